What follows belongs to an exercise in optimizing a design on an open flow for small area; a production flow would make more cautious choices. At most, simulation tests tie the RTL to the original design; equivalence was not proved. Order is by start time. A run may have started before the one above it ended, and the first run may already hold edits. Not every run is shown, and edits may drop behaviour that the tests do not exercise. For runs 12 and 17, only the layout was checked, not whether the RTL still works. The clock port is modelled as an ideal driver; clocking choices that lean on that would not hold on a real chip. Power and IR drop assume default switching activity.

### design.v
module pxc_decoder (
    input             clk,
    input             rst,
    input             start,
    input      [3:0]  op,
    input      [4:0]  fmt,
    input      [10:0] width,
    input      [10:0] height,
    input      [23:0] in_len,
    output            busy,
    output reg        done,
    output reg [2:0]  sel_codec,
    output reg        sel_ov,
    output reg        sel_lr,
    output reg [1:0]  err,
    output reg [10:0] err_info,
    output reg        w_rsvd,
    output reg        w_dim,
    output reg        w_fmt,
    output reg        w_trunc,
    output reg        w_fallback,
    output reg [31:0] hdr,
    output            in_re,
    output     [21:0] in_addr,
    input      [31:0] in_rdata,
    output            pal_re,
    output     [7:0]  pal_raddr,
    input      [31:0] pal_rdata,
    output reg        pal_we,
    output reg [7:0]  pal_waddr,
    output reg [31:0] pal_wdata,
    output reg        out_we,
    output reg [21:0] out_addr,
    output reg [31:0] out_data
);
    localparam ERR_NONE    = 2'd0;
    localparam ERR_TRUNC   = 2'd1;
    localparam ERR_ILLEGAL = 2'd2;
    localparam C_NONE = 3'd0, C_I1 = 3'd1, C_I2 = 3'd2, C_I4 = 3'd3, C_I8 = 3'd4,
               C_565  = 3'd5, C_888 = 3'd6, C_8888 = 3'd7;
    localparam S_IDLE  = 4'd0;
    localparam S_START = 4'd1;    
    localparam S_HDR   = 4'd2;    
    localparam S_DIM   = 4'd3;    
    localparam S_RES   = 4'd4;    
    localparam S_PRD   = 4'd5;    
    localparam S_PWR   = 4'd6;    
    localparam S_RD0   = 4'd7;    
    localparam S_RD1   = 4'd8;    
    localparam S_RD2   = 4'd9;    
    localparam S_PIX   = 4'd10;   
    localparam S_PAL   = 4'd11;   
    localparam S_FIN   = 4'd12;   
    reg [3:0]  state;
    reg [3:0]  op_r;
    reg [4:0]  fmt_r;
    reg [10:0] w_r, h_r;
    reg [23:0] len_r;
    reg [31:0] hdr_new;
    reg [21:0] n_r;         
    reg [23:0] pl_r;        
    reg [23:0] base_r;      
    reg [23:0] dlen_r;      
    reg [8:0]  pj;          
    reg [21:0] pix;         
    reg [26:0] bitpos;      
    reg [31:0] w0, w1;
    assign busy = (state != S_IDLE);
    wire        indexed = (sel_codec >= C_I1) && (sel_codec <= C_I8);
    reg  [5:0]  bpp;
    reg  [2:0]  bytes_pp;
    reg  [8:0]  entries;
    always @(*) begin
        case (sel_codec)
            C_I1:    begin bpp = 6'd1;  bytes_pp = 3'd0; entries = 9'd2;   end
            C_I2:    begin bpp = 6'd2;  bytes_pp = 3'd0; entries = 9'd4;   end
            C_I4:    begin bpp = 6'd4;  bytes_pp = 3'd0; entries = 9'd16;  end
            C_I8:    begin bpp = 6'd8;  bytes_pp = 3'd1; entries = 9'd256; end
            C_565:   begin bpp = 6'd16; bytes_pp = 3'd2; entries = 9'd0;   end
            C_888:   begin bpp = 6'd24; bytes_pp = 3'd3; entries = 9'd0;   end
            default: begin bpp = 6'd32; bytes_pp = 3'd4; entries = 9'd0;   end
        endcase
    end
    wire [10:0] pal_bytes = {entries, 2'b00};
    wire [24:0] n2 = {2'b00, n_r, 1'b0};
    wire [24:0] n3 = {2'b00, n_r, 1'b0} + {3'b000, n_r};
    wire [24:0] n4 = {1'b0, n_r, 2'b00};
    wire [24:0] pl = {1'b0, pl_r};
    wire        fmt_indexed = (fmt_r >= 5'd7) && (fmt_r <= 5'd10);
    reg  [2:0]  r_codec;
    reg         r_ov, r_lr, r_fb;
    always @(*) begin
        r_codec = C_565;
        r_ov    = 1'b0;
        r_lr    = 1'b0;
        r_fb    = 1'b0;
        if (op_r == 4'd0) begin
            if (pl == n2)      r_codec = C_565;
            else if (pl == n3) r_codec = C_888;
            else begin         r_codec = C_565; r_fb = 1'b1; end
        end else if (op_r <= 4'd7) begin
            r_codec = op_r[2:0];
        end else if (pl == n2) begin
            r_codec = C_565;
            r_ov    = (fmt_r != 5'd4);
        end else if (pl == n4) begin
            r_codec = C_8888;
            r_ov    = (fmt_r != 5'd5);
        end else if (fmt_indexed) begin
            r_codec = fmt_r[2:0] - 3'd6;           
        end else if (fmt_r == 5'd4) begin
            if (pl == n3) r_codec = C_888;
            else begin    r_codec = C_565; r_fb = 1'b1; end
        end else if (fmt_r == 5'd5) begin
            r_codec = C_8888;
        end else begin
            r_codec = C_565;
            r_lr    = 1'b1;
            r_fb    = 1'b1;
        end
    end
    wire [23:0] byte_pos = bitpos[26:3];
    wire [24:0] byte_end = {1'b0, byte_pos} + {22'd0, bytes_pp};
    wire        present  = indexed ? (byte_pos < dlen_r)
                                   : (byte_end <= {1'b0, dlen_r});
    wire        straddle = (sel_codec == C_888) && byte_pos[1];
    wire [63:0] both_words = {w1, w0};
    wire [63:0] win_full   = both_words >> {byte_pos[1:0], 3'b000};
    wire [7:0]  b0 = win_full[7:0];
    wire [7:0]  b1 = win_full[15:8];
    wire [7:0]  b2 = win_full[23:16];
    wire [7:0]  b3 = win_full[31:24];
    wire [3:0] shift = 4'd8 - bpp[3:0] - {1'b0, bitpos[2:0]};
    wire [7:0] idx_raw = b0 >> shift;
    reg  [7:0] idx;
    always @(*) begin
        case (sel_codec)
            C_I1:    idx = {7'd0, idx_raw[0]};
            C_I2:    idx = {6'd0, idx_raw[1:0]};
            C_I4:    idx = {4'd0, idx_raw[3:0]};
            default: idx = idx_raw;
        endcase
    end
    wire [15:0] p565 = {b1, b0};
    wire [4:0]  r5 = p565[15:11];
    wire [5:0]  g6 = p565[10:5];
    wire [4:0]  c5 = p565[4:0];
    reg  [31:0] tc_pix;
    always @(*) begin
        case (sel_codec)
            C_565:   tc_pix = {8'hFF, c5, c5[4:2], g6, g6[5:4], r5, r5[4:2]};
            C_888:   tc_pix = {8'hFF, b2, b1, b0};
            default: tc_pix = {b3, b2, b1, b0};
        endcase
    end
    wire        px_live  = (state == S_RD0) && (pix != n_r);
    wire        rd_hdr   = (state == S_START) && (op_r == 4'd10) && (len_r >= 24'd4);
    wire        rd_pal   = (state == S_PRD);
    wire        rd_first = px_live && present;
    wire        rd_second = (state == S_RD1) && straddle;
    wire [21:0] pix_word = base_r[23:2] + byte_pos[23:2] + {21'd0, rd_second};
    assign in_re   = rd_hdr || rd_pal || rd_first || rd_second;
    assign in_addr = rd_hdr ? 22'd0 :
                     rd_pal ? base_r[23:2] + {13'd0, pj} :
                              pix_word;
    assign pal_re    = indexed && ((px_live && !present) || (state == S_PIX));
    assign pal_raddr = (state == S_PIX) ? idx : 8'd0;
    always @(posedge clk) begin
        if (rst) begin
            state      <= S_IDLE;
            done       <= 1'b0;
            sel_codec  <= C_NONE;
            sel_ov     <= 1'b0;
            sel_lr     <= 1'b0;
            err        <= ERR_NONE;
            err_info   <= 11'd0;
            w_rsvd     <= 1'b0;
            w_dim      <= 1'b0;
            w_fmt      <= 1'b0;
            w_trunc    <= 1'b0;
            w_fallback <= 1'b0;
            hdr        <= 32'd0;
            pal_we     <= 1'b0;
            pal_waddr  <= 8'd0;
            pal_wdata  <= 32'd0;
            out_we     <= 1'b0;
            out_addr   <= 22'd0;
            out_data   <= 32'd0;
            op_r       <= 4'd0;
            fmt_r      <= 5'd0;
            w_r        <= 11'd0;
            h_r        <= 11'd0;
            len_r      <= 24'd0;
            hdr_new    <= 32'd0;
            n_r        <= 22'd0;
            pl_r       <= 24'd0;
            base_r     <= 24'd0;
            dlen_r     <= 24'd0;
            pj         <= 9'd0;
            pix        <= 22'd0;
            bitpos     <= 27'd0;
            w0         <= 32'd0;
            w1         <= 32'd0;
        end else begin
            done   <= 1'b0;
            pal_we <= 1'b0;
            out_we <= 1'b0;
            case (state)
                S_IDLE: begin
                    if (start) begin
                        op_r       <= op;
                        fmt_r      <= fmt;
                        w_r        <= width;
                        h_r        <= height;
                        len_r      <= in_len;
                        sel_codec  <= C_NONE;
                        sel_ov     <= 1'b0;
                        sel_lr     <= 1'b0;
                        err        <= ERR_NONE;
                        err_info   <= 11'd0;
                        w_rsvd     <= 1'b0;
                        w_dim      <= 1'b0;
                        w_fmt      <= 1'b0;
                        w_trunc    <= 1'b0;
                        w_fallback <= 1'b0;
                        state      <= S_START;
                    end
                end
                S_START: begin
                    if (op_r > 4'd10) begin
                        err      <= ERR_ILLEGAL;
                        err_info <= {7'd0, op_r};
                        state    <= S_FIN;
                    end else if (op_r == 4'd10) begin
                        if (len_r < 24'd4) begin
                            err      <= ERR_TRUNC;
                            err_info <= 11'd4;
                            state    <= S_FIN;
                        end else begin
                            state <= S_HDR;
                        end
                    end else begin
                        state <= S_DIM;
                    end
                end
                S_HDR: begin
                    hdr_new <= in_rdata;
                    fmt_r   <= in_rdata[4:0];
                    w_r     <= in_rdata[20:10];
                    h_r     <= in_rdata[31:21];
                    w_rsvd  <= (in_rdata[7:5] != 3'd0);
                    w_dim   <= (in_rdata[20:10] == 11'd0) || (in_rdata[31:21] == 11'd0);
                    w_fmt   <= (in_rdata[4:0] >= 5'd11);
                    state   <= S_DIM;
                end
                S_DIM: begin
                    n_r    <= w_r * h_r;
                    pl_r   <= (op_r == 4'd10) ? len_r - 24'd4 : len_r;
                    base_r <= (op_r == 4'd10) ? 24'd4 : 24'd0;
                    state  <= S_RES;
                end
                S_RES: begin
                    sel_codec  <= r_codec;
                    sel_ov     <= r_ov;
                    sel_lr     <= r_lr;
                    w_fallback <= r_fb;
                    pix        <= 22'd0;
                    bitpos     <= 27'd0;
                    pj         <= 9'd0;
                    dlen_r     <= pl_r;
                    if (op_r == 4'd8) begin
                        state <= S_FIN;
                    end else if (op_r >= 4'd9 && r_codec >= C_I1 && r_codec <= C_I8) begin
                        state <= S_PRD;
                    end else begin
                        state <= S_RD0;
                    end
                end
                S_PRD: begin
                    if (pl_r < {13'd0, pal_bytes}) begin
                        err       <= ERR_TRUNC;
                        err_info  <= pal_bytes;
                        sel_codec <= C_NONE;
                        state     <= S_FIN;
                    end else begin
                        state <= S_PWR;
                    end
                end
                S_PWR: begin
                    pal_we    <= 1'b1;
                    pal_waddr <= pj[7:0];
                    pal_wdata <= {in_rdata[31:24], in_rdata[7:0], in_rdata[15:8], in_rdata[23:16]};
                    pj        <= pj + 9'd1;
                    if (pj + 9'd1 == entries) begin
                        base_r <= base_r + {13'd0, pal_bytes};
                        dlen_r <= pl_r - {13'd0, pal_bytes};
                        state  <= S_RD0;
                    end else begin
                        state <= S_PRD;
                    end
                end
                S_RD0: begin
                    if (pix == n_r) begin
                        state <= S_FIN;
                    end else if (present) begin
                        state <= S_RD1;
                    end else begin
                        w_trunc <= 1'b1;
                        if (indexed) begin
                            state <= S_PAL;
                        end else begin
                            out_we   <= 1'b1;
                            out_addr <= pix;
                            out_data <= 32'd0;
                            pix      <= pix + 22'd1;
                            bitpos   <= bitpos + {21'd0, bpp};
                        end
                    end
                end
                S_RD1: begin
                    w0    <= in_rdata;
                    state <= straddle ? S_RD2 : S_PIX;
                end
                S_RD2: begin
                    w1    <= in_rdata;
                    state <= S_PIX;
                end
                S_PIX: begin
                    if (indexed) begin
                        state <= S_PAL;
                    end else begin
                        out_we   <= 1'b1;
                        out_addr <= pix;
                        out_data <= tc_pix;
                        pix      <= pix + 22'd1;
                        bitpos   <= bitpos + {21'd0, bpp};
                        state    <= S_RD0;
                    end
                end
                S_PAL: begin
                    out_we   <= 1'b1;
                    out_addr <= pix;
                    out_data <= pal_rdata;
                    pix      <= pix + 22'd1;
                    bitpos   <= bitpos + {21'd0, bpp};
                    state    <= S_RD0;
                end
                S_FIN: begin
                    if (op_r == 4'd10 && err == ERR_NONE) hdr <= hdr_new;
                    done  <= 1'b1;
                    state <= S_IDLE;
                end
                default: state <= S_IDLE;
            endcase
        end
    end
endmodule
### run.sh
#!/bin/bash
# synth_recipe.tcl (not shown) runs the flow's synth.tcl, then flattens the netlist and writes it again
# the make line also repeats each setting of config.mk as NAME=value (left out here)
make -C /OpenROAD-flow-scripts/flow DESIGN_CONFIG=/design/flow/config.mk WORK_HOME=/design/flow/orfs CLKGATE_MAP_FILE= SYNTH_SCRIPT=/design/flow/synth_recipe.tcl finish
### config.mk
export PLATFORM = sky130hd
export DESIGN_NAME = pxc_decoder
export DESIGN_NICKNAME = pxc_decoder
export VERILOG_FILES = /design/flow/design.v
export SDC_FILE = /design/flow/constraint.sdc
export NUM_CORES = 4
export LEC_CHECK = 0
export CAP_MARGIN = 20
export CORE_MARGIN = 2
export CORE_UTILIZATION = 40
export SLEW_MARGIN = 20
### constraint.sdc
create_clock -name core_clock -period 10.0 [get_ports {clk}]
set_input_delay 2.0000 -clock core_clock [delete_from_list [all_inputs] [get_ports {clk}]]
set_output_delay 2.0000 -clock core_clock [all_outputs]
set_load 0.01 [all_outputs]
==> results of run 1 <==
-- cell families (layout without fill, tap and decap cells) --
kind of cell	Yosys count	count (layout)	share of synthesized area [%]
AO/OA/AOI/OAI	856	856	17.8
XOR/XNOR	244	244	7.27
adder cells (fa/ha/maj)	273	273	13.9
buffers and inverters	417	618	5.44
flip-flops	445	445	30.3
multiplexers	79	79	2.81
other	1	5	0.0128
AND/OR/NAND/NOR	1475	1475	22.5
-- area by class of cell --
cell class,instances,area (sq um)
Antenna cell,1,2.50
Clock buffer,70,1510
Clock inverter,32,447
Fill cell,7204,37800
Inverter,175,657
Multi-Input combinational cell,2931,19000
Sequential cell,445,8910
Tap cell,959,1200
Timing Repair Buffer,341,3340
-- registers in the layout, summed over array words and instances, names as in the netlist, 5 cells and up --
signal	cells
pl_r	24
pal_waddr	8
bitpos	27
fmt_r	5
pix	22
out_data	32
hdr	32
n_r	22
w0	32
pj	9
out_addr	22
h_r	11
w1	24
hdr_new	32
len_r	24
err_info	7
pal_wdata	32
w_r	11
base_r	22
dlen_r	24
-- metal layers --
layer  routed length (um)  vias up
li1                     -    13344
met1                43500    12520
met2                44000      658
met3                 5790      150
met4                 2770       16
met5                  107        -
-- where the power goes --
part / switching [mW] / internal (mW) / total, mW
logic: 1.01 / 0.635 / 1.64
clock network: 0.863 / 1.26 / 2.13
registers: 0.265 / 1.90 / 2.17
total: 2.14 / 3.80 / 5.94
-- final timing paths --
path,startpoint,end,cells after the start
setup / recovery,sel_codec[1],in_re,20
hold / removal,hdr[0],hdr[0],2
setup reg to reg,sel_codec[1],bitpos[0],22
hold reg to reg,hdr[0],hdr[0],2
-- worst reg2reg max path: stages, from the launching register on --
cell                      delay (ps)
sky130_fd_sc_hd__dfxtp_1         530
sky130_fd_sc_hd__nor2b_1         150
sky130_fd_sc_hd__o21ai_1         720
sky130_fd_sc_hd__inv_1           130
sky130_fd_sc_hd__ha_1            360
sky130_fd_sc_hd__a21o_1          130
sky130_fd_sc_hd__a21oi_1         110
sky130_fd_sc_hd__nor2_1          430
sky130_fd_sc_hd__nand2_1         320
sky130_fd_sc_hd__nor3_1          310
sky130_fd_sc_hd__xnor2_1         160
sky130_fd_sc_hd__ha_1            270
sky130_fd_sc_hd__a21o_1          160
sky130_fd_sc_hd__a21o_1          170
sky130_fd_sc_hd__a21oi_1         140
sky130_fd_sc_hd__nor2b_1          60
sky130_fd_sc_hd__o31ai_1         300
sky130_fd_sc_hd__nand3_2         150
sky130_fd_sc_hd__o21ai_0         370
sky130_fd_sc_hd__a21oi_4          90
sky130_fd_sc_hd__buf_4           430
sky130_fd_sc_hd__nor2b_1         350
sky130_fd_sc_hd__a22o_1          230
-- metrics by stage --
step           power [mW]  hold WS, ps
6_report             5.94          451
5_1_grt              6.27          463
4_1_cts              5.97          454
3_5_place_dp         3.84          446
3_3_place_gp         3.83          438
2_1_floorplan        3.24          433
-- cells in the final DEF (no fill, tap or decap), types with 119 or more instances in the layout --
master                            Yosys  final
sky130_fd_sc_hd__a21oi_1            384    383
sky130_fd_sc_hd__o21ai_0            120    119
sky130_fd_sc_hd__dfxtp_1            445    443
sky130_fd_sc_hd__ha_1               184    184
sky130_fd_sc_hd__nand2_1            711    710
sky130_fd_sc_hd__nor2_1             329    327
sky130_fd_sc_hd__inv_1              173    173
sky130_fd_sc_hd__xnor2_1            155    155
sky130_fd_sc_hd__clkdlybuf4s50_1      0    301
==> results.json, run 1 <==
{
  "ir_worst_vdd_v": 0.000122,
  "boundaryPins": 307,
  "pre_cts_ws_ps": 2010,
  "crit_fanout": 12,
  "maxCapViolations": 0,
  "use_met3_pct": 4.79,
  "syn2layout_area_growth_pct": 19.3,
  "design.final.nets": 4343,
  "final_cells": 4954,
  "use_met2_pct": 40.3,
  "crit_family": "compound AO/OA/AOI/OAI gates",
  "ys_async_sr_fraction_pct": 0,
  "post-synth-top-count-cell": "sky130_fd_sc_hd__nand2_1",
  "report.final.slew_viol_count": 0,
  "top_cells_by_area_in_the_synthesized_netlist": "sky130_fd_sc_hd__dfxtp_1, sky130_fd_sc_hd__nand2_1, sky130_fd_sc_hd__ha_1, sky130_fd_sc_hd__a21oi_1, sky130_fd_sc_hd__fa_1",
  "synth.cell_area_sq_um": 29400,
  "slowest_stage": "sky130_fd_sc_hd__o21ai_1",
  "drc": 0,
  "crit_type": "reg2out",
  "post-synth-top-area-fraction_pct": 30.3,
  "critical_path_required_ps": 8000,
  "ctsRootBufferMaster": "sky130_fd_sc_hd__clkbuf_16",
  "crit_path_frequent_cell": "sky130_fd_sc_hd__a21o_1",
  "critical_path_buf_inv_count": 2,
  "clk_transition_reported_paths_ps": 70,
  "numPortBuffers": 302,
  "cts_tree": "done",
  "grt_setup_unrepaired": "false",
  "drt-wirelength-per-cell_um": 19.4,
  "rrSetupSlack_ps": 3760,
  "drt-total-wl_um": 96100,
  "dpl.cell_count": 4850,
  "fin_crit_ps": 8780,
  "final_min_period_over_clock_period_pct": 87.8,
  "drtAntennaViolNets": 0,
  "drt_iter0_drc": 1853,
  "drtPass1Iterations": 5,
  "synth_area_per_cell_sq_um": 7.76,
  "ys_seq_area_share_pct": 30.3,
  "die_width_um": 275,
  "pin_count_of_the_biggest_net_entering_global_routing": 103,
  "crit_path_max_incr_delay_ps": 720,
  "postSynthRegisterBits": 445,
  "tightest_slew_ps": 1080,
  "critPathArrivalTime_ps": 6780,
  "detailedPlacementHpwl_um": 72100,
  "synth-main-ff-cell": "sky130_fd_sc_hd__dfxtp_1",
  "final_worst_path_setup_slack_ps": 1220,
  "grt_pass1_wl_um": 148000,
  "synth-warning-count": 1,
  "clkLatencyLatePin_ps": 660,
  "h-tree-depth": 2,
  "max_slew_margin_pct": 27.7,
  "netlist_instances": 3790,
  "route.detailed.vias_per_inst": 5.39,
  "track_usage_pct": 24.8,
  "cell_chain_of_the_critical_path": "nor2b_1, o21ai_1, inv_1, ha_1, a21o_1, a21oi_1, nor2_1, nand2_1, nor3_1, xnor2_1, ha_1, a21o_1, a21o_1, a21oi_1, nor2b_1, o31ai_1, nand3_2, or2_2, o21ai_0, clkdlybuf4s50_1",
  "final_layout_size_suffix_gt1_share_pct": 5.13,
  "cts_hold_buffers": 0,
  "core_sq_um": 72800,
  "clock.fmax_mhz": 114,
  "clock-skew-final_ps": 57.9,
  "worst_setup_path_start_kind": "flip-flop",
  "critical_path.endpoint_type": "primary output",
  "hp-class": "reg2reg",
  "die_h_um": 275,
  "gp_routability_congestion": 0.928,
  "p_per_area_nw_per_um2": 169,
  "synth-edff-count": 0,
  "timing_hold_violations_final": 0,
  "synth.lib_cells_used.distinct": 84,
  "via_count": 26688,
  "netlist_top_cells_count": "sky130_fd_sc_hd__nand2_1, sky130_fd_sc_hd__dfxtp_1, sky130_fd_sc_hd__a21oi_1",
  "dieArea_sq_um": 75700,
  "max-clock-path-buffers": 3,
  "post_synthesis_cell_type_with_the_largest_combined_area": "sky130_fd_sc_hd__dfxtp_1",
  "numClockSinks": 445,
  "post_cts_resized": 0,
  "row_cnt": 99,
  "starting_density_pct": 40.4,
  "grt-ovfl-total": 0,
  "post_dp_cell_area_sq_um": 33100,
  "outcome": "timing/DRC/antenna clean",
  "cts_buffer_count": 54,
  "final.setup.tns_ps": 0,
  "grt_busiest_layer": "met2",
  "timing.final.setup_violations": 0,
  "post_cts_buffers": 0,
  "grt_pass1_vias": 25136,
  "layout.cell_area.non_filler_sq_um": 35100,
  "power.leakage_nw": 13.4,
  "met1_usage_pct": 33.2,
  "finish.utilization_pct": 48.1,
  "antenna_found_initial": 10
}
==> run 2: changes to the inputs <==
==> design.v (replaced) <==
module pxc_decoder (
    input             clk,
    input             rst,
    input             start,
    input      [3:0]  op,
    input      [4:0]  fmt,
    input      [10:0] width,
    input      [10:0] height,
    input      [23:0] in_len,
    output            busy,
    output            done,
    output     [2:0]  sel_codec,
    output reg        sel_ov,
    output reg        sel_lr,
    output reg [1:0]  err,
    output reg [10:0] err_info,
    output reg        w_rsvd,
    output reg        w_dim,
    output reg        w_fmt,
    output reg        w_trunc,
    output reg        w_fallback,
    output reg [31:0] hdr,
    output            in_re,
    output     [21:0] in_addr,
    input      [31:0] in_rdata,
    output            pal_re,
    output     [7:0]  pal_raddr,
    input      [31:0] pal_rdata,
    output            pal_we,
    output     [7:0]  pal_waddr,
    output     [31:0] pal_wdata,
    output            out_we,
    output     [21:0] out_addr,
    output     [31:0] out_data
);
    localparam [4:0]
        S_IDLE   = 5'd0,
        S_FIN    = 5'd1,
        S_CHK    = 5'd2,
        S_CHK2   = 5'd3,
        S_HDR    = 5'd4,
        S_MUL    = 5'd5,
        S_DEC1   = 5'd6,
        S_RINIT  = 5'd7,
        S_RA2    = 5'd8,
        S_RC2    = 5'd9,
        S_RA3    = 5'd10,
        S_RC3    = 5'd11,
        S_RA4    = 5'd12,
        S_RC4    = 5'd13,
        S_POST   = 5'd14,
        S_PLINIT = 5'd15,
        S_PLCHK  = 5'd16,
        S_PRD    = 5'd17,
        S_PWR    = 5'd18,
        S_DINIT  = 5'd19,
        S_DADD   = 5'd20,
        S_PX     = 5'd21,
        S_ST     = 5'd22,
        S_IX     = 5'd23,
        S_WR     = 5'd24,
        S_WR2    = 5'd25,
        S_END    = 5'd26,
        S_HR     = 5'd27,
        S_HL     = 5'd28;
    reg [4:0]  state;
    reg [3:0]  op_r;
    reg [4:0]  fmt_r;
    reg [10:0] w_r, h_r;
    reg [23:0] len_r;
    reg [22:0] c;         
    reg [26:0] P;         
    reg [2:0]  codec;
    wire is10    = (op_r == 4'd10);
    wire indexed = (codec == 3'd1) || (codec == 3'd2) || (codec == 3'd3) || (codec == 3'd4);
    wire pal     = op_r[3] && (op_r[0] || op_r[1]) && indexed;    
    wire h_zero  = (h_r == 11'd0);
    wire [10:0] h_dec = h_r - 11'd1;
    reg [4:0] bpp_m1;
    reg [7:0] k_m1;
    always @(*) begin
        case (codec)
            3'd1:    begin bpp_m1 = 5'd0;  k_m1 = 8'd1;   end
            3'd2:    begin bpp_m1 = 5'd1;  k_m1 = 8'd3;   end
            3'd3:    begin bpp_m1 = 5'd3;  k_m1 = 8'd15;  end
            3'd4:    begin bpp_m1 = 5'd7;  k_m1 = 8'd255; end
            3'd5:    begin bpp_m1 = 5'd15; k_m1 = 8'd0;   end
            3'd6:    begin bpp_m1 = 5'd23; k_m1 = 8'd0;   end
            default: begin bpp_m1 = 5'd31; k_m1 = 8'd0;   end
        endcase
    end
    wire [24:0] cmp  = {1'b0, len_r} + {1'b0, ~P[26:3]};
    wire        pres = cmp[24];                  
    wire        eq   = (cmp[23:0] == 24'd0);     
    reg         k_use;
    always @(*) begin
        case (state)
            S_PLINIT: k_use = 1'b1;
            S_DINIT:  k_use = pal;
            default:  k_use = 1'b0;
        endcase
    end
    wire [21:0] hk    = {21'd0, is10} + (k_use ? {14'd0, k_m1} + 22'd1 : 22'd0);
    wire [26:0] kload = {hk - 22'd1, 5'b11111};      
    reg  [5:0]  step;
    always @(*) begin
        case (state)
            S_PWR:   step = 6'd32;
            S_PX:    step = 6'd16;
            S_WR2:   step = 6'd8;
            default: step = {1'b0, bpp_m1} + 6'd1;
        endcase
    end
    wire p_add_c = (state == S_RA2) || (state == S_RA3) || (state == S_RA4) || (state == S_DADD);
    wire p_load  = (state == S_CHK) || (state == S_RINIT) || (state == S_PLINIT) ||
                   (state == S_DINIT) || (state == S_END);
    wire [26:0] p_a   = p_load ? 27'd0 : P;
    wire [26:0] p_b   = p_add_c ? {{4{c[22]}}, c} : p_load ? kload : ~{21'd0, step};
    wire        p_cin = !p_load;
    wire [26:0] p_sum = p_a + p_b + {26'd0, p_cin};
    wire [22:0] c_sum = c + ((state == S_MUL) ? {12'd0, w_r} : 23'h7FFFFF);
    wire        straddle = (codec == 3'd6) && !P[4];
    reg  [1:0]  bsel;
    always @(*) begin
        case (codec)
            3'd5:    bsel = {P[4], 1'b0};
            3'd6:    bsel = {state == S_WR2, P[3]};
            3'd7:    bsel = 2'd0;
            default: bsel = P[4:3];
        endcase
    end
    wire [47:0] win = {fmt_r, w_r, in_rdata};
    wire [31:0] sh  = win >> {bsel, 3'b000};
    wire [7:0]  bsh = sh[7:0] >> (~P[2:0]);
    reg  [7:0]  idx;
    always @(*) begin
        case (codec)
            3'd1:    idx = {7'd0, bsh[0]};
            3'd2:    idx = {6'd0, bsh[1:0]};
            3'd3:    idx = {4'd0, bsh[3:0]};
            default: idx = bsh;
        endcase
    end
    wire [4:0]  r5 = sh[15:11];
    wire [5:0]  g6 = sh[10:5];
    wire [4:0]  b5 = sh[4:0];
    reg  [31:0] tc;
    always @(*) begin
        case (codec)
            3'd5:    tc = {8'hFF, b5, b5[4:2], g6, g6[5:4], r5, r5[4:2]};
            3'd6:    tc = {8'hFF, sh[23:0]};
            default: tc = sh;
        endcase
    end
    assign busy      = (state != S_IDLE) && (state != S_FIN);
    assign done      = (state == S_FIN);
    assign sel_codec = (err != 2'd0) ? 3'd0 : codec;
    always @(*) begin
        err_info = 11'd0;
        if (err == 2'd2) err_info = {7'd0, op_r};
        else if (err == 2'd1) begin
            case (codec)
                3'd0:    err_info = 11'd4;
                3'd1:    err_info = 11'd8;
                3'd2:    err_info = 11'd16;
                3'd3:    err_info = 11'd64;
                default: err_info = 11'd1024;
            endcase
        end
    end
    assign in_re     = (state == S_CHK2) || (state == S_PRD) || (state == S_PX) ||
                       (state == S_ST) || (state == S_HR);
    assign in_addr   = P[26:5];
    assign pal_re    = (state == S_IX);
    assign pal_raddr = pres ? idx : 8'd0;
    assign pal_we    = (state == S_PWR);
    assign pal_waddr = h_r[7:0];
    assign pal_wdata = {in_rdata[31:24], in_rdata[7:0], in_rdata[15:8], in_rdata[23:16]};
    assign out_we    = (state == S_WR) || (state == S_WR2);
    assign out_addr  = c[21:0];
    assign out_data  = indexed ? pal_rdata : (pres ? tc : 32'd0);
    wire idle_like = (state == S_IDLE) || (state == S_FIN);
    always @(posedge clk) begin
        if (p_add_c || p_load || state == S_PWR || state == S_WR || state == S_WR2 ||
            (state == S_PX && straddle && pres && !c[22]))
            P <= p_sum;
    end
    always @(posedge clk) begin
        if (rst) begin
            state      <= S_IDLE;
            codec      <= 3'd0;
            sel_ov     <= 1'b0;
            sel_lr     <= 1'b0;
            err        <= 2'd0;
            w_rsvd     <= 1'b0;
            w_dim      <= 1'b0;
            w_fmt      <= 1'b0;
            w_trunc    <= 1'b0;
            w_fallback <= 1'b0;
            hdr        <= 32'd0;
        end else begin
            case (state)
                S_IDLE, S_FIN: begin
                    if (start) begin
                        op_r       <= op;
                        fmt_r      <= fmt;
                        w_r        <= width;
                        h_r        <= height;
                        len_r      <= in_len;
                        c          <= 23'd0;
                        codec      <= 3'd0;
                        sel_ov     <= 1'b0;
                        sel_lr     <= 1'b0;
                        err        <= 2'd0;
                        w_rsvd     <= 1'b0;
                        w_dim      <= 1'b0;
                        w_fmt      <= 1'b0;
                        w_trunc    <= 1'b0;
                        w_fallback <= 1'b0;
                        state      <= S_CHK;
                    end else begin
                        state      <= S_IDLE;
                    end
                end
                S_CHK: begin
                    if (op_r > 4'd10) begin
                        err   <= 2'd2;
                        state <= S_FIN;
                    end else if (is10) begin
                        state <= S_CHK2;
                    end else begin
                        state <= S_MUL;
                    end
                end
                S_CHK2: begin
                    if (!pres) begin
                        err   <= 2'd1;
                        state <= S_FIN;
                    end else begin
                        state <= S_HDR;
                    end
                end
                S_HDR: begin
                    fmt_r  <= in_rdata[4:0];
                    w_r    <= in_rdata[20:10];
                    h_r    <= in_rdata[31:21];
                    w_rsvd <= (in_rdata[7:5] != 3'd0);
                    w_fmt  <= (in_rdata[4:0] >= 5'd11);
                    state  <= S_MUL;
                end
                S_MUL: begin
                    if (h_zero) begin
                        state <= S_DEC1;
                    end else begin
                        c   <= c_sum;
                        h_r <= h_dec;
                    end
                end
                S_DEC1: begin
                    c     <= c_sum;
                    state <= S_RINIT;
                end
                S_RINIT: begin
                    w_dim <= is10 && c[22];
                    if (op_r != 4'd0 && op_r <= 4'd7) begin
                        codec <= op_r[2:0];
                        state <= S_DINIT;
                    end else begin
                        h_r   <= 11'd15;
                        state <= S_RA2;
                    end
                end
                S_RA2, S_RA3, S_RA4: begin
                    if (h_zero) state <= state + 5'd1;
                    else        h_r   <= h_dec;
                end
                S_RC2: begin
                    if (eq) begin
                        codec  <= 3'd5;
                        sel_ov <= (op_r != 4'd0) && (fmt_r != 5'd4);
                        state  <= S_POST;
                    end else begin
                        h_r    <= 11'd7;
                        state  <= S_RA3;
                    end
                end
                S_RC3: begin
                    if (op_r == 4'd0) begin
                        codec      <= eq ? 3'd6 : 3'd5;
                        w_fallback <= !eq;
                        state      <= S_POST;
                    end else begin
                        w_fallback <= eq;        
                        h_r        <= 11'd7;
                        state      <= S_RA4;
                    end
                end
                S_RC4: begin
                    state <= S_POST;
                    if (eq) begin
                        codec      <= 3'd7;
                        sel_ov     <= (fmt_r != 5'd5);
                        w_fallback <= 1'b0;
                    end else if (fmt_r >= 5'd7 && fmt_r <= 5'd10) begin
                        codec      <= fmt_r[2:0] + 3'd2;
                        w_fallback <= 1'b0;
                    end else if (fmt_r == 5'd4) begin
                        codec      <= w_fallback ? 3'd6 : 3'd5;
                        w_fallback <= !w_fallback;
                    end else if (fmt_r == 5'd5) begin
                        codec      <= 3'd7;
                        w_fallback <= 1'b0;
                    end else begin
                        codec      <= 3'd5;
                        sel_lr     <= 1'b1;
                        w_fallback <= 1'b1;
                    end
                end
                S_POST: begin
                    if (op_r == 4'd8)   state <= S_FIN;
                    else if (pal)       state <= S_PLINIT;
                    else                state <= S_DINIT;
                end
                S_PLINIT: begin
                    h_r   <= {3'd0, k_m1};
                    state <= S_PLCHK;
                end
                S_PLCHK: begin
                    if (!pres) begin
                        err   <= 2'd1;
                        state <= S_FIN;
                    end else begin
                        state <= S_PRD;
                    end
                end
                S_PRD: state <= S_PWR;
                S_PWR: begin
                    if (h_zero) state <= S_DINIT;
                    else begin
                        h_r   <= h_dec;
                        state <= S_PRD;
                    end
                end
                S_DINIT: begin
                    h_r   <= {6'd0, bpp_m1};
                    state <= S_DADD;
                end
                S_DADD: begin
                    if (h_zero) state <= S_PX;
                    else        h_r   <= h_dec;
                end
                S_PX: begin
                    if (c[22]) begin
                        state <= S_END;
                    end else begin
                        if (!pres) w_trunc <= 1'b1;
                        if (indexed)                state <= S_IX;
                        else if (straddle && pres)  state <= S_ST;
                        else                        state <= S_WR;
                    end
                end
                S_ST: begin
                    fmt_r <= in_rdata[15:11];
                    w_r   <= in_rdata[10:0];
                    state <= S_WR2;
                end
                S_IX: state <= S_WR;
                S_WR, S_WR2: begin
                    c     <= c_sum;
                    state <= S_PX;
                end
                S_END: state <= is10 ? S_HR : S_FIN;
                S_HR:  state <= S_HL;
                S_HL: begin
                    hdr   <= in_rdata;
                    state <= S_FIN;
                end
                default: state <= S_IDLE;
            endcase
        end
    end
endmodule
==> run 2 against run 1 <==
Net effect: still clean; design area is 51% lower; combinational power is about 90% higher; flip-flop and latch count is 291 lower; wire length is 46% lower; maximum frequency is 33% higher; non-clock buffer count is 11 lower; setup slack better by 2200 ps; clock power is 68% lower; via count is 48% lower; register-to-register slack better by 350 ps; largest cell class unchanged.
==> results.json, run 2 <==
{
  "outcome": "timing/DRC/antenna clean",
  "synth-warning-count": 1,
  "pin_count_of_the_biggest_net_entering_global_routing": 69,
  "max-clock-path-buffers": 2,
  "layout_commonest_cell": "sky130_fd_sc_hd__clkdlybuf4s50_1",
  "grt_pass1_vias": 13133,
  "critPathArrivalTime_ps": 4580,
  "track_usage_pct": 28.4,
  "drtPass1Iterations": 6,
  "synth-edff-count": 105,
  "numPortBuffers": 302,
  "ys_async_sr_fraction_pct": 0,
  "hp-class": "reg2reg",
  "via_count": 13822,
  "numClockSinks": 154,
  "crit_path_frequent_cell": "sky130_fd_sc_hd__mux2i_1",
  "netlist_instances": 1719,
  "antenna_found_initial": 0,
  "fin_crit_ps": 6580,
  "cts_tree": "done",
  "h-tree-depth": 4,
  "layout.filler_cells": 3248,
  "critical_path_required_ps": 8000,
  "cts_buffer_count": 17,
  "timing_hold_violations_final": 0,
  "row_cnt": 67,
  "cts_hold_buffers": 0,
  "starting_density_pct": 40.9,
  "max_slew_margin_pct": 34.8,
  "drt-wirelength-per-cell_um": 22.2,
  "post_dp_cell_area_sq_um": 16600,
  "top_cells_by_area_in_the_synthesized_netlist": "sky130_fd_sc_hd__edfxtp_1, sky130_fd_sc_hd__ha_1, sky130_fd_sc_hd__nand2_1, sky130_fd_sc_hd__dfxtp_1, sky130_fd_sc_hd__a21oi_1",
  "wl_met2_um": 24400,
  "post-synth-top-count-cell": "sky130_fd_sc_hd__nand2_1",
  "tightest_slew_ps": 971,
  "die_width_um": 190,
  "drt_iter0_drc": 1423,
  "grt_setup_unrepaired": "false",
  "core_sq_um": 33700,
  "grt-ovfl-total": 0,
  "final_layout_size_suffix_gt1_share_pct": 6.45,
  "clk_transition_reported_paths_ps": 80,
  "synth.cell_area_sq_um": 13800,
  "seq_area_sq_um": 4130,
  "final_cell_mix": "sky130_fd_sc_hd__clkdlybuf4s50_1, sky130_fd_sc_hd__nand2_1, sky130_fd_sc_hd__a21oi_1",
  "clock.fmax_mhz": 152,
  "route.detailed.vias_per_inst": 5.87,
  "post_cts_buffers": 0,
  "synth_area_per_cell_sq_um": 8.02,
  "number_of_flip_flops_in_the_largest_register": 32,
  "registers.top_by_ff_count": "hdr",
  "boundaryPins": 307,
  "maxCapViolations": 0,
  "clkLatencyLatePin_ps": 460,
  "met3_routed_length_um": 3860,
  "p_per_area_nw_per_um2": 285,
  "crit_family": "buffers and inverters",
  "multiInputGateArea_sq_um": 8450,
  "design.final.nets": 2106,
  "dieArea_sq_um": 36000,
  "netlist_top_cells_count": "sky130_fd_sc_hd__nand2_1, sky130_fd_sc_hd__a21oi_1, sky130_fd_sc_hd__nor2_1",
  "post-synth-top-area-fraction_pct": 22.9,
  "ctsRootBufferMaster": "sky130_fd_sc_hd__clkbuf_16",
  "timing.final.setup_violations": 0,
  "detail_route.wirelength.met1_um": 22700,
  "power.leakage_nw": 6.37,
  "syn2layout_area_growth_pct": 24.9,
  "gp_routability_congestion": 0.948,
  "worst_setup_path_start_kind": "input port",
  "grt_pass1_wl_um": 78700,
  "die_h_um": 190,
  "final_min_period_over_clock_period_pct": 65.8,
  "largest_registers": "hdr x32, P x27, len_r x24",
  "crit_type": "in2out",
  "cell_chain_of_the_critical_path": "clkdlybuf4s50_1, mux2i_1, mux2i_1, mux2i_1, o21ai_0, o21ai_0, nor3_1, clkdlybuf4s50_1",
  "synth.lib_cells_used.distinct": 85,
  "synth-main-ff-cell": "sky130_fd_sc_hd__edfxtp_1",
  "ir_worst_vdd_v": 0.000144,
  "post_cts_resized": 0,
  "clock-skew-final_ps": 15.2,
  "postSynthRegisterBits": 154,
  "slowest_stage": "sky130_fd_sc_hd__clkdlybuf4s50_1",
  "ys_seq_area_share_pct": 30.0,
  "final.setup.tns_ps": 0,
  "drc": 0,
  "dr.max_layer_used": "met4",
  "post_synthesis_cell_type_with_the_largest_combined_area": "sky130_fd_sc_hd__edfxtp_1",
  "critical_path.endpoint_type": "primary output",
  "crit_path_max_incr_delay_ps": 620,
  "drt-total-wl_um": 52300,
  "critical_path_buf_inv_count": 2,
  "diodes": 0,
  "crit_fanout": 5,
  "report.final.slew_viol_count": 0,
  "detailedPlacementHpwl_um": 40000,
  "drtAntennaViolNets": 0,
  "layout.cell_area.non_filler_sq_um": 17200
}
==> run 2: cell count changes in the layout (fill, tap and decap cells not counted), moves of 68 or more <==
cell / previous run / this run
sky130_fd_sc_hd__xnor2_1: 155 / 39
sky130_fd_sc_hd__inv_1: 173 / 64
sky130_fd_sc_hd__ha_1: 184 / 85
sky130_fd_sc_hd__fa_1: 89 / 4
sky130_fd_sc_hd__nand2_1: 710 / 267
sky130_fd_sc_hd__xor2_1: 89 / 21
sky130_fd_sc_hd__edfxtp_1: 0 / 105
sky130_fd_sc_hd__nor2_1: 327 / 131
sky130_fd_sc_hd__a21oi_1: 383 / 139
sky130_fd_sc_hd__dfxtp_1: 443 / 49
==> run 2: worst paths after layout <==
check / from / end / slack, ps / depth (start not counted)
hold / removal: w_rsvd / w_rsvd / 450 / 2
hold reg to reg: w_rsvd / w_rsvd / 450 / 2
setup / recovery: in_rdata[13] / pal_raddr[1] / 3420 / 8
setup reg to reg: state[0] / P[25] / 4110 / 20
==> run 2: worst reg2reg max path, stage by stage (launching register included) <==
cell and delay (ps):
sky130_fd_sc_hd__dfxtp_1 360, sky130_fd_sc_hd__inv_1 120, sky130_fd_sc_hd__ha_1 480, sky130_fd_sc_hd__nor2b_1 510
sky130_fd_sc_hd__nor3b_1 120, sky130_fd_sc_hd__a211oi_2 250, sky130_fd_sc_hd__buf_4 340, sky130_fd_sc_hd__nor3_1 110
sky130_fd_sc_hd__buf_4 210, sky130_fd_sc_hd__and2_1 190, sky130_fd_sc_hd__fa_1 410, sky130_fd_sc_hd__a21o_1 220
sky130_fd_sc_hd__a41oi_1 300, sky130_fd_sc_hd__a32oi_1 200, sky130_fd_sc_hd__a21oi_1 230, sky130_fd_sc_hd__o2111ai_1 210
sky130_fd_sc_hd__o22ai_1 290, sky130_fd_sc_hd__o21ai_0 260, sky130_fd_sc_hd__a41o_1 340, sky130_fd_sc_hd__o41ai_1 370
sky130_fd_sc_hd__xnor2_1 130
==> run 2: logic make-up after synthesis <==
| logic type | share of synthesized area [%] |
|---|---|
| compound gates | 22.3 |
| xor+xnor | 3.81 |
| fa+ha+maj | 8.30 |
| buf+inv | 9.10 |
| flops | 30.0 |
| mux | 4.60 |
| other cells | 0.0272 |
| simple gates | 21.9 |
==> run 2: where the power goes <==
part | internal, mW | leakage (nW) | switching, mW
registers | 0.945 | 1.38 | 0.167
clock network | 0.339 | 0.294 | 0.342
logic | 1.32 | 4.69 | 1.80
==> run 2: through the flow <==
stage / std cells / hold WS [ps] / worst slack [ps] / util, % / power (mW)
CTS: 2356 / 457 / 3480 / 51.1 / 4.88
global route: 2356 / 477 / 3200 / 51.1 / 5.25
floorplan: 1722 / 476 / 4900 / - / 3.21
detailed placement: 2324 / 446 / 3520 / 49.3 / 4.18
global placement: 2324 / 442 / 3560 / 49.3 / 4.16
finish: 2356 / 452 / 3420 / 51.1 / 4.91
==> run 2: final cells by class <==
cell class,instances,area share [%]
tap,448,3.26
clock buffer,17,2.47
timing repair buffer,330,18.7
clock inverter,15,0.995
multi-input combinational,1326,49.1
sequential,154,24.0
inverter,66,1.44
==> run 2: layer usage <==
| layer | GRT usage [%] | vias to the layer above |
|---|---|---|
| met4 | 9.69 | 0 |
| met3 | 4.32 | 78 |
| met2 | 45.8 | 638 |
| met1 | 38.9 | 6584 |
| li1 | - | 6522 |
| met5 | 0 | - |
==> run 3: changes to the inputs <==
--- a/config.mk
+++ b/config.mk
@@ -5,6 +5,7 @@
 export SDC_FILE = /design/flow/constraint.sdc
 export NUM_CORES = 4
 export LEC_CHECK = 0
+export ABC_AREA = 1
 export CAP_MARGIN = 20
 export CORE_MARGIN = 2
 export CORE_UTILIZATION = 40
==> run 3 against run 2 <==
Net effect: total power fell by 15%; sequential power fell by about 10%; flip-flop and latch count did not move; first-iteration DRC count rose by 0.91%; design area rose by 0.75%; synthesized cell count rose by 17%; wire length rose by 0.23%; via count rose by 5.2%; area after synthesis rose by 1.1%; cell count rose by 14%; setup slack got worse by 170 ps; global-route usage fell by 0.15 points; critical endpoint is now pal_raddr[0].
==> results.json, run 3 <==
{
  "route.detailed.vias_per_inst": 5.42,
  "layout_commonest_cell": "sky130_fd_sc_hd__nand2_1",
  "layout.cell_area.non_filler_sq_um": 17300,
  "post-synth-top-area-fraction_pct": 22.6,
  "post_cts_buffers": 0,
  "crit_fanout": 4,
  "largest_registers": "hdr x32, P x27, len_r x24",
  "boundaryPins": 307,
  "grt_pass1_wl_um": 78700,
  "grt_pass1_vias": 13564,
  "cell_chain_of_the_critical_path": "clkdlybuf4s50_1, inv_1, o21ai_0, o21ai_0, nand2_1, nand3_1, o211ai_1, o21ai_1, nor2_1, clkdlybuf4s50_1",
  "final_worst_path_setup_slack_ps": 3250,
  "timing_hold_violations_final": 0,
  "clock-skew-final_ps": 15.7,
  "post-synth-top-count-cell": "sky130_fd_sc_hd__nand2_1",
  "drc": 0,
  "pin_count_of_the_biggest_net_entering_global_routing": 58,
  "drt_iter0_drc": 1436,
  "synth.lib_cells_used.distinct": 69,
  "drtAntennaViolNets": 0,
  "clkLatencyLatePin_ps": 460,
  "grt-ovfl-total": 0,
  "outcome": "timing/DRC/antenna clean",
  "p_per_area_nw_per_um2": 239,
  "fin_crit_ps": 6750,
  "cts_hold_buffers": 0,
  "dieArea_sq_um": 36300,
  "worst_hold_slack_ps": 467,
  "crit-reg2reg-launch": "codec[2]",
  "antenna_found_initial": 0,
  "synth_area_per_cell_sq_um": 6.91,
  "slowest_stage": "sky130_fd_sc_hd__o21ai_0",
  "ir_worst_vdd_v": 0.000136,
  "design.final.nets": 2425,
  "starting_density_pct": 40.4,
  "cts_tree": "done",
  "final_layout_size_suffix_gt1_share_pct": 5.84,
  "track_usage_pct": 28.3,
  "number_of_flip_flops_in_the_largest_register": 32,
  "core_sq_um": 34500,
  "critical_path.endpoint": "pal_raddr[0]",
  "synth-edff-count": 105,
  "row_cnt": 68,
  "timing.critical_path.from": "in_rdata[9]",
  "max-clock-path-buffers": 2,
  "grt_setup_unrepaired": "false",
  "syn2layout_area_growth_pct": 24.5,
  "power.leakage_nw": 7.57,
  "finish.utilization_pct": 50.3,
  "final_cells": 2682,
  "crit_type": "in2out",
  "netlist_top_cells_count": "sky130_fd_sc_hd__nand2_1, sky130_fd_sc_hd__inv_1, sky130_fd_sc_hd__nor2_1",
  "die_h_um": 191,
  "final_min_period_over_clock_period_pct": 67.5,
  "gp_routability_congestion": 0.960,
  "die_width_um": 191,
  "diodes": 0,
  "critical_path_required_ps": 8000,
  "report.final.slew_viol_count": 0,
  "timing.final.setup_violations": 0,
  "netlist_instances": 2016,
  "ys_async_sr_fraction_pct": 0,
  "drt-total-wl_um": 52400,
  "h-tree-depth": 4,
  "final_cell_mix": "sky130_fd_sc_hd__nand2_1, sky130_fd_sc_hd__clkdlybuf4s50_1, sky130_fd_sc_hd__inv_1",
  "clk_transition_reported_paths_ps": 80,
  "power.total_mw": 4.15,
  "max_slew_margin_pct": 19.1,
  "tightest_slew_ps": 1200,
  "post_synthesis_cell_type_with_the_largest_combined_area": "sky130_fd_sc_hd__edfxtp_1",
  "registers.top_by_ff_count": "hdr",
  "via_count": 14544,
  "numPortBuffers": 302,
  "reg2regPathDepth": 25,
  "numClockSinks": 154,
  "synth.cell_area_sq_um": 13900,
  "dpl.cell_count": 2650,
  "synth-warning-count": 1,
  "critical_path.endpoint_type": "primary output",
  "final.setup.tns_ps": 0,
  "drtPass1Iterations": 5,
  "maxCapViolations": 0,
  "clock.fmax_mhz": 148,
  "detailedPlacementHpwl_um": 41800,
  "synth-main-ff-cell": "sky130_fd_sc_hd__edfxtp_1",
  "postSynthRegisterBits": 154,
  "post_cts_resized": 0,
  "ys_seq_area_share_pct": 29.7,
  "pre_cts_ws_ps": 3430,
  "worst_setup_path_start_kind": "input port",
  "top_cells_by_area_in_the_synthesized_netlist": "sky130_fd_sc_hd__edfxtp_1, sky130_fd_sc_hd__nand2_1, sky130_fd_sc_hd__ha_1, sky130_fd_sc_hd__dfxtp_1, sky130_fd_sc_hd__inv_1",
  "cts_buffer_count": 17,
  "hp-class": "reg2reg",
  "regToRegEndpoint": "P[24]",
  "ctsRootBufferMaster": "sky130_fd_sc_hd__clkbuf_16",
  "post_dp_cell_area_sq_um": 16700,
  "drt-wirelength-per-cell_um": 19.5,
  "rrSetupSlack_ps": 4540,
  "crit_path_max_incr_delay_ps": 970,
  "critPathArrivalTime_ps": 4750
}
## run 3: cell type report
cell class                      count  area, sq um
Multi-Input combinational cell   1457         7920
Tap cell                          455          569
Fill cell                        3449        17100
Sequential cell                   154         4130
Clock inverter                     13          148
Clock buffer                       19          454
Inverter                          271         1020
Timing Repair Buffer              313         3110
## run 3: critical path, delay by kind of cell
kind	cells	cell delay (ps)
AOI/OAI and AO/OA	4	1300
and+or+nand+nor	3	310
buffers and inverters	3	1140
## run 3: per-layer routing
metal  up-vias  track usage, %  wire (um)  part of all wire (%)
met5         -               0          0                     0
li1       7064               -          -                     -
met1      6815            39.8      23800                    45
met3        53            4.40       3600                   6.9
met2       612            45.5      24100                    46
met4         0            6.56        892                   1.7
## run 3: worst min-delay path by stage
stage               slack (ps)  depth (start not counted)       end     start
CTS                        470                          2    w_rsvd    w_rsvd
global route               490                          2    w_rsvd    w_rsvd
detailed placement         460                          2    w_rsvd    w_rsvd
global placement           450                          2    w_rsvd    w_rsvd
finish                     470                          2    w_rsvd    w_rsvd
floorplan                  480                          2  state[1]  state[1]
## run 3: cell families (layout without fill, tap and decap cells)
group / count (synthesis) / in the layout / synth area share, %
buffers and inverters: 408 / 616 / 13.7
adder cells (fa/ha/maj): 89 / 89 / 8.21
AO/OA/AOI/OAI: 467 / 467 / 19.5
AND/OR/NAND/NOR: 857 / 857 / 26.3
XOR/XNOR: 38 / 38 / 2.49
flip-flops: 154 / 154 / 29.7
multiplexers: 2 / 2 / 0.144
other: 1 / 4 / 0.0269
## run 3: report_power, final
group	switching (mW)	total (mW)	leakage [nW]	internal, mW
clock network	0.318	0.688	0.298	0.370
registers	0.111	0.994	1.38	0.883
logic	1.52	2.47	5.89	0.950
==> run 4: changes to the inputs <==
--- a/design.v
+++ b/design.v
@@ -36,33 +36,35 @@
     localparam [4:0]
         S_IDLE   = 5'd0,
         S_FIN    = 5'd1,
-        S_CHK    = 5'd2,
-        S_CHK2   = 5'd3,
-        S_HDR    = 5'd4,
-        S_MUL    = 5'd5,
-        S_DEC1   = 5'd6,
+        S_CHK    = 5'd2,     
+        S_CHK2   = 5'd3,     
+        S_HDR    = 5'd4,     
+        S_MUL    = 5'd5,     
+        S_DEC1   = 5'd6,     
         S_RINIT  = 5'd7,
-        S_RA2    = 5'd8,
-        S_RC2    = 5'd9,
-        S_RA3    = 5'd10,
-        S_RC3    = 5'd11,
-        S_RA4    = 5'd12,
-        S_RC4    = 5'd13,
+        S_RA2    = 5'd8,     
+        S_RC2    = 5'd9,     
+        S_RA3    = 5'd10,    
+        S_RC3    = 5'd11,    
+        S_RA4    = 5'd12,    
+        S_RC4    = 5'd13,    
         S_POST   = 5'd14,
         S_PLINIT = 5'd15,
-        S_PLCHK  = 5'd16,
-        S_PRD    = 5'd17,
-        S_PWR    = 5'd18,
+        S_PLCHK  = 5'd16,    
+        S_PRD    = 5'd17,    
+        S_PWR    = 5'd18,    
         S_DINIT  = 5'd19,
-        S_DADD   = 5'd20,
-        S_PX     = 5'd21,
-        S_ST     = 5'd22,
-        S_IX     = 5'd23,
-        S_WR     = 5'd24,
-        S_WR2    = 5'd25,
-        S_END    = 5'd26,
-        S_HR     = 5'd27,
-        S_HL     = 5'd28;
+        S_DADD   = 5'd20,    
+        S_PX     = 5'd21,    
+        S_CLO    = 5'd22,    
+        S_R1     = 5'd23,    
+        S_CHI    = 5'd24,    
+        S_R2     = 5'd25,    
+        S_IX     = 5'd26,    
+        S_WR     = 5'd27,    
+        S_END    = 5'd28,
+        S_HR     = 5'd29,    
+        S_HL     = 5'd30;    
     reg [4:0]  state;
     reg [3:0]  op_r;
     reg [4:0]  fmt_r;
@@ -70,12 +72,22 @@
     reg [23:0] len_r;
     reg [22:0] c;         
     reg [26:0] P;         
+    reg        pres_r;    
     reg [2:0]  codec;
     wire is10    = (op_r == 4'd10);
-    wire indexed = (codec == 3'd1) || (codec == 3'd2) || (codec == 3'd3) || (codec == 3'd4);
-    wire pal     = op_r[3] && (op_r[0] || op_r[1]) && indexed;    
+    wire op_ill  = op_r[3] & (op_r[2] | (op_r[1] & op_r[0]));           
+    wire indexed = ~codec[2] ? (codec[1] | codec[0]) : ~(codec[1] | codec[0]);
+    wire pal     = op_r[3] & (op_r[1] | op_r[0]) & indexed;             
     wire h_zero  = (h_r == 11'd0);
-    wire [10:0] h_dec = h_r - 11'd1;
+    wire f_idx   = ~fmt_r[4] & ((fmt_r[3:0] == 4'd7) | (fmt_r[3] & ~fmt_r[2] & ~(fmt_r[1] & fmt_r[0])));
+    wire [10:0] h_dec;
+    wire [11:0] h_bw;
+    assign h_bw[0] = 1'b1;
+    genvar gi;
+    generate for (gi = 0; gi < 11; gi = gi + 1) begin : g_hdec
+        assign h_dec[gi]   = h_r[gi] ^ h_bw[gi];
+        assign h_bw[gi+1]  = h_bw[gi] & ~h_r[gi];
+    end endgenerate
     reg [4:0] bpp_m1;
     reg [7:0] k_m1;
     always @(*) begin
@@ -89,10 +101,7 @@
             default: begin bpp_m1 = 5'd31; k_m1 = 8'd0;   end
         endcase
     end
-    wire [24:0] cmp  = {1'b0, len_r} + {1'b0, ~P[26:3]};
-    wire        pres = cmp[24];                  
-    wire        eq   = (cmp[23:0] == 24'd0);     
-    reg         k_use;
+    reg k_use;
     always @(*) begin
         case (state)
             S_PLINIT: k_use = 1'b1;
@@ -100,38 +109,97 @@
             default:  k_use = 1'b0;
         endcase
     end
-    wire [21:0] hk    = {21'd0, is10} + (k_use ? {14'd0, k_m1} + 22'd1 : 22'd0);
-    wire [26:0] kload = {hk - 22'd1, 5'b11111};      
-    reg  [5:0]  step;
+    reg [8:0] kv_lo;
+    always @(*) begin
+        if (!k_use)     kv_lo = is10 ? 9'd0 : 9'h1FF;
+        else if (is10)  kv_lo = {1'b0, k_m1} + 9'd1;
+        else            kv_lo = {1'b0, k_m1};
+    end
+    wire [26:0] kload = {{13{~is10 & ~k_use}}, kv_lo, 5'b11111};
+    reg [5:0] step;
     always @(*) begin
         case (state)
             S_PWR:   step = 6'd32;
-            S_PX:    step = 6'd16;
-            S_WR2:   step = 6'd8;
-            default: step = {1'b0, bpp_m1} + 6'd1;
+            S_CLO:   step = 6'd8;
+            S_CHI:   step = 6'd8;
+            default: begin
+                case (codec)
+                    3'd1:    step = 6'd1;
+                    3'd2:    step = 6'd2;
+                    3'd3:    step = 6'd4;
+                    3'd7:    step = 6'd32;
+                    default: step = 6'd8;
+                endcase
+            end
         endcase
     end
     wire p_add_c = (state == S_RA2) || (state == S_RA3) || (state == S_RA4) || (state == S_DADD);
     wire p_load  = (state == S_CHK) || (state == S_RINIT) || (state == S_PLINIT) ||
                    (state == S_DINIT) || (state == S_END);
-    wire [26:0] p_a   = p_load ? 27'd0 : P;
-    wire [26:0] p_b   = p_add_c ? {{4{c[22]}}, c} : p_load ? kload : ~{21'd0, step};
-    wire        p_cin = !p_load;
-    wire [26:0] p_sum = p_a + p_b + {26'd0, p_cin};
-    wire [22:0] c_sum = c + ((state == S_MUL) ? {12'd0, w_r} : 23'h7FFFFF);
-    wire        straddle = (codec == 3'd6) && !P[4];
-    reg  [1:0]  bsel;
+    wire p_step  = (state == S_PWR) || (state == S_CLO) || (state == S_CHI) || (state == S_WR);
+    wire [26:0] p_a = p_load ? 27'd0 : P;
+    wire [26:0] p_b = p_add_c ? {{4{c[22]}}, c} :
+                      p_load  ? kload :
+                      p_step  ? ~{21'd0, step} :
+                                {~len_r, 3'b111};
+    wire [13:0] p_cy;
+    wire [26:0] p_sum;
+    wire [13:0] p_e;                 
+    assign p_cy[0] = ~p_load;
+    assign p_e[3]  = 1'b1;
+    generate for (gi = 0; gi < 13; gi = gi + 1) begin : g_plo
+        assign p_cy[gi+1] = (p_a[gi] & p_b[gi]) | (p_a[gi] & p_cy[gi]) | (p_b[gi] & p_cy[gi]);
+        assign p_sum[gi]  = ((p_a[gi] | p_b[gi] | p_cy[gi]) & ~p_cy[gi+1]) | (p_a[gi] & p_b[gi] & p_cy[gi]);
+        if (gi >= 3) begin : g_e
+            assign p_e[gi+1] = p_e[gi] & p_sum[gi];
+        end
+    end endgenerate
+    wire [14:0] q0_cy, q1_cy;
+    wire [13:0] q0_sum, q1_sum;
+    wire [14:0] q0_e, q1_e;
+    assign q0_cy[0] = 1'b0;
+    assign q1_cy[0] = 1'b1;
+    assign q0_e[0]  = 1'b1;
+    assign q1_e[0]  = 1'b1;
+    generate for (gi = 0; gi < 14; gi = gi + 1) begin : g_phi
+        wire a = p_a[gi+13];
+        wire b = p_b[gi+13];
+        assign q0_cy[gi+1] = (a & b) | (a & q0_cy[gi]) | (b & q0_cy[gi]);
+        assign q0_sum[gi]  = ((a | b | q0_cy[gi]) & ~q0_cy[gi+1]) | (a & b & q0_cy[gi]);
+        assign q0_e[gi+1]  = q0_e[gi] & q0_sum[gi];
+        assign q1_cy[gi+1] = (a & b) | (a & q1_cy[gi]) | (b & q1_cy[gi]);
+        assign q1_sum[gi]  = ((a | b | q1_cy[gi]) & ~q1_cy[gi+1]) | (a & b & q1_cy[gi]);
+        assign q1_e[gi+1]  = q1_e[gi] & q1_sum[gi];
+    end endgenerate
+    assign p_sum[26:13] = p_cy[13] ? q1_sum : q0_sum;
+    wire p_cout = p_cy[13] ? q1_cy[14] : q0_cy[14];
+    wire pres = ~p_cout;                                     
+    wire eq   = p_e[13] & (p_cy[13] ? q1_e[14] : q0_e[14]);  
+    wire        mul = (state == S_MUL);
+    wire [10:0] c_b = w_r | {11{~mul}};
+    wire [11:0] c_cy;
+    wire [22:0] c_sum;
+    assign c_cy[0] = 1'b0;
+    generate for (gi = 0; gi < 11; gi = gi + 1) begin : g_cadd
+        assign c_cy[gi+1] = (c[gi] & c_b[gi]) | (c[gi] & c_cy[gi]) | (c_b[gi] & c_cy[gi]);
+        assign c_sum[gi]  = ((c[gi] | c_b[gi] | c_cy[gi]) & ~c_cy[gi+1]) | (c[gi] & c_b[gi] & c_cy[gi]);
+    end endgenerate
+    wire [12:0] c_t;
+    assign c_t[0] = mul ? c_cy[11] : ~c_cy[11];
+    generate for (gi = 0; gi < 12; gi = gi + 1) begin : g_cinc
+        assign c_sum[gi+11] = c[gi+11] ^ c_t[gi];
+        assign c_t[gi+1]    = c_t[gi] & (c[gi+11] ^ ~mul);
+    end endgenerate
+    reg [7:0] bs;
     always @(*) begin
-        case (codec)
-            3'd5:    bsel = {P[4], 1'b0};
-            3'd6:    bsel = {state == S_WR2, P[3]};
-            3'd7:    bsel = 2'd0;
-            default: bsel = P[4:3];
+        case (P[4:3])
+            2'd0:    bs = in_rdata[7:0];
+            2'd1:    bs = in_rdata[15:8];
+            2'd2:    bs = in_rdata[23:16];
+            default: bs = in_rdata[31:24];
         endcase
     end
-    wire [47:0] win = {fmt_r, w_r, in_rdata};
-    wire [31:0] sh  = win >> {bsel, 3'b000};
-    wire [7:0]  bsh = sh[7:0] >> (~P[2:0]);
+    wire [7:0]  bsh = bs >> (~P[2:0]);
     reg  [7:0]  idx;
     always @(*) begin
         case (codec)
@@ -141,15 +209,14 @@
             default: idx = bsh;
         endcase
     end
-    wire [4:0]  r5 = sh[15:11];
-    wire [5:0]  g6 = sh[10:5];
-    wire [4:0]  b5 = sh[4:0];
+    wire [15:0] H   = {fmt_r, w_r};
+    wire [15:0] p16 = {H[15:8], bs};
     reg  [31:0] tc;
     always @(*) begin
         case (codec)
-            3'd5:    tc = {8'hFF, b5, b5[4:2], g6, g6[5:4], r5, r5[4:2]};
-            3'd6:    tc = {8'hFF, sh[23:0]};
-            default: tc = sh;
+            3'd5:    tc = {8'hFF, p16[4:0], p16[4:2], p16[10:5], p16[10:9], p16[15:11], p16[15:13]};
+            3'd6:    tc = {8'hFF, H[7:0], H[15:8], bs};
+            default: tc = in_rdata;
         endcase
     end
     assign busy      = (state != S_IDLE) && (state != S_FIN);
@@ -157,8 +224,8 @@
     assign sel_codec = (err != 2'd0) ? 3'd0 : codec;
     always @(*) begin
         err_info = 11'd0;
-        if (err == 2'd2) err_info = {7'd0, op_r};
-        else if (err == 2'd1) begin
+        if (err[1]) err_info = {7'd0, op_r};
+        else if (err[0]) begin
             case (codec)
                 3'd0:    err_info = 11'd4;
                 3'd1:    err_info = 11'd8;
@@ -169,20 +236,18 @@
         end
     end
     assign in_re     = (state == S_CHK2) || (state == S_PRD) || (state == S_PX) ||
-                       (state == S_ST) || (state == S_HR);
+                       (state == S_R1) || (state == S_R2) || (state == S_HR);
     assign in_addr   = P[26:5];
     assign pal_re    = (state == S_IX);
-    assign pal_raddr = pres ? idx : 8'd0;
+    assign pal_raddr = pres_r ? idx : 8'd0;
     assign pal_we    = (state == S_PWR);
     assign pal_waddr = h_r[7:0];
     assign pal_wdata = {in_rdata[31:24], in_rdata[7:0], in_rdata[15:8], in_rdata[23:16]};
-    assign out_we    = (state == S_WR) || (state == S_WR2);
+    assign out_we    = (state == S_WR);
     assign out_addr  = c[21:0];
-    assign out_data  = indexed ? pal_rdata : (pres ? tc : 32'd0);
-    wire idle_like = (state == S_IDLE) || (state == S_FIN);
+    assign out_data  = indexed ? pal_rdata : (pres_r ? tc : 32'd0);
     always @(posedge clk) begin
-        if (p_add_c || p_load || state == S_PWR || state == S_WR || state == S_WR2 ||
-            (state == S_PX && straddle && pres && !c[22]))
+        if (p_add_c || p_load || p_step)
             P <= p_sum;
     end
     always @(posedge clk) begin
@@ -223,7 +288,7 @@
                     end
                 end
                 S_CHK: begin
-                    if (op_r > 4'd10) begin
+                    if (op_ill) begin
                         err   <= 2'd2;
                         state <= S_FIN;
                     end else if (is10) begin
@@ -245,7 +310,7 @@
                     w_r    <= in_rdata[20:10];
                     h_r    <= in_rdata[31:21];
                     w_rsvd <= (in_rdata[7:5] != 3'd0);
-                    w_fmt  <= (in_rdata[4:0] >= 5'd11);
+                    w_fmt  <= in_rdata[4] | (in_rdata[3] & (in_rdata[2] | (in_rdata[1] & in_rdata[0])));
                     state  <= S_MUL;
                 end
                 S_MUL: begin
@@ -261,23 +326,31 @@
                     state <= S_RINIT;
                 end
                 S_RINIT: begin
-                    w_dim <= is10 && c[22];
-                    if (op_r != 4'd0 && op_r <= 4'd7) begin
-                        codec <= op_r[2:0];
-                        state <= S_DINIT;
-                    end else begin
+                    w_dim <= is10 & c[22];
+                    if (op_r[3] | (op_r[2:0] == 3'd0)) begin
                         h_r   <= 11'd15;
                         state <= S_RA2;
+                    end else begin
+                        codec <= op_r[2:0];
+                        state <= S_DINIT;
                     end
                 end
-                S_RA2, S_RA3, S_RA4: begin
-                    if (h_zero) state <= state + 5'd1;
+                S_RA2: begin
+                    if (h_zero) state <= S_RC2;
+                    else        h_r   <= h_dec;
+                end
+                S_RA3: begin
+                    if (h_zero) state <= S_RC3;
+                    else        h_r   <= h_dec;
+                end
+                S_RA4: begin
+                    if (h_zero) state <= S_RC4;
                     else        h_r   <= h_dec;
                 end
                 S_RC2: begin
                     if (eq) begin
                         codec  <= 3'd5;
-                        sel_ov <= (op_r != 4'd0) && (fmt_r != 5'd4);
+                        sel_ov <= op_r[3] & (fmt_r != 5'd4);
                         state  <= S_POST;
                     end else begin
                         h_r    <= 11'd7;
@@ -285,7 +358,7 @@
                     end
                 end
                 S_RC3: begin
-                    if (op_r == 4'd0) begin
+                    if (!op_r[3]) begin
                         codec      <= eq ? 3'd6 : 3'd5;
                         w_fallback <= !eq;
                         state      <= S_POST;
@@ -301,7 +374,7 @@
                         codec      <= 3'd7;
                         sel_ov     <= (fmt_r != 5'd5);
                         w_fallback <= 1'b0;
-                    end else if (fmt_r >= 5'd7 && fmt_r <= 5'd10) begin
+                    end else if (f_idx) begin
                         codec      <= fmt_r[2:0] + 3'd2;
                         w_fallback <= 1'b0;
                     end else if (fmt_r == 5'd4) begin
@@ -350,22 +423,30 @@
                     else        h_r   <= h_dec;
                 end
                 S_PX: begin
+                    pres_r <= pres;
                     if (c[22]) begin
                         state <= S_END;
                     end else begin
                         if (!pres) w_trunc <= 1'b1;
                         if (indexed)                state <= S_IX;
-                        else if (straddle && pres)  state <= S_ST;
+                        else if (codec == 3'd6)     state <= S_CLO;
+                        else if (codec == 3'd5)     state <= S_CHI;
                         else                        state <= S_WR;
                     end
                 end
-                S_ST: begin
-                    fmt_r <= in_rdata[15:11];
-                    w_r   <= in_rdata[10:0];
-                    state <= S_WR2;
-                end
-                S_IX: state <= S_WR;
-                S_WR, S_WR2: begin
+                S_CLO: begin
+                    w_r[7:0] <= bs;
+                    state    <= S_R1;
+                end
+                S_R1:  state <= S_CHI;
+                S_CHI: begin
+                    fmt_r    <= bs[7:3];
+                    w_r[10:8] <= bs[2:0];
+                    state    <= S_R2;
+                end
+                S_R2:  state <= S_WR;
+                S_IX:  state <= S_WR;
+                S_WR: begin
                     c     <= c_sum;
                     state <= S_PX;
                 end
==> flow/run.sh (new file) <==
#!/bin/bash
# The standard layout (standard.sh: the standard synthesis and ORFS flow), with two
# changes to how the layout is built:
#  - global placement buffers every port with the smallest buffer, buf_1, instead of
#    the default choice; every input and output port still gets its own buffer;
#  - clock tree synthesis builds the tree from clkbuf_8 and adds no dummy loads.
# make's full output goes to make_finish.log here; each ORFS step keeps its own log
# under orfs/logs.
set -euo pipefail
bash standard.sh \
  "BUFFER_PORTS_ARGS=-buffer_cell sky130_fd_sc_hd__buf_1" \
  "CTS_ARGS=-sink_clustering_enable -repair_clock_nets -dont_use_dummy_load -buf_list sky130_fd_sc_hd__clkbuf_8" \
  finish > make_finish.log 2>&1
==> standard.sh (new file) <==
#!/bin/bash
# synth_recipe.tcl (not shown) runs the flow's synth.tcl, then flattens the netlist and writes it again
# the make line also repeats each setting of config.mk as NAME=value (left out here)
make -C /OpenROAD-flow-scripts/flow DESIGN_CONFIG=/design/flow/config.mk WORK_HOME=/design/flow/orfs CLKGATE_MAP_FILE= SYNTH_SCRIPT=/design/flow/synth_recipe.tcl "${@:-finish}"
removed: run.sh
==> run 4 against run 3 <==
Net effect: still clean; clock-buffer cell count is 2 lower; sequential power is 2.8% lower; global-route usage hardly changed; hold slack worse by 14 ps; register-to-register slack worse by 4000 ps; total power is 37% lower; maximum frequency is 28% lower; critical path depth is 25 higher; wire length is 17% lower; non-clock buffer count is 23 higher; setup slack worse by 2700 ps.
==> results.json, run 4 <==
{
  "synth-warning-count": 1,
  "rrSetupSlack_ps": 560,
  "route.detailed.vias_per_inst": 5.39,
  "clk_transition_reported_paths_ps": 80,
  "synth-edff-count": 106,
  "drt-wirelength-per-cell_um": 20.4,
  "synth.lib_cells_used.distinct": 48,
  "comb_power_share_pct": 49.2,
  "post_dp_cell_area_sq_um": 12500,
  "layout.cell_area.non_filler_sq_um": 12800,
  "critical_path_required_ps": 10380,
  "grt_setup_unrepaired": "false",
  "synth-main-ff-cell": "sky130_fd_sc_hd__edfxtp_1",
  "regToRegEndpoint": "codec[1]",
  "largest_registers": "hdr x32, P x27, len_r x24",
  "cts_tree": "done",
  "boundaryPins": 307,
  "clkLatencyLatePin_ps": 470,
  "crit_type": "reg2reg",
  "drtPass1Iterations": 7,
  "final.setup.tns_ps": 0,
  "critPathArrivalTime_ps": 9820,
  "track_usage_pct": 28.3,
  "drt-total-wl_um": 43500,
  "ir_worst_vdd_v": 0.0000834,
  "antenna_found_initial": 0,
  "core_sq_um": 28500,
  "row_cnt": 62,
  "netlist_top_cells_count": "sky130_fd_sc_hd__nand2_1, sky130_fd_sc_hd__nor2_1, sky130_fd_sc_hd__inv_1",
  "drtAntennaViolNets": 0,
  "die_h_um": 174,
  "crit_path_max_incr_delay_ps": 590,
  "top_cells_by_area_in_the_synthesized_netlist": "sky130_fd_sc_hd__edfxtp_1, sky130_fd_sc_hd__nand2_1, sky130_fd_sc_hd__dfxtp_1, sky130_fd_sc_hd__fa_1, sky130_fd_sc_hd__buf_4",
  "ctsRootBufferMaster": "sky130_fd_sc_hd__clkbuf_8",
  "seqPwrFrac_pct": 36.7,
  "timing.final.setup_violations": 0,
  "power_switching_share_pct": 44.6,
  "grt_pass1_wl_um": 64800,
  "numPortBuffers": 302,
  "holdCritStartpoint": "sel_lr",
  "final_cells": 2132,
  "max-clock-path-buffers": 2,
  "crit_path_frequent_cell": "sky130_fd_sc_hd__fa_1",
  "power.leakage_nw": 5.49,
  "pin_count_of_the_biggest_net_entering_global_routing": 40,
  "outcome": "timing/DRC/antenna clean",
  "tightest_slew_ps": 1200,
  "synth.cell_area_sq_um": 11500,
  "grt-ovfl-total": 0,
  "ys_seq_area_share_pct": 36.1,
  "post-synth-top-count-cell": "sky130_fd_sc_hd__nand2_1",
  "final_layout_size_suffix_gt1_share_pct": 5.66,
  "post-synth-top-area-fraction_pct": 27.6,
  "die_width_um": 174,
  "power_switching_mw": 1.17,
  "post_synthesis_cell_type_with_the_largest_combined_area": "sky130_fd_sc_hd__edfxtp_1",
  "layout_commonest_cell": "sky130_fd_sc_hd__nand2_1",
  "h-tree-depth": 4,
  "post_cts_resized": 0,
  "crit-reg2reg-launch": "codec[1]",
  "netlist_instances": 1532,
  "final_cell_mix": "sky130_fd_sc_hd__nand2_1, sky130_fd_sc_hd__buf_1, sky130_fd_sc_hd__nor2_1",
  "report.final.slew_viol_count": 0,
  "crit_fanout": 7,
  "syn2layout_area_growth_pct": 10.9,
  "clock-skew-final_ps": 29.6,
  "clock.fmax_mhz": 106,
  "p_int_mw": 1.46,
  "via_count": 11496,
  "worst_hold_slack_ps": 453,
  "drc": 0,
  "p_per_area_nw_per_um2": 206,
  "critical_path.endpoint_type": "flip-flop",
  "registers.top_by_ff_count": "hdr",
  "reg2regPathDepth": 35,
  "post_cts_buffers": 0,
  "maxCapViolations": 0,
  "slowest_stage": "sky130_fd_sc_hd__fa_1",
  "gp_routability_congestion": 0.966,
  "final_min_period_over_clock_period_pct": 94.4,
  "synth_area_per_cell_sq_um": 7.53,
  "hold_path_depth": 2,
  "fin_crit_ps": 9440,
  "pwr-share-clk_pct": 14.0,
  "hp-class": "reg2reg",
  "postSynthRegisterBits": 155,
  "min_delay_worst_endpoint": "sel_lr",
  "dieArea_sq_um": 30200,
  "number_of_flip_flops_in_the_largest_register": 32,
  "cts_buffer_count": 17,
  "timing_hold_violations_final": 0,
  "dpl.cell_count": 2115,
  "diodes": 0,
  "grt_pass1_vias": 10679,
  "numClockSinks": 155,
  "ys_async_sr_fraction_pct": 0,
  "max_slew_margin_pct": 19.4,
  "cts_hold_buffers": 0,
  "design.final.nets": 1935,
  "worst_setup_path_start_kind": "flip-flop",
  "detailedPlacementHpwl_um": 34500,
  "drt_iter0_drc": 1186,
  "starting_density_pct": 40.4
}
[run 4: worst max path at each step]
stage,from,to,slack (ps)
floorplan,codec[2],h_r[0],720
global placement,codec[1],h_r[10],410
detailed placement,codec[1],h_r[10],140
CTS,codec[1],h_r[3],170
global route,codec[2],codec[2],50
finish,codec[1],codec[1],560
[run 4: cell families after synthesis]
| logic type | share of synthesized area (%) |
|---|---|
| flip-flops | 36.1 |
| other | 0.0325 |
| XOR/XNOR | 0.228 |
| multiplexers | 0.0868 |
| AO/OA/AOI/OAI | 14.8 |
| buffers and inverters | 13.7 |
| adder cells (fa/ha/maj) | 9.96 |
| AND/OR/NAND/NOR | 25.1 |
[run 4: worst max-delay path, delay by kind of cell, from the launching register on]
kind,cells,cell delay (ps)
compound gates,4,700
fa+ha+maj,13,6040
buf+inv,4,520
flops,1,460
simple gates,14,1640
[run 4: power groups by stage]
stage	logic [mW]	registers, mW	clock network (mW)
detailed placement	1.28	0.979	0
global placement	1.26	0.977	0
global route	1.45	0.981	0.398
floorplan	0.952	0.937	0
finish	1.29	0.966	0.369
CTS	1.28	0.967	0.376
[run 4: layout make-up]
class                      count  area [sq um]
fill                        3054         15800
tap                          384           480
timing repair buffer         336          1390
multi-input combinational   1059          5840
clock buffer                  17           234
inverter                     181           679
sequential                   155          4160
[run 4: metrics by stage]
stage | worst slack, ps | power, mW | utilization [%]
6_report | 558 | 2.63 | 44.8
3_3_place_gp | 411 | 2.24 | 43.9
5_1_grt | 50.6 | 2.83 | 44.8
3_5_place_dp | 141 | 2.25 | 43.9
4_1_cts | 168 | 2.62 | 44.8
2_1_floorplan | 725 | 1.89 | -
[run 4: layer usage]
| layer | GRT usage [%] | wire (um) | vias to the layer above |
|---|---|---|---|
| met5 | 0 | 0 | - |
| met4 | 7.28 | 950 | 0 |
| met3 | 7.26 | 3900 | 57 |
| met2 | 42.6 | 19200 | 559 |
| met1 | 40.5 | 19500 | 5477 |
| li1 | - | - | 5403 |
==> run 5: changes to the inputs <==
==> run.sh (new file) <==
#!/bin/bash
# synth_recipe.tcl (not shown) runs the flow's synth.tcl, then flattens the netlist and writes it again
# the make line also repeats each setting of config.mk as NAME=value (left out here)
make -C /OpenROAD-flow-scripts/flow DESIGN_CONFIG=/design/flow/config.mk WORK_HOME=/design/flow/orfs CLKGATE_MAP_FILE= SYNTH_SCRIPT=/design/flow/synth_recipe.tcl finish
removed: flow/run.sh
removed: standard.sh
==> run 5 against run 4 <==
Net effect: critical path depth grew 3; area after synthesis is the same; still clean on timing, DRC and antenna; highest routed layer unchanged; via count grew 1.1%.
==> results.json, run 5 <==
{
  "outcome": "timing/DRC/antenna clean",
  "crit_fanout": 8,
  "clock-skew-final_ps": 13.5,
  "die_width_um": 174,
  "antenna_found_initial": 0,
  "ys_seq_area_share_pct": 36.1,
  "timing_hold_violations_final": 0,
  "cts_hold_buffers": 0,
  "cts_buffer_count": 17,
  "post-synth-top-count-cell": "sky130_fd_sc_hd__nand2_1",
  "die_h_um": 174,
  "dpl.cell_count": 2112,
  "final_cells": 2147,
  "largest_registers": "hdr x32, P x27, len_r x24",
  "slowest_stage": "sky130_fd_sc_hd__fa_1",
  "design.final.nets": 1935,
  "regToRegEndpoint": "codec[2]",
  "hold_path_depth": 2,
  "registers.top_by_ff_count": "hdr",
  "worst_hold_slack_ps": 456,
  "synth.cell_area_sq_um": 11500,
  "via_count": 11624,
  "drt-wirelength-per-cell_um": 21.8,
  "final_worst_path_setup_slack_ps": 519,
  "grt_setup_unrepaired": "false",
  "numPortBuffers": 302,
  "timing.final.setup_violations": 0,
  "row_cnt": 62,
  "ys_async_sr_fraction_pct": 0,
  "clkLatencyLatePin_ps": 430,
  "number_of_flip_flops_in_the_largest_register": 32,
  "starting_density_pct": 40.4,
  "layout.filler_cells": 2839,
  "grt_pass1_vias": 10885,
  "dieArea_sq_um": 30200,
  "final_min_period_over_clock_period_pct": 94.8,
  "ctsRootBufferMaster": "sky130_fd_sc_hd__clkbuf_16",
  "max_slew_margin_pct": 33.4,
  "rrSetupSlack_ps": 520,
  "synth_area_per_cell_sq_um": 7.53,
  "h-tree-depth": 4,
  "netlist_top_cells_count": "sky130_fd_sc_hd__nand2_1, sky130_fd_sc_hd__nor2_1, sky130_fd_sc_hd__inv_1",
  "clock.fmax_mhz": 105,
  "min_delay_worst_endpoint": "sel_lr",
  "crit_type": "reg2reg",
  "syn2layout_area_growth_pct": 30.2,
  "drt_iter0_drc": 1500,
  "layout.cell_area.non_filler_sq_um": 15000,
  "critical_path_required_ps": 10330,
  "postSynthRegisterBits": 155,
  "drc": 0,
  "netlist_instances": 1532,
  "post_dp_cell_area_sq_um": 14400,
  "final_layout_size_suffix_gt1_share_pct": 6.58,
  "synth.lib_cells_used.distinct": 48,
  "crit_path_max_incr_delay_ps": 580,
  "top_cells_by_area_in_the_synthesized_netlist": "sky130_fd_sc_hd__edfxtp_1, sky130_fd_sc_hd__nand2_1, sky130_fd_sc_hd__dfxtp_1, sky130_fd_sc_hd__fa_1, sky130_fd_sc_hd__buf_4",
  "power.leakage_nw": 6.41,
  "crit-reg2reg-launch": "codec[1]",
  "seq_area_sq_um": 4170,
  "ir_worst_vdd_v": 0.000117,
  "critical_path.endpoint_type": "flip-flop",
  "drt-total-wl_um": 46800,
  "synth-main-ff-cell": "sky130_fd_sc_hd__edfxtp_1",
  "diodes": 0,
  "synth-edff-count": 106,
  "fin_crit_ps": 9480,
  "drtAntennaViolNets": 0,
  "p_per_area_nw_per_um2": 204,
  "reg2regPathDepth": 38,
  "drtPass1Iterations": 5,
  "holdCritStartpoint": "sel_lr",
  "pin_count_of_the_biggest_net_entering_global_routing": 43,
  "max-clock-path-buffers": 2,
  "gp_routability_congestion": 0.967,
  "clk_transition_reported_paths_ps": 70,
  "post_synthesis_cell_type_with_the_largest_combined_area": "sky130_fd_sc_hd__edfxtp_1",
  "synth-warning-count": 1,
  "layout_commonest_cell": "sky130_fd_sc_hd__nand2_1",
  "route.detailed.vias_per_inst": 5.41,
  "hp-class": "reg2reg",
  "track_usage_pct": 30.5,
  "boundaryPins": 307,
  "core_sq_um": 28500,
  "grt_pass1_wl_um": 69400,
  "worst_setup_path_start_kind": "flip-flop",
  "detailedPlacementHpwl_um": 37100,
  "cts_tree": "done",
  "final.setup.tns_ps": 0,
  "tightest_slew_ps": 993,
  "multiInputGateArea_sq_um": 5850,
  "final_cell_mix": "sky130_fd_sc_hd__nand2_1, sky130_fd_sc_hd__clkdlybuf4s50_1, sky130_fd_sc_hd__nor2_1",
  "pre_cts_ws_ps": 108,
  "maxCapViolations": 0,
  "report.final.slew_viol_count": 0,
  "critPathArrivalTime_ps": 9820,
  "numClockSinks": 155,
  "crit_path_frequent_cell": "sky130_fd_sc_hd__fa_1",
  "grt-ovfl-total": 0,
  "post-synth-top-area-fraction_pct": 27.6
}
-- run 5: cell count changes in the layout (fill, tap and decap cells not counted), sizes merged --
cell           previous run  this run
clkinvlp                  0         3
buf                     336        34
clkinv                    6        10
clkdlybuf4s50             0       302
inv                     175       183
-- run 5: cell type report --
class | count | area share (%)
Multi-Input combinational cell | 1059 | 39.0
Sequential cell | 155 | 27.7
Timing Repair Buffer | 336 | 21.8
Inverter | 181 | 4.55
Tap cell | 384 | 3.20
Clock buffer | 17 | 2.83
Clock inverter | 15 | 0.867
-- run 5: kinds of logic (layout without fill, tap and decap cells) --
group                      Yosys count  in the layout  share of synthesized area [%]
adders and majority gates           63             63                           9.96
DFF                                155            155                           36.1
AOI/OAI and AO/OA                  295            295                           14.8
buffers and inverters              321            549                           13.7
xor gates and xnor gates             3              3                          0.228
muxes                                1              1                         0.0868
and+or+nand+nor                    693            693                           25.1
other                                1              4                         0.0325
-- run 5: worst max-delay path by stage --
stage / slack, ps / end / start / cells past startpoint
finish: 520 / codec[2] / codec[1] / 38
global route: 0.6 / codec[0] / codec[1] / 38
CTS: 90 / h_r[5] / codec[2] / 31
detailed placement: 110 / h_r[9] / codec[2] / 31
global placement: 340 / h_r[9] / codec[2] / 31
floorplan: 720 / h_r[0] / codec[2] / 32
-- run 5: where the power goes --
group	total, mW	switching, mW	internal, mW
Clock	0.648	0.320	0.329
Combinational	1.44	0.866	0.577
Sequential	0.971	0.101	0.870
-- run 5: repair_timing --
| item | in CTS | in global routing |
|---|---|---|
| setup buffers | 0 | 3 |
| setup endpoints to repair | 0 | 16 |
| gates resized for setup | 0 | 7 |
-- run 5: metal layers --
metal	track usage [%]	share of wire, %	vias to the layer above
li1	-	-	5430
met1	45.4	46	5581
met2	46.1	44	551
met3	5.26	7.4	62
met4	7.00	2.0	0
met5	0	0	-
-- run 5: critical path, delay by kind of cell (launching register included) --
family	cells	cell delay, ps
adders and majority gates	16	6560
buffers and inverters	5	420
and+or+nand+nor	14	1540
AOI/OAI and AO/OA	3	390
DFF	1	480
-- run 5: stage by stage --
step	utilization, %	power (mW)
finish	52.6	3.06
global route	52.6	3.27
CTS	52.4	3.06
detailed placement	50.4	2.41
global placement	50.4	2.41
floorplan	-	1.89
==> run 6: changes to the inputs <==
==> flow/run.sh (new file) <==
#!/bin/bash
# The standard layout (standard.sh: the standard synthesis and ORFS flow), with two
# changes to how the layout is built:
#  - global placement buffers every port with the smallest buffer, buf_1, instead of
#    the default choice; every input and output port still gets its own buffer;
#  - clock tree synthesis builds the tree from clkbuf_8 and adds no dummy loads.
# make's full output goes to make_finish.log here; each ORFS step keeps its own log
# under orfs/logs.
set -euo pipefail
bash standard.sh \
  "BUFFER_PORTS_ARGS=-buffer_cell sky130_fd_sc_hd__buf_1" \
  "CTS_ARGS=-sink_clustering_enable -repair_clock_nets -dont_use_dummy_load -buf_list sky130_fd_sc_hd__clkbuf_8" \
  finish > make_finish.log 2>&1
==> standard.sh (new file) <==
#!/bin/bash
# synth_recipe.tcl (not shown) runs the flow's synth.tcl, then flattens the netlist and writes it again
# the make line also repeats each setting of config.mk as NAME=value (left out here)
make -C /OpenROAD-flow-scripts/flow DESIGN_CONFIG=/design/flow/config.mk WORK_HOME=/design/flow/orfs CLKGATE_MAP_FILE= SYNTH_SCRIPT=/design/flow/synth_recipe.tcl "${@:-finish}"
--- a/config.mk
+++ b/config.mk
@@ -5,7 +5,7 @@
 export SDC_FILE = /design/flow/constraint.sdc
 export NUM_CORES = 4
 export LEC_CHECK = 0
-export ABC_AREA = 1
+export ABC_AREA = 0
 export CAP_MARGIN = 20
 export CORE_MARGIN = 2
 export CORE_UTILIZATION = 40
removed: run.sh
==> run 6 against run 5 <==
Net effect: largest power group is now registers; cell count decreased by 13%; maximum frequency down 2.0%; die area up 2.5%; clock power fell by 41%; flip-flop and latch count unchanged; still clean; clock-buffer cell count did not move; wire length shrank 5.5%.
==> results.json, run 6 <==
{
  "ys_seq_area_share_pct": 35.2,
  "crit_path_frequent_cell": "sky130_fd_sc_hd__fa_1",
  "timing_hold_violations_final": 0,
  "registers.top_by_ff_count": "hdr",
  "tightest_slew_ps": 1230,
  "netlist_instances": 1295,
  "timing.final.setup_violations": 0,
  "holdCritStartpoint": "hdr[26]",
  "final_min_period_over_clock_period_pct": 96.7,
  "critical_path_buf_inv_count": 3,
  "row_cnt": 62,
  "post_synthesis_cell_type_with_the_largest_combined_area": "sky130_fd_sc_hd__edfxtp_1",
  "pin_count_of_the_biggest_net_entering_global_routing": 51,
  "ctsRootBufferMaster": "sky130_fd_sc_hd__clkbuf_8",
  "hp-class": "reg2reg",
  "power_switching_share_pct": 38.1,
  "power_switching_mw": 0.767,
  "synth-main-ff-cell": "sky130_fd_sc_hd__edfxtp_1",
  "clock.fmax_mhz": 103,
  "critical_path.endpoint_type": "flip-flop",
  "ys_async_sr_fraction_pct": 0,
  "design.final.nets": 1676,
  "final_cells": 1874,
  "reg2regPathDepth": 28,
  "fin_crit_ps": 9670,
  "maxCapViolations": 0,
  "rrSetupSlack_ps": 330,
  "p_per_area_nw_per_um2": 155,
  "crit-reg2reg-launch": "state[2]",
  "dieArea_sq_um": 31000,
  "crit_path_max_incr_delay_ps": 570,
  "crit_type": "reg2reg",
  "crit_fanout": 15,
  "cts_hold_buffers": 0,
  "number_of_flip_flops_in_the_largest_register": 32,
  "critical_path_required_ps": 10220,
  "grt_pass1_wl_um": 64800,
  "crit_family": "adder cells",
  "drtPass1Iterations": 6,
  "p_int_mw": 1.25,
  "seqPwrFrac_pct": 42.5,
  "die_width_um": 176,
  "comb_power_share_pct": 38.5,
  "pwr-share-clk_pct": 19.0,
  "die_h_um": 176,
  "largest_registers": "hdr x32, P x27, len_r x24",
  "detailedPlacementHpwl_um": 33700,
  "slowest_stage": "sky130_fd_sc_hd__fa_1",
  "drtAntennaViolNets": 0,
  "final_layout_size_suffix_gt1_share_pct": 9.60,
  "syn2layout_area_growth_pct": 9.88,
  "synth.cell_area_sq_um": 11800,
  "drt_iter0_drc": 1153,
  "clock-skew-final_ps": 35.0,
  "boundaryPins": 307,
  "synth-edff-count": 106,
  "hold_path_depth": 2,
  "power.leakage_nw": 4.38,
  "route.detailed.vias_per_inst": 5.88,
  "postSynthRegisterBits": 155,
  "max_slew_margin_pct": 17.5,
  "pre_cts_ws_ps": 44.5,
  "critPathArrivalTime_ps": 9890,
  "drt-wirelength-per-cell_um": 23.6,
  "cts_buffer_count": 17,
  "starting_density_pct": 40.9,
  "grt_setup_unrepaired": "false",
  "min_delay_worst_endpoint": "hdr[26]",
  "clk_transition_reported_paths_ps": 80,
  "worst_setup_path_start_kind": "flip-flop",
  "core_sq_um": 28900,
  "synth-warning-count": 1,
  "report.final.slew_viol_count": 0,
  "max-clock-path-buffers": 2,
  "final.setup.tns_ps": 0,
  "top_cells_by_area_in_the_synthesized_netlist": "sky130_fd_sc_hd__edfxtp_1, sky130_fd_sc_hd__dfxtp_1, sky130_fd_sc_hd__fa_1, sky130_fd_sc_hd__nand2_1, sky130_fd_sc_hd__buf_4",
  "post-synth-top-area-fraction_pct": 26.9,
  "numClockSinks": 155,
  "gp_routability_congestion": 0.936,
  "outcome": "timing/DRC/antenna clean",
  "numPortBuffers": 302,
  "netlist_top_cells_count": "sky130_fd_sc_hd__nand2_1, sky130_fd_sc_hd__edfxtp_1, sky130_fd_sc_hd__a21oi_1",
  "synth.lib_cells_used.distinct": 97,
  "antenna_found_initial": 1,
  "drc": 0,
  "dpl.cell_count": 1855,
  "grt_pass1_vias": 10388,
  "final_cell_mix": "sky130_fd_sc_hd__buf_1, sky130_fd_sc_hd__nand2_1, sky130_fd_sc_hd__edfxtp_1",
  "drt-total-wl_um": 44300,
  "final_worst_path_setup_slack_ps": 326,
  "clkLatencyLatePin_ps": 490,
  "synth_area_per_cell_sq_um": 9.13,
  "cts_tree": "done",
  "grt-ovfl-total": 0,
  "regToRegEndpoint": "h_r[6]",
  "h-tree-depth": 4,
  "post-synth-top-count-cell": "sky130_fd_sc_hd__nand2_1",
  "ir_worst_vdd_v": 0.0000911,
  "track_usage_pct": 27.9,
  "via_count": 11024,
  "layout_commonest_cell": "sky130_fd_sc_hd__buf_1"
}
run 6: cell count changes after synthesis, moves of 28 or more:
cell | previous run | this run
sky130_fd_sc_hd__nand2_1 | 367 | 191
sky130_fd_sc_hd__a21oi_1 | 69 | 97
sky130_fd_sc_hd__inv_1 | 166 | 32
sky130_fd_sc_hd__and2_1 | 0 | 37
sky130_fd_sc_hd__o21ai_0 | 134 | 67
sky130_fd_sc_hd__nand3_1 | 82 | 24
sky130_fd_sc_hd__nor2_1 | 175 | 72
run 6: what timing repair did:
action,in CTS,in global routing
setup buffers,0,0
setup endpoints to repair,6,14
gates resized for setup,1,5
run 6: worst max-delay path by stage:
| stage | from | to | slack [ps] | cells after the start |
|---|---|---|---|---|
| 2_1_floorplan | codec[1] | h_r[0] | 490 | 32 |
| 3_5_place_dp | state[0] | h_r[10] | 40 | 27 |
| 6_report | state[2] | h_r[6] | 330 | 28 |
| 3_3_place_gp | state[0] | h_r[10] | 230 | 27 |
| 5_1_grt | state[3] | h_r[8] | 10 | 27 |
| 4_1_cts | state[2] | h_r[4] | 70 | 28 |
run 6: stage by stage:
stage | utilization, % | total power, mW | cell area [sq um] | hold WS (ps)
floorplan | - | 1.41 | 11800 | 476
global placement | 44.0 | 1.62 | 12700 | 443
detailed placement | 44.0 | 1.63 | 12700 | 445
CTS | 44.8 | 2.01 | 13000 | 457
global route | 44.9 | 2.12 | 13000 | 477
finish | 44.9 | 2.02 | 13000 | 459
run 6: tightest hold or removal path: stages, from the launching register on:
cell and delay [ps]:
sky130_fd_sc_hd__dfxtp_1 310, sky130_fd_sc_hd__nand2_1 50, sky130_fd_sc_hd__a21oi_1 50
run 6: kinds of logic (layout without fill, tap and decap cells):
family,count (synthesis),count (layout),share of synthesized area [%]
AND/OR/NAND/NOR,460,460,19.7
AO/OA/AOI/OAI,345,345,19.3
buffers and inverters,215,406,10.6
flip-flops,155,155,35.2
adder cells (fa/ha/maj),63,63,9.71
multiplexers,34,34,3.88
XOR/XNOR,22,22,1.63
other,1,5,0.0317
run 6: power groups by stage:
stage / Clock (mW) / Sequential, mW / Combinational [mW]
final: 0.382 / 0.857 / 0.777
after floorplan: 0 / 0.826 / 0.581
after detailed placement: 0 / 0.870 / 0.760
after global routing: 0.407 / 0.864 / 0.852
after global placement: 0 / 0.870 / 0.747
after CTS: 0.388 / 0.857 / 0.763
run 6: routing by layer:
metal  track usage, %  wire length [um]
met3             5.19              3860
met4             8.02              1040
met5                0                 0
met2             43.3             20400
met1             39.8             19000
run 6: layout make-up:
type                    instances  area [sq um]
multi-input cells             928          6440
well taps                     384           480
fillers                      2884         15900
flip-flops and latches        155          4170
diodes                          1          2.50
repair buffers                353          1540
clock buffers                  17           234
inverters                      36           135
==> run 7: changes to the inputs <==
==> flow/run.sh (replaced) <==
#!/bin/bash
# The standard layout (standard.sh: the standard synthesis and ORFS flow), with these
# changes to how the layout is built:
#  - global placement buffers every port with the smallest buffer, buf_1, instead of
#    the default choice; every input and output port still gets its own buffer;
#  - placement is not timing driven; the synthesis buffers are removed before it
#    (flow/pre_gpl.tcl), as timing-driven placement would do;
#  - clock tree synthesis builds the tree from clkbuf_8 and adds no dummy loads;
#  - after global routing, ORFS's power recovery downsizes gates on paths with slack.
# make's full output goes to make_finish.log here; each ORFS step keeps its own log
# under orfs/logs.
set -euo pipefail
here=$(pwd)
bash standard.sh \
  "BUFFER_PORTS_ARGS=-buffer_cell sky130_fd_sc_hd__buf_1" \
  "GPL_TIMING_DRIVEN=0" \
  "PRE_GLOBAL_PLACE_TCL=$here/flow/pre_gpl.tcl" \
  "CTS_ARGS=-sink_clustering_enable -repair_clock_nets -dont_use_dummy_load -buf_list sky130_fd_sc_hd__clkbuf_8" \
  "RECOVER_POWER=100" \
  finish > make_finish.log 2>&1
==> flow/pre_gpl.tcl (new file) <==
# Before global placement: take out the buffers synthesis inserted (the standard flow
# does this only for timing-driven placement); ports are buffered right after this.
remove_buffers
--- a/config.mk
+++ b/config.mk
@@ -5,7 +5,7 @@
 export SDC_FILE = /design/flow/constraint.sdc
 export NUM_CORES = 4
 export LEC_CHECK = 0
-export ABC_AREA = 0
+export ABC_AREA = 1
 export CAP_MARGIN = 20
 export CORE_MARGIN = 2
 export CORE_UTILIZATION = 40
==> run 7 against run 6 <==
Net effect: the layout now fails its checks (capacitance limit, slew limit); cell count is 12% higher; total power rose by 30%; die area shrank 2.5%; register-to-register slack improved by 70 ps; critical path type unchanged; critical endpoint is now h_r[3]; largest power group is now combinational logic.
==> results.json, run 7 <==
{
  "outcome": "finished with violations",
  "violatedChecks": "capacitance limit, slew limit",
  "registers.top_by_ff_count": "hdr",
  "timing.critical_path.from": "codec[2]",
  "grt-ovfl-total": 0,
  "wl_met2_um": 19100,
  "h-tree-depth": 4,
  "netlist_top_cells_count": "sky130_fd_sc_hd__nand2_1, sky130_fd_sc_hd__nor2_1, sky130_fd_sc_hd__inv_1",
  "fin_crit_ps": 9600,
  "power_switching_share_pct": 44.7,
  "postSynthRegisterBits": 155,
  "synth-warning-count": 1,
  "clock-skew-final_ps": 33.3,
  "route.detailed.vias_per_inst": 5.45,
  "clk_transition_reported_paths_ps": 100,
  "layout.filler_cells": 3064,
  "timing.final.setup_violations": 0,
  "min_delay_worst_endpoint": "sel_lr",
  "final_cells": 2108,
  "timing_hold_violations_final": 0,
  "boundaryPins": 307,
  "critical_path.endpoint_type": "flip-flop",
  "post_synthesis_cell_type_with_the_largest_combined_area": "sky130_fd_sc_hd__edfxtp_1",
  "synth_area_per_cell_sq_um": 7.53,
  "max-clock-path-buffers": 2,
  "netlist_instances": 1532,
  "pwr-share-clk_pct": 14.4,
  "critical_path_required_ps": 10230,
  "gp_routability_congestion": 0.957,
  "drtAntennaViolNets": 0,
  "layout_commonest_cell": "sky130_fd_sc_hd__nand2_1",
  "regToRegEndpoint": "h_r[3]",
  "crit_path_max_incr_delay_ps": 580,
  "slowest_stage": "sky130_fd_sc_hd__fa_1",
  "synth-main-ff-cell": "sky130_fd_sc_hd__edfxtp_1",
  "row_cnt": 62,
  "die_width_um": 174,
  "drt_iter0_drc": 1352,
  "maxCapViolations": 3,
  "numClockSinks": 155,
  "p_per_area_nw_per_um2": 207,
  "syn2layout_area_growth_pct": 9.64,
  "reg2regPathDepth": 33,
  "comb_power_share_pct": 48.8,
  "drt-wirelength-per-cell_um": 20.3,
  "layout.cell_area.non_filler_sq_um": 12600,
  "p_int_mw": 1.45,
  "ys_seq_area_share_pct": 36.1,
  "grt_pass1_vias": 10370,
  "final_min_period_over_clock_period_pct": 96.0,
  "ir_worst_vdd_v": 0.0000898,
  "power.leakage_nw": 5.36,
  "synth.lib_cells_used.distinct": 48,
  "die_h_um": 174,
  "drtPass1Iterations": 5,
  "pin_count_of_the_biggest_net_entering_global_routing": 43,
  "clkLatencyLatePin_ps": 490,
  "final_worst_path_setup_slack_ps": 399,
  "final_cell_mix": "sky130_fd_sc_hd__nand2_1, sky130_fd_sc_hd__buf_1, sky130_fd_sc_hd__nor2_1",
  "post_dp_cell_area_sq_um": 12300,
  "drc": 0,
  "post-synth-top-area-fraction_pct": 27.6,
  "final.setup.tns_ps": 0,
  "clock.fmax_mhz": 104,
  "starting_density_pct": 40.4,
  "cts_buffer_count": 17,
  "antenna_found_initial": 0,
  "finish.utilization_pct": 44.3,
  "max_slew_margin_pct": -35.2,
  "worst_setup_path_start_kind": "flip-flop",
  "track_usage_pct": 27.5,
  "grt_pass1_wl_um": 62600,
  "post-synth-top-count-cell": "sky130_fd_sc_hd__nand2_1",
  "crit_fanout": 11,
  "grt_setup_unrepaired": "false",
  "tightest_slew_ps": 2010,
  "met3_routed_length_um": 3550,
  "largest_registers": "hdr x32, P x27, len_r x24",
  "critPathArrivalTime_ps": 9830,
  "holdCritStartpoint": "sel_lr",
  "cts_tree": "done",
  "detailedPlacementHpwl_um": 33000,
  "crit-reg2reg-launch": "codec[2]",
  "synth.cell_area_sq_um": 11500,
  "ctsRootBufferMaster": "sky130_fd_sc_hd__clkbuf_8",
  "report.final.slew_viol_count": 49,
  "crit_path_frequent_cell": "sky130_fd_sc_hd__fa_1",
  "dieArea_sq_um": 30200,
  "pre_cts_ws_ps": -1190,
  "final_layout_size_suffix_gt1_share_pct": 4.41,
  "seqPwrFrac_pct": 36.9,
  "number_of_flip_flops_in_the_largest_register": 32,
  "diodes": 0,
  "rrSetupSlack_ps": 400,
  "dr.max_layer_used": "met4",
  "numPortBuffers": 302,
  "top_cells_by_area_in_the_synthesized_netlist": "sky130_fd_sc_hd__edfxtp_1, sky130_fd_sc_hd__nand2_1, sky130_fd_sc_hd__dfxtp_1, sky130_fd_sc_hd__fa_1, sky130_fd_sc_hd__buf_4",
  "ys_async_sr_fraction_pct": 0,
  "dpl.cell_count": 2084,
  "via_count": 11492,
  "design.final.nets": 1911,
  "hp-class": "reg2reg",
  "detail_route.wirelength.met1_um": 19300,
  "synth-edff-count": 106,
  "hold_path_depth": 2,
  "power_switching_mw": 1.17,
  "crit_type": "reg2reg",
  "drt-total-wl_um": 42800,
  "core_sq_um": 28500
}
[run 7: cell count changes after synthesis, sizes merged, moves of 38 or more]
cell / before / now
and2: 38 / 0
inv: 35 / 175
nand2: 193 / 370
nand3: 25 / 85
nor2: 80 / 185
o21ai: 88 / 147
[run 7: worst max path at each step]
stage                         end  slack [ps]  depth (start not counted)
after CTS                  h_r[3]         110                         31
after floorplan            h_r[0]         720                         32
after global placement    h_r[10]       -1710                         31
after global routing       h_r[3]          20                         33
after detailed placement   h_r[1]       -1190                         32
final                      h_r[3]         400                         33
[run 7: final cells by class]
cell class                 count  area, sq um  share of cell area (%)
timing repair buffer         311         1220                    9.66
clock buffer                  17          234                    1.85
inverter                     181          681                    5.38
sequential                   155         4170                    33.0
tap                          384          480                    3.80
multi-input combinational   1060         5850                    46.3
[run 7: cell families after synthesis]
logic type / after synthesis / share of synthesized area [%]
compound gates: 295 / 14.8
xor+xnor: 3 / 0.228
fa+ha+maj: 63 / 9.96
buf+inv: 321 / 13.7
flops: 155 / 36.1
mux: 1 / 0.0868
other cells: 1 / 0.0325
simple gates: 693 / 25.1
[run 7: power groups by stage]
stage	Sequential, mW	Combinational [mW]	Clock, mW
after floorplan	0.937	0.952	0
after global placement	0.974	1.22	0
after detailed placement	0.975	1.25	0
after CTS	0.962	1.27	0.379
after global routing	0.977	1.42	0.400
final	0.963	1.27	0.375
[run 7: metrics by stage]
step	hold slack (ps)	total power, mW
2_1_floorplan	470	1.89
3_3_place_gp	442	2.20
3_5_place_dp	450	2.23
4_1_cts	465	2.61
5_1_grt	489	2.80
6_report	460	2.61
[run 7: per-layer routing]
metal	GRT usage (%)	up-vias
met5	0	-
met4	6.93	0
met3	4.17	54
met2	42.2	596
met1	40.5	5485
li1	-	5357
[run 7: critical path: cells and delay by family (launching register included)]
family | cells | cell delay (ps)
AOI/OAI and AO/OA | 5 | 800
adders and majority gates | 15 | 6470
buffers and inverters | 4 | 560
DFF | 1 | 410
and+or+nand+nor | 9 | 1120
[run 7: timing repair]
item,CTS,global route
resized for setup,10,15
pin swaps,1,3
setup buffers,3,3
setup endpoints to repair,24,20
gates cloned,0,1
hold buffers,0,0
==> run 8: changes to the inputs <==
--- a/design.v
+++ b/design.v
@@ -40,31 +40,32 @@
         S_CHK2   = 5'd3,     
         S_HDR    = 5'd4,     
         S_MUL    = 5'd5,     
-        S_DEC1   = 5'd6,     
-        S_RINIT  = 5'd7,
-        S_RA2    = 5'd8,     
-        S_RC2    = 5'd9,     
+        S_RINIT  = 5'd6,     
+        S_RA2    = 5'd7,     
+        S_RC2    = 5'd8,     
+        S_RC2B   = 5'd9,     
         S_RA3    = 5'd10,    
-        S_RC3    = 5'd11,    
-        S_RA4    = 5'd12,    
-        S_RC4    = 5'd13,    
-        S_POST   = 5'd14,
-        S_PLINIT = 5'd15,
-        S_PLCHK  = 5'd16,    
-        S_PRD    = 5'd17,    
-        S_PWR    = 5'd18,    
-        S_DINIT  = 5'd19,
-        S_DADD   = 5'd20,    
-        S_PX     = 5'd21,    
-        S_CLO    = 5'd22,    
-        S_R1     = 5'd23,    
-        S_CHI    = 5'd24,    
-        S_R2     = 5'd25,    
-        S_IX     = 5'd26,    
-        S_WR     = 5'd27,    
-        S_END    = 5'd28,
-        S_HR     = 5'd29,    
-        S_HL     = 5'd30;    
+        S_RC3    = 5'd11,
+        S_RC3B   = 5'd12,    
+        S_RA4    = 5'd13,    
+        S_RC4    = 5'd14,
+        S_RC4B   = 5'd15,    
+        S_PLINIT = 5'd16,
+        S_PLCHK  = 5'd17,    
+        S_PRD    = 5'd18,    
+        S_PWR    = 5'd19,    
+        S_DINIT  = 5'd20,
+        S_DADD   = 5'd21,    
+        S_PX     = 5'd22,    
+        S_CLO    = 5'd23,    
+        S_R1     = 5'd24,    
+        S_CHI    = 5'd25,    
+        S_R2     = 5'd26,    
+        S_IX     = 5'd27,    
+        S_WR     = 5'd28,    
+        S_END    = 5'd29,
+        S_HR     = 5'd30,    
+        S_HL     = 5'd31;    
     reg [4:0]  state;
     reg [3:0]  op_r;
     reg [4:0]  fmt_r;
@@ -115,7 +116,9 @@
         else if (is10)  kv_lo = {1'b0, k_m1} + 9'd1;
         else            kv_lo = {1'b0, k_m1};
     end
-    wire [26:0] kload = {{13{~is10 & ~k_use}}, kv_lo, 5'b11111};
+    wire        rinit = (state == S_RINIT);
+    wire [26:0] kload = rinit ? {21'd0, is10, 5'b00111}
+                              : {{13{~is10 & ~k_use}}, kv_lo, 5'b11111};
     reg [5:0] step;
     always @(*) begin
         case (state)
@@ -137,44 +140,35 @@
     wire p_load  = (state == S_CHK) || (state == S_RINIT) || (state == S_PLINIT) ||
                    (state == S_DINIT) || (state == S_END);
     wire p_step  = (state == S_PWR) || (state == S_CLO) || (state == S_CHI) || (state == S_WR);
+    wire rcb     = (state == S_RC2B) || (state == S_RC3B) || (state == S_RC4B);
     wire [26:0] p_a = p_load ? 27'd0 : P;
     wire [26:0] p_b = p_add_c ? {{4{c[22]}}, c} :
                       p_load  ? kload :
                       p_step  ? ~{21'd0, step} :
-                                {~len_r, 3'b111};
+                                {~len_r, {3{~rcb}}};
     wire [13:0] p_cy;
     wire [26:0] p_sum;
-    wire [13:0] p_e;                 
-    assign p_cy[0] = ~p_load;
-    assign p_e[3]  = 1'b1;
+    assign p_cy[0] = ~p_load & ~rcb;
     generate for (gi = 0; gi < 13; gi = gi + 1) begin : g_plo
         assign p_cy[gi+1] = (p_a[gi] & p_b[gi]) | (p_a[gi] & p_cy[gi]) | (p_b[gi] & p_cy[gi]);
         assign p_sum[gi]  = ((p_a[gi] | p_b[gi] | p_cy[gi]) & ~p_cy[gi+1]) | (p_a[gi] & p_b[gi] & p_cy[gi]);
-        if (gi >= 3) begin : g_e
-            assign p_e[gi+1] = p_e[gi] & p_sum[gi];
-        end
     end endgenerate
     wire [14:0] q0_cy, q1_cy;
     wire [13:0] q0_sum, q1_sum;
-    wire [14:0] q0_e, q1_e;
     assign q0_cy[0] = 1'b0;
     assign q1_cy[0] = 1'b1;
-    assign q0_e[0]  = 1'b1;
-    assign q1_e[0]  = 1'b1;
     generate for (gi = 0; gi < 14; gi = gi + 1) begin : g_phi
         wire a = p_a[gi+13];
         wire b = p_b[gi+13];
         assign q0_cy[gi+1] = (a & b) | (a & q0_cy[gi]) | (b & q0_cy[gi]);
         assign q0_sum[gi]  = ((a | b | q0_cy[gi]) & ~q0_cy[gi+1]) | (a & b & q0_cy[gi]);
-        assign q0_e[gi+1]  = q0_e[gi] & q0_sum[gi];
         assign q1_cy[gi+1] = (a & b) | (a & q1_cy[gi]) | (b & q1_cy[gi]);
         assign q1_sum[gi]  = ((a | b | q1_cy[gi]) & ~q1_cy[gi+1]) | (a & b & q1_cy[gi]);
-        assign q1_e[gi+1]  = q1_e[gi] & q1_sum[gi];
     end endgenerate
     assign p_sum[26:13] = p_cy[13] ? q1_sum : q0_sum;
     wire p_cout = p_cy[13] ? q1_cy[14] : q0_cy[14];
-    wire pres = ~p_cout;                                     
-    wire eq   = p_e[13] & (p_cy[13] ? q1_e[14] : q0_e[14]);  
+    wire pres = ~p_cout;             
+    wire eq   = pres_r & ~p_cout;    
     wire        mul = (state == S_MUL);
     wire [10:0] c_b = w_r | {11{~mul}};
     wire [11:0] c_cy;
@@ -272,7 +266,7 @@
                         w_r        <= width;
                         h_r        <= height;
                         len_r      <= in_len;
-                        c          <= 23'd0;
+                        c          <= 23'h7FFFFF;
                         codec      <= 3'd0;
                         sel_ov     <= 1'b0;
                         sel_lr     <= 1'b0;
@@ -315,16 +309,12 @@
                 end
                 S_MUL: begin
                     if (h_zero) begin
-                        state <= S_DEC1;
+                        state <= S_RINIT;
                     end else begin
                         c   <= c_sum;
                         h_r <= h_dec;
                     end
                 end
-                S_DEC1: begin
-                    c     <= c_sum;
-                    state <= S_RINIT;
-                end
                 S_RINIT: begin
                     w_dim <= is10 & c[22];
                     if (op_r[3] | (op_r[2:0] == 3'd0)) begin
@@ -348,28 +338,40 @@
                     else        h_r   <= h_dec;
                 end
                 S_RC2: begin
+                    pres_r <= p_cout;             
+                    state  <= S_RC2B;
+                end
+                S_RC3: begin
+                    pres_r <= p_cout;
+                    state  <= S_RC3B;
+                end
+                S_RC4: begin
+                    pres_r <= p_cout;
+                    state  <= S_RC4B;
+                end
+                S_RC2B: begin
                     if (eq) begin
                         codec  <= 3'd5;
                         sel_ov <= op_r[3] & (fmt_r != 5'd4);
-                        state  <= S_POST;
+                        state  <= (op_r == 4'd8) ? S_FIN : S_DINIT;
                     end else begin
                         h_r    <= 11'd7;
                         state  <= S_RA3;
                     end
                 end
-                S_RC3: begin
+                S_RC3B: begin
                     if (!op_r[3]) begin
                         codec      <= eq ? 3'd6 : 3'd5;
                         w_fallback <= !eq;
-                        state      <= S_POST;
+                        state      <= S_DINIT;
                     end else begin
                         w_fallback <= eq;        
                         h_r        <= 11'd7;
                         state      <= S_RA4;
                     end
                 end
-                S_RC4: begin
-                    state <= S_POST;
+                S_RC4B: begin
+                    state <= (op_r == 4'd8) ? S_FIN : S_DINIT;
                     if (eq) begin
                         codec      <= 3'd7;
                         sel_ov     <= (fmt_r != 5'd5);
@@ -377,6 +379,7 @@
                     end else if (f_idx) begin
                         codec      <= fmt_r[2:0] + 3'd2;
                         w_fallback <= 1'b0;
+                        if (op_r != 4'd8) state <= S_PLINIT;
                     end else if (fmt_r == 5'd4) begin
                         codec      <= w_fallback ? 3'd6 : 3'd5;
                         w_fallback <= !w_fallback;
@@ -389,11 +392,6 @@
                         w_fallback <= 1'b1;
                     end
                 end
-                S_POST: begin
-                    if (op_r == 4'd8)   state <= S_FIN;
-                    else if (pal)       state <= S_PLINIT;
-                    else                state <= S_DINIT;
-                end
                 S_PLINIT: begin
                     h_r   <= {3'd0, k_m1};
                     state <= S_PLCHK;
--- a/flow/run.sh
+++ b/flow/run.sh
@@ -6,7 +6,6 @@
 #  - placement is not timing driven; the synthesis buffers are removed before it
 #    (flow/pre_gpl.tcl), as timing-driven placement would do;
 #  - clock tree synthesis builds the tree from clkbuf_8 and adds no dummy loads;
-#  - after global routing, ORFS's power recovery downsizes gates on paths with slack.
 # make's full output goes to make_finish.log here; each ORFS step keeps its own log
 # under orfs/logs.
 set -euo pipefail
@@ -16,5 +15,4 @@
   "GPL_TIMING_DRIVEN=0" \
   "PRE_GLOBAL_PLACE_TCL=$here/flow/pre_gpl.tcl" \
   "CTS_ARGS=-sink_clustering_enable -repair_clock_nets -dont_use_dummy_load -buf_list sky130_fd_sc_hd__clkbuf_8" \
-  "RECOVER_POWER=100" \
   finish > make_finish.log 2>&1
==> run 8 against run 7 <==
Net effect: the run now finishes clean; maximum frequency fell by 0.35%; global-route usage rose by 0.61 points; via count rose by 0.92%; clock-buffer cell count did not move; design area rose by 2.8%; wire length rose by 2.4%; largest power group unchanged.
==> results.json, run 8 <==
{
  "boundaryPins": 307,
  "synth-edff-count": 106,
  "number_of_flip_flops_in_the_largest_register": 32,
  "max_slew_margin_pct": 23.4,
  "crit_fanout": 18,
  "grt_pass1_wl_um": 64900,
  "worst_hold_slack_ps": 483,
  "critPathArrivalTime_ps": 9790,
  "report.final.slew_viol_count": 0,
  "maxCapViolations": 0,
  "crit-reg2reg-launch": "state[0]",
  "final_layout_size_suffix_gt1_share_pct": 6.99,
  "core_sq_um": 28700,
  "synth_area_per_cell_sq_um": 7.55,
  "min_delay_worst_endpoint": "sel_ov",
  "dieArea_sq_um": 30600,
  "row_cnt": 62,
  "route.detailed.vias_per_inst": 5.45,
  "grt-ovfl-total": 0,
  "clock-skew-final_ps": 43.2,
  "power.leakage_nw": 5.62,
  "netlist_top_cells_count": "sky130_fd_sc_hd__nand2_1, sky130_fd_sc_hd__inv_1, sky130_fd_sc_hd__nor2_1",
  "drtAntennaViolNets": 0,
  "synth.lib_cells_used.distinct": 50,
  "grt_setup_unrepaired": "false",
  "via_count": 11598,
  "final_cells": 2129,
  "diodes": 0,
  "ys_async_sr_fraction_pct": 0,
  "timing.final.setup_violations": 0,
  "synth.cell_area_sq_um": 11700,
  "final_min_period_over_clock_period_pct": 96.3,
  "hold_path_depth": 2,
  "regToRegEndpoint": "h_r[4]",
  "final.setup.tns_ps": 0,
  "drt-wirelength-per-cell_um": 20.6,
  "clock.fmax_mhz": 104,
  "post_dp_cell_area_sq_um": 12500,
  "finish.utilization_pct": 45.3,
  "p_per_area_nw_per_um2": 216,
  "layout_commonest_cell": "sky130_fd_sc_hd__nand2_1",
  "gp_routability_congestion": 0.990,
  "drtPass1Iterations": 5,
  "max-clock-path-buffers": 2,
  "pin_count_of_the_biggest_net_entering_global_routing": 40,
  "layout.cell_area.non_filler_sq_um": 13000,
  "crit_type": "reg2reg",
  "rrSetupSlack_ps": 370,
  "crit_path_max_incr_delay_ps": 480,
  "top_cells_by_area_in_the_synthesized_netlist": "sky130_fd_sc_hd__edfxtp_1, sky130_fd_sc_hd__nand2_1, sky130_fd_sc_hd__dfxtp_1, sky130_fd_sc_hd__fa_1, sky130_fd_sc_hd__buf_4",
  "die_width_um": 175,
  "holdCritStartpoint": "sel_ov",
  "final_worst_path_setup_slack_ps": 366,
  "cts_hold_buffers": 0,
  "ys_seq_area_share_pct": 35.6,
  "track_usage_pct": 28.1,
  "critical_path_required_ps": 10160,
  "pre_cts_ws_ps": -2240,
  "drc": 0,
  "numClockSinks": 155,
  "design.final.nets": 1934,
  "fin_crit_ps": 9630,
  "syn2layout_area_growth_pct": 11.3,
  "slowest_stage": "sky130_fd_sc_hd__fa_1",
  "dpl.cell_count": 2097,
  "drt_iter0_drc": 1006,
  "numPortBuffers": 302,
  "outcome": "timing/DRC/antenna clean",
  "detailedPlacementHpwl_um": 32800,
  "synth-warning-count": 1,
  "drt-total-wl_um": 43800,
  "cts_tree": "done",
  "cts_buffer_count": 17,
  "critical_path.endpoint_type": "flip-flop",
  "netlist_instances": 1547,
  "crit_path_frequent_cell": "sky130_fd_sc_hd__fa_1",
  "post_synthesis_cell_type_with_the_largest_combined_area": "sky130_fd_sc_hd__edfxtp_1",
  "hp-class": "reg2reg",
  "clk_transition_reported_paths_ps": 60,
  "postSynthRegisterBits": 155,
  "timing.critical_path.from": "state[0]",
  "ctsRootBufferMaster": "sky130_fd_sc_hd__clkbuf_8",
  "antenna_found_initial": 0,
  "die_h_um": 175,
  "post-synth-top-area-fraction_pct": 27.2,
  "power.total_mw": 2.81,
  "timing_hold_violations_final": 0,
  "clkLatencyLatePin_ps": 490,
  "reg2regPathDepth": 33,
  "ir_worst_vdd_v": 0.0000882,
  "tightest_slew_ps": 1140,
  "grt_pass1_vias": 10815,
  "starting_density_pct": 40.7,
  "post-synth-top-count-cell": "sky130_fd_sc_hd__nand2_1",
  "synth-main-ff-cell": "sky130_fd_sc_hd__edfxtp_1",
  "final_cell_mix": "sky130_fd_sc_hd__nand2_1, sky130_fd_sc_hd__buf_1, sky130_fd_sc_hd__inv_1, sky130_fd_sc_hd__nor2_1, sky130_fd_sc_hd__o21ai_0",
  "registers.top_by_ff_count": "hdr",
  "worst_setup_path_start_kind": "flip-flop",
  "largest_registers": "hdr x32, P x27, len_r x24",
  "h-tree-depth": 4
}
==> run 8: cell types whose count changed after synthesis, sizes merged, moves of 6 or more <==
cell,delta
nand3,+33
o21ai,-21
a21oi,-15
mux2,+12
nand2,+11
inv,+8
a211oi,-7
o22ai,-7
o221ai,+6
xor2,+6
==> run 8: worst max path at each step <==
stage	slack (ps)	depth (start not counted)	end
after floorplan	900	33	h_r[0]
after global placement	-2550	29	h_r[6]
after detailed placement	-2240	29	h_r[6]
after CTS	50	39	h_r[4]
after global routing	1	34	h_r[4]
final	370	33	h_r[4]
==> run 8: cell type report <==
cell class,instances,area (sq um)
inverter,184,699
tap,384,480
timing repair buffer,320,1340
timing repair inverter,1,5.00
sequential,155,4170
clock buffer,17,234
fill,2993,15700
multi-input combinational,1068,6070
==> run 8: what timing repair did <==
action | in CTS | in global routing
pin swaps | 3 | 2
setup endpoints to repair | 40 | 20
setup buffers | 11 | 2
gates cloned | 2 | 0
resized for setup | 12 | 15
==> run 8: power breakdown <==
group	switching, mW	total, mW	internal [mW]
registers	0.0893	0.982	0.892
logic	0.911	1.45	0.536
clock network	0.231	0.382	0.150
total	1.23	2.81	1.58
==> run 8: cell families after synthesis <==
| kind of cell | after synthesis | share of synthesized area (%) |
|---|---|---|
| simple gates | 726 | 26.1 |
| xor+xnor | 10 | 0.750 |
| other cells | 1 | 0.0321 |
| flops | 155 | 35.6 |
| buf+inv | 328 | 13.7 |
| compound gates | 249 | 12.4 |
| mux | 13 | 1.24 |
| fa+ha+maj | 65 | 10.1 |
==> run 8: per-layer routing <==
layer,up-vias,part of all wire (%),global-route usage (%)
met5,-,0,0
met4,0,3.1,9.20
met3,88,8.5,4.61
met2,614,48,46.7
met1,5516,40,37.4
li1,5380,-,-
==> run 8: worst max-delay path, delay by kind of cell, from the launching register on <==
family	cells	cell delay [ps]
fa+ha+maj	13	5770
flops	1	390
buf+inv	6	770
simple gates	10	1660
compound gates	4	770
==> run 9: changes to the inputs <==
==> flow/run.sh (replaced) <==
#!/bin/bash
# The standard layout (standard.sh: the standard synthesis and ORFS flow), with these
# changes to how the layout is built:
#  - global placement buffers every port with the smallest buffer, buf_1, instead of
#    the default choice; every input and output port still gets its own buffer;
#  - placement is not timing driven; the synthesis buffers are removed before it
#    (flow/pre_gpl.tcl), as timing-driven placement would do;
#  - clock tree synthesis builds the tree from clkbuf_16 in clusters of up to 40 sinks and adds no dummy loads;
# make's full output goes to make_finish.log here; each ORFS step keeps its own log
# under orfs/logs.
set -euo pipefail
here=$(pwd)
bash standard.sh \
  "BUFFER_PORTS_ARGS=-buffer_cell sky130_fd_sc_hd__buf_1" \
  "GPL_TIMING_DRIVEN=0" \
  "PRE_GLOBAL_PLACE_TCL=$here/flow/pre_gpl.tcl" \
  "CTS_ARGS=-sink_clustering_enable -repair_clock_nets -dont_use_dummy_load -buf_list sky130_fd_sc_hd__clkbuf_16 -sink_clustering_size 40 -sink_clustering_max_diameter 150" \
  finish > make_finish.log 2>&1
==> run 9 against run 8 <==
Net effect: still clean; area after synthesis stayed put; sequential power is essentially flat; core utilization grew 0.61 points; clock power rose by 45%; critical endpoint unchanged; highest routed layer unchanged.
==> results.json, run 9 <==
{
  "layout_commonest_cell": "sky130_fd_sc_hd__nand2_1",
  "p_int_mw": 1.73,
  "grt_pass1_vias": 10878,
  "via_count": 11598,
  "top_cells_by_area_in_the_synthesized_netlist": "sky130_fd_sc_hd__edfxtp_1, sky130_fd_sc_hd__nand2_1, sky130_fd_sc_hd__dfxtp_1, sky130_fd_sc_hd__fa_1, sky130_fd_sc_hd__buf_4",
  "grt_pass1_wl_um": 65200,
  "seqPwrFrac_pct": 32.8,
  "outcome": "timing/DRC/antenna clean",
  "h-tree-depth": 4,
  "antenna_found_initial": 0,
  "gp_routability_congestion": 0.990,
  "cts_hold_buffers": 0,
  "dr.max_layer_used": "met4",
  "met3_routed_length_um": 3550,
  "clk_transition_reported_paths_ps": 50,
  "post_dp_cell_area_sq_um": 12500,
  "number_of_flip_flops_in_the_largest_register": 32,
  "finish.utilization_pct": 45.9,
  "diodes": 0,
  "power.total_mw": 2.99,
  "crit_family": "adder cells",
  "critical_path.endpoint_type": "flip-flop",
  "row_cnt": 62,
  "power.leakage_nw": 5.70,
  "drtPass1Iterations": 6,
  "final_worst_path_setup_slack_ps": 405,
  "ys_async_sr_fraction_pct": 0,
  "ir_worst_vdd_v": 0.000146,
  "die_width_um": 175,
  "cts_buffer_count": 17,
  "drt-wirelength-per-cell_um": 20.7,
  "post-synth-top-area-fraction_pct": 27.2,
  "power_switching_share_pct": 42.3,
  "ys_seq_area_share_pct": 35.6,
  "slowest_stage": "sky130_fd_sc_hd__fa_1",
  "pin_count_of_the_biggest_net_entering_global_routing": 40,
  "fin_crit_ps": 9600,
  "synth_area_per_cell_sq_um": 7.55,
  "crit_fanout": 18,
  "worst_setup_path_start_kind": "flip-flop",
  "report.final.slew_viol_count": 0,
  "maxCapViolations": 0,
  "comb_power_share_pct": 48.7,
  "pre_cts_ws_ps": -2240,
  "drc": 0,
  "ctsRootBufferMaster": "sky130_fd_sc_hd__clkbuf_16",
  "boundaryPins": 307,
  "die_h_um": 175,
  "postSynthRegisterBits": 155,
  "clkLatencyLatePin_ps": 450,
  "clock.fmax_mhz": 104,
  "cts_tree": "done",
  "crit_path_max_incr_delay_ps": 480,
  "final_layout_size_suffix_gt1_share_pct": 6.83,
  "wl_met2_um": 21100,
  "timing.final.setup_violations": 0,
  "final_min_period_over_clock_period_pct": 96.0,
  "dieArea_sq_um": 30600,
  "dpl.cell_count": 2097,
  "starting_density_pct": 40.7,
  "worst_hold_slack_ps": 480,
  "drt-total-wl_um": 44100,
  "post_synthesis_cell_type_with_the_largest_combined_area": "sky130_fd_sc_hd__edfxtp_1",
  "largest_registers": "hdr x32, P x27, len_r x24",
  "final.setup.tns_ps": 0,
  "route.detailed.vias_per_inst": 5.46,
  "track_usage_pct": 28.2,
  "crit_type": "reg2reg",
  "grt_setup_unrepaired": "false",
  "clock-skew-final_ps": 30.8,
  "power_switching_mw": 1.26,
  "detail_route.wirelength.met1_um": 18000,
  "netlist_top_cells_count": "sky130_fd_sc_hd__nand2_1, sky130_fd_sc_hd__inv_1, sky130_fd_sc_hd__nor2_1",
  "timing_hold_violations_final": 0,
  "drt_iter0_drc": 1010,
  "numPortBuffers": 302,
  "critical_path_required_ps": 10130,
  "registers.top_by_ff_count": "hdr",
  "synth-edff-count": 106,
  "critPathArrivalTime_ps": 9730,
  "post-synth-top-count-cell": "sky130_fd_sc_hd__nand2_1",
  "final_cells": 2126,
  "grt-ovfl-total": 0,
  "numClockSinks": 155,
  "hp-class": "reg2reg",
  "layout.cell_area.non_filler_sq_um": 13200,
  "max_slew_margin_pct": 26.2,
  "synth-warning-count": 1,
  "drtAntennaViolNets": 0,
  "synth-main-ff-cell": "sky130_fd_sc_hd__edfxtp_1",
  "final_cell_mix": "sky130_fd_sc_hd__nand2_1, sky130_fd_sc_hd__buf_1, sky130_fd_sc_hd__inv_1, sky130_fd_sc_hd__nor2_1, sky130_fd_sc_hd__o21ai_0",
  "synth.lib_cells_used.distinct": 50,
  "synth.cell_area_sq_um": 11700,
  "max-clock-path-buffers": 2,
  "design.final.nets": 1931,
  "tightest_slew_ps": 1100,
  "core_sq_um": 28700,
  "p_per_area_nw_per_um2": 227,
  "detailedPlacementHpwl_um": 32800,
  "netlist_instances": 1547,
  "critical_path_buf_inv_count": 6,
  "pwr-share-clk_pct": 18.5,
  "crit_path_frequent_cell": "sky130_fd_sc_hd__fa_1",
  "syn2layout_area_growth_pct": 12.8
}
-- run 9: cell counts after synthesis --
No cell type changed its count.
-- run 9: final timing paths --
| path | startpoint | end | slack, ps | depth (start not counted) |
|---|---|---|---|---|
| setup / recovery | state[0] | h_r[4] | 400 | 33 |
| hold / removal | sel_ov | sel_ov | 480 | 2 |
| setup reg to reg | state[0] | h_r[4] | 400 | 33 |
| hold reg to reg | sel_ov | sel_ov | 480 | 2 |
-- run 9: power groups by stage --
| stage | registers [mW] | clock network, mW | logic, mW |
|---|---|---|---|
| finish | 0.982 | 0.553 | 1.46 |
| detailed placement | 0.993 | 0 | 1.39 |
| CTS | 0.980 | 0.553 | 1.44 |
| floorplan | 0.950 | 0 | 1.06 |
| global placement | 0.997 | 0 | 1.32 |
| global route | 0.995 | 0.571 | 1.64 |
-- run 9: area by class of cell --
type	count	area, sq um
tap	384	480
inverter	184	699
timing repair buffer	317	1320
clock buffer	17	425
timing repair inverter	1	5.00
sequential	155	4170
fill	2977	15500
multi-input combinational	1068	6070
-- run 9: worst min-delay path, stage by stage (launching register included) --
cell	delay, ps
sky130_fd_sc_hd__dfxtp_1	320
sky130_fd_sc_hd__nor2_1	50
sky130_fd_sc_hd__nor2_1	80
-- run 9: per-layer routing --
metal	vias to the layer above	global-route usage (%)
met5	-	0
met2	622	46.8
met4	0	9.93
li1	5369	-
met1	5531	37.4
met3	76	4.63
-- run 9: kinds of logic after synthesis --
group	after synthesis	share of synthesized area, %
compound gates	249	12.4
buf+inv	328	13.7
fa+ha+maj	65	10.1
other cells	1	0.0321
mux	13	1.24
flops	155	35.6
simple gates	726	26.1
xor+xnor	10	0.750
-- run 9: repair_timing --
item                                    in CTS  in global routing
setup buffers                                8                  2
gates resized for setup                     12                 16
pin swaps                                    3                  2
endpoints found under the setup margin      40                 20
cloned                                       2                  0
==> run 10: changes to the inputs <==
==> design.v: back to that of run 4 <==
==> flow/run.sh (replaced) <==
#!/bin/bash
# The standard layout (standard.sh: the standard synthesis and ORFS flow), with these
# changes to how the layout is built:
#  - global placement buffers every port with the smallest buffer, buf_1, instead of
#    the default choice; every input and output port still gets its own buffer;
#  - placement is not timing driven; the synthesis buffers are removed before it
#    (flow/pre_gpl.tcl), as timing-driven placement would do;
#  - clock tree synthesis builds the tree from clkbuf_8 and adds no dummy loads;
# make's full output goes to make_finish.log here; each ORFS step keeps its own log
# under orfs/logs.
set -euo pipefail
here=$(pwd)
bash standard.sh \
  "BUFFER_PORTS_ARGS=-buffer_cell sky130_fd_sc_hd__buf_1" \
  "GPL_TIMING_DRIVEN=0" \
  "PRE_GLOBAL_PLACE_TCL=$here/flow/pre_gpl.tcl" \
  "CTS_ARGS=-sink_clustering_enable -repair_clock_nets -dont_use_dummy_load -buf_list sky130_fd_sc_hd__clkbuf_8" \
  finish > make_finish.log 2>&1
==> run 10 against run 9 <==
Net effect: critical path type unchanged; via count shrank 0.84%; total power is 12% lower; non-clock buffer count down 6; first-iteration DRC count increased by 42%; flip-flop and latch count unchanged; sequential share of layout area grew 1.1 points; largest power group unchanged; still clean on timing, DRC and antenna; core utilization fell by 1.3 points; clock skew is 3.5 ps higher; cell count down 0.85%.
==> results.json, run 10 <==
{
  "outcome": "timing/DRC/antenna clean",
  "power.total_mw": 2.62,
  "cts_tree": "done",
  "boundaryPins": 307,
  "numClockSinks": 155,
  "track_usage_pct": 27.5,
  "ys_seq_area_share_pct": 36.1,
  "design.final.nets": 1911,
  "cts_buffer_count": 17,
  "ir_worst_vdd_v": 0.0000898,
  "core_sq_um": 28500,
  "final_min_period_over_clock_period_pct": 95.5,
  "crit-reg2reg-launch": "codec[2]",
  "max-clock-path-buffers": 2,
  "antenna_found_initial": 0,
  "hp-class": "reg2reg",
  "via_count": 11501,
  "timing_hold_violations_final": 0,
  "synth-main-ff-cell": "sky130_fd_sc_hd__edfxtp_1",
  "clock-skew-final_ps": 34.3,
  "cts_hold_buffers": 0,
  "worst_setup_path_start_kind": "flip-flop",
  "clock.fmax_mhz": 105,
  "grt-ovfl-total": 0,
  "report.final.slew_viol_count": 0,
  "critical_path.endpoint_type": "flip-flop",
  "netlist_top_cells_count": "sky130_fd_sc_hd__nand2_1, sky130_fd_sc_hd__nor2_1, sky130_fd_sc_hd__inv_1",
  "crit_fanout": 11,
  "dpl.cell_count": 2084,
  "seq_area_sq_um": 4170,
  "crit_path_frequent_cell": "sky130_fd_sc_hd__fa_1",
  "final_cells": 2108,
  "postSynthRegisterBits": 155,
  "reg2regPathDepth": 33,
  "synth-warning-count": 1,
  "grt_setup_unrepaired": "false",
  "post-synth-top-area-fraction_pct": 27.6,
  "p_per_area_nw_per_um2": 206,
  "grt_pass1_wl_um": 62600,
  "dieArea_sq_um": 30200,
  "die_h_um": 174,
  "crit_path_max_incr_delay_ps": 580,
  "critPathArrivalTime_ps": 9780,
  "final_layout_size_suffix_gt1_share_pct": 5.51,
  "fin_crit_ps": 9550,
  "gp_routability_congestion": 0.957,
  "route.detailed.vias_per_inst": 5.46,
  "tightest_slew_ps": 1120,
  "drt_iter0_drc": 1433,
  "ctsRootBufferMaster": "sky130_fd_sc_hd__clkbuf_8",
  "row_cnt": 62,
  "largest_registers": "hdr x32, P x27, len_r x24",
  "drt-total-wl_um": 42700,
  "holdCritStartpoint": "sel_lr",
  "slowest_stage": "sky130_fd_sc_hd__fa_1",
  "max_slew_margin_pct": 24.9,
  "multiInputGateArea_sq_um": 5930,
  "clk_transition_reported_paths_ps": 100,
  "pin_count_of_the_biggest_net_entering_global_routing": 43,
  "numPortBuffers": 302,
  "layout.filler_cells": 3048,
  "drtAntennaViolNets": 0,
  "post_synthesis_cell_type_with_the_largest_combined_area": "sky130_fd_sc_hd__edfxtp_1",
  "hold_path_depth": 2,
  "power.leakage_nw": 5.39,
  "diodes": 0,
  "h-tree-depth": 4,
  "synth_area_per_cell_sq_um": 7.53,
  "post-synth-top-count-cell": "sky130_fd_sc_hd__nand2_1",
  "min_delay_worst_endpoint": "sel_lr",
  "number_of_flip_flops_in_the_largest_register": 32,
  "crit_type": "reg2reg",
  "starting_density_pct": 40.4,
  "drt-wirelength-per-cell_um": 20.3,
  "layout_commonest_cell": "sky130_fd_sc_hd__nand2_1",
  "ys_async_sr_fraction_pct": 0,
  "netlist_instances": 1532,
  "final_cell_mix": "sky130_fd_sc_hd__nand2_1, sky130_fd_sc_hd__buf_1, sky130_fd_sc_hd__nor2_1",
  "regToRegEndpoint": "h_r[3]",
  "grt_pass1_vias": 10370,
  "detailedPlacementHpwl_um": 33000,
  "synth.cell_area_sq_um": 11500,
  "clkLatencyLatePin_ps": 490,
  "maxCapViolations": 0,
  "critical_path_required_ps": 10230,
  "rrSetupSlack_ps": 450,
  "synth.lib_cells_used.distinct": 48,
  "timing.final.setup_violations": 0,
  "top_cells_by_area_in_the_synthesized_netlist": "sky130_fd_sc_hd__edfxtp_1, sky130_fd_sc_hd__nand2_1, sky130_fd_sc_hd__dfxtp_1, sky130_fd_sc_hd__fa_1, sky130_fd_sc_hd__buf_4",
  "drc": 0,
  "synth-edff-count": 106,
  "drtPass1Iterations": 5,
  "die_width_um": 174,
  "syn2layout_area_growth_pct": 10.6,
  "registers.top_by_ff_count": "hdr"
}
## run 10: through the flow
step                util [%]  hold WS [ps]  area [sq um]  worst slack [ps]  TNS, ps
finish                  44.7           461         12700               449        0
global route            44.7           489         12700              21.7        0
floorplan                  -           470         11500               725        0
CTS                     44.4           465         12700               111        0
detailed placement      43.3           450         12300             -1190   -21400
global placement        42.9           442         12300             -1710   -29490
## run 10: repair_timing
action,4_1_cts,5_1_grt
setup buffers,3,3
gates cloned,0,1
setup endpoints to repair,24,20
pin swaps,1,3
gates resized for setup,10,15
## run 10: kinds of logic (layout without fill, tap and decap cells)
family	Yosys count	after routing	synth area share, %
AND/OR/NAND/NOR	693	694	25.1
buffers and inverters	321	509	13.7
AO/OA/AOI/OAI	295	295	14.8
flip-flops	155	155	36.1
adder cells (fa/ha/maj)	63	63	9.96
XOR/XNOR	3	3	0.228
other	1	4	0.0325
multiplexers	1	1	0.0868
## run 10: routing by layer
| metal | GRT usage [%] | up-vias | wire length [um] |
|---|---|---|---|
| li1 | - | 5364 | - |
| met1 | 40.5 | 5484 | 19500 |
| met2 | 42.2 | 598 | 19100 |
| met3 | 4.17 | 55 | 3370 |
| met4 | 6.93 | 0 | 772 |
| met5 | 0 | - | 0 |
## run 10: how the worst max path moves through the flow
stage / from / endpoint / slack, ps / cells after the start
2_1_floorplan: codec[2] / h_r[0] / 720 / 32
3_3_place_gp: codec[2] / h_r[10] / -1710 / 31
3_5_place_dp: state[4] / h_r[1] / -1190 / 32
4_1_cts: codec[2] / h_r[3] / 110 / 31
5_1_grt: state[3] / codec[1] / 20 / 37
6_report: codec[2] / h_r[3] / 450 / 33
## run 10: cell type report
type,count,area share (%)
Clock buffer,17,1.84
Inverter,181,5.34
Multi-Input combinational cell,1060,46.5
Sequential cell,155,32.7
Tap cell,384,3.77
Timing Repair Buffer,311,9.79
## run 10: worst max-delay path: cells and delay by family, from the launching register on
family          cells  cell delay [ps]
compound gates      5              800
fa+ha+maj          15             6460
buf+inv             4              500
flops               1              410
simple gates        9             1110
## run 10: power breakdown
group	switching (mW)	internal [mW]
sequential	0.0931	0.870
clock	0.226	0.150
combinational	0.852	0.432
==> run 11: changes to the inputs <==
==> flow/run.sh (replaced) <==
#!/bin/bash
# The standard layout (standard.sh: the standard synthesis and ORFS flow), with these
# changes to how the layout is built:
#  - global placement buffers every port with the smallest buffer, buf_1, instead of
#    the default choice; every input and output port still gets its own buffer;
#  - placement is not timing driven; the synthesis buffers are removed before it
#    (flow/pre_gpl.tcl), as timing-driven placement would do;
#  - clock tree synthesis builds the tree from clkbuf_8 in clusters of up to 24 sinks and adds no dummy loads;
# make's full output goes to make_finish.log here; each ORFS step keeps its own log
# under orfs/logs.
set -euo pipefail
here=$(pwd)
bash standard.sh \
  "BUFFER_PORTS_ARGS=-buffer_cell sky130_fd_sc_hd__buf_1" \
  "GPL_TIMING_DRIVEN=0" \
  "PRE_GLOBAL_PLACE_TCL=$here/flow/pre_gpl.tcl" \
  "CTS_ARGS=-sink_clustering_enable -repair_clock_nets -dont_use_dummy_load -buf_list sky130_fd_sc_hd__clkbuf_8 -sink_clustering_size 24 -sink_clustering_max_diameter 100" \
  finish > make_finish.log 2>&1
==> run 11 against run 10 <==
Net effect: synthesized cell count is the same; total power is the same; clock power is essentially flat; highest routed layer unchanged.
==> results.json, run 11 <==
{
  "outcome": "timing/DRC/antenna clean",
  "synth-main-ff-cell": "sky130_fd_sc_hd__edfxtp_1",
  "post-synth-top-area-fraction_pct": 27.6,
  "drtPass1Iterations": 5,
  "max-clock-path-buffers": 2,
  "numClockSinks": 155,
  "met3_routed_length_um": 3370,
  "synth-warning-count": 1,
  "maxCapViolations": 0,
  "crit_type": "reg2reg",
  "ys_async_sr_fraction_pct": 0,
  "grt-ovfl-total": 0,
  "boundaryPins": 307,
  "final_layout_size_suffix_gt1_share_pct": 5.51,
  "clkLatencyLatePin_ps": 490,
  "detail_route.wirelength.met1_um": 19500,
  "ir_worst_vdd_v": 0.0000898,
  "drt_iter0_drc": 1433,
  "netlist_top_cells_count": "sky130_fd_sc_hd__nand2_1, sky130_fd_sc_hd__nor2_1, sky130_fd_sc_hd__inv_1",
  "power.total_mw": 2.62,
  "number_of_flip_flops_in_the_largest_register": 32,
  "pin_count_of_the_biggest_net_entering_global_routing": 43,
  "timing.final.setup_violations": 0,
  "registers.top_by_ff_count": "hdr",
  "die_h_um": 174,
  "rrSetupSlack_ps": 450,
  "post-synth-top-count-cell": "sky130_fd_sc_hd__nand2_1",
  "synth.cell_area_sq_um": 11500,
  "dieArea_sq_um": 30200,
  "crit-reg2reg-launch": "codec[2]",
  "design.final.nets": 1911,
  "final_cell_mix": "sky130_fd_sc_hd__nand2_1, sky130_fd_sc_hd__buf_1, sky130_fd_sc_hd__nor2_1",
  "postSynthRegisterBits": 155,
  "antenna_found_initial": 0,
  "drtAntennaViolNets": 0,
  "synth.lib_cells_used.distinct": 48,
  "h-tree-depth": 4,
  "syn2layout_area_growth_pct": 10.6,
  "power.leakage_nw": 5.39,
  "dr.max_layer_used": "met4",
  "reg2regPathDepth": 33,
  "core_sq_um": 28500,
  "tightest_slew_ps": 1120,
  "critical_path_required_ps": 10230,
  "via_count": 11501,
  "track_usage_pct": 27.5,
  "final_min_period_over_clock_period_pct": 95.5,
  "post_dp_cell_area_sq_um": 12300,
  "crit_path_frequent_cell": "sky130_fd_sc_hd__fa_1",
  "top_cells_by_area_in_the_synthesized_netlist": "sky130_fd_sc_hd__edfxtp_1, sky130_fd_sc_hd__nand2_1, sky130_fd_sc_hd__dfxtp_1, sky130_fd_sc_hd__fa_1, sky130_fd_sc_hd__buf_4",
  "route.detailed.vias_per_inst": 5.46,
  "drt-wirelength-per-cell_um": 20.3,
  "critical_path.endpoint_type": "flip-flop",
  "diodes": 0,
  "finish.utilization_pct": 44.7,
  "crit_fanout": 11,
  "starting_density_pct": 40.4,
  "grt_pass1_vias": 10370,
  "slowest_stage": "sky130_fd_sc_hd__fa_1",
  "gp_routability_congestion": 0.957,
  "synth-edff-count": 106,
  "clk_transition_reported_paths_ps": 100,
  "min_delay_worst_endpoint": "sel_lr",
  "drt-total-wl_um": 42700,
  "cts_buffer_count": 17,
  "ys_seq_area_share_pct": 36.1,
  "worst_setup_path_start_kind": "flip-flop",
  "holdCritStartpoint": "sel_lr",
  "grt_pass1_wl_um": 62600,
  "p_per_area_nw_per_um2": 206,
  "cts_tree": "done",
  "layout.cell_area.non_filler_sq_um": 12700,
  "critPathArrivalTime_ps": 9780,
  "crit_path_max_incr_delay_ps": 580,
  "post_synthesis_cell_type_with_the_largest_combined_area": "sky130_fd_sc_hd__edfxtp_1",
  "layout_commonest_cell": "sky130_fd_sc_hd__nand2_1",
  "hold_path_depth": 2,
  "drc": 0,
  "max_slew_margin_pct": 24.9,
  "regToRegEndpoint": "h_r[3]",
  "worst_hold_slack_ps": 461,
  "detailedPlacementHpwl_um": 33000,
  "clock.fmax_mhz": 105,
  "synth_area_per_cell_sq_um": 7.53,
  "report.final.slew_viol_count": 0,
  "numPortBuffers": 302,
  "wl_met2_um": 19100,
  "row_cnt": 62,
  "netlist_instances": 1532,
  "clock-skew-final_ps": 34.3,
  "die_width_um": 174,
  "ctsRootBufferMaster": "sky130_fd_sc_hd__clkbuf_8",
  "fin_crit_ps": 9550,
  "hp-class": "reg2reg",
  "timing_hold_violations_final": 0,
  "largest_registers": "hdr x32, P x27, len_r x24",
  "grt_setup_unrepaired": "false"
}
-- run 11: cell counts in the layout (fill, tap and decap cells not counted) --
Identical to the previous run, type by type.
-- run 11: worst max-delay path by stage --
| stage | start | end | slack, ps | cells after the start |
|---|---|---|---|---|
| floorplan | codec[2] | h_r[0] | 720 | 32 |
| global placement | codec[2] | h_r[10] | -1710 | 31 |
| detailed placement | state[4] | h_r[1] | -1190 | 32 |
| CTS | codec[2] | h_r[3] | 110 | 31 |
| global route | state[3] | codec[1] | 20 | 37 |
| finish | codec[2] | h_r[3] | 450 | 33 |
-- run 11: stage by stage --
| step | cells | setup slack [ps] | TNS, ps |
|---|---|---|---|
| finish | 2108 | 449 | 0 |
| global route | 2108 | 21.7 | 0 |
| CTS | 2104 | 111 | 0 |
| detailed placement | 2084 | -1190 | -21400 |
| global placement | 2081 | -1710 | -29490 |
| floorplan | 1535 | 725 | 0 |
-- run 11: layout make-up --
type | instances | area [sq um]
fill | 3048 | 15800
multi-input combinational | 1060 | 5930
tap | 384 | 480
inverter | 181 | 681
timing repair buffer | 311 | 1250
clock buffer | 17 | 234
sequential | 155 | 4170
-- run 11: cell families (layout without fill, tap and decap cells) --
family	after synthesis	count (layout)	synth area share [%]
other	1	4	0.0325
AND/OR/NAND/NOR	693	694	25.1
multiplexers	1	1	0.0868
buffers and inverters	321	509	13.7
XOR/XNOR	3	3	0.228
adder cells (fa/ha/maj)	63	63	9.96
flip-flops	155	155	36.1
AO/OA/AOI/OAI	295	295	14.8
-- run 11: layer usage --
layer  up-vias  global-route usage, %
li1       5364                      -
met5         -                      0
met3        55                   4.17
met1      5484                   40.5
met4         0                   6.93
met2       598                   42.2
-- run 11: timing repair --
action	CTS	global route
hold buffers	0	0
pin swaps	1	3
setup buffers	3	3
gates resized for setup	10	15
cloned	0	1
setup endpoints to repair	24	20
-- run 11: power breakdown --
group          switching [mW]  leakage [nW]  internal, mW  total [mW]
clock network           0.226         0.122         0.150       0.376
logic                   0.852          3.87         0.432        1.28
registers              0.0931          1.39         0.870       0.963
total                    1.17          5.39          1.45        2.62
-- run 11: worst max-delay path: cells and delay by family, from the launching register on --
kind	cells	cell delay [ps]
AO/OA/AOI/OAI	5	800
adder cells (fa/ha/maj)	15	6460
buffers and inverters	4	500
flip-flops	1	410
AND/OR/NAND/NOR	9	1110
==> run 12: changes to the inputs <==
--- a/design.v
+++ b/design.v
@@ -40,7 +40,6 @@
         S_CHK2   = 5'd3,     
         S_HDR    = 5'd4,     
         S_MUL    = 5'd5,     
-        S_DEC1   = 5'd6,     
         S_RINIT  = 5'd7,
         S_RA2    = 5'd8,     
         S_RC2    = 5'd9,     
@@ -68,7 +67,7 @@
     reg [4:0]  state;
     reg [3:0]  op_r;
     reg [4:0]  fmt_r;
-    reg [10:0] w_r, h_r;
+    reg [10:0] w_r;       
     reg [23:0] len_r;
     reg [22:0] c;         
     reg [26:0] P;         
@@ -78,15 +77,15 @@
     wire op_ill  = op_r[3] & (op_r[2] | (op_r[1] & op_r[0]));           
     wire indexed = ~codec[2] ? (codec[1] | codec[0]) : ~(codec[1] | codec[0]);
     wire pal     = op_r[3] & (op_r[1] | op_r[0]) & indexed;             
-    wire h_zero  = (h_r == 11'd0);
+    wire w_zero  = (w_r == 11'd0);
     wire f_idx   = ~fmt_r[4] & ((fmt_r[3:0] == 4'd7) | (fmt_r[3] & ~fmt_r[2] & ~(fmt_r[1] & fmt_r[0])));
-    wire [10:0] h_dec;
-    wire [11:0] h_bw;
-    assign h_bw[0] = 1'b1;
+    wire [10:0] w_dec;
+    wire [11:0] w_bw;
+    assign w_bw[0] = 1'b1;
     genvar gi;
-    generate for (gi = 0; gi < 11; gi = gi + 1) begin : g_hdec
-        assign h_dec[gi]   = h_r[gi] ^ h_bw[gi];
-        assign h_bw[gi+1]  = h_bw[gi] & ~h_r[gi];
+    generate for (gi = 0; gi < 11; gi = gi + 1) begin : g_wdec
+        assign w_dec[gi]   = w_r[gi] ^ w_bw[gi];
+        assign w_bw[gi+1]  = w_bw[gi] & ~w_r[gi];
     end endgenerate
     reg [4:0] bpp_m1;
     reg [7:0] k_m1;
@@ -119,6 +118,7 @@
     reg [5:0] step;
     always @(*) begin
         case (state)
+            S_MUL:   step = 6'd1;
             S_PWR:   step = 6'd32;
             S_CLO:   step = 6'd8;
             S_CHI:   step = 6'd8;
@@ -134,9 +134,9 @@
         endcase
     end
     wire p_add_c = (state == S_RA2) || (state == S_RA3) || (state == S_RA4) || (state == S_DADD);
-    wire p_load  = (state == S_CHK) || (state == S_RINIT) || (state == S_PLINIT) ||
+    wire p_load  = (state == S_CHK && is10) || (state == S_RINIT) || (state == S_PLINIT) ||
                    (state == S_DINIT) || (state == S_END);
-    wire p_step  = (state == S_PWR) || (state == S_CLO) || (state == S_CHI) || (state == S_WR);
+    wire p_step  = (state == S_MUL) || (state == S_PWR) || (state == S_CLO) || (state == S_CHI) || (state == S_WR);
     wire [26:0] p_a = p_load ? 27'd0 : P;
     wire [26:0] p_b = p_add_c ? {{4{c[22]}}, c} :
                       p_load  ? kload :
@@ -241,13 +241,18 @@
     assign pal_re    = (state == S_IX);
     assign pal_raddr = pres_r ? idx : 8'd0;
     assign pal_we    = (state == S_PWR);
-    assign pal_waddr = h_r[7:0];
+    assign pal_waddr = w_r[7:0];
     assign pal_wdata = {in_rdata[31:24], in_rdata[7:0], in_rdata[15:8], in_rdata[23:16]};
     assign out_we    = (state == S_WR);
     assign out_addr  = c[21:0];
     assign out_data  = indexed ? pal_rdata : (pres_r ? tc : 32'd0);
+    wire idle_like = (state == S_IDLE) || (state == S_FIN);
     always @(posedge clk) begin
-        if (p_add_c || p_load || p_step)
+        if (idle_like)
+            P[10:0] <= height;               
+        else if (state == S_HDR)
+            P[10:0] <= in_rdata[31:21];
+        else if (p_add_c || p_load || p_step)
             P <= p_sum;
     end
     always @(posedge clk) begin
@@ -270,9 +275,8 @@
                         op_r       <= op;
                         fmt_r      <= fmt;
                         w_r        <= width;
-                        h_r        <= height;
                         len_r      <= in_len;
-                        c          <= 23'd0;
+                        c          <= 23'h7FFFFF;
                         codec      <= 3'd0;
                         sel_ov     <= 1'b0;
                         sel_lr     <= 1'b0;
@@ -308,27 +312,18 @@
                 S_HDR: begin
                     fmt_r  <= in_rdata[4:0];
                     w_r    <= in_rdata[20:10];
-                    h_r    <= in_rdata[31:21];
                     w_rsvd <= (in_rdata[7:5] != 3'd0);
                     w_fmt  <= in_rdata[4] | (in_rdata[3] & (in_rdata[2] | (in_rdata[1] & in_rdata[0])));
                     state  <= S_MUL;
                 end
                 S_MUL: begin
-                    if (h_zero) begin
-                        state <= S_DEC1;
-                    end else begin
-                        c   <= c_sum;
-                        h_r <= h_dec;
-                    end
-                end
-                S_DEC1: begin
-                    c     <= c_sum;
-                    state <= S_RINIT;
+                    if (P[10:0] == 11'd0) state <= S_RINIT;
+                    else                  c     <= c_sum;
                 end
                 S_RINIT: begin
                     w_dim <= is10 & c[22];
                     if (op_r[3] | (op_r[2:0] == 3'd0)) begin
-                        h_r   <= 11'd15;
+                        w_r   <= 11'd15;
                         state <= S_RA2;
                     end else begin
                         codec <= op_r[2:0];
@@ -336,16 +331,16 @@
                     end
                 end
                 S_RA2: begin
-                    if (h_zero) state <= S_RC2;
-                    else        h_r   <= h_dec;
+                    if (w_zero) state <= S_RC2;
+                    else        w_r   <= w_dec;
                 end
                 S_RA3: begin
-                    if (h_zero) state <= S_RC3;
-                    else        h_r   <= h_dec;
+                    if (w_zero) state <= S_RC3;
+                    else        w_r   <= w_dec;
                 end
                 S_RA4: begin
-                    if (h_zero) state <= S_RC4;
-                    else        h_r   <= h_dec;
+                    if (w_zero) state <= S_RC4;
+                    else        w_r   <= w_dec;
                 end
                 S_RC2: begin
                     if (eq) begin
@@ -353,7 +348,7 @@
                         sel_ov <= op_r[3] & (fmt_r != 5'd4);
                         state  <= S_POST;
                     end else begin
-                        h_r    <= 11'd7;
+                        w_r    <= 11'd7;
                         state  <= S_RA3;
                     end
                 end
@@ -364,7 +359,7 @@
                         state      <= S_POST;
                     end else begin
                         w_fallback <= eq;        
-                        h_r        <= 11'd7;
+                        w_r        <= 11'd7;
                         state      <= S_RA4;
                     end
                 end
@@ -395,7 +390,7 @@
                     else                state <= S_DINIT;
                 end
                 S_PLINIT: begin
-                    h_r   <= {3'd0, k_m1};
+                    w_r   <= {3'd0, k_m1};
                     state <= S_PLCHK;
                 end
                 S_PLCHK: begin
@@ -408,19 +403,19 @@
                 end
                 S_PRD: state <= S_PWR;
                 S_PWR: begin
-                    if (h_zero) state <= S_DINIT;
+                    if (w_zero) state <= S_DINIT;
                     else begin
-                        h_r   <= h_dec;
+                        w_r   <= w_dec;
                         state <= S_PRD;
                     end
                 end
                 S_DINIT: begin
-                    h_r   <= {6'd0, bpp_m1};
+                    w_r   <= {6'd0, bpp_m1};
                     state <= S_DADD;
                 end
                 S_DADD: begin
-                    if (h_zero) state <= S_PX;
-                    else        h_r   <= h_dec;
+                    if (w_zero) state <= S_PX;
+                    else        w_r   <= w_dec;
                 end
                 S_PX: begin
                     pres_r <= pres;
==> flow/run.sh (replaced) <==
#!/bin/bash
# The standard layout (standard.sh: the standard synthesis and ORFS flow), with these
# changes to how the layout is built:
#  - global placement buffers every port with the smallest buffer, buf_1, instead of
#    the default choice; every input and output port still gets its own buffer;
#  - placement is not timing driven; the synthesis buffers are removed before it
#    (flow/pre_gpl.tcl), as timing-driven placement would do;
#  - clock tree synthesis builds the tree from clkbuf_8 and adds no dummy loads;
# make's full output goes to make_finish.log here; each ORFS step keeps its own log
# under orfs/logs.
set -euo pipefail
here=$(pwd)
bash standard.sh \
  "BUFFER_PORTS_ARGS=-buffer_cell sky130_fd_sc_hd__buf_1" \
  "GPL_TIMING_DRIVEN=0" \
  "PRE_GLOBAL_PLACE_TCL=$here/flow/pre_gpl.tcl" \
  "CTS_ARGS=-sink_clustering_enable -repair_clock_nets -dont_use_dummy_load -buf_list sky130_fd_sc_hd__clkbuf_8" \
  finish > make_finish.log 2>&1
==> run 12 against run 11 <==
Net effect: combinational power decreased by 58%; sequential share of layout area decreased by 3.0 points; core utilization increased by 1.5 points; synthesized cell count increased by 4.0%; critical path type unchanged; critical endpoint is now w_r[1]; largest cell class unchanged; largest power group is now registers.
==> results.json, run 12 <==
{
  "h-tree-depth": 4,
  "cts_buffer_count": 17,
  "ctsRootBufferMaster": "sky130_fd_sc_hd__clkbuf_8",
  "report.final.slew_viol_count": 0,
  "synth-edff-count": 95,
  "power.leakage_nw": 5.52,
  "layout_commonest_cell": "sky130_fd_sc_hd__nand2_1",
  "max_slew_margin_pct": 33.2,
  "numClockSinks": 144,
  "final_cell_mix": "sky130_fd_sc_hd__nand2_1, sky130_fd_sc_hd__buf_1, sky130_fd_sc_hd__inv_1",
  "pin_count_of_the_biggest_net_entering_global_routing": 36,
  "grt-ovfl-total": 0,
  "synth-main-ff-cell": "sky130_fd_sc_hd__edfxtp_1",
  "critical_path_required_ps": 10140,
  "share_of_synthesized_cell_area_in_and_or_nand_and_nor_gates_pct": 28.6,
  "netlist_instances": 1593,
  "number_of_flip_flops_in_the_largest_register": 32,
  "ys_seq_area_share_pct": 33.4,
  "grt_pass1_vias": 11138,
  "post-synth-top-area-fraction_pct": 24.9,
  "clk_transition_reported_paths_ps": 70,
  "post_synthesis_cell_type_with_the_largest_combined_area": "sky130_fd_sc_hd__edfxtp_1",
  "critical_path.endpoint_type": "flip-flop",
  "postSynthRegisterBits": 144,
  "drt-wirelength-per-cell_um": 20.4,
  "final.setup.tns_ps": 0,
  "synth-warning-count": 1,
  "grt_pass1_wl_um": 66600,
  "route.detailed.vias_per_inst": 5.41,
  "hp-class": "reg2reg",
  "timing_hold_violations_final": 0,
  "netlist_top_cells_count": "sky130_fd_sc_hd__nand2_1, sky130_fd_sc_hd__inv_1, sky130_fd_sc_hd__nor2_1",
  "fin_crit_ps": 9620,
  "row_cnt": 61,
  "critPathArrivalTime_ps": 9760,
  "post-synth-top-count-cell": "sky130_fd_sc_hd__nand2_1",
  "drtPass1Iterations": 5,
  "drt-total-wl_um": 44500,
  "outcome": "timing/DRC/antenna clean",
  "boundaryPins": 307,
  "layout.cell_area.non_filler_sq_um": 12900,
  "tightest_slew_ps": 992,
  "antenna_found_initial": 0,
  "cts_hold_buffers": 0,
  "drtAntennaViolNets": 0,
  "track_usage_pct": 29.2,
  "design.final.nets": 1986,
  "starting_density_pct": 40.9,
  "crit_path_frequent_cell": "sky130_fd_sc_hd__fa_1",
  "clock-skew-final_ps": 39.3,
  "drc": 0,
  "crit_type": "reg2reg",
  "synth.cell_area_sq_um": 11500,
  "drt_iter0_drc": 1287,
  "crit_family": "adder cells",
  "crit_path_max_incr_delay_ps": 500,
  "combinational_family_with_the_most_area_after_synthesis": "simple AND/OR/NAND/NOR gates",
  "final_layout_size_suffix_gt1_share_pct": 6.17,
  "gp_routability_congestion": 0.975,
  "pre_cts_ws_ps": -1390,
  "synth_area_per_cell_sq_um": 7.20,
  "clock.fmax_mhz": 104,
  "slowest_stage": "sky130_fd_sc_hd__fa_1",
  "post_synth_fa_ha_maj_area_fraction_pct": 10.0,
  "clkLatencyLatePin_ps": 480,
  "numPortBuffers": 302,
  "die_h_um": 173,
  "core_sq_um": 28000,
  "post_dp_cell_area_sq_um": 12400,
  "final_worst_path_setup_slack_ps": 384,
  "via_count": 11787,
  "p_per_area_nw_per_um2": 127,
  "crit_fanout": 11,
  "top_cells_by_area_in_the_synthesized_netlist": "sky130_fd_sc_hd__edfxtp_1, sky130_fd_sc_hd__nand2_1, sky130_fd_sc_hd__dfxtp_1, sky130_fd_sc_hd__fa_1, sky130_fd_sc_hd__inv_1",
  "syn2layout_area_growth_pct": 12.8,
  "synthMuxAreaShare_pct": 0,
  "largest_registers": "hdr x32, P x27, len_r x24",
  "worst_setup_path_start_kind": "flip-flop",
  "maxCapViolations": 0,
  "synth.lib_cells_used.distinct": 48,
  "ir_worst_vdd_v": 0.0000625,
  "diodes": 0,
  "detailedPlacementHpwl_um": 34600,
  "max-clock-path-buffers": 2,
  "ys_async_sr_fraction_pct": 0,
  "die_width_um": 173,
  "dieArea_sq_um": 30000,
  "cts_tree": "done",
  "registers.top_by_ff_count": "hdr",
  "yosys.area_share.xor_xnor_pct": 0.764,
  "critical_path_buf_inv_count": 4,
  "synth-compound-area-share_pct": 12.7,
  "timing.final.setup_violations": 0,
  "final_min_period_over_clock_period_pct": 96.2,
  "finish.utilization_pct": 46.2
}
run 12: changes by cell type after synthesis, sizes merged, moves of 5 or more:
cell,delta
nand3,+47
nand2,+80
xor2,+7
o21ai,-44
nor2,-39
or2,-11
edfxtp,-11
clkbuf,+8
inv,+29
buf,-7
a21oi,+5
a211oi,-6
run 12: timing repair:
item                                    in CTS  in global routing
cloned                                       1                  0
endpoints found under the setup margin      25                 18
endpoints found under the hold margin        0                  0
pin swaps                                    3                  6
resized for setup                           18                 26
setup buffers                                3                 14
run 12: worst paths after layout:
path / startpoint / endpoint / slack [ps] / depth (start not counted)
max: state[0] / w_r[1] / 380 / 33
min reg2reg: hdr[29] / hdr[29] / 460 / 2
max reg2reg: state[0] / w_r[1] / 380 / 33
min: hdr[29] / hdr[29] / 460 / 2
run 12: cells by family (layout without fill, tap and decap cells):
group	count (synthesis)	count (layout)
adder cells (fa/ha/maj)	63	63
XOR/XNOR	10	10
flip-flops	144	144
other	1	4
buffers and inverters	348	550
AO/OA/AOI/OAI	250	250
AND/OR/NAND/NOR	777	778
run 12: worst reg2reg max path: cells and delay by family, from the launching register on:
family                   cells  cell delay [ps]
flip-flops                   1              390
buffers and inverters        4              350
AO/OA/AOI/OAI                1              200
adder cells (fa/ha/maj)     14             6240
AND/OR/NAND/NOR             14             2110
run 12: final cells by class:
| class | count | area (sq um) |
|---|---|---|
| Multi-Input combinational cell | 1105 | 6160 |
| Timing Repair Buffer | 326 | 1420 |
| Fill cell | 3008 | 15100 |
| Sequential cell | 144 | 3850 |
| Clock buffer | 17 | 234 |
| Tap cell | 378 | 473 |
| Inverter | 207 | 791 |
run 12: report_power, final:
group	switching (mW)	leakage, nW	internal (mW)
combinational	0.373	4.18	0.165
clock	0.225	0.122	0.150
sequential	0.0398	1.22	0.686
total	0.638	5.52	1.00
run 12: per-stage QoR:
step	cells	hold WS, ps	power (mW)
2_1_floorplan	1596	486	1.09
3_3_place_gp	2135	449	1.25
3_5_place_dp	2141	453	1.26
4_1_cts	2162	463	1.63
5_1_grt	2177	484	1.73
6_report	2177	460	1.64
run 12: layer usage:
metal / global-route usage [%] / wire length, um / vias up
li1: - / - / 5544
met1: 41.3 / 19600 / 5568
met2: 45.8 / 20000 / 605
met3: 5.83 / 3970 / 70
met4: 7.66 / 940 / 0
met5: 0 / 0 / -
==> run 13: changes to the inputs <==
--- a/design.v
+++ b/design.v
@@ -67,7 +67,7 @@
     reg [4:0]  state;
     reg [3:0]  op_r;
     reg [4:0]  fmt_r;
-    reg [10:0] w_r;       
+    reg [10:0] w_r, h_r;
     reg [23:0] len_r;
     reg [22:0] c;         
     reg [26:0] P;         
@@ -77,15 +77,15 @@
     wire op_ill  = op_r[3] & (op_r[2] | (op_r[1] & op_r[0]));           
     wire indexed = ~codec[2] ? (codec[1] | codec[0]) : ~(codec[1] | codec[0]);
     wire pal     = op_r[3] & (op_r[1] | op_r[0]) & indexed;             
-    wire w_zero  = (w_r == 11'd0);
+    wire h_zero  = (h_r == 11'd0);
     wire f_idx   = ~fmt_r[4] & ((fmt_r[3:0] == 4'd7) | (fmt_r[3] & ~fmt_r[2] & ~(fmt_r[1] & fmt_r[0])));
-    wire [10:0] w_dec;
-    wire [11:0] w_bw;
-    assign w_bw[0] = 1'b1;
+    wire [10:0] h_dec;
+    wire [11:0] h_bw;
+    assign h_bw[0] = 1'b1;
     genvar gi;
-    generate for (gi = 0; gi < 11; gi = gi + 1) begin : g_wdec
-        assign w_dec[gi]   = w_r[gi] ^ w_bw[gi];
-        assign w_bw[gi+1]  = w_bw[gi] & ~w_r[gi];
+    generate for (gi = 0; gi < 11; gi = gi + 1) begin : g_hdec
+        assign h_dec[gi]   = h_r[gi] ^ h_bw[gi];
+        assign h_bw[gi+1]  = h_bw[gi] & ~h_r[gi];
     end endgenerate
     reg [4:0] bpp_m1;
     reg [7:0] k_m1;
@@ -118,7 +118,6 @@
     reg [5:0] step;
     always @(*) begin
         case (state)
-            S_MUL:   step = 6'd1;
             S_PWR:   step = 6'd32;
             S_CLO:   step = 6'd8;
             S_CHI:   step = 6'd8;
@@ -134,9 +133,9 @@
         endcase
     end
     wire p_add_c = (state == S_RA2) || (state == S_RA3) || (state == S_RA4) || (state == S_DADD);
-    wire p_load  = (state == S_CHK && is10) || (state == S_RINIT) || (state == S_PLINIT) ||
+    wire p_load  = (state == S_CHK) || (state == S_RINIT) || (state == S_PLINIT) ||
                    (state == S_DINIT) || (state == S_END);
-    wire p_step  = (state == S_MUL) || (state == S_PWR) || (state == S_CLO) || (state == S_CHI) || (state == S_WR);
+    wire p_step  = (state == S_PWR) || (state == S_CLO) || (state == S_CHI) || (state == S_WR);
     wire [26:0] p_a = p_load ? 27'd0 : P;
     wire [26:0] p_b = p_add_c ? {{4{c[22]}}, c} :
                       p_load  ? kload :
@@ -241,18 +240,13 @@
     assign pal_re    = (state == S_IX);
     assign pal_raddr = pres_r ? idx : 8'd0;
     assign pal_we    = (state == S_PWR);
-    assign pal_waddr = w_r[7:0];
+    assign pal_waddr = h_r[7:0];
     assign pal_wdata = {in_rdata[31:24], in_rdata[7:0], in_rdata[15:8], in_rdata[23:16]};
     assign out_we    = (state == S_WR);
     assign out_addr  = c[21:0];
     assign out_data  = indexed ? pal_rdata : (pres_r ? tc : 32'd0);
-    wire idle_like = (state == S_IDLE) || (state == S_FIN);
     always @(posedge clk) begin
-        if (idle_like)
-            P[10:0] <= height;               
-        else if (state == S_HDR)
-            P[10:0] <= in_rdata[31:21];
-        else if (p_add_c || p_load || p_step)
+        if (p_add_c || p_load || p_step)
             P <= p_sum;
     end
     always @(posedge clk) begin
@@ -275,6 +269,7 @@
                         op_r       <= op;
                         fmt_r      <= fmt;
                         w_r        <= width;
+                        h_r        <= height;
                         len_r      <= in_len;
                         c          <= 23'h7FFFFF;
                         codec      <= 3'd0;
@@ -312,18 +307,23 @@
                 S_HDR: begin
                     fmt_r  <= in_rdata[4:0];
                     w_r    <= in_rdata[20:10];
+                    h_r    <= in_rdata[31:21];
                     w_rsvd <= (in_rdata[7:5] != 3'd0);
                     w_fmt  <= in_rdata[4] | (in_rdata[3] & (in_rdata[2] | (in_rdata[1] & in_rdata[0])));
                     state  <= S_MUL;
                 end
                 S_MUL: begin
-                    if (P[10:0] == 11'd0) state <= S_RINIT;
-                    else                  c     <= c_sum;
+                    if (h_zero) begin
+                        state <= S_RINIT;
+                    end else begin
+                        c   <= c_sum;
+                        h_r <= h_dec;
+                    end
                 end
                 S_RINIT: begin
                     w_dim <= is10 & c[22];
                     if (op_r[3] | (op_r[2:0] == 3'd0)) begin
-                        w_r   <= 11'd15;
+                        h_r   <= 11'd15;
                         state <= S_RA2;
                     end else begin
                         codec <= op_r[2:0];
@@ -331,16 +331,16 @@
                     end
                 end
                 S_RA2: begin
-                    if (w_zero) state <= S_RC2;
-                    else        w_r   <= w_dec;
+                    if (h_zero) state <= S_RC2;
+                    else        h_r   <= h_dec;
                 end
                 S_RA3: begin
-                    if (w_zero) state <= S_RC3;
-                    else        w_r   <= w_dec;
+                    if (h_zero) state <= S_RC3;
+                    else        h_r   <= h_dec;
                 end
                 S_RA4: begin
-                    if (w_zero) state <= S_RC4;
-                    else        w_r   <= w_dec;
+                    if (h_zero) state <= S_RC4;
+                    else        h_r   <= h_dec;
                 end
                 S_RC2: begin
                     if (eq) begin
@@ -348,7 +348,7 @@
                         sel_ov <= op_r[3] & (fmt_r != 5'd4);
                         state  <= S_POST;
                     end else begin
-                        w_r    <= 11'd7;
+                        h_r    <= 11'd7;
                         state  <= S_RA3;
                     end
                 end
@@ -359,7 +359,7 @@
                         state      <= S_POST;
                     end else begin
                         w_fallback <= eq;        
-                        w_r        <= 11'd7;
+                        h_r        <= 11'd7;
                         state      <= S_RA4;
                     end
                 end
@@ -390,7 +390,7 @@
                     else                state <= S_DINIT;
                 end
                 S_PLINIT: begin
-                    w_r   <= {3'd0, k_m1};
+                    h_r   <= {3'd0, k_m1};
                     state <= S_PLCHK;
                 end
                 S_PLCHK: begin
@@ -403,19 +403,19 @@
                 end
                 S_PRD: state <= S_PWR;
                 S_PWR: begin
-                    if (w_zero) state <= S_DINIT;
+                    if (h_zero) state <= S_DINIT;
                     else begin
-                        w_r   <= w_dec;
+                        h_r   <= h_dec;
                         state <= S_PRD;
                     end
                 end
                 S_DINIT: begin
-                    w_r   <= {6'd0, bpp_m1};
+                    h_r   <= {6'd0, bpp_m1};
                     state <= S_DADD;
                 end
                 S_DADD: begin
-                    if (w_zero) state <= S_PX;
-                    else        w_r   <= w_dec;
+                    if (h_zero) state <= S_PX;
+                    else        h_r   <= h_dec;
                 end
                 S_PX: begin
                     pres_r <= pres;
==> run 13 against run 12 <==
Net effect: still clean; clock power is essentially flat; flip-flop and latch count grew 11; sequential share of layout area grew 3.3 points; critical path depth up 4; maximum frequency up 2.2%; cell count is 7.9% lower; area after synthesis shrank 1.3%; critical path type unchanged; largest cell class unchanged.
==> results.json, run 13 <==
{
  "clock-skew-final_ps": 44.6,
  "route.detailed.vias_per_inst": 5.48,
  "combinational_family_with_the_most_area_after_synthesis": "simple AND/OR/NAND/NOR gates",
  "numPortBuffers": 302,
  "crit-reg2reg-launch": "codec[2]",
  "use_met2_pct": 46.5,
  "cts_buffer_count": 17,
  "drt_iter0_drc": 987,
  "crit_type": "reg2reg",
  "final_worst_path_setup_slack_ps": 587,
  "post-synth-top-area-fraction_pct": 28.1,
  "multiInputGateArea_sq_um": 5700,
  "drt-wirelength-per-cell_um": 20.8,
  "top_cells_by_area_in_the_synthesized_netlist": "sky130_fd_sc_hd__edfxtp_1, sky130_fd_sc_hd__nand2_1, sky130_fd_sc_hd__dfxtp_1, sky130_fd_sc_hd__fa_1, sky130_fd_sc_hd__buf_4",
  "ys_seq_area_share_pct": 36.8,
  "h-tree-depth": 4,
  "pin_count_of_the_biggest_net_entering_global_routing": 38,
  "postSynthRegisterBits": 155,
  "grt_pass1_vias": 10273,
  "final_cell_mix": "sky130_fd_sc_hd__buf_1, sky130_fd_sc_hd__nand2_1, sky130_fd_sc_hd__inv_1",
  "critical_path.endpoint_type": "flip-flop",
  "report.final.slew_viol_count": 0,
  "min_delay_worst_endpoint": "w_fmt",
  "synth-compound-area-share_pct": 15.6,
  "max-clock-path-buffers": 2,
  "drtAntennaViolNets": 0,
  "dieArea_sq_um": 29600,
  "critPathArrivalTime_ps": 9650,
  "post-synth-top-count-cell": "sky130_fd_sc_hd__nand2_1",
  "outcome": "timing/DRC/antenna clean",
  "ctsRootBufferMaster": "sky130_fd_sc_hd__clkbuf_8",
  "synth-edff-count": 106,
  "holdCritStartpoint": "w_fmt",
  "seq_area_sq_um": 4180,
  "synth_area_per_cell_sq_um": 7.90,
  "post_synth_fa_ha_maj_area_fraction_pct": 10.2,
  "tightest_slew_ps": 1170,
  "post_dp_cell_area_sq_um": 12100,
  "power.total_mw": 1.75,
  "registers.top_by_ff_count": "hdr",
  "die_h_um": 172,
  "synth-warning-count": 1,
  "syn2layout_area_growth_pct": 11.7,
  "maxCapViolations": 0,
  "core_sq_um": 27800,
  "ir_worst_vdd_v": 0.0000736,
  "timing_hold_violations_final": 0,
  "clock.fmax_mhz": 106,
  "pre_cts_ws_ps": -1260,
  "final_layout_size_suffix_gt1_share_pct": 6.64,
  "regToRegEndpoint": "h_r[10]",
  "met1_usage_pct": 36.9,
  "drtPass1Iterations": 5,
  "crit_path_frequent_cell": "sky130_fd_sc_hd__fa_1",
  "crit_path_max_incr_delay_ps": 550,
  "yosys.area_share.xor_xnor_pct": 1.24,
  "via_count": 10989,
  "largest_registers": "hdr x32, P x27, len_r x24",
  "worst_setup_path_start_kind": "flip-flop",
  "netlist_top_cells_count": "sky130_fd_sc_hd__nand2_1, sky130_fd_sc_hd__inv_1, sky130_fd_sc_hd__nor2_1",
  "clk_transition_reported_paths_ps": 90,
  "cts_hold_buffers": 0,
  "starting_density_pct": 40.7,
  "grt-ovfl-total": 0,
  "p_per_area_nw_per_um2": 139,
  "dpl.cell_count": 1977,
  "synth-main-ff-cell": "sky130_fd_sc_hd__edfxtp_1",
  "clkLatencyLatePin_ps": 480,
  "synth.cell_area_sq_um": 11300,
  "layout.cell_area.non_filler_sq_um": 12600,
  "use_met3_pct": 4.67,
  "layout_commonest_cell": "sky130_fd_sc_hd__buf_1",
  "numClockSinks": 155,
  "drt-total-wl_um": 41800,
  "detailedPlacementHpwl_um": 32000,
  "critical_path_required_ps": 10230,
  "reg2regPathDepth": 37,
  "share_of_synthesized_cell_area_in_and_or_nand_and_nor_gates_pct": 21.6,
  "gp_routability_congestion": 0.961,
  "layout.filler_cells": 2927,
  "grt_setup_unrepaired": "false",
  "fin_crit_ps": 9410,
  "design.final.nets": 1813,
  "timing.final.setup_violations": 0,
  "final_cells": 2006,
  "hp-class": "reg2reg",
  "grt_busiest_layer": "met2",
  "rrSetupSlack_ps": 590,
  "slowest_stage": "sky130_fd_sc_hd__fa_1",
  "hold_path_depth": 2,
  "crit_fanout": 11,
  "post_synthesis_cell_type_with_the_largest_combined_area": "sky130_fd_sc_hd__edfxtp_1",
  "die_width_um": 172,
  "cts_tree": "done",
  "antenna_found_initial": 2,
  "ys_async_sr_fraction_pct": 0,
  "row_cnt": 61,
  "number_of_flip_flops_in_the_largest_register": 32,
  "synthMuxAreaShare_pct": 0.177,
  "track_usage_pct": 27.9,
  "drc": 0,
  "synth.lib_cells_used.distinct": 52,
  "final_min_period_over_clock_period_pct": 94.1,
  "power.leakage_nw": 5.14,
  "netlist_instances": 1432,
  "max_slew_margin_pct": 21.0,
  "grt_pass1_wl_um": 60900,
  "boundaryPins": 307
}
[run 13: cell types whose count changed in the layout (fill, tap and decap cells not counted), moves of 8 or more]
cell,before,now
sky130_fd_sc_hd__nand2_1,439,289
sky130_fd_sc_hd__o2111ai_1,1,9
sky130_fd_sc_hd__edfxtp_1,95,106
sky130_fd_sc_hd__buf_4,15,7
sky130_fd_sc_hd__inv_1,189,177
sky130_fd_sc_hd__a21oi_1,74,56
sky130_fd_sc_hd__o21ai_0,96,120
sky130_fd_sc_hd__o211ai_1,27,19
sky130_fd_sc_hd__nor2_1,128,139
sky130_fd_sc_hd__nand3_1,125,46
[run 13: critical path, delay by kind of cell (launching register included)]
kind                     cells  cell delay (ps)
AO/OA/AOI/OAI                4              530
adder cells (fa/ha/maj)     15             6290
buffers and inverters        9              910
flip-flops                   1              410
AND/OR/NAND/NOR              9             1040
[run 13: cell type report]
| cell class | count | share of cell area (%) |
|---|---|---|
| Clock buffer | 17 | 1.85 |
| Sequential cell | 155 | 33.1 |
| Antenna cell | 2 | 0.0396 |
| Multi-Input combinational cell | 941 | 45.1 |
| Tap cell | 378 | 3.74 |
| Timing Repair Buffer | 315 | 10.2 |
| Inverter | 198 | 5.98 |
[run 13: worst max-delay path by stage]
stage                   from  endpoint
finish              codec[2]   h_r[10]
global route        state[1]   h_r[10]
CTS                 state[0]   h_r[10]
detailed placement  codec[2]    h_r[8]
global placement    codec[2]    h_r[8]
floorplan           codec[2]    h_r[0]
[run 13: cell families after synthesis]
group,Yosys count
flops,155
buf+inv,339
fa+ha+maj,63
mux,2
other cells,1
xor+xnor,16
simple gates,571
compound gates,285
[run 13: layer usage]
layer	share of wire, %	up-vias
li1	-	5087
met1	41	5286
met2	48	544
met3	7.6	72
met4	2.9	0
met5	0	-
[run 13: timing repair]
| item | in CTS | in global routing |
|---|---|---|
| setup buffers | 4 | 6 |
| setup endpoints to repair | 19 | 19 |
| gates cloned | 0 | 0 |
| gates resized for setup | 14 | 40 |
| pin swaps | 1 | 6 |
[run 13: metrics by stage]
| step | util [%] | hold slack, ps | setup TNS, ps |
|---|---|---|---|
| 2_1_floorplan | - | 483 | 0 |
| 3_3_place_gp | 43.3 | 477 | -24380 |
| 3_5_place_dp | 43.7 | 478 | -17580 |
| 4_1_cts | 44.9 | 491 | 0 |
| 5_1_grt | 45.5 | 507 | 0 |
| 6_report | 45.5 | 489 | 0 |
[run 13: where the power goes]
part	switching [mW]	leakage, nW	total (mW)	internal, mW
clock	0.223	0.122	0.374	0.150
sequential	0.0356	1.31	0.796	0.760
combinational	0.385	3.70	0.584	0.199
total	0.644	5.14	1.75	1.11
==> run 14: changes to the inputs <==
--- a/config.mk
+++ b/config.mk
@@ -6,7 +6,7 @@
 export NUM_CORES = 4
 export LEC_CHECK = 0
 export ABC_AREA = 1
-export CAP_MARGIN = 20
+export CAP_MARGIN = 5
 export CORE_MARGIN = 2
 export CORE_UTILIZATION = 40
-export SLEW_MARGIN = 20
+export SLEW_MARGIN = 5
==> run 14 against run 13 <==
Net effect: sequential share of layout area is essentially flat; via count shrank 0.44%; design area is essentially flat; core utilization is essentially flat; critical path depth is the same; sequential power is essentially flat; critical path type unchanged; still clean on timing, DRC and antenna; clock skew grew 8.2 ps.
==> results.json, run 14 <==
{
  "p_per_area_nw_per_um2": 139,
  "clock-skew-final_ps": 52.9,
  "core_sq_um": 27800,
  "critical_path_required_ps": 10230,
  "synth-main-ff-cell": "sky130_fd_sc_hd__edfxtp_1",
  "finish.utilization_pct": 45.5,
  "cts_tree": "done",
  "pin_count_of_the_biggest_net_entering_global_routing": 48,
  "number_of_flip_flops_in_the_largest_register": 32,
  "post-synth-top-count-cell": "sky130_fd_sc_hd__nand2_1",
  "die_width_um": 172,
  "synth_area_per_cell_sq_um": 7.90,
  "power.leakage_nw": 5.16,
  "critical_path.endpoint_type": "flip-flop",
  "crit_path_max_incr_delay_ps": 550,
  "synth.cell_area_sq_um": 11300,
  "crit_type": "reg2reg",
  "antenna_found_initial": 1,
  "layout.cell_area.non_filler_sq_um": 12700,
  "drt-wirelength-per-cell_um": 20.9,
  "layout_commonest_cell": "sky130_fd_sc_hd__buf_1",
  "drc": 0,
  "die_h_um": 172,
  "gp_routability_congestion": 0.961,
  "grt_pass1_wl_um": 61400,
  "dpl.cell_count": 1979,
  "crit_path_frequent_cell": "sky130_fd_sc_hd__fa_1",
  "report.final.slew_viol_count": 0,
  "hp-class": "reg2reg",
  "slowest_stage": "sky130_fd_sc_hd__fa_1",
  "top_cells_by_area_in_the_synthesized_netlist": "sky130_fd_sc_hd__edfxtp_1, sky130_fd_sc_hd__nand2_1, sky130_fd_sc_hd__dfxtp_1, sky130_fd_sc_hd__fa_1, sky130_fd_sc_hd__buf_4",
  "via_count": 10941,
  "drtAntennaViolNets": 0,
  "netlist_top_cells_count": "sky130_fd_sc_hd__nand2_1, sky130_fd_sc_hd__inv_1, sky130_fd_sc_hd__nor2_1",
  "track_usage_pct": 28.1,
  "final_min_period_over_clock_period_pct": 94.4,
  "h-tree-depth": 4,
  "synth.lib_cells_used.distinct": 52,
  "ir_worst_vdd_v": 0.0000715,
  "fin_crit_ps": 9440,
  "final_cell_mix": "sky130_fd_sc_hd__buf_1, sky130_fd_sc_hd__nand2_1, sky130_fd_sc_hd__inv_1",
  "cts_hold_buffers": 0,
  "drt-total-wl_um": 42100,
  "drtPass1Iterations": 6,
  "syn2layout_area_growth_pct": 11.8,
  "max-clock-path-buffers": 2,
  "maxCapViolations": 0,
  "worst_hold_slack_ps": 487,
  "pre_cts_ws_ps": -1680,
  "registers.top_by_ff_count": "hdr",
  "ys_seq_area_share_pct": 36.8,
  "drt_iter0_drc": 934,
  "netlist_instances": 1432,
  "dieArea_sq_um": 29600,
  "synth-edff-count": 106,
  "postSynthRegisterBits": 155,
  "row_cnt": 61,
  "max_slew_margin_pct": 13.1,
  "boundaryPins": 307,
  "post_synthesis_cell_type_with_the_largest_combined_area": "sky130_fd_sc_hd__edfxtp_1",
  "numClockSinks": 155,
  "design.final.nets": 1816,
  "power.total_mw": 1.76,
  "grt_pass1_vias": 10130,
  "ys_async_sr_fraction_pct": 0,
  "timing.final.setup_violations": 0,
  "post-synth-top-area-fraction_pct": 28.1,
  "post_dp_cell_area_sq_um": 12100,
  "final_layout_size_suffix_gt1_share_pct": 6.45,
  "outcome": "timing/DRC/antenna clean",
  "critPathArrivalTime_ps": 9670,
  "numPortBuffers": 302,
  "detailedPlacementHpwl_um": 32000,
  "ctsRootBufferMaster": "sky130_fd_sc_hd__clkbuf_8",
  "starting_density_pct": 40.7,
  "tightest_slew_ps": 1300,
  "final_worst_path_setup_slack_ps": 564,
  "clock.fmax_mhz": 106,
  "clkLatencyLatePin_ps": 480,
  "worst_setup_path_start_kind": "flip-flop",
  "route.detailed.vias_per_inst": 5.45,
  "grt-ovfl-total": 0,
  "synth-warning-count": 1,
  "crit_fanout": 10,
  "clk_transition_reported_paths_ps": 90,
  "cts_buffer_count": 17,
  "timing_hold_violations_final": 0,
  "final.setup.tns_ps": 0,
  "final_cells": 2008,
  "grt_setup_unrepaired": "false",
  "largest_registers": "hdr x32, P x27, len_r x24"
}
-- run 14: cell counts after synthesis --
No cell type changed its count.
-- run 14: power breakdown --
part | switching, mW | total, mW | internal, mW
Combinational | 0.385 | 0.586 | 0.201
Clock | 0.223 | 0.374 | 0.150
Sequential | 0.0360 | 0.797 | 0.760
-- run 14: cells by family after synthesis --
| logic type | synth area share (%) |
|---|---|
| and+or+nand+nor | 21.6 |
| buffers and inverters | 14.5 |
| AOI/OAI and AO/OA | 15.6 |
| DFF | 36.8 |
| adders and majority gates | 10.2 |
| xor gates and xnor gates | 1.24 |
| muxes | 0.177 |
| other | 0.0331 |
-- run 14: worst paths after layout --
kind | from | to | slack [ps] | depth (start not counted)
max | codec[0] | h_r[10] | 560 | 37
min | w_fmt | w_fmt | 490 | 2
max reg2reg | codec[0] | h_r[10] | 560 | 37
min reg2reg | w_fmt | w_fmt | 490 | 2
-- run 14: metal layers --
metal / global-route usage (%) / part of all wire (%)
met1: 37.7 / 42
met2: 47.9 / 49
met3: 3.91 / 7.0
met4: 6.94 / 1.9
met5: 0 / 0
-- run 14: area by class of cell --
class	instances	area (sq um)
clock buffer	17	234
antenna	1	2.50
tap	378	473
fill	2895	15100
timing repair buffer	318	1330
inverter	198	756
multi-input combinational	941	5680
sequential	155	4180
-- run 14: worst max-delay path, delay by kind of cell (launching register included) --
kind | cells | cell delay, ps
AOI/OAI and AO/OA | 4 | 520
adders and majority gates | 15 | 6260
buffers and inverters | 8 | 770
DFF | 1 | 370
and+or+nand+nor | 10 | 1300
-- run 14: what timing repair did --
| item | in CTS | in global routing |
|---|---|---|
| pin swaps | 2 | 6 |
| setup endpoints to repair | 22 | 19 |
| resized for setup | 15 | 37 |
| setup buffers | 5 | 6 |
==> run 15: changes to the inputs <==
--- a/config.mk
+++ b/config.mk
@@ -6,7 +6,7 @@
 export NUM_CORES = 4
 export LEC_CHECK = 0
 export ABC_AREA = 1
-export CAP_MARGIN = 5
+export CAP_MARGIN = 20
 export CORE_MARGIN = 2
-export CORE_UTILIZATION = 40
-export SLEW_MARGIN = 5
+export CORE_UTILIZATION = 75
+export SLEW_MARGIN = 20
==> run 15 against run 14 <==
Net effect: still clean on timing, DRC and antenna; setup slack got worse by 380 ps; hold slack got worse by 13 ps; synthesized cell count unchanged; sequential share of layout area increased by 0.67 points; clock skew decreased by 17 ps; clock power about the same; design area decreased by 2.0%; cell count decreased by 9.6%; critical path depth decreased by 1; global-route usage increased by 22 points.
==> results.json, run 15 <==
{
  "report.final.slew_viol_count": 0,
  "drc": 0,
  "synth.lib_cells_used.distinct": 52,
  "timing.final.setup_violations": 0,
  "crit_path_frequent_cell": "sky130_fd_sc_hd__fa_1",
  "row_cnt": 44,
  "netlist_top_cells_count": "sky130_fd_sc_hd__nand2_1, sky130_fd_sc_hd__inv_1, sky130_fd_sc_hd__nor2_1",
  "outcome": "timing/DRC/antenna clean",
  "drt-wirelength-per-cell_um": 22.8,
  "critPathArrivalTime_ps": 10050,
  "post-synth-top-area-fraction_pct": 28.1,
  "slowest_stage": "sky130_fd_sc_hd__fa_1",
  "crit_path_max_incr_delay_ps": 570,
  "number_of_flip_flops_in_the_largest_register": 32,
  "reg2regPathDepth": 36,
  "holdCritStartpoint": "w_rsvd",
  "boundaryPins": 307,
  "die_h_um": 127,
  "core_sq_um": 14600,
  "final_cell_mix": "sky130_fd_sc_hd__buf_1, sky130_fd_sc_hd__nand2_1, sky130_fd_sc_hd__inv_1",
  "clock-skew-final_ps": 36.3,
  "numClockSinks": 155,
  "drt-total-wl_um": 41500,
  "worst_setup_path_start_kind": "flip-flop",
  "grt-ovfl-total": 0,
  "layout_commonest_cell": "sky130_fd_sc_hd__buf_1",
  "netlist_instances": 1432,
  "post-synth-top-count-cell": "sky130_fd_sc_hd__nand2_1",
  "critical_path_required_ps": 10240,
  "drt_iter0_drc": 2472,
  "grt_pass1_wl_um": 61200,
  "final.setup.tns_ps": 0,
  "final_layout_size_suffix_gt1_share_pct": 6.45,
  "rrSetupSlack_ps": 180,
  "dieArea_sq_um": 16100,
  "use_met3_pct": 17.5,
  "crit_fanout": 11,
  "p_per_area_nw_per_um2": 146,
  "hp-class": "reg2reg",
  "clock.fmax_mhz": 102,
  "clkLatencyLatePin_ps": 500,
  "met1_usage_pct": 62.3,
  "synth.cell_area_sq_um": 11300,
  "finish.utilization_pct": 84.6,
  "top_cells_by_area_in_the_synthesized_netlist": "sky130_fd_sc_hd__edfxtp_1, sky130_fd_sc_hd__nand2_1, sky130_fd_sc_hd__dfxtp_1, sky130_fd_sc_hd__fa_1, sky130_fd_sc_hd__buf_4",
  "die_width_um": 127,
  "use_met2_pct": 76.0,
  "detailedPlacementHpwl_um": 30700,
  "crit_type": "reg2reg",
  "final_min_period_over_clock_period_pct": 98.2,
  "cts_hold_buffers": 0,
  "h-tree-depth": 4,
  "pin_count_of_the_biggest_net_entering_global_routing": 44,
  "drtPass1Iterations": 15,
  "ctsRootBufferMaster": "sky130_fd_sc_hd__clkbuf_8",
  "design.final.nets": 1816,
  "maxCapViolations": 0,
  "grt_pass1_vias": 11288,
  "max_slew_margin_pct": 21.0,
  "via_count": 12173,
  "numPortBuffers": 302,
  "postSynthRegisterBits": 155,
  "ys_async_sr_fraction_pct": 0,
  "hold_path_depth": 2,
  "antenna_found_initial": 1,
  "drtAntennaViolNets": 0,
  "route.detailed.vias_per_inst": 6.70,
  "clk_transition_reported_paths_ps": 70,
  "ir_worst_vdd_v": 0.000136,
  "track_usage_pct": 50.1,
  "gp_routability_congestion": 1.04,
  "starting_density_pct": 77.3,
  "regToRegEndpoint": "h_r[3]",
  "fin_crit_ps": 9820,
  "crit-reg2reg-launch": "codec[2]",
  "timing_hold_violations_final": 0,
  "grt_busiest_layer": "met2",
  "synth_area_per_cell_sq_um": 7.90,
  "largest_registers": "hdr x32, P x27, len_r x24",
  "worst_hold_slack_ps": 475,
  "syn2layout_area_growth_pct": 9.54,
  "max-clock-path-buffers": 2,
  "cts_buffer_count": 17,
  "synth-main-ff-cell": "sky130_fd_sc_hd__edfxtp_1",
  "critical_path.endpoint_type": "flip-flop",
  "min_delay_worst_endpoint": "w_rsvd",
  "registers.top_by_ff_count": "hdr",
  "tightest_slew_ps": 1180,
  "power.leakage_nw": 5.13,
  "synth-edff-count": 106,
  "ys_seq_area_share_pct": 36.8,
  "cts_tree": "done",
  "post_synthesis_cell_type_with_the_largest_combined_area": "sky130_fd_sc_hd__edfxtp_1",
  "synth-warning-count": 1
}
-- run 15: cell counts after synthesis --
No cell type changed its count.
-- run 15: worst max path at each step --
stage                   from  cells past startpoint  slack, ps      to
floorplan           codec[2]                     36        450  h_r[0]
global placement    codec[2]                     31      -1260  h_r[9]
detailed placement  codec[2]                     34      -1150  h_r[9]
CTS                 state[0]                     37         20  h_r[6]
global route        state[1]                     40        -20  h_r[0]
finish              codec[2]                     36        180  h_r[3]
-- run 15: logic make-up (layout without fill, tap and decap cells) --
group / after synthesis / in the layout / share of synthesized area (%)
buffers and inverters: 339 / 533 / 14.5
DFF: 155 / 155 / 36.8
and+or+nand+nor: 571 / 571 / 21.6
other: 1 / 7 / 0.0331
muxes: 2 / 2 / 0.177
adders and majority gates: 63 / 63 / 10.2
AOI/OAI and AO/OA: 285 / 285 / 15.6
xor gates and xnor gates: 16 / 16 / 1.24
-- run 15: cell type report --
class	count	area [sq um]
multi-input cells	941	5670
flip-flops and latches	155	4180
fillers	872	2250
repair buffers	318	1320
inverters	198	757
clock buffers	17	234
well taps	184	230
diodes	3	7.51
-- run 15: critical path, delay by kind of cell (launching register included) --
kind	cells	cell delay, ps
adder cells (fa/ha/maj)	15	6370
AO/OA/AOI/OAI	4	710
buffers and inverters	6	760
flip-flops	1	460
AND/OR/NAND/NOR	11	1260
-- run 15: report_power, final --
part | switching (mW) | total, mW | internal (mW)
logic | 0.435 | 0.644 | 0.209
registers | 0.0349 | 0.796 | 0.761
clock network | 0.225 | 0.375 | 0.150
total | 0.695 | 1.81 | 1.12
-- run 15: per-layer routing --
metal | up-vias | part of all wire [%]
li1 | 5083 | -
met1 | 5365 | 32
met2 | 1342 | 43
met3 | 383 | 17
met4 | 0 | 8.2
met5 | - | 0
-- run 15: timing repair --
| action | 4_1_cts | 5_1_grt |
|---|---|---|
| gates cloned | 0 | 0 |
| resized for setup | 28 | 21 |
| setup buffers | 5 | 5 |
| pin swaps | 4 | 4 |
| endpoints found under the setup margin | 21 | 20 |
-- run 15: through the flow --
stage | power, mW | cell area [sq um] | std cells | setup slack, ps
5_1_grt | 1.87 | 12400 | 1814 | -22.8
3_5_place_dp | 1.39 | 11900 | 1785 | -1150
4_1_cts | 1.75 | 12300 | 1807 | 21.1
3_3_place_gp | 1.35 | 11800 | 1780 | -1260
2_1_floorplan | 1.21 | 11300 | 1435 | 448
6_report | 1.81 | 12400 | 1816 | 181
==> run 16: changes to the inputs <==
--- a/config.mk
+++ b/config.mk
@@ -8,5 +8,5 @@
 export ABC_AREA = 1
 export CAP_MARGIN = 20
 export CORE_MARGIN = 2
-export CORE_UTILIZATION = 75
+export CORE_UTILIZATION = 60
 export SLEW_MARGIN = 20
==> run 16 against run 15 <==
Net effect: still clean; critical path depth is 1 lower; via count down 8.8%; total power is 4.2% lower; core utilization fell by 18 points; clock skew is 1.6 ps lower; combinational power shrank 11%; global-route usage decreased by 12 points; non-clock buffer count shrank 2; sequential power hardly changed; synthesized cell count did not move; cell count up 2.5%; register-to-register slack improved by 210 ps.
==> results.json, run 16 <==
{
  "registers.top_by_ff_count": "hdr",
  "pwr-share-clk_pct": 21.3,
  "ys_seq_area_share_pct": 36.8,
  "final_cell_mix": "sky130_fd_sc_hd__buf_1, sky130_fd_sc_hd__nand2_1, sky130_fd_sc_hd__inv_1",
  "die_h_um": 141,
  "use_met3_pct": 8.30,
  "synth-edff-count": 106,
  "post-synth-top-count-cell": "sky130_fd_sc_hd__nand2_1",
  "final_min_period_over_clock_period_pct": 96.1,
  "layout.filler_cells": 1682,
  "critPathArrivalTime_ps": 9840,
  "synth-warning-count": 1,
  "route.detailed.vias_per_inst": 5.96,
  "fin_crit_ps": 9610,
  "p_int_mw": 1.11,
  "clock-skew-final_ps": 34.7,
  "multiInputGateArea_sq_um": 5630,
  "synth.lib_cells_used.distinct": 52,
  "seq_area_sq_um": 4180,
  "finish.utilization_pct": 66.7,
  "detailedPlacementHpwl_um": 29800,
  "drtAntennaViolNets": 0,
  "post-synth-top-area-fraction_pct": 28.1,
  "h-tree-depth": 4,
  "largest_registers": "hdr x32, P x27, len_r x24",
  "worst_setup_path_start_kind": "flip-flop",
  "cts_tree": "done",
  "critical_path.endpoint_type": "flip-flop",
  "number_of_flip_flops_in_the_largest_register": 32,
  "antenna_found_initial": 1,
  "synth.cell_area_sq_um": 11300,
  "netlist_top_cells_count": "sky130_fd_sc_hd__nand2_1, sky130_fd_sc_hd__inv_1, sky130_fd_sc_hd__nor2_1",
  "ys_async_sr_fraction_pct": 0,
  "hp-class": "reg2reg",
  "clk_transition_reported_paths_ps": 80,
  "drtPass1Iterations": 9,
  "gp_routability_congestion": 0.963,
  "max-clock-path-buffers": 2,
  "ir_worst_vdd_v": 0.0000699,
  "drt-total-wl_um": 38800,
  "outcome": "timing/DRC/antenna clean",
  "synth-main-ff-cell": "sky130_fd_sc_hd__edfxtp_1",
  "crit_type": "reg2reg",
  "critical_path_required_ps": 10220,
  "crit_fanout": 11,
  "boundaryPins": 307,
  "power_switching_share_pct": 36.4,
  "seqPwrFrac_pct": 45.7,
  "synth_area_per_cell_sq_um": 7.90,
  "crit_path_max_incr_delay_ps": 540,
  "crit_path_frequent_cell": "sky130_fd_sc_hd__fa_1",
  "pin_count_of_the_biggest_net_entering_global_routing": 38,
  "timing.final.setup_violations": 0,
  "maxCapViolations": 0,
  "grt_pass1_wl_um": 57500,
  "tightest_slew_ps": 1080,
  "layout_commonest_cell": "sky130_fd_sc_hd__buf_1",
  "post_dp_cell_area_sq_um": 12000,
  "core_sq_um": 18600,
  "comb_power_share_pct": 33.1,
  "numPortBuffers": 302,
  "layout.cell_area.non_filler_sq_um": 12400,
  "cts_buffer_count": 17,
  "top_cells_by_area_in_the_synthesized_netlist": "sky130_fd_sc_hd__edfxtp_1, sky130_fd_sc_hd__nand2_1, sky130_fd_sc_hd__dfxtp_1, sky130_fd_sc_hd__fa_1, sky130_fd_sc_hd__buf_4",
  "track_usage_pct": 38.1,
  "netlist_instances": 1432,
  "post_synthesis_cell_type_with_the_largest_combined_area": "sky130_fd_sc_hd__edfxtp_1",
  "timing_hold_violations_final": 0,
  "power_switching_mw": 0.633,
  "drc": 0,
  "met1_usage_pct": 46.0,
  "p_per_area_nw_per_um2": 140,
  "grt-ovfl-total": 0,
  "postSynthRegisterBits": 155,
  "starting_density_pct": 60.9,
  "clkLatencyLatePin_ps": 470,
  "ctsRootBufferMaster": "sky130_fd_sc_hd__clkbuf_8",
  "final_layout_size_suffix_gt1_share_pct": 5.84,
  "report.final.slew_viol_count": 0,
  "dieArea_sq_um": 20000,
  "via_count": 11106,
  "drt_iter0_drc": 1029,
  "row_cnt": 50,
  "cts_hold_buffers": 0,
  "max_slew_margin_pct": 27.9,
  "drt-wirelength-per-cell_um": 20.8,
  "final.setup.tns_ps": 0,
  "slowest_stage": "sky130_fd_sc_hd__fa_1",
  "clock.fmax_mhz": 104,
  "syn2layout_area_growth_pct": 9.59,
  "use_met2_pct": 64.1,
  "die_width_um": 141,
  "grt_busiest_layer": "met2",
  "design.final.nets": 1814,
  "power.leakage_nw": 5.11,
  "numClockSinks": 155,
  "grt_pass1_vias": 10640
}
-- run 16: final timing paths --
| kind | slack, ps | cells after the start | startpoint | to |
|---|---|---|---|---|
| worst max-delay path | 390 | 35 | codec[2] | h_r[0] |
| worst min-delay path | 490 | 2 | sel_ov | sel_ov |
| worst max register to register | 390 | 35 | codec[2] | h_r[0] |
| worst min register to register | 490 | 2 | sel_ov | sel_ov |
-- run 16: layout make-up --
cell class | instances | share of cell area, %
well taps | 234 | 2.36
repair buffers | 316 | 10.5
diodes | 1 | 0.0202
flip-flops and latches | 155 | 33.7
multi-input cells | 941 | 45.4
inverters | 198 | 6.07
clock buffers | 17 | 1.89
-- run 16: timing repair --
item / 4_1_cts / 5_1_grt
pin swaps: 2 / 4
cloned: 0 / 0
hold endpoints to repair: 0 / 0
resized for setup: 12 / 23
endpoints found under the setup margin: 21 / 19
setup buffers: 4 / 6
-- run 16: cells by family (layout without fill, tap and decap cells) --
group                    after synthesis  in the layout  synth area share, %
AND/OR/NAND/NOR                      571            571                 21.6
buffers and inverters                339            531                 14.5
AO/OA/AOI/OAI                        285            285                 15.6
flip-flops                           155            155                 36.8
adder cells (fa/ha/maj)               63             63                 10.2
XOR/XNOR                              16             16                 1.24
multiplexers                           2              2                0.177
other                                  1              5               0.0331
-- run 16: metal layers --
metal | routed length, um | up-vias | share of wire [%]
met5 | 9 | - | 0.023
met3 | 3800 | 140 | 9.8
li1 | - | 5085 | -
met2 | 18700 | 687 | 48
met1 | 14100 | 5192 | 36
met4 | 2210 | 2 | 5.7
-- run 16: through the flow --
step | std cells | hold slack (ps) | setup slack (ps) | power [mW]
after global routing | 1861 | 533 | -46.6 | 1.83
after global placement | 1830 | 471 | -1460 | 1.35
final | 1862 | 491 | 387 | 1.74
after CTS | 1855 | 494 | 15.8 | 1.73
after detailed placement | 1834 | 483 | -1140 | 1.36
after floorplan | 1435 | 483 | 448 | 1.21
-- run 16: power by group through the flow --
stage                     Combinational (mW)  Clock, mW  Sequential, mW
after floorplan                        0.422          0           0.792
after global placement                 0.540          0           0.807
after detailed placement               0.554          0           0.807
after CTS                              0.563      0.370           0.793
after global routing                   0.642      0.390           0.799
final                                  0.575      0.370           0.794
-- run 16: worst max-delay path, delay by kind of cell, from the launching register on --
family | cells | cell delay (ps)
buffers and inverters | 7 | 730
DFF | 1 | 440
AOI/OAI and AO/OA | 5 | 800
and+or+nand+nor | 8 | 1100
adders and majority gates | 15 | 6290
==> run 17: changes to the inputs <==
--- a/design.v
+++ b/design.v
@@ -191,7 +191,7 @@
     end endgenerate
     reg [7:0] bs;
     always @(*) begin
-        case (P[4:3])
+        case (P[4:3] & {2{codec != 3'd7}})    
             2'd0:    bs = in_rdata[7:0];
             2'd1:    bs = in_rdata[15:8];
             2'd2:    bs = in_rdata[23:16];
@@ -215,7 +215,7 @@
         case (codec)
             3'd5:    tc = {8'hFF, p16[4:0], p16[4:2], p16[10:5], p16[10:9], p16[15:11], p16[15:13]};
             3'd6:    tc = {8'hFF, H[7:0], H[15:8], bs};
-            default: tc = in_rdata;
+            default: tc = {in_rdata[31:8], bs};
         endcase
     end
     assign busy      = (state != S_IDLE) && (state != S_FIN);
==> run 17 against run 16 <==
Net effect: first-iteration DRC count is 62% higher; clock skew is 14 ps higher; design area is 0.91% higher; global-route usage is 1.1 points lower; sequential share of layout area is 0.39 points lower; largest cell class unchanged; register-to-register slack hardly changed; critical path depth is 2 higher; via count is 3.3% higher; clock power hardly changed; highest routed layer is now met4; total power is 2.1% lower; cell count is 3.7% higher.
==> results.json, run 17 <==
{
  "report.final.slew_viol_count": 0,
  "number_of_flip_flops_in_the_largest_register": 32,
  "final_layout_size_suffix_gt1_share_pct": 5.72,
  "synth.lib_cells_used.distinct": 48,
  "antenna_found_initial": 0,
  "pwr-share-clk_pct": 21.6,
  "crit_path_frequent_cell": "sky130_fd_sc_hd__fa_1",
  "postSynthRegisterBits": 155,
  "pin_count_of_the_biggest_net_entering_global_routing": 55,
  "layout.cell_area.non_filler_sq_um": 12500,
  "power_switching_share_pct": 35.2,
  "worst_hold_slack_ps": 472,
  "outcome": "timing/DRC/antenna clean",
  "timing_hold_violations_final": 0,
  "clkLatencyLatePin_ps": 480,
  "synth.cell_area_sq_um": 11500,
  "post-synth-top-count-cell": "sky130_fd_sc_hd__nand2_1",
  "post_synthesis_cell_type_with_the_largest_combined_area": "sky130_fd_sc_hd__edfxtp_1",
  "tightest_slew_ps": 1020,
  "dieArea_sq_um": 20400,
  "timing.final.setup_violations": 0,
  "p_per_area_nw_per_um2": 136,
  "max-clock-path-buffers": 2,
  "row_cnt": 50,
  "post-synth-top-area-fraction_pct": 27.6,
  "core_sq_um": 18800,
  "ys_seq_area_share_pct": 36.1,
  "syn2layout_area_growth_pct": 8.34,
  "drtAntennaViolNets": 0,
  "layout_commonest_cell": "sky130_fd_sc_hd__nand2_1",
  "h-tree-depth": 4,
  "cts_buffer_count": 17,
  "route.detailed.vias_per_inst": 5.94,
  "ys_async_sr_fraction_pct": 0,
  "synth_area_per_cell_sq_um": 7.68,
  "critical_path_required_ps": 10360,
  "critical_path.endpoint_type": "flip-flop",
  "die_h_um": 143,
  "drt-wirelength-per-cell_um": 20.1,
  "drt-total-wl_um": 38700,
  "track_usage_pct": 37.1,
  "crit_fanout": 8,
  "drtPass1Iterations": 6,
  "grt_pass1_vias": 10356,
  "top_cells_by_area_in_the_synthesized_netlist": "sky130_fd_sc_hd__edfxtp_1, sky130_fd_sc_hd__nand2_1, sky130_fd_sc_hd__dfxtp_1, sky130_fd_sc_hd__fa_1, sky130_fd_sc_hd__buf_4",
  "hp-class": "reg2reg",
  "rrSetupSlack_ps": 390,
  "max_slew_margin_pct": 31.8,
  "diodes": 0,
  "seq_area_sq_um": 4170,
  "power.leakage_nw": 5.42,
  "netlist_top_cells_count": "sky130_fd_sc_hd__nand2_1, sky130_fd_sc_hd__inv_1, sky130_fd_sc_hd__nor2_1",
  "ir_worst_vdd_v": 0.0000932,
  "design.final.nets": 1883,
  "p_int_mw": 1.10,
  "grt_pass1_wl_um": 57100,
  "drt_iter0_drc": 1663,
  "clk_transition_reported_paths_ps": 80,
  "numPortBuffers": 302,
  "comb_power_share_pct": 32.4,
  "power.total_mw": 1.70,
  "final_cell_mix": "sky130_fd_sc_hd__nand2_1, sky130_fd_sc_hd__buf_1, sky130_fd_sc_hd__inv_1",
  "die_width_um": 143,
  "crit_path_max_incr_delay_ps": 580,
  "cts_tree": "done",
  "detailedPlacementHpwl_um": 29700,
  "gp_routability_congestion": 1.02,
  "clock.fmax_mhz": 104,
  "grt_setup_unrepaired": "false",
  "drc": 0,
  "starting_density_pct": 61.5,
  "boundaryPins": 307,
  "slowest_stage": "sky130_fd_sc_hd__fa_1",
  "registers.top_by_ff_count": "hdr",
  "numClockSinks": 155,
  "worst_setup_path_start_kind": "flip-flop",
  "ctsRootBufferMaster": "sky130_fd_sc_hd__clkbuf_8",
  "crit_type": "reg2reg",
  "synth-warning-count": 1,
  "fin_crit_ps": 9610,
  "layout.filler_cells": 1697,
  "final_min_period_over_clock_period_pct": 96.1,
  "grt-ovfl-total": 0,
  "multiInputGateArea_sq_um": 5860,
  "power_switching_mw": 0.599,
  "netlist_instances": 1504,
  "maxCapViolations": 0,
  "critPathArrivalTime_ps": 9970,
  "post_dp_cell_area_sq_um": 12200,
  "synth-main-ff-cell": "sky130_fd_sc_hd__edfxtp_1",
  "largest_registers": "hdr x32, P x27, len_r x24",
  "clock-skew-final_ps": 48.2,
  "via_count": 11473,
  "seqPwrFrac_pct": 46.1,
  "finish.utilization_pct": 66.7,
  "synth-edff-count": 106
}
[run 17: critical path, delay by kind of cell, from the launching register on]
kind,cells,cell delay [ps]
flops,1,470
compound gates,1,120
buf+inv,4,330
simple gates,18,2470
fa+ha+maj,14,6080
[run 17: stage by stage]
stage	setup WS, ps	instances	setup TNS (ps)
2_1_floorplan	706	1507	0
5_1_grt	15.3	1930	0
4_1_cts	16.3	1924	0
6_report	388	1930	0
3_3_place_gp	-713	1905	-9400
3_5_place_dp	-982	1907	-14540
[run 17: final timing paths]
path,startpoint,endpoint,depth (start not counted)
max,state[3],codec[2],37
max reg2reg,state[3],codec[2],37
min reg2reg,w_rsvd,w_rsvd,2
min,w_rsvd,w_rsvd,2
[run 17: timing repair]
action | 4_1_cts | 5_1_grt
endpoints found under the setup margin | 21 | 21
gates resized for setup | 6 | 10
pin swaps | 0 | 3
hold buffers | 0 | 0
setup buffers | 0 | 5
gates cloned | 0 | 1
[run 17: kinds of logic after synthesis]
family	count (synthesis)	synth area share (%)
muxes	12	1.16
adders and majority gates	63	9.95
AOI/OAI and AO/OA	265	13.3
and+or+nand+nor	667	25.1
other	1	0.0325
DFF	155	36.1
buffers and inverters	335	14.0
xor gates and xnor gates	6	0.455
[run 17: layout make-up]
class / instances / area share [%]
well taps: 234 / 2.34
repair buffers: 309 / 9.70
flip-flops and latches: 155 / 33.3
multi-input cells: 1018 / 46.8
clock buffers: 17 / 1.87
inverters: 197 / 5.94
[run 17: power by group through the flow]
stage / sequential (mW) / combinational, mW / clock [mW]
2_1_floorplan: 0.785 / 0.404 / 0
3_3_place_gp: 0.798 / 0.516 / 0
3_5_place_dp: 0.797 / 0.536 / 0
4_1_cts: 0.783 / 0.540 / 0.364
5_1_grt: 0.788 / 0.607 / 0.388
6_report: 0.784 / 0.551 / 0.367
[run 17: layer usage]
layer | share of wire [%] | global-route usage, % | up-vias
li1 | - | - | 5266
met1 | 40 | 54.0 | 5294
met2 | 45 | 56.1 | 804
met3 | 12 | 5.90 | 109
met4 | 3.5 | 13.6 | 0
met5 | 0 | 0 | -
==> run 18: changes to the inputs <==
--- a/design.v
+++ b/design.v
@@ -191,7 +191,7 @@
     end endgenerate
     reg [7:0] bs;
     always @(*) begin
-        case (P[4:3] & {2{codec != 3'd7}})    
+        case (P[4:3])
             2'd0:    bs = in_rdata[7:0];
             2'd1:    bs = in_rdata[15:8];
             2'd2:    bs = in_rdata[23:16];
@@ -215,7 +215,7 @@
         case (codec)
             3'd5:    tc = {8'hFF, p16[4:0], p16[4:2], p16[10:5], p16[10:9], p16[15:11], p16[15:13]};
             3'd6:    tc = {8'hFF, H[7:0], H[15:8], bs};
-            default: tc = {in_rdata[31:8], bs};
+            default: tc = in_rdata;
         endcase
     end
     assign busy      = (state != S_IDLE) && (state != S_FIN);
--- a/flow/run.sh
+++ b/flow/run.sh
@@ -5,6 +5,8 @@
 #    the default choice; every input and output port still gets its own buffer;
 #  - placement is not timing driven; the synthesis buffers are removed before it
 #    (flow/pre_gpl.tcl), as timing-driven placement would do;
+#  - after clock tree synthesis, gates on paths with slack are downsized
+#    (flow/post_cts.tcl);
 #  - clock tree synthesis builds the tree from clkbuf_8 and adds no dummy loads;
 # make's full output goes to make_finish.log here; each ORFS step keeps its own log
 # under orfs/logs.
@@ -14,5 +16,6 @@
   "BUFFER_PORTS_ARGS=-buffer_cell sky130_fd_sc_hd__buf_1" \
   "GPL_TIMING_DRIVEN=0" \
   "PRE_GLOBAL_PLACE_TCL=$here/flow/pre_gpl.tcl" \
+  "POST_CTS_TCL=$here/flow/post_cts.tcl" \
   "CTS_ARGS=-sink_clustering_enable -repair_clock_nets -dont_use_dummy_load -buf_list sky130_fd_sc_hd__clkbuf_8" \
   finish > make_finish.log 2>&1
==> flow/post_cts.tcl (new file) <==
# After clock tree synthesis: downsize gates on paths with setup slack (ORFS's power
# recovery), then fix any slew/capacitance it caused and legalize the placement.
# Global routing repairs design rules and timing again afterwards, as usual.
estimate_parasitics -placement
repair_timing -recover_power 100 -match_cell_footprint -verbose
repair_design -slew_margin 20 -cap_margin 20 -match_cell_footprint
detailed_placement
check_placement -verbose
==> run 18 against run 17 <==
Net effect: sequential power grew 1%; register-to-register slack lost 30 ps; sequential share of layout area grew 0.53 points; largest cell class unchanged; largest power group unchanged.
==> results.json, run 18 <==
{
  "power.leakage_nw": 5.09,
  "ys_async_sr_fraction_pct": 0,
  "registers.top_by_ff_count": "hdr",
  "drc": 0,
  "synth.lib_cells_used.distinct": 52,
  "numClockSinks": 155,
  "synth_area_per_cell_sq_um": 7.90,
  "syn2layout_area_growth_pct": 9.11,
  "grt-ovfl-total": 0,
  "wl_met2_um": 18800,
  "die_width_um": 141,
  "clk_transition_reported_paths_ps": 80,
  "report.final.slew_viol_count": 0,
  "synth.cell_area_sq_um": 11300,
  "number_of_flip_flops_in_the_largest_register": 32,
  "pin_count_of_the_biggest_net_entering_global_routing": 38,
  "via_count": 11105,
  "crit_fanout": 11,
  "ir_worst_vdd_v": 0.0000699,
  "die_h_um": 141,
  "netlist_instances": 1432,
  "drt_iter0_drc": 998,
  "critical_path.endpoint_type": "flip-flop",
  "dieArea_sq_um": 20000,
  "synth-main-ff-cell": "sky130_fd_sc_hd__edfxtp_1",
  "final_layout_size_suffix_gt1_share_pct": 5.16,
  "row_cnt": 50,
  "hp-class": "reg2reg",
  "clock.fmax_mhz": 104,
  "final_cell_mix": "sky130_fd_sc_hd__buf_1, sky130_fd_sc_hd__nand2_1, sky130_fd_sc_hd__inv_1",
  "grt_pass1_vias": 10629,
  "boundaryPins": 307,
  "starting_density_pct": 60.9,
  "p_per_area_nw_per_um2": 141,
  "layout.filler_cells": 1693,
  "crit_type": "reg2reg",
  "synth-warning-count": 1,
  "postSynthRegisterBits": 155,
  "post-synth-top-area-fraction_pct": 28.1,
  "design.final.nets": 1815,
  "tightest_slew_ps": 1110,
  "cts_tree": "done",
  "numPortBuffers": 302,
  "fin_crit_ps": 9640,
  "drtPass1Iterations": 7,
  "grt_pass1_wl_um": 57500,
  "largest_registers": "hdr x32, P x27, len_r x24",
  "maxCapViolations": 0,
  "drtAntennaViolNets": 0,
  "layout.cell_area.non_filler_sq_um": 12300,
  "gp_routability_congestion": 0.963,
  "timing_hold_violations_final": 0,
  "crit_path_max_incr_delay_ps": 540,
  "track_usage_pct": 38.1,
  "antenna_found_initial": 1,
  "drt-total-wl_um": 38900,
  "critPathArrivalTime_ps": 9870,
  "worst_setup_path_start_kind": "flip-flop",
  "detail_route.wirelength.met1_um": 14200,
  "critical_path_required_ps": 10230,
  "slowest_stage": "sky130_fd_sc_hd__fa_1",
  "finish.utilization_pct": 66.4,
  "ys_seq_area_share_pct": 36.8,
  "max_slew_margin_pct": 25.8,
  "dr.max_layer_used": "met5",
  "post_dp_cell_area_sq_um": 12000,
  "crit_path_frequent_cell": "sky130_fd_sc_hd__fa_1",
  "post-synth-top-count-cell": "sky130_fd_sc_hd__nand2_1",
  "post_synthesis_cell_type_with_the_largest_combined_area": "sky130_fd_sc_hd__edfxtp_1",
  "route.detailed.vias_per_inst": 5.96,
  "final_min_period_over_clock_period_pct": 96.4,
  "core_sq_um": 18600,
  "top_cells_by_area_in_the_synthesized_netlist": "sky130_fd_sc_hd__edfxtp_1, sky130_fd_sc_hd__nand2_1, sky130_fd_sc_hd__dfxtp_1, sky130_fd_sc_hd__fa_1, sky130_fd_sc_hd__buf_4",
  "outcome": "timing/DRC/antenna clean",
  "timing.final.setup_violations": 0,
  "drt-wirelength-per-cell_um": 20.9,
  "clkLatencyLatePin_ps": 480,
  "layout_commonest_cell": "sky130_fd_sc_hd__buf_1",
  "netlist_top_cells_count": "sky130_fd_sc_hd__nand2_1, sky130_fd_sc_hd__inv_1, sky130_fd_sc_hd__nor2_1",
  "synth-edff-count": 106,
  "clock-skew-final_ps": 35.9,
  "detailedPlacementHpwl_um": 29800,
  "rrSetupSlack_ps": 360,
  "met3_routed_length_um": 3710
}
==> run 18: area by class of cell <==
class	count	area [sq um]	area share, %
antenna	1	2.50	0.0203
clock buffer	17	234	1.90
multi-input combinational	941	5580	45.2
tap	234	293	2.37
sequential	155	4180	33.9
timing repair buffer	317	1300	10.6
inverter	198	752	6.09
==> run 18: power by group <==
part / switching, mW / internal [mW]
combinational: 0.379 / 0.194
sequential: 0.0328 / 0.761
clock: 0.221 / 0.150
==> run 18: path summary, 6_finish.rpt <==
kind / startpoint / end / cells after the start
setup / recovery: codec[2] / h_r[0] / 35
hold / removal: sel_ov / sel_ov / 2
setup reg to reg: codec[2] / h_r[0] / 35
hold reg to reg: sel_ov / sel_ov / 2
==> run 18: worst max-delay path: cells and delay by family, from the launching register on <==
family / cells / cell delay [ps]
compound gates: 5 / 800
flops: 1 / 440
buf+inv: 7 / 750
simple gates: 8 / 1100
fa+ha+maj: 15 / 6310
==> run 18: per-layer routing <==
layer	up-vias	track usage, %
met5	-	0
met4	2	20.2
met1	5216	46.1
met2	682	64.3
li1	5075	-
met3	130	8.27
==> run 18: through the flow <==
step	TNS [ps]	worst slack, ps	hold WS, ps	power (mW)	instances
2_1_floorplan	0	448	483	1.21	1435
3_3_place_gp	-23080	-1460	471	1.35	1830
3_5_place_dp	-15470	-1140	483	1.36	1834
5_1_grt	-897	-89.2	533	1.83	1862
6_report	0	359	489	1.74	1863
==> run 18: cell families after synthesis <==
logic type,synth area share [%]
other cells,0.0331
compound gates,15.6
flops,36.8
fa+ha+maj,10.2
buf+inv,14.5
simple gates,21.6
xor+xnor,1.24
mux,0.177

afterwards: timing with drivers on the ports:
In the flow no input, the clock included, has a driving cell. The finished layouts below were timed again as built, in two steps.
Step 1 sets driving cells, clkbuf_16 on the clock port and buf_2 on the other inputs (assumed; they add their load-dependent delay and slew).
Step 2 also shifts input and output timing later by t, the mid clock arrival at the registers, as if the neighbouring blocks saw the same clock.
Three values: no drivers, after step 1, after step 2; two values: the first two.
run | t, ns | slack for setup (ns) | hold slack, ns
run 1 | 0.697 | 1.221 / 1.153 / 1.850 | 0.451 / 0.451 / 0.451
run 2 | 0.510 | 3.421 / 3.389 / 3.389 | 0.452 / 0.452 / 0.452
run 3 | 0.504 | 3.246 / 3.226 / 3.226 | 0.467 / 0.467 / 0.467
run 4 | 0.497 | 0.558 / 0.558 / 0.558 | 0.453 / 0.453 / 0.453
run 5 | 0.474 | 0.519 / 0.519 / 0.519 | 0.456 / 0.456 / 0.456
run 6 | 0.512 | 0.326 / 0.326 / 0.326 | 0.459 / 0.459 / 0.459
run 7 | 0.512 | 0.399 / 0.399 / 0.399 | 0.460 / 0.460 / 0.460
run 8 | 0.510 | 0.366 / 0.366 / 0.366 | 0.483 / 0.483 / 0.483
run 9 | 0.484 | 0.405 / 0.405 / 0.405 | 0.480 / 0.480 / 0.480
run 10 | 0.512 | 0.449 / 0.449 / 0.449 | 0.461 / 0.461 / 0.461
run 11 | 0.512 | 0.449 / 0.449 / 0.449 | 0.461 / 0.461 / 0.461
run 12 | 0.513 | 0.384 / 0.384 / 0.384 | 0.460 / 0.460 / 0.460
run 13 | 0.506 | 0.587 / 0.587 / 0.587 | 0.489 / 0.489 / 0.489
run 14 | 0.499 | 0.564 / 0.564 / 0.564 | 0.487 / 0.487 / 0.487
run 15 | 0.518 | 0.181 / 0.181 / 0.181 | 0.475 / 0.475 / 0.475
run 16 | 0.502 | 0.387 / 0.387 / 0.387 | 0.491 / 0.491 / 0.491
run 17 | 0.499 | 0.388 / 0.388 / 0.388 | 0.472 / 0.472 / 0.472
run 18 | 0.509 | 0.359 / 0.359 / 0.359 | 0.489 / 0.489 / 0.489
For run 2, which loses most, drivers alone change the setup slack by -0.032 ns; drivers and shift together by -0.032 ns.
